This design comes from an exercise in tuning for small area on the open sky130 flow, not from production work. At most, simulation tests tie the RTL to the original design; equivalence was not proved. Runs are listed by start time; runs that overlapped did not see each other's results, and the first one shown may already differ from the original design. Some runs may be left out. An edit can pass the tests and still lose a function that they never use. The RTL of runs 5 to 8 and 13 was laid out without a check of its function. Power figures rest on the tool's default switching activity, not on a simulated workload.

**flow/config.mk**
```make
export PLATFORM = sky130hd
export DESIGN_NAME = m1h4_core
export DESIGN_NICKNAME = m1h4_core
export VERILOG_FILES = /design/flow/design.v
export SDC_FILE = /design/flow/constraint.sdc
export NUM_CORES = 4
export LEC_CHECK = 0
export CAP_MARGIN = 20
export CORE_MARGIN = 2
export CORE_UTILIZATION = 40
export SLEW_MARGIN = 20
```
**flow/constraint.sdc**
```tcl
create_clock -name core_clock -period 12.0 [get_ports {clk}]
set_input_delay 2.4000 -clock core_clock [delete_from_list [all_inputs] [get_ports {clk}]]
set_output_delay 2.4000 -clock core_clock [all_outputs]
set_load 0.01 [all_outputs]
```
**flow/design.v**
```verilog
module m1h4_core (
    input              clk,
    input              rst,           
    input      [13:0]  ibound,        
    output     [12:0]  imem_addr,
    input      [111:0] imem_rdata,
    output     [12:0]  dmem_raddr,
    input      [31:0]  dmem_rdata,
    output             dmem_we,
    output     [12:0]  dmem_waddr,
    output     [31:0]  dmem_wdata,
    output             out_valid,
    output     [7:0]   out_byte,
    input              in_valid,
    input      [7:0]   in_byte,
    output             in_ready,
    output             stopped,
    output     [1:0]   cause,
    input      [3:0]   dbg_idx,
    output     [31:0]  dbg_data
);
    localparam [2:0] K_NONE = 3'd0, K_REG = 3'd1, K_ADDR = 3'd2, K_CHAR = 3'd4;
    localparam [3:0] S_CLEAR = 4'd0,  S_FETCH = 4'd1,  S_FCHK = 4'd2,  S_IWAIT = 4'd3,
                     S_DEC   = 4'd4,  S_A1    = 4'd5,  S_C1   = 4'd6,  S_A2    = 4'd7,
                     S_C2    = 4'd8,  S_X0    = 4'd9,  S_X1   = 4'd10, S_X1B   = 4'd11,
                     S_X2    = 4'd12, S_X3    = 4'd13, S_PC   = 4'd14, S_HALT  = 4'd15;
    reg  [31:0] ring [0:15];
    reg  [3:0]  phase;
    reg  [3:0]  state;
    reg  [31:0] T;
    reg  [12:0] F;
    reg         flag;
    reg         stopped_q;
    reg  [1:0]  cause_q;
    wire [3:0]  op = imem_rdata[111:108];
    wire [2:0]  k0 = imem_rdata[107:105];
    wire [2:0]  k1 = imem_rdata[104:102];
    wire [2:0]  k2 = imem_rdata[101:99];
    wire [31:0] v0 = imem_rdata[95:64];
    wire [31:0] v1 = imem_rdata[63:32];
    wire [31:0] v2 = imem_rdata[31:0];
    wire o_jump  = (op == 4'd1);
    wire o_cond  = (op == 4'd2);
    wire o_move  = (op == 4'd3);
    wire o_add   = (op == 4'd4);
    wire o_sub   = (op == 4'd5);
    wire o_write = (op == 4'd6);
    wire o_read  = (op == 4'd7);
    wire o_load  = (op == 4'd8);
    wire o_store = (op == 4'd9);
    wire o_push  = (op == 4'd10);
    wire o_pop   = (op == 4'd11);
    wire o_break = (op == 4'd12);
    wire o_addsub = o_add | o_sub;
    reg hdr_ok;
    always @(*) begin
        case (imem_rdata[111:96])
            16'h1200, 16'h1400,
            16'h2200, 16'h2600, 16'h2400,
            16'h3240, 16'h32C0, 16'h3280, 16'h3440, 16'h34C0, 16'h3480,
            16'h4248, 16'h4258, 16'h4250, 16'h42C8, 16'h42D8, 16'h42D0,
            16'h4288, 16'h4298, 16'h4290,
            16'h5248, 16'h5258, 16'h5250, 16'h52C8, 16'h52D8, 16'h52D0,
            16'h5288, 16'h5298, 16'h5290,
            16'h6800, 16'h6600, 16'h6200,
            16'h7200,
            16'h8240, 16'h82C0,
            16'h9240, 16'h92C0, 16'h9640, 16'h96C0,
            16'hA200, 16'hA600,
            16'hB200,
            16'hC000:
                hdr_ok = 1'b1;
            default:
                hdr_ok = 1'b0;
        endcase
    end
    wire slot0_ok = (k0 == K_NONE) ? (v0 == 32'd0) :
                    (k0 == K_REG)  ? (v0[31:4] == 28'd0) :
                    (k0 == K_CHAR) ? (v0[31:8] == 24'd0) : 1'b1;
    wire slot1_ok = (k1 == K_NONE) ? (v1 == 32'd0) :
                    (k1 == K_REG)  ? (v1[31:4] == 28'd0) :
                    (k1 == K_CHAR) ? (v1[31:8] == 24'd0) : 1'b1;
    wire slot2_ok = (k2 == K_NONE) ? (v2 == 32'd0) :
                    (k2 == K_REG)  ? (v2[31:4] == 28'd0) :
                    (k2 == K_CHAR) ? (v2[31:8] == 24'd0) : 1'b1;
    wire well_formed = hdr_ok && slot0_ok && slot1_ok && slot2_ok;
    wire need_c1 = o_jump | o_load | o_store | o_push | o_pop |
                   (o_cond & (k0 == K_ADDR)) | ((o_move | o_addsub) & (k1 == K_ADDR));
    wire need_c2 = (o_move & (k0 == K_ADDR)) | (o_addsub & (k2 == K_ADDR));
    wire wr_reg  = (o_move & (k0 == K_REG)) | o_addsub | o_read | o_load | o_pop;
    reg  [1:0] sl;                          
    reg        s_r, s_v, s_m, s_in;         
    reg        use14, use15;                
    reg        q_t, q_1, q_inv, c_in;       
    reg        t_en, wen;
    wire [2:0]  ksl = (sl == 2'd0) ? k0 : (sl == 2'd1) ? k1 : k2;
    wire [31:0] vsl = (sl == 2'd0) ? v0 : (sl == 2'd1) ? v1 : v2;
    task automatic by_kind;
        begin
            if (ksl == K_REG)       s_r = 1'b1;
            else if (ksl == K_ADDR) s_m = 1'b1;
            else                    s_v = 1'b1;
        end
    endtask
    always @(*) begin
        sl = 2'd1; s_r = 1'b0; s_v = 1'b0; s_m = 1'b0; s_in = 1'b0;
        use14 = 1'b0; use15 = 1'b0;
        q_t = 1'b0; q_1 = 1'b0; q_inv = 1'b0; c_in = 1'b0;
        t_en = 1'b0; wen = 1'b0;
        case (state)
            S_CLEAR: wen = 1'b1;                        
            S_FETCH: begin use14 = 1'b1; s_r = 1'b1; t_en = 1'b1; end
            S_A1: begin
                t_en = 1'b1;
                sl = (o_jump | o_cond | o_store) ? 2'd0 : 2'd1;
                if (o_push | o_pop) begin
                    use15 = 1'b1; s_r = 1'b1; q_inv = o_pop;    
                end else if (ksl == K_REG) s_r = 1'b1;
                else                       s_v = 1'b1;
            end
            S_A2: begin
                t_en = 1'b1;
                sl = o_move ? 2'd0 : 2'd2;
                s_v = 1'b1;
            end
            S_X1: begin
                sl = o_addsub ? 2'd2 : (o_cond | o_write | o_push) ? 2'd0 : 2'd1;
                if (o_read) begin
                    s_in = 1'b1; t_en = in_valid;
                end else begin
                    by_kind;
                    t_en = o_addsub;
                end
            end
            S_X2: begin
                sl = 2'd1;
                if (o_load | o_pop) s_m = 1'b1;
                else if (!o_read)   by_kind;
                q_t   = o_addsub | o_read;
                q_inv = o_sub;
                c_in  = o_sub;
                wen   = wr_reg & (phase == v0[3:0]);
            end
            S_X3: begin
                use15 = 1'b1; s_r = 1'b1;
                q_1   = o_push;
                q_inv = o_pop;
                wen   = (o_push | o_pop) & (phase == 4'd15);
            end
            S_PC: begin
                use14 = 1'b1;
                s_r   = !o_jump;
                q_t   = o_jump;
                q_1   = !o_jump;
                c_in  = o_cond & flag;
                wen   = (phase == 4'd14);
            end
            default: ;
        endcase
    end
    wire [3:0]  ridx  = stopped_q ? dbg_idx : use14 ? 4'd14 : use15 ? 4'd15 : vsl[3:0];
    wire [31:0] R     = ring[ridx - phase];
    wire [31:0] S = ({32{s_r}} & R) | ({32{s_v}} & vsl) | ({32{s_m}} & dmem_rdata) |
                    {24'd0, {8{s_in}} & in_byte};
    wire [31:0] Q = (({32{q_t}} & T) | {31'd0, q_1}) ^ {32{q_inv}};
    wire [31:0] W = S + Q + {31'd0, c_in};
    wire lt_ib  = (T[31:14] == 18'd0) && (T[13:0] < ibound);
    wire lt_cap = (T[31:13] == 19'd0);
    wire dvalid = !lt_ib && lt_cap;
    integer i;
    always @(posedge clk) begin
        for (i = 0; i < 15; i = i + 1)
            ring[i] <= ring[i + 1];
        ring[15] <= wen ? W : ring[0];
    end
    always @(posedge clk) begin
        if (rst) phase <= 4'd0;
        else     phase <= phase + 4'd1;
    end
    always @(posedge clk)
        if (t_en) T <= W;
    always @(posedge clk)
        if (state == S_FCHK) F <= T[12:0];
    always @(posedge clk)
        if (state == S_X1) flag <= (S != 32'd0);
    always @(posedge clk) begin
        if (rst) begin
            state     <= S_CLEAR;
            stopped_q <= 1'b0;
        end else begin
            case (state)
                S_CLEAR: if (phase == 4'd15) state <= S_FETCH;
                S_FETCH: state <= S_FCHK;
                S_FCHK: begin
                    if (lt_ib) state <= S_IWAIT;
                    else begin
                        stopped_q <= 1'b1; cause_q <= 2'd1; state <= S_HALT;
                    end
                end
                S_IWAIT: state <= S_DEC;
                S_DEC: begin
                    if (op == 4'd0) begin
                        stopped_q <= 1'b1; cause_q <= 2'd3; state <= S_HALT;
                    end else if (!well_formed) begin
                        stopped_q <= 1'b1; cause_q <= 2'd1; state <= S_HALT;
                    end else if (o_break) begin
                        stopped_q <= 1'b1; cause_q <= 2'd0; state <= S_HALT;
                    end else if (need_c1)
                        state <= S_A1;
                    else if (need_c2)
                        state <= S_A2;
                    else
                        state <= S_X0;
                end
                S_A1: state <= S_C1;
                S_C1: begin
                    if (o_jump ? !lt_ib : !dvalid) begin
                        stopped_q <= 1'b1; cause_q <= o_jump ? 2'd1 : 2'd2; state <= S_HALT;
                    end else if (o_jump)
                        state <= S_PC;
                    else if (need_c2)
                        state <= S_A2;
                    else
                        state <= S_X0;
                end
                S_A2: state <= S_C2;
                S_C2: begin
                    if (!dvalid) begin
                        stopped_q <= 1'b1; cause_q <= 2'd2; state <= S_HALT;
                    end else
                        state <= S_X0;
                end
                S_X0:  state <= S_X1;
                S_X1:  if (!o_read || in_valid) state <= S_X1B;
                S_X1B: state <= S_X2;
                S_X2:  if (!wr_reg || phase == v0[3:0]) state <= S_X3;
                S_X3:  if (!(o_push | o_pop) || phase == 4'd15) state <= S_PC;
                S_PC:  if (phase == 4'd14) state <= S_FETCH;
                default: state <= S_HALT;
            endcase
        end
    end
    assign imem_addr  = F;
    assign dmem_raddr = (o_load | o_pop) ? T[12:0] :
                        (o_addsub & ((state == S_X0) | (state == S_X1))) ? v2[12:0] :
                        o_cond ? v0[12:0] : v1[12:0];
    assign dmem_we    = (state == S_X1) & (o_store | o_push | (o_move & (k0 == K_ADDR)));
    assign dmem_waddr = T[12:0];
    assign dmem_wdata = S;
    assign out_valid  = (state == S_X1) & o_write;
    assign out_byte   = S[7:0];
    assign in_ready   = (state == S_X1) & o_read;
    assign stopped    = stopped_q;
    assign cause      = cause_q;
    assign dbg_data   = R;
endmodule
```
**flow/run.sh**
```bash
#!/bin/bash
# synth_recipe.tcl (not shown) runs the flow's synth.tcl, then flattens the netlist and writes it again
# the make line also repeats each setting of config.mk as NAME=value (left out here)
make -C /OpenROAD-flow-scripts/flow DESIGN_CONFIG=/design/flow/config.mk WORK_HOME=/design/flow/orfs CLKGATE_MAP_FILE= SYNTH_SCRIPT=/design/flow/synth_recipe.tcl finish
```
==> results of run 1 <==
-- worst max-delay path, stage by stage --
cell and delay (ns):
sky130_fd_sc_hd__clkdlybuf4s50_1 0.89, sky130_fd_sc_hd__and4bb_2 0.35, sky130_fd_sc_hd__o2bb2ai_2 0.40, sky130_fd_sc_hd__a21oi_2 0.08
sky130_fd_sc_hd__buf_4 0.26, sky130_fd_sc_hd__nand2_1 0.11, sky130_fd_sc_hd__nand3_1 0.13, sky130_fd_sc_hd__o22a_1 0.20
sky130_fd_sc_hd__ha_1 0.41, sky130_fd_sc_hd__and3b_1 0.25, sky130_fd_sc_hd__o21a_1 0.23, sky130_fd_sc_hd__or2_2 0.41
sky130_fd_sc_hd__a211oi_1 0.55, sky130_fd_sc_hd__or3_1 0.28, sky130_fd_sc_hd__buf_4 0.26, sky130_fd_sc_hd__and3_1 0.18
sky130_fd_sc_hd__a31oi_1 0.05, sky130_fd_sc_hd__o21ai_0 0.61, sky130_fd_sc_hd__a221o_1 0.42, sky130_fd_sc_hd__clkdlybuf4s50_1 0.60
-- routing by layer --
layer / track usage, % / vias up / wire length, um
met2: 49.0 / 940 / 40800
met1: 40.3 / 9475 / 38300
met5: 0 / - / 8
met4: 16.9 / 2 / 5360
li1: - / 8749 / -
met3: 5.44 / 215 / 7110
-- state kept, by name, indices dropped and copies added (netlist names) --
register   count
ring         512
T             32
F             13
phase          4
state          4
cause_q        2
flag           1
stopped_q      1
-- worst max path at each step --
stage | to | slack [ns]
2_1_floorplan | ring[15][31] | 1.58
6_report | dmem_wdata[9] | 0.50
3_5_place_dp | dmem_wdata[9] | 0.67
3_3_place_gp | dmem_wdata[9] | 0.85
4_1_cts | dmem_wdata[9] | 0.65
5_1_grt | dmem_wdata[9] | 0.25
-- metrics by stage --
stage	power [mW]	hold slack [ns]
floorplan	5.13	0.323
global placement	7.55	0.330
detailed placement	7.57	0.331
CTS	9.40	0.298
global route	9.82	0.309
finish	9.44	0.315
-- power by group through the flow --
stage / clock (mW) / sequential (mW) / combinational, mW
3_5_place_dp: 0 / 2.89 / 4.68
5_1_grt: 1.92 / 2.91 / 4.99
3_3_place_gp: 0 / 2.87 / 4.68
4_1_cts: 1.84 / 2.85 / 4.71
2_1_floorplan: 0 / 2.73 / 2.40
6_report: 1.81 / 2.86 / 4.77
-- logic make-up after synthesis --
kind of cell | after synthesis | share of synthesized area [%]
xor gates and xnor gates | 71 | 2.78
adders and majority gates | 51 | 2.95
muxes | 106 | 5.32
AOI/OAI and AO/OA | 617 | 19.2
and+or+nand+nor | 610 | 12.9
buffers and inverters | 193 | 3.74
DFF | 569 | 53.1
-- Yosys cell counts, types with 38 or more instances --
cell type | count | area (um^2)
sky130_fd_sc_hd__a21oi_1 | 150 | 751
sky130_fd_sc_hd__a22oi_1 | 85 | 638
sky130_fd_sc_hd__clkbuf_1 | 93 | 349
sky130_fd_sc_hd__dfxtp_1 | 521 | 10400
sky130_fd_sc_hd__edfxtp_1 | 48 | 1440
sky130_fd_sc_hd__ha_1 | 48 | 601
sky130_fd_sc_hd__inv_1 | 45 | 169
sky130_fd_sc_hd__mux2_2 | 38 | 428
sky130_fd_sc_hd__mux2i_1 | 61 | 611
sky130_fd_sc_hd__nand2_1 | 245 | 920
sky130_fd_sc_hd__nand3_1 | 58 | 290
sky130_fd_sc_hd__nor2_1 | 121 | 454
sky130_fd_sc_hd__nor4_1 | 39 | 244
sky130_fd_sc_hd__o21ai_0 | 106 | 531
sky130_fd_sc_hd__xor2_1 | 43 | 377
-- layout make-up --
class / instances / area share (%)
antenna: 4 / 0.0353
inverter: 47 / 0.627
clock inverter: 25 / 0.967
multi-input combinational: 1455 / 34.6
sequential: 569 / 41.9
clock buffer: 80 / 5.94
tap: 748 / 3.30
timing repair buffer: 373 / 12.7
==> run summary, run 1 <==
maximum number of pins on one net before global-route repair=60; critical path class=in2out; max capacitance violation total=0; clock transition at the registers of the reported paths=0.06 ns; Worst Reg-to-Reg Cells=30; final period utilization=95.9%; gr ovfl total=0; area of placed instances=0.0264 mm^2; startpoint class of the critical path=input pin; first-pass iteration count of the detailed router=6; final slew viol count=0; Total Die Area=0.0578 mm^2; count of state elements after synthesis=approximately 570; proportion of synthesized flip-flops having asynchronous set or reset=0%; Avg Cell Area, Syn=10.1 um^2; share of final-layout standard cells stronger than drive strength 1=11.1%; worst hold path class=reg2reg; Fin Setup TNS=0 ns; global-route wire length before repair=131,000 um; number of hold-repair buffers added at the cts stage=0; final estimated routing congestion in global placement=between 0.9 and 1; final clock skew=0.0577 ns; detailed-route wire length per cell=roughly 28 um; leakage power of the design=10.9 nW; worst setup slack for register-to-register paths=around 2.8 ns; required arrival time at the worst endpoint=9.60 ns; number of port buffers=289; CTS root buffer=sky130_fd_sc_hd__clkbuf_16; Post CTS Setup Buffer Count=0; standard-cell rows=86; cell area power density=333 mW/mm^2; core region area=0.0552 mm^2; number of ports placed on the die boundary=290; total length of routed wires=about 92,000 um; Die W=240 um; most common cell after layout, fill and taps aside=sky130_fd_sc_hd__dfxtp_1; total number of clock tree sinks=569; combinational power share=50.5%; Via density=~5.9; Iter 0 DRT Violations=1,789; Switch Pwr=4.14 mW; number of gates resized after cts=0; area of the multi-input gates=roughly 0.0098 mm^2; warnings from Yosys=2; hold violation total from the final report=0; crit path time final=11.50 ns; Min-Delay Endpoint=ring[10][11]; final non-filler cell area=0.0283 mm^2; Distinct cells, synth=93; run status=finished clean; Internal=5.30 mW; CP Launch Point=imem_rdata[110]; Detailed Place HPWL=69,600 um; pre-CTS worst setup slack=0.672 ns; number of cells on the worst hold path=0; Inserted Clock Buffers=56; number of nets at the end of the flow=2,726; sequential group share of total power=30.3%; overall via count from detail_route=~19,000; vias in the first global route=approximately 19,000; clock latency on the worst-skew pair=0.64 ns; Final Setup Violations=0; endpoint of the lowest-slack register-to-register path=ring[15][31]; buffer levels on the longest clock path=3; setup repair after global routing missed its margin=false; Synth Net Count=2,441; data arrival time of the worst path=9.10 ns; commonest register cell after synthesis=sky130_fd_sc_hd__dfxtp_1; Total GRT Usage=31.0%; filler cell count=approximately 5,000; maximum fanout count along the critical path=34; Synth Instances=around 2,200; most frequent cells in the layout=sky130_fd_sc_hd__dfxtp_1, sky130_fd_sc_hd__clkdlybuf4s50_1, sky130_fd_sc_hd__nand2_1; post-layout instance count excluding filler cells=about 3,300; Final Worst Setup Slack=0.497 ns; Starting Density=between 40 and 50%; vertical die dimension=approximately 240 um; combined flip-flop and latch cell area=0.0119 mm^2; Detail Route Antenna Nets=0; DRC violation count after routing=0; Final Core Density=51.3%; Worst Tran Pin Value=approximately 0.90 ns; Slew HR=40.1%; count of H-tree levels built during CTS=2; power share of the clock group=19.2%; total placed cells including tap cells=3,192; number of synthesized flops with an enable pin=48; post-synthesis cell area=0.0224 mm^2; synthesis-to-finish area growth=26.7%; startpoint of the lowest-slack register-to-register path=state[1]; launch instance of the worst min-delay path=ring[11][11]; fraction of power spent switching nets=43.9%; Critical Path End Type=output port; initial antenna violation count=4; highest attainable clock frequency=0.0869 GHz; worst supply voltage drop on vdd=220 uV; sequential share of the synthesized area=53.1%; clock tree from TritonCTS=done
==> inputs of run 2 (changes only) <==
==> flow/flow/run.sh (new file) <==
#!/bin/bash
# Own flow: the standard layout (standard.sh) with smaller port buffers and a
# clock tree built from smaller clock buffers without dummy loads.
set -euo pipefail
export BUFFER_PORTS_ARGS="-buffer_cell sky130_fd_sc_hd__buf_1"
export CTS_ARGS="-sink_clustering_enable -repair_clock_nets -dont_use_dummy_load -buf_list {sky130_fd_sc_hd__clkbuf_4 sky130_fd_sc_hd__clkbuf_8}"
bash standard.sh > standard_flow.log 2>&1
==> flow/standard.sh (new file) <==
#!/bin/bash
# synth_recipe.tcl (not shown) runs the flow's synth.tcl, then flattens the netlist and writes it again
# the make line also repeats each setting of config.mk as NAME=value (left out here)
make -C /OpenROAD-flow-scripts/flow DESIGN_CONFIG=/design/flow/config.mk WORK_HOME=/design/flow/orfs CLKGATE_MAP_FILE= SYNTH_SCRIPT=/design/flow/synth_recipe.tcl "${@:-finish}"
--- a/flow/config.mk
+++ b/flow/config.mk
@@ -7,5 +7,5 @@
 export LEC_CHECK = 0
 export CAP_MARGIN = 20
 export CORE_MARGIN = 2
-export CORE_UTILIZATION = 40
+export CORE_UTILIZATION = 60
 export SLEW_MARGIN = 20
removed: flow/run.sh
==> run 2 against run 1 <==
Synthesized cell count unchanged. Via count increased by 3.3%. Clock-buffer cell count up 7. Cell area shrank 10%. Sequential share of layout area is 4.8 points higher. Register-to-register slack about the same. Worst hold slack lost 0.0028 ns. Critical endpoint is now dmem_wdata[21].
==> run summary, run 2 <==
run status=finished clean; Iter 0 DRT Violations=2,420 (+35%); Worst path top cell family by delay=compound AO/OA/AOI/OAI gates; total placed cells including tap cells=2,906 (-9.0%); dominant cell by count in the synthesized netlist=sky130_fd_sc_hd__dfxtp_1; final estimated routing congestion in global placement=1.06 (+7.9%); synthesis-to-finish area growth=13.7%; Yosys top cell area share=46.6% (unchanged); CTS root buffer=sky130_fd_sc_hd__clkbuf_8; biggest area contributors in the synthesized netlist=sky130_fd_sc_hd__dfxtp_1, sky130_fd_sc_hd__edfxtp_1, sky130_fd_sc_hd__nand2_1; combined flip-flop and latch cell area=0.0119 mm^2 (unchanged); maximum fanout count along the critical path=34 (unchanged); largest register by flop count=ring; clock latency on the worst-skew pair=0.66 ns (+0.02 ns); count of H-tree levels built during CTS=3 (+1); Fin Setup TNS=0 ns (unchanged); worst hold path class=reg2reg; area of the multi-input gates=0.00981 mm^2 (+0.13%); global-route wire length before repair=124,000 um (-5.2%); number of port buffers=289 (unchanged); Post CTS Setup Buffer Count=0 (unchanged); Inserted Clock Buffers=87 (+55%); Synth Instances=2,217 (unchanged); Largest register FFs=512 (unchanged); maximum single-stage delay on the critical path=0.65 ns (-0.24 ns); Distinct cells, synth=93 (unchanged); Detail Route Antenna Nets=0 (unchanged); startpoint class of the critical path=input pin; number of nets at the end of the flow=2,753 (+0.99%); chain of cells forming the critical path=buf_1, and4bb_2, o2bb2ai_2, a21oi_2, nand2_1, nand3_1, o22a_1, ha_1, and3b_1, o21a_1, or2_2, a211oi_1, or3_1, buf_4, and3_1, o22ai_1, o32a_1, a221o_1, buf_1; data arrival time of the worst path=8.72 ns (-0.38 ns); maximum number of pins on one net before global-route repair=58 (-3.3%); clock tree from TritonCTS=done; post-synth top area cell=sky130_fd_sc_hd__dfxtp_1; most frequent cell on the critical path=sky130_fd_sc_hd__buf_1; standard-cell rows=70 (-19%); Total GRT Usage=43.3% (+12 points); registers with the highest flip-flop counts=ring: 512 flops, T: 32 flops, F: 13 flops; Starting Density=60.9% (+20 points); share of final-layout standard cells stronger than drive strength 1=10.7% (-0.42 points); cell at the slowest stage of the critical path=sky130_fd_sc_hd__o2bb2ai_2; Critical Path End Type=output port; most common cell after layout, fill and taps aside=sky130_fd_sc_hd__dfxtp_1; Die W=197 um (-18%); required arrival time at the worst endpoint=9.60 ns (about the same); first-pass iteration count of the detailed router=6 (unchanged); final slew viol count=0 (unchanged); vertical die dimension=197 um (-18%); Via density=6.66 (+14%); post-layout instance count excluding filler cells=3,003 (-9.0%); count of state elements after synthesis=569 (unchanged); sequential share of the synthesized area=53.1% (unchanged); Worst Tran Pin Value=1.16 ns (+0.261 ns); gr ovfl total=0 (unchanged); core region area=0.0367 mm^2 (-34%); Total Die Area=0.0388 mm^2 (-33%); post-synthesis cell area=0.0224 mm^2 (unchanged); final clock skew=0.0741 ns (+0.0164 ns); buffer levels on the longest clock path=3 (unchanged); overall via count from detail_route=20,000 (+3.3%); total buffers and inverters traversed by the critical path=3 (-1); number of ports placed on the die boundary=290 (unchanged); crit path time final=11.12 ns (-0.382 ns); DRC violation count after routing=0 (unchanged); Min Hold Slack=0.312 ns (-0.00283 ns); highest attainable clock frequency=0.0899 GHz (+3.4%); filler cell count=2,827 (-44%); Final Setup Violations=0 (unchanged); vias in the first global route=19,100 (+1.0%); total number of clock tree sinks=569 (unchanged); total length of routed wires=85,000 um (-7.2%); pre-CTS worst setup slack=0.967 ns (+0.296 ns); Slew HR=22.1% (-18 points); most frequent cells in the layout=sky130_fd_sc_hd__dfxtp_1, sky130_fd_sc_hd__buf_1, sky130_fd_sc_hd__nand2_1; detailed-route wire length per cell=28.3 um (+2.1%); number of gates resized after cts=0 (unchanged); Detailed Place HPWL=63,200 um (-9.1%); setup repair after global routing missed its margin=false; number of hold-repair buffers added at the cts stage=0 (unchanged); critical path class=in2out; final period utilization=92.7% (-3.2 points); initial antenna violation count=10 (+6); hold violation total from the final report=0 (unchanged); Post-synth top cells=sky130_fd_sc_hd__dfxtp_1, sky130_fd_sc_hd__nand2_1, sky130_fd_sc_hd__a21oi_1, sky130_fd_sc_hd__nor2_1, sky130_fd_sc_hd__o21ai_0; number of synthesized flops with an enable pin=48 (unchanged); Synth Net Count=2,441 (unchanged); Avg Cell Area, Syn=10.1 um^2 (unchanged); max capacitance violation total=0 (unchanged); Final Worst Setup Slack=0.879 ns (+0.382 ns); clock transition at the registers of the reported paths=0.06 ns (about the same); proportion of synthesized flip-flops having asynchronous set or reset=0% (unchanged); warnings from Yosys=2 (unchanged); commonest register cell after synthesis=sky130_fd_sc_hd__dfxtp_1
==> run 2: cell counts after synthesis <==
Identical to the previous run, type by type.
==> run 2: metal layers <==
metal,part of all wire [%],GRT usage (%),wire [um]
met5,0.031,0,26
met4,8.1,31.5,6920
met3,11,12.2,9560
met2,43,63.6,36300
met1,38,54.8,32200
==> run 2: final timing paths <==
path / startpoint / to / slack, ns / cells past startpoint
worst max-delay path: imem_rdata[111] / dmem_wdata[21] / 0.88 / 19
worst min-delay path: ring[11][0] / ring[10][0] / 0.31 / 0
worst max register to register: state[0] / ring[15][26] / 2.74 / 30
worst min register to register: ring[11][0] / ring[10][0] / 0.31 / 0
==> run 2: final cells by class <==
class	instances	area share, %
clock buffers	87	4.71
repair buffers	369	6.88
flip-flops and latches	569	46.7
well taps	468	2.30
diodes	8	0.0788
inverters	47	0.699
multi-input cells	1455	38.6
==> run 2: kinds of logic after synthesis <==
| kind of cell | count (synthesis) | share of synthesized area [%] |
|---|---|---|
| AOI/OAI and AO/OA | 617 | 19.2 |
| xor gates and xnor gates | 71 | 2.78 |
| adders and majority gates | 51 | 2.95 |
| buffers and inverters | 193 | 3.74 |
| DFF | 569 | 53.1 |
| muxes | 106 | 5.32 |
| and+or+nand+nor | 610 | 12.9 |
==> run 2: metrics by stage <==
step	instance area (um^2)	utilization, %
finish	25400	69.2
CTS	25400	69.1
floorplan	22400	-
global route	25400	69.2
global placement	24200	65.9
detailed placement	24200	65.9
Power of run 2 is not shown: the default activity estimate is doubtful for this run.
==> inputs of run 3 (changes only) <==
--- a/flow/design.v
+++ b/flow/design.v
@@ -90,7 +90,6 @@
     wire wr_reg  = (o_move & (k0 == K_REG)) | o_addsub | o_read | o_load | o_pop;
     reg  [1:0] sl;                          
     reg        s_r, s_v, s_m, s_in;         
-    reg        use14, use15;                
     reg        q_t, q_1, q_inv, c_in;       
     reg        t_en, wen;
     wire [2:0]  ksl = (sl == 2'd0) ? k0 : (sl == 2'd1) ? k1 : k2;
@@ -104,17 +103,16 @@
     endtask
     always @(*) begin
         sl = 2'd1; s_r = 1'b0; s_v = 1'b0; s_m = 1'b0; s_in = 1'b0;
-        use14 = 1'b0; use15 = 1'b0;
         q_t = 1'b0; q_1 = 1'b0; q_inv = 1'b0; c_in = 1'b0;
         t_en = 1'b0; wen = 1'b0;
         case (state)
             S_CLEAR: wen = 1'b1;                        
-            S_FETCH: begin use14 = 1'b1; s_r = 1'b1; t_en = 1'b1; end
+            S_FETCH: begin s_r = 1'b1; t_en = 1'b1; end
             S_A1: begin
                 t_en = 1'b1;
                 sl = (o_jump | o_cond | o_store) ? 2'd0 : 2'd1;
                 if (o_push | o_pop) begin
-                    use15 = 1'b1; s_r = 1'b1; q_inv = o_pop;    
+                    s_r = 1'b1; q_inv = o_pop;    
                 end else if (ksl == K_REG) s_r = 1'b1;
                 else                       s_v = 1'b1;
             end
@@ -142,13 +140,12 @@
                 wen   = wr_reg & (phase == v0[3:0]);
             end
             S_X3: begin
-                use15 = 1'b1; s_r = 1'b1;
+                s_r = 1'b1;
                 q_1   = o_push;
                 q_inv = o_pop;
                 wen   = (o_push | o_pop) & (phase == 4'd15);
             end
             S_PC: begin
-                use14 = 1'b1;
                 s_r   = !o_jump;
                 q_t   = o_jump;
                 q_1   = !o_jump;
@@ -158,8 +155,9 @@
             default: ;
         endcase
     end
-    wire [3:0]  ridx  = stopped_q ? dbg_idx : use14 ? 4'd14 : use15 ? 4'd15 : vsl[3:0];
-    wire [31:0] R     = ring[ridx - phase];
+    reg  [3:0]  rsel;
+    wire [3:0]  rpos = stopped_q ? (dbg_idx - phase) : rsel;
+    wire [31:0] R    = ring[rpos];
     wire [31:0] S = ({32{s_r}} & R) | ({32{s_v}} & vsl) | ({32{s_m}} & dmem_rdata) |
                     {24'd0, {8{s_in}} & in_byte};
     wire [31:0] Q = (({32{q_t}} & T) | {31'd0, q_1}) ^ {32{q_inv}};
@@ -183,61 +181,77 @@
         if (state == S_FCHK) F <= T[12:0];
     always @(posedge clk)
         if (state == S_X1) flag <= (S != 32'd0);
+    reg  [3:0] state_n;
+    reg        stop_n;
+    reg  [1:0] cause_n;
+    always @(*) begin
+        state_n = state;
+        stop_n  = 1'b0;
+        cause_n = 2'd0;
+        case (state)
+            S_CLEAR: if (phase == 4'd15) state_n = S_FETCH;
+            S_FETCH: state_n = S_FCHK;
+            S_FCHK: begin
+                if (lt_ib) state_n = S_IWAIT;
+                else begin stop_n = 1'b1; cause_n = 2'd1; end
+            end
+            S_IWAIT: state_n = S_DEC;
+            S_DEC: begin
+                if (op == 4'd0)        begin stop_n = 1'b1; cause_n = 2'd3; end
+                else if (!well_formed) begin stop_n = 1'b1; cause_n = 2'd1; end
+                else if (o_break)      begin stop_n = 1'b1; cause_n = 2'd0; end
+                else if (need_c1)      state_n = S_A1;
+                else if (need_c2)      state_n = S_A2;
+                else                   state_n = S_X0;
+            end
+            S_A1: state_n = S_C1;
+            S_C1: begin
+                if (o_jump ? !lt_ib : !dvalid) begin
+                    stop_n = 1'b1; cause_n = o_jump ? 2'd1 : 2'd2;
+                end else if (o_jump) state_n = S_PC;
+                else if (need_c2)    state_n = S_A2;
+                else                 state_n = S_X0;
+            end
+            S_A2: state_n = S_C2;
+            S_C2: begin
+                if (!dvalid) begin stop_n = 1'b1; cause_n = 2'd2; end
+                else         state_n = S_X0;
+            end
+            S_X0:  state_n = S_X1;
+            S_X1:  if (!o_read || in_valid) state_n = S_X1B;
+            S_X1B: state_n = S_X2;
+            S_X2:  if (!wr_reg || phase == v0[3:0]) state_n = S_X3;
+            S_X3:  if (!(o_push | o_pop) || phase == 4'd15) state_n = S_PC;
+            S_PC:  if (phase == 4'd14) state_n = S_FETCH;
+            default: state_n = S_HALT;
+        endcase
+        if (stop_n) state_n = S_HALT;
+    end
+    reg [3:0] ridx_n;
+    always @(*) begin
+        case (state_n)
+            S_FETCH, S_PC: ridx_n = 4'd14;
+            S_X3:          ridx_n = 4'd15;
+            S_A1:          ridx_n = (o_push | o_pop) ? 4'd15 :
+                                    (o_jump | o_cond | o_store) ? v0[3:0] : v1[3:0];
+            S_A2:          ridx_n = o_move ? v0[3:0] : v2[3:0];
+            S_X1:          ridx_n = o_addsub ? v2[3:0] :
+                                    (o_cond | o_write | o_push) ? v0[3:0] : v1[3:0];
+            default:       ridx_n = v1[3:0];
+        endcase
+    end
+    always @(posedge clk)
+        rsel <= ridx_n + ~phase;                  
     always @(posedge clk) begin
         if (rst) begin
             state     <= S_CLEAR;
             stopped_q <= 1'b0;
         end else begin
-            case (state)
-                S_CLEAR: if (phase == 4'd15) state <= S_FETCH;
-                S_FETCH: state <= S_FCHK;
-                S_FCHK: begin
-                    if (lt_ib) state <= S_IWAIT;
-                    else begin
-                        stopped_q <= 1'b1; cause_q <= 2'd1; state <= S_HALT;
-                    end
-                end
-                S_IWAIT: state <= S_DEC;
-                S_DEC: begin
-                    if (op == 4'd0) begin
-                        stopped_q <= 1'b1; cause_q <= 2'd3; state <= S_HALT;
-                    end else if (!well_formed) begin
-                        stopped_q <= 1'b1; cause_q <= 2'd1; state <= S_HALT;
-                    end else if (o_break) begin
-                        stopped_q <= 1'b1; cause_q <= 2'd0; state <= S_HALT;
-                    end else if (need_c1)
-                        state <= S_A1;
-                    else if (need_c2)
-                        state <= S_A2;
-                    else
-                        state <= S_X0;
-                end
-                S_A1: state <= S_C1;
-                S_C1: begin
-                    if (o_jump ? !lt_ib : !dvalid) begin
-                        stopped_q <= 1'b1; cause_q <= o_jump ? 2'd1 : 2'd2; state <= S_HALT;
-                    end else if (o_jump)
-                        state <= S_PC;
-                    else if (need_c2)
-                        state <= S_A2;
-                    else
-                        state <= S_X0;
-                end
-                S_A2: state <= S_C2;
-                S_C2: begin
-                    if (!dvalid) begin
-                        stopped_q <= 1'b1; cause_q <= 2'd2; state <= S_HALT;
-                    end else
-                        state <= S_X0;
-                end
-                S_X0:  state <= S_X1;
-                S_X1:  if (!o_read || in_valid) state <= S_X1B;
-                S_X1B: state <= S_X2;
-                S_X2:  if (!wr_reg || phase == v0[3:0]) state <= S_X3;
-                S_X3:  if (!(o_push | o_pop) || phase == 4'd15) state <= S_PC;
-                S_PC:  if (phase == 4'd14) state <= S_FETCH;
-                default: state <= S_HALT;
-            endcase
+            state <= state_n;
+            if (stop_n) begin
+                stopped_q <= 1'b1;
+                cause_q   <= cause_n;
+            end
         end
     end
     assign imem_addr  = F;
==> flow/flow/run.sh (replaced) <==
#!/bin/bash
# Own flow: the standard synthesis (standard.sh synth), then the combinational
# logic of that netlist re-mapped for area with ABC (deepsyn, then a check by cec) (every register instance is kept
# as it is: same name, same cell), then the standard layout (standard.sh) with
# smaller port buffers and a clock tree of smaller clock buffers.
# Each tool's output goes to a log file of its own in this folder.
set -euo pipefail
W=$PWD
RES=$W/orfs/results/sky130hd/m1h4_core/base
LIB=$FLOW_HOME/platforms/sky130hd/lib/sky130_fd_sc_hd__tt_025C_1v80.lib

export BUFFER_PORTS_ARGS="-buffer_cell sky130_fd_sc_hd__buf_1"
export CTS_ARGS="-sink_clustering_enable -repair_clock_nets -dont_use_dummy_load -buf_list {sky130_fd_sc_hd__clkbuf_8} -sink_clustering_size 18 -sink_clustering_max_diameter 70"

# 1. standard synthesis
bash standard.sh synth > log_1_standard_synth.log 2>&1
cp "$RES/1_2_yosys.v" "$W/standard_1_2_yosys.v"

# 2. area re-mapping of the combinational logic
DU=""
for c in $(grep -o "sky130_fd_sc_hd__lpflow[a-z0-9_]*" "$FLOW_HOME/platforms/sky130hd/config.mk" | sort -u); do
  DU="$DU -dont_use $c"
done
SEQ=$(grep -oE "sky130_fd_sc_hd__[a-z]*df[a-z]*_[0-9]+" "$W/standard_1_2_yosys.v" | sort -u | tr '\n' ' ')
# models of the combinational cells, for the re-mapping to flatten them into gates
yosys -p "read_liberty -ignore_miss_func $LIB; delete $SEQ; write_verilog -noattr $W/comb_cells.v" > log_2_cells.log 2>&1
cat > "$W/resyn.ys" <<EOT
read_liberty -lib $LIB
read_verilog $W/standard_1_2_yosys.v
hierarchy -top $FLOW_TOP
techmap -map $W/comb_cells.v
techmap
opt -fast
abc -showtmp -liberty $LIB $DU -script +strash;&get,-n;&deepsyn,-T,60;&put;&get,-n;&dch,-f;&nf,-R,1000;&put;cec
opt_clean -purge
hilomap -singleton -hicell sky130_fd_sc_hd__conb_1 HI -locell sky130_fd_sc_hd__conb_1 LO
insbuf -buf sky130_fd_sc_hd__buf_4 A X
opt_clean -purge
stat -liberty $LIB
check -assert -mapped
write_verilog -noattr -nohex -nodec $W/resyn_1_2_yosys.v
EOT
yosys -s "$W/resyn.ys" > log_2_resyn.log 2>&1

# keep the re-mapped netlist only if ABC proved it equivalent to the standard one and it
# has exactly the standard registers
reglist() { grep -oE "^ *sky130_fd_sc_hd__[a-z]*df[a-z]*_[0-9]+ +[^ ]+" "$1" | awk '{print $1, $2}' | sort; }
if grep -q "Networks are equivalent" log_2_resyn.log && \
   [[ "$(reglist "$W/standard_1_2_yosys.v")" == "$(reglist "$W/resyn_1_2_yosys.v")" ]]; then
  cp "$W/resyn_1_2_yosys.v" "$RES/1_2_yosys.v"
  rm -f "$RES/1_synth.odb"
  echo "using the re-mapped netlist" > log_2_choice.log
else
  echo "not proved equivalent or register lists differ; using the standard netlist" > log_2_choice.log
fi

# 3. standard layout
bash standard.sh > log_3_layout.log 2>&1
==> run 3 against run 2 <==
Routed wire length fell by 11%. First-iteration DRC count rose by 17%. Still clean on timing, DRC and antenna. Utilization is 1.8 points higher. Clock skew rose by 0.043 ns. Largest cell class unchanged. Setup slack got worse by 0.34 ns. Global-route usage down 1.3 points. Cell area is 8.5% lower. Worst hold slack worse by 0.029 ns. Final cell count shrank 9.2%.
==> run summary, run 3 <==
synthesis-to-finish area growth=15.9%; crit path time final=11.46 ns (+0.344 ns); Via density=6.55 (-1.7%); vertical die dimension=187 um (-5.2%); total number of clock tree sinks=573 (+0.70%); run status=finished clean; DR WL met2=33,600 um (-7.3%); leakage power of the design=8.73 nW; Final Worst Setup Slack=0.535 ns (-0.344 ns); worst supply voltage drop on vdd=roughly 180 uV; number of port buffers=289 (unchanged); highest attainable clock frequency=0.0872 GHz (-3.0%); number of nets at the end of the flow=2,456 (-11%); final clock skew=0.118 ns (+0.0435 ns); total placed cells including tap cells=2,681 (-7.7%); final slew viol count=0 (unchanged); Worst Tran Pin Value=1.10 ns (-0.0604 ns); filler cell count=2,526 (-11%); Detailed Place HPWL=56,800 um (-10%); share of final-layout standard cells stronger than drive strength 1=12.6% (+1.9 points); Starting Density=61.3% (+0.41 points); post-layout power=6.68 mW; Die W=187 um (-5.2%); data arrival time of the worst path=12.00 ns (+3.28 ns); final period utilization=95.5% (+2.9 points); Final Setup Violations=0 (unchanged); count of H-tree levels built during CTS=2 (-1); post-synthesis cell area=0.0201 mm^2 (-10%); routed metal-1 wire length=28,200 um (-13%); maximum fanout count along the critical path=4 (-88%); final estimated routing congestion in global placement=1.00 (-5.8%); number of hold-repair buffers added at the cts stage=0 (unchanged); Min Hold Slack=0.283 ns (-0.0289 ns); number of ports placed on the die boundary=290 (unchanged); clock tree from TritonCTS=done; post-layout instance count excluding filler cells=2,726 (-9.2%); max capacitance violation total=0 (unchanged); overall via count from detail_route=17,900 (-11%); global-route wire length before repair=110,000 um (-11%); vias in the first global route=17,300 (-9.5%); clock latency on the worst-skew pair=0.64 ns (-0.02 ns); Synth Instances=1,876 (-15%); clock transition at the registers of the reported paths=0.12 ns (+0.06 ns); Synth Net Count=2,049 (-16%); registers with the highest flip-flop counts=ring: 512 flops, T: 32 flops, F: 13 flops; Detail Route met3 WL=8790 um (-8.0%); Inserted Clock Buffers=39 (-55%); Total Die Area=0.0349 mm^2 (-10%); cell at the slowest stage of the critical path=sky130_fd_sc_hd__a222oi_1; Total GRT Usage=42.0% (-1.3 points); most frequent cell on the critical path=sky130_fd_sc_hd__o21ai_1; warnings from Yosys=2 (unchanged); Avg Cell Area, Syn=10.7 um^2 (+6.0%); buffer levels on the longest clock path=3 (unchanged); area of the multi-input gates=0.00750 mm^2 (-24%); maximum single-stage delay on the critical path=0.46 ns (-0.19 ns); pre-CTS worst setup slack=-0.425 ns (-1.39 ns); maximum number of pins on one net before global-route repair=33 (-43%); Detail Route Antenna Nets=0 (unchanged); total length of routed wires=75,800 um (-11%); core region area=0.0327 mm^2 (-11%); cell area power density=approximately 290 mW/mm^2; worst hold path class=reg2reg; startpoint class of the critical path=input pin; Iter 0 DRT Violations=2,833 (+17%); required arrival time at the worst endpoint=12.53 ns (+2.93 ns); largest register by flop count=ring; most frequent cells in the layout=sky130_fd_sc_hd__dfxtp_1, sky130_fd_sc_hd__buf_1, sky130_fd_sc_hd__buf_4; final non-filler cell area=0.0232 mm^2 (-8.5%); combined flip-flop and latch cell area=0.0120 mm^2 (+0.67%); standard-cell rows=66 (-5.7%); initial antenna violation count=3 (-7); gr ovfl total=0 (unchanged); detailed-route wire length per cell=27.8 um (-1.8%); CTS root buffer=sky130_fd_sc_hd__clkbuf_8; first-pass iteration count of the detailed router=8 (+2); area of placed instances=0.0226 mm^2 (-6.5%); critical path class=in2reg; Largest register FFs=512 (unchanged); hold violation total from the final report=0 (unchanged); highest metal used=met4; DRC violation count after routing=0 (unchanged); Critical Path End Type=flop; Slew HR=27.0% (+4.8 points); most common cell after layout, fill and taps aside=sky130_fd_sc_hd__dfxtp_1
run 3: where the power goes:
group | leakage, nW | total [mW] | internal [mW] | switching (mW)
Clock | 0.280 | 0.867 | 0.294 | 0.574
Sequential | 4.75 | 2.82 | 2.47 | 0.342
Combinational | 3.70 | 3.00 | 1.00 | 2.00
run 3: metrics by stage:
stage / util (%) / TNS [ns]
after global routing: 71.1 / -0.0236
after floorplan: - / 0
after CTS: 70.8 / 0
after global placement: 69.1 / -0.221
after detailed placement: 69.1 / -0.944
final: 71.1 / 0
run 3: worst max-delay path, delay by kind of cell:
kind                       cells  cell delay [ns]
AOI/OAI and AO/OA             26             3.43
muxes                          1             0.29
buffers and inverters          2             0.25
xor gates and xnor gates       4             0.66
and+or+nand+nor               18             2.27
adders and majority gates      9             2.68
run 3: cell type report:
type	count	area share, %
clock buffers	39	2.31
inverters	73	1.18
repair buffers	464	10.4
well taps	442	2.38
flip-flops and latches	573	51.4
multi-input cells	1132	32.3
diodes	3	0.0323
run 3: routing by layer:
| layer | global-route usage, % | vias to the layer above |
|---|---|---|
| met5 | 0 | - |
| met4 | 26.3 | 0 |
| met3 | 9.10 | 310 |
| met2 | 65.3 | 1404 |
| met1 | 53.5 | 8428 |
| li1 | - | 7708 |
run 3: timing repair:
action / 4_1_cts / 5_1_grt
gates resized for setup: 0 / 29
endpoints found under the setup margin: 0 / 8
setup buffers: 0 / 3
endpoints found under the hold margin: 0 / 0
run 3: path summary, 6_finish.rpt:
| path | slack [ns] | startpoint | cells after the start | to |
|---|---|---|---|---|
| setup reg to reg | 1.73 | phase[0] | 60 | ring[15][31] |
| hold reg to reg | 0.28 | ring[4][5] | 0 | ring[3][5] |
| setup / recovery | 0.54 | dbg_idx[2] | 60 | ring[15][31] |
| hold / removal | 0.28 | ring[4][5] | 0 | ring[3][5] |
==> inputs of run 4 (changes only) <==
==> flow/flow/run.sh (replaced) <==
#!/bin/bash
# Own flow: the standard synthesis (standard.sh synth), then the combinational
# logic of that netlist re-mapped for area with ABC (every register instance is kept
# as it is: same name, same cell), then the standard layout (standard.sh) with
# smaller port buffers and a clock tree of smaller clock buffers.
# Each tool's output goes to a log file of its own in this folder.
set -euo pipefail
W=$PWD
RES=$W/orfs/results/sky130hd/m1h4_core/base
LIB=$FLOW_HOME/platforms/sky130hd/lib/sky130_fd_sc_hd__tt_025C_1v80.lib

export BUFFER_PORTS_ARGS="-buffer_cell sky130_fd_sc_hd__buf_1"
export CTS_ARGS="-sink_clustering_enable -repair_clock_nets -dont_use_dummy_load -buf_list {sky130_fd_sc_hd__clkbuf_4 sky130_fd_sc_hd__clkbuf_8}"

# 1. standard synthesis
bash standard.sh synth > log_1_standard_synth.log 2>&1
cp "$RES/1_2_yosys.v" "$W/standard_1_2_yosys.v"

# 2. area re-mapping of the combinational logic
DU=""
for c in $(grep -o "sky130_fd_sc_hd__lpflow[a-z0-9_]*" "$FLOW_HOME/platforms/sky130hd/config.mk" | sort -u); do
  DU="$DU -dont_use $c"
done
SEQ=$(grep -oE "sky130_fd_sc_hd__[a-z]*df[a-z]*_[0-9]+" "$W/standard_1_2_yosys.v" | sort -u | tr '\n' ' ')
# models of the combinational cells, for the re-mapping to flatten them into gates
yosys -p "read_liberty -ignore_miss_func $LIB; delete $SEQ; write_verilog -noattr $W/comb_cells.v" > log_2_cells.log 2>&1
cat > "$W/resyn.ys" <<EOT
read_liberty -lib $LIB
read_verilog $W/standard_1_2_yosys.v
hierarchy -top $FLOW_TOP
techmap -map $W/comb_cells.v
techmap
opt -fast
abc -liberty $LIB $DU
opt_clean -purge
hilomap -singleton -hicell sky130_fd_sc_hd__conb_1 HI -locell sky130_fd_sc_hd__conb_1 LO
insbuf -buf sky130_fd_sc_hd__buf_4 A X
opt_clean -purge
stat -liberty $LIB
check -assert -mapped
write_verilog -noattr -nohex -nodec $W/resyn_1_2_yosys.v
EOT
yosys -s "$W/resyn.ys" > log_2_resyn.log 2>&1

# keep the re-mapped netlist only if it has exactly the standard registers
reglist() { grep -oE "^ *sky130_fd_sc_hd__[a-z]*df[a-z]*_[0-9]+ +[^ ]+" "$1" | awk '{print $1, $2}' | sort; }
if [[ "$(reglist "$W/standard_1_2_yosys.v")" == "$(reglist "$W/resyn_1_2_yosys.v")" ]]; then
  cp "$W/resyn_1_2_yosys.v" "$RES/1_2_yosys.v"
  rm -f "$RES/1_synth.odb"
  echo "using the re-mapped netlist" > log_2_choice.log
else
  echo "register lists differ; using the standard netlist" > log_2_choice.log
fi

# 3. standard layout
bash standard.sh > log_3_layout.log 2>&1
==> run 4 against run 3 <==
First-iteration DRC count fell by 2.6%. Non-clock buffer count fell by 138. Still clean on timing, DRC and antenna. Sequential share of layout area fell by 0.70 points. Utilization fell by 2.9 points. Sequential cell count did not move. Total power fell by 9.1%. Worst hold slack improved by 0.030 ns. Routed wire length rose by 0.11%.
==> run summary, run 4 <==
total buffers and inverters traversed by the critical path=3 (+1); final estimated routing congestion in global placement=0.990 (-1.0%); maximum number of pins on one net before global-route repair=35 (+6.1%); startpoint of the lowest-slack register-to-register path=state[1]; standard-cell rows=68 (+3.0%); capturing element of the worst setup path=dmem_raddr[7]; gr ovfl total=0 (unchanged); highest attainable clock frequency=0.102 GHz (+17%); overall via count from detail_route=18,700 (+4.6%); leakage power of the design=8.66 nW (-0.71%); buffer levels on the longest clock path=3 (unchanged); detailed-route wire length per cell=27.5 um (-1.1%); Worst path top cell family by delay=compound AO/OA/AOI/OAI gates; Largest register FFs=512 (unchanged); final non-filler cell area=0.0236 mm^2 (+1.4%); Detailed Place HPWL=52,000 um (-8.5%); Fin Setup TNS=0 ns (unchanged); CTS root buffer=sky130_fd_sc_hd__clkbuf_8; number of ports placed on the die boundary=290 (unchanged); run status=finished clean; worst hold path class=reg2reg; critical path class=in2out; Critical Path End Type=output port; number of nets at the end of the flow=2,479 (+0.94%); Slew HR=25.2% (-1.7 points); registers with the highest flip-flop counts=ring: 512 flops, T: 32 flops, F: 13 flops; Worst Tran Pin Value=1.12 ns (+0.0259 ns); cell at the slowest stage of the critical path=sky130_fd_sc_hd__o21ai_0; DRC violation count after routing=0 (unchanged); clock tree from TritonCTS=done; post-layout instance count excluding filler cells=2,760 (+1.2%); Avg Cell Area, Syn=10.6 um^2 (-1.1%); vertical die dimension=191 um (+2.4%); most common cell after layout, fill and taps aside=sky130_fd_sc_hd__dfxtp_1; filler cell count=2,756 (+9.1%); max capacitance violation total=0 (unchanged); initial antenna violation count=2 (-1); critical path depth=21 (-65%); final slew viol count=0 (unchanged); Total GRT Usage=40.5% (-1.5 points); chain of cells forming the critical path=buf_1, nor2b_1, maj3_1, maj3_1, o221ai_1, a31oi_1, a221oi_1, o221ai_1, a221oi_1, o2bb2ai_1, nor3b_1, nand3b_1, o21ai_0, a31oi_1, a21boi_0, nor2_1, nand3_1, buf_4, o21ai_0, o21ai_0, buf_1; final period utilization=81.9% (-14 points); Total Die Area=0.0366 mm^2 (+4.8%); Final Setup Violations=0 (unchanged); total number of clock tree sinks=573 (unchanged); startpoint class of the critical path=input pin; share of final-layout standard cells stronger than drive strength 1=6.12% (-6.5 points); endpoint of the lowest-slack register-to-register path=ring[15][31]; synthesis-to-finish area growth=12.0%; first-pass iteration count of the detailed router=8 (unchanged); hold violation total from the final report=0 (unchanged); final clock skew=0.0747 ns (-0.0429 ns); post-synthesis cell area=0.0210 mm^2 (+4.9%); setup repair after global routing missed its margin=false; global-route wire length before repair=109,000 um (-0.67%); clock transition at the registers of the reported paths=0.06 ns (-0.06 ns); data arrival time of the worst path=7.43 ns (-4.57 ns); crit path time final=9.83 ns (-1.64 ns); Die W=191 um (+2.4%); post-layout power=6.07 mW (-9.1%); most frequent cell on the critical path=sky130_fd_sc_hd__o21ai_0; area of placed instances=0.0224 mm^2 (-0.99%); clock latency on the worst-skew pair=0.65 ns (about the same); worst setup slack for register-to-register paths=4.06 ns (+2.33 ns); vias in the first global route=17,800 (+2.5%); worst supply voltage drop on vdd=203 uV (+14%); Starting Density=60.9% (-0.41 points); count of H-tree levels built during CTS=3 (+1); Via density=6.77 (+3.3%); cell area power density=258 mW/mm^2 (-10%); most frequent cells in the layout=sky130_fd_sc_hd__dfxtp_1, sky130_fd_sc_hd__buf_1, sky130_fd_sc_hd__nand2_1; largest register by flop count=ring; Inserted Clock Buffers=86 (+120%); Synth Net Count=2,163 (+5.6%); Iter 0 DRT Violations=2,758 (-2.6%); Detail Route Antenna Nets=0 (unchanged); total length of routed wires=75,800 um (+0.11%); CP Launch Point=ibound[0]; warnings from Yosys=2 (unchanged); Worst Reg-to-Reg Cells=24 (-60%); number of port buffers=289 (unchanged); Synth Instances=1,990 (+6.1%); number of hold-repair buffers added at the cts stage=0 (unchanged); number of gates resized after cts=0 (unchanged); total placed cells including tap cells=2,673 (-0.30%); Post CTS Setup Buffer Count=0 (unchanged); maximum single-stage delay on the critical path=0.56 ns (+0.10 ns); maximum fanout count along the critical path=26 (+22); core region area=0.0345 mm^2 (+5.6%); required arrival time at the worst endpoint=9.60 ns (-2.93 ns)
[run 4: routing by layer]
layer	GRT usage, %	routed length, um	vias up
met3	10.1	9730	246
met2	63.6	34000	1426
met1	52.1	28300	8909
li1	-	-	8092
met5	0	13	-
met4	20.0	3740	2
[run 4: metrics by stage]
step / hold WS [ns] / util (%) / setup WS [ns]
6_report: 0.313 / 68.2 / 2.17
5_1_grt: 0.311 / 68.2 / 1.93
4_1_cts: 0.303 / 68.2 / 2.28
3_5_place_dp: 0.333 / 64.8 / 2.30
3_3_place_gp: 0.329 / 64.8 / 2.41
2_1_floorplan: 0.323 / - / 1.23
[run 4: final cells by class]
type                    count  area (um^2)  share of cell area, %
well taps                 455          569                   2.42
clock buffers              86         1180                   5.02
inverters                  60          225                  0.956
flip-flops and latches    573        12000                   50.7
diodes                      1         2.50                 0.0106
multi-input cells        1259         8270                   35.1
repair buffers            326         1360                   5.78
[run 4: report_power, final]
part	leakage, nW	internal, mW	total, mW	switching (mW)
Sequential	4.72	2.64	3.05	0.413
Clock	0.618	0.632	1.28	0.650
Combinational	3.32	0.490	1.74	1.25
Total	8.66	3.76	6.07	2.31
[run 4: how the worst min path moves through the flow]
stage	startpoint	slack [ns]	end	depth (start not counted)
floorplan	ring[14][31]	0.32	ring[13][31]	0
global placement	ring[2][12]	0.33	ring[1][12]	0
detailed placement	ring[12][7]	0.33	ring[11][7]	0
CTS	ring[9][29]	0.30	ring[8][29]	0
global route	ring[9][29]	0.31	ring[8][29]	0
finish	ring[9][29]	0.31	ring[8][29]	0
==> inputs of run 5 (changes only) <==
--- a/flow/design.v
+++ b/flow/design.v
@@ -20,14 +20,14 @@
     output     [31:0]  dbg_data
 );
     localparam [2:0] K_NONE = 3'd0, K_REG = 3'd1, K_ADDR = 3'd2, K_CHAR = 3'd4;
-    localparam [3:0] S_CLEAR = 4'd0,  S_FETCH = 4'd1,  S_FCHK = 4'd2,  S_IWAIT = 4'd3,
-                     S_DEC   = 4'd4,  S_A1    = 4'd5,  S_C1   = 4'd6,  S_A2    = 4'd7,
-                     S_C2    = 4'd8,  S_X0    = 4'd9,  S_X1   = 4'd10, S_X1B   = 4'd11,
-                     S_X2    = 4'd12, S_X3    = 4'd13, S_PC   = 4'd14, S_HALT  = 4'd15;
+    localparam [3:0] S_CLEAR = 4'd0,  S_FETCH = 4'd1,  S_IWAIT = 4'd2,  S_DEC  = 4'd3,
+                     S_A1    = 4'd4,  S_A2    = 4'd5,  S_X0    = 4'd6,  S_X1   = 4'd7,
+                     S_X2    = 4'd8,  S_X2B   = 4'd9,  S_X3    = 4'd10, S_PC   = 4'd11,
+                     S_HALT  = 4'd15;
     reg  [31:0] ring [0:15];
     reg  [3:0]  phase;
     reg  [3:0]  state;
-    reg  [31:0] T;
+    reg  [12:0] T;
     reg  [12:0] F;
     reg         flag;
     reg         stopped_q;
@@ -88,10 +88,15 @@
                    (o_cond & (k0 == K_ADDR)) | ((o_move | o_addsub) & (k1 == K_ADDR));
     wire need_c2 = (o_move & (k0 == K_ADDR)) | (o_addsub & (k2 == K_ADDR));
     wire wr_reg  = (o_move & (k0 == K_REG)) | o_addsub | o_read | o_load | o_pop;
+    wire [3:0] dst  = v0[3:0];
+    wire a_is_d   = (k1 == K_REG) & (v1[3:0] == dst);
+    wire b_is_d   = (k2 == K_REG) & (v2[3:0] == dst);
+    wire one_step = (o_add & (a_is_d | b_is_d)) | (o_sub & b_is_d);
+    wire neg_step = o_sub & a_is_d & !b_is_d;    
     reg  [1:0] sl;                          
-    reg        s_r, s_v, s_m, s_in;         
-    reg        q_t, q_1, q_inv, c_in;       
-    reg        t_en, wen;
+    reg        s_r, s_v, s_m, s_t, s_in;    
+    reg        q_d, q_1, q_inv, c_in;       
+    reg        t_en, wen, chk;
     wire [2:0]  ksl = (sl == 2'd0) ? k0 : (sl == 2'd1) ? k1 : k2;
     wire [31:0] vsl = (sl == 2'd0) ? v0 : (sl == 2'd1) ? v1 : v2;
     task automatic by_kind;
@@ -101,55 +106,65 @@
             else                    s_v = 1'b1;
         end
     endtask
-    always @(*) begin
-        sl = 2'd1; s_r = 1'b0; s_v = 1'b0; s_m = 1'b0; s_in = 1'b0;
-        q_t = 1'b0; q_1 = 1'b0; q_inv = 1'b0; c_in = 1'b0;
-        t_en = 1'b0; wen = 1'b0;
+    wire [1:0] x1_sl = o_addsub ? ((one_step & !(o_add & a_is_d)) ? 2'd1 : 2'd2) :
+                       (o_cond | o_write | o_push) ? 2'd0 : 2'd1;
+    wire [1:0] c1_sl = (o_jump | o_cond | o_store) ? 2'd0 : 2'd1;
+    always @(*) begin
+        sl = x1_sl; s_r = 1'b0; s_v = 1'b0; s_m = 1'b0; s_t = 1'b0; s_in = 1'b0;
+        q_d = 1'b0; q_1 = 1'b0; q_inv = 1'b0; c_in = 1'b0;
+        t_en = 1'b0; wen = 1'b0; chk = 1'b0;
         case (state)
             S_CLEAR: wen = 1'b1;                        
-            S_FETCH: begin s_r = 1'b1; t_en = 1'b1; end
-            S_A1: begin
-                t_en = 1'b1;
-                sl = (o_jump | o_cond | o_store) ? 2'd0 : 2'd1;
+            S_FETCH: s_r = 1'b1;                        
+            S_A1: begin                                 
+                t_en = 1'b1; chk = 1'b1;
+                sl = c1_sl;
                 if (o_push | o_pop) begin
-                    s_r = 1'b1; q_inv = o_pop;    
+                    s_r = 1'b1; q_inv = o_pop;          
                 end else if (ksl == K_REG) s_r = 1'b1;
                 else                       s_v = 1'b1;
             end
-            S_A2: begin
-                t_en = 1'b1;
+            S_A2: begin                                 
+                t_en = 1'b1; chk = 1'b1;
                 sl = o_move ? 2'd0 : 2'd2;
                 s_v = 1'b1;
             end
             S_X1: begin
-                sl = o_addsub ? 2'd2 : (o_cond | o_write | o_push) ? 2'd0 : 2'd1;
                 if (o_read) begin
                     s_in = 1'b1; t_en = in_valid;
-                end else begin
+                end else
                     by_kind;
-                    t_en = o_addsub;
-                end
-            end
-            S_X2: begin
+            end
+            S_X2: begin                                 
+                if (o_load | o_pop) s_m = 1'b1;
+                else if (o_read)    s_t = 1'b1;
+                else                by_kind;
+                q_d   = o_addsub & (one_step | neg_step);
+                q_inv = o_sub & (one_step | neg_step);
+                c_in  = o_sub & (one_step | neg_step);
+                wen   = wr_reg & (phase == dst);
+            end
+            S_X2B: begin                                
                 sl = 2'd1;
-                if (o_load | o_pop) s_m = 1'b1;
-                else if (!o_read)   by_kind;
-                q_t   = o_addsub | o_read;
+                if (!neg_step) by_kind;
+                q_d   = 1'b1;
                 q_inv = o_sub;
                 c_in  = o_sub;
-                wen   = wr_reg & (phase == v0[3:0]);
+                wen   = (phase == dst);
             end
             S_X3: begin
-                s_r = 1'b1;
+                s_r   = 1'b1;
                 q_1   = o_push;
                 q_inv = o_pop;
                 wen   = (o_push | o_pop) & (phase == 4'd15);
             end
             S_PC: begin
-                s_r   = !o_jump;
-                q_t   = o_jump;
-                q_1   = !o_jump;
-                c_in  = o_cond & flag;
+                sl    = 2'd0;
+                if (o_jump) begin
+                    if (k0 == K_REG) s_r = 1'b1; else s_v = 1'b1;
+                end else begin
+                    s_r = 1'b1; q_1 = 1'b1; c_in = o_cond & flag;
+                end
                 wen   = (phase == 4'd14);
             end
             default: ;
@@ -159,11 +174,11 @@
     wire [3:0]  rpos = stopped_q ? (dbg_idx - phase) : rsel;
     wire [31:0] R    = ring[rpos];
     wire [31:0] S = ({32{s_r}} & R) | ({32{s_v}} & vsl) | ({32{s_m}} & dmem_rdata) |
-                    {24'd0, {8{s_in}} & in_byte};
-    wire [31:0] Q = (({32{q_t}} & T) | {31'd0, q_1}) ^ {32{q_inv}};
+                    {19'd0, {13{s_t}} & T} | {24'd0, {8{s_in}} & in_byte};
+    wire [31:0] Q = (({32{q_d}} & ring[0]) | {31'd0, q_1}) ^ {32{q_inv}};
     wire [31:0] W = S + Q + {31'd0, c_in};
-    wire lt_ib  = (T[31:14] == 18'd0) && (T[13:0] < ibound);
-    wire lt_cap = (T[31:13] == 19'd0);
+    wire lt_ib  = (W[31:14] == 18'd0) && (W[13:0] < ibound);
+    wire lt_cap = (W[31:13] == 19'd0);
     wire dvalid = !lt_ib && lt_cap;
     integer i;
     always @(posedge clk) begin
@@ -176,9 +191,9 @@
         else     phase <= phase + 4'd1;
     end
     always @(posedge clk)
-        if (t_en) T <= W;
-    always @(posedge clk)
-        if (state == S_FCHK) F <= T[12:0];
+        if (t_en) T <= W[12:0];
+    always @(posedge clk)
+        if (state == S_FETCH) F <= W[12:0];
     always @(posedge clk)
         if (state == S_X1) flag <= (S != 32'd0);
     reg  [3:0] state_n;
@@ -190,8 +205,7 @@
         cause_n = 2'd0;
         case (state)
             S_CLEAR: if (phase == 4'd15) state_n = S_FETCH;
-            S_FETCH: state_n = S_FCHK;
-            S_FCHK: begin
+            S_FETCH: begin
                 if (lt_ib) state_n = S_IWAIT;
                 else begin stop_n = 1'b1; cause_n = 2'd1; end
             end
@@ -204,23 +218,22 @@
                 else if (need_c2)      state_n = S_A2;
                 else                   state_n = S_X0;
             end
-            S_A1: state_n = S_C1;
-            S_C1: begin
+            S_A1: begin
                 if (o_jump ? !lt_ib : !dvalid) begin
                     stop_n = 1'b1; cause_n = o_jump ? 2'd1 : 2'd2;
                 end else if (o_jump) state_n = S_PC;
                 else if (need_c2)    state_n = S_A2;
                 else                 state_n = S_X0;
             end
-            S_A2: state_n = S_C2;
-            S_C2: begin
+            S_A2: begin
                 if (!dvalid) begin stop_n = 1'b1; cause_n = 2'd2; end
                 else         state_n = S_X0;
             end
             S_X0:  state_n = S_X1;
-            S_X1:  if (!o_read || in_valid) state_n = S_X1B;
-            S_X1B: state_n = S_X2;
-            S_X2:  if (!wr_reg || phase == v0[3:0]) state_n = S_X3;
+            S_X1:  if (!o_read || in_valid) state_n = S_X2;
+            S_X2:  if (!wr_reg || phase == dst)
+                       state_n = (o_addsub & !one_step) ? S_X2B : S_X3;
+            S_X2B: if (phase == dst) state_n = S_X3;
             S_X3:  if (!(o_push | o_pop) || phase == 4'd15) state_n = S_PC;
             S_PC:  if (phase == 4'd14) state_n = S_FETCH;
             default: state_n = S_HALT;
@@ -230,14 +243,14 @@
     reg [3:0] ridx_n;
     always @(*) begin
         case (state_n)
-            S_FETCH, S_PC: ridx_n = 4'd14;
+            S_FETCH:       ridx_n = 4'd14;
             S_X3:          ridx_n = 4'd15;
+            S_PC:          ridx_n = o_jump ? v0[3:0] : 4'd14;
             S_A1:          ridx_n = (o_push | o_pop) ? 4'd15 :
-                                    (o_jump | o_cond | o_store) ? v0[3:0] : v1[3:0];
-            S_A2:          ridx_n = o_move ? v0[3:0] : v2[3:0];
-            S_X1:          ridx_n = o_addsub ? v2[3:0] :
-                                    (o_cond | o_write | o_push) ? v0[3:0] : v1[3:0];
-            default:       ridx_n = v1[3:0];
+                                    (c1_sl == 2'd0) ? v0[3:0] : v1[3:0];
+            S_X2B:         ridx_n = v1[3:0];
+            default:       ridx_n = (x1_sl == 2'd0) ? v0[3:0] :
+                                    (x1_sl == 2'd1) ? v1[3:0] : v2[3:0];
         endcase
     end
     always @(posedge clk)
@@ -255,11 +268,9 @@
         end
     end
     assign imem_addr  = F;
-    assign dmem_raddr = (o_load | o_pop) ? T[12:0] :
-                        (o_addsub & ((state == S_X0) | (state == S_X1))) ? v2[12:0] :
-                        o_cond ? v0[12:0] : v1[12:0];
+    assign dmem_raddr = (o_load | o_pop) ? T : vsl[12:0];
     assign dmem_we    = (state == S_X1) & (o_store | o_push | (o_move & (k0 == K_ADDR)));
-    assign dmem_waddr = T[12:0];
+    assign dmem_waddr = T;
     assign dmem_wdata = S;
     assign out_valid  = (state == S_X1) & o_write;
     assign out_byte   = S[7:0];
--- a/flow/flow/run.sh
+++ b/flow/flow/run.sh
@@ -1,6 +1,6 @@
 #!/bin/bash
 # Own flow: the standard synthesis (standard.sh synth), then the combinational
-# logic of that netlist re-mapped for area with ABC (every register instance is kept
+# logic of that netlist re-mapped for area with ABC (deepsyn, then a check by cec) (every register instance is kept
 # as it is: same name, same cell), then the standard layout (standard.sh) with
 # smaller port buffers and a clock tree of smaller clock buffers.
 # Each tool's output goes to a log file of its own in this folder.
@@ -10,7 +10,7 @@
 LIB=$FLOW_HOME/platforms/sky130hd/lib/sky130_fd_sc_hd__tt_025C_1v80.lib
 
 export BUFFER_PORTS_ARGS="-buffer_cell sky130_fd_sc_hd__buf_1"
-export CTS_ARGS="-sink_clustering_enable -repair_clock_nets -dont_use_dummy_load -buf_list {sky130_fd_sc_hd__clkbuf_4 sky130_fd_sc_hd__clkbuf_8}"
+export CTS_ARGS="-sink_clustering_enable -repair_clock_nets -dont_use_dummy_load -buf_list {sky130_fd_sc_hd__clkbuf_8} -sink_clustering_size 16 -sink_clustering_max_diameter 60"
 
 # 1. standard synthesis
 bash standard.sh synth > log_1_standard_synth.log 2>&1
@@ -31,7 +31,7 @@
 techmap -map $W/comb_cells.v
 techmap
 opt -fast
-abc -liberty $LIB $DU
+abc -showtmp -liberty $LIB $DU -script +strash;&get,-n;&deepsyn,-T,60;&put;&get,-n;&dch,-f;&nf,-R,1000;&put;cec
 opt_clean -purge
 hilomap -singleton -hicell sky130_fd_sc_hd__conb_1 HI -locell sky130_fd_sc_hd__conb_1 LO
 insbuf -buf sky130_fd_sc_hd__buf_4 A X
@@ -42,14 +42,16 @@
 EOT
 yosys -s "$W/resyn.ys" > log_2_resyn.log 2>&1
 
-# keep the re-mapped netlist only if it has exactly the standard registers
+# keep the re-mapped netlist only if ABC proved it equivalent to the standard one and it
+# has exactly the standard registers
 reglist() { grep -oE "^ *sky130_fd_sc_hd__[a-z]*df[a-z]*_[0-9]+ +[^ ]+" "$1" | awk '{print $1, $2}' | sort; }
-if [[ "$(reglist "$W/standard_1_2_yosys.v")" == "$(reglist "$W/resyn_1_2_yosys.v")" ]]; then
+if grep -q "Networks are equivalent" log_2_resyn.log && \
+   [[ "$(reglist "$W/standard_1_2_yosys.v")" == "$(reglist "$W/resyn_1_2_yosys.v")" ]]; then
   cp "$W/resyn_1_2_yosys.v" "$RES/1_2_yosys.v"
   rm -f "$RES/1_synth.odb"
   echo "using the re-mapped netlist" > log_2_choice.log
 else
-  echo "register lists differ; using the standard netlist" > log_2_choice.log
+  echo "not proved equivalent or register lists differ; using the standard netlist" > log_2_choice.log
 fi
 
 # 3. standard layout
--- a/flow/config.mk
+++ b/flow/config.mk
@@ -8,4 +8,5 @@
 export CAP_MARGIN = 20
 export CORE_MARGIN = 2
 export CORE_UTILIZATION = 60
+export GPL_TIMING_DRIVEN = 0
 export SLEW_MARGIN = 20
==> run 5 against run 4 <==
The layout now fails its checks (negative setup slack). Final cell count down 2.5%. Sequential cell count shrank 19. Critical path depth is 52 higher. Total power increased by 27%. Largest cell class unchanged. Highest routed layer unchanged.
==> run summary, run 5 <==
Final Setup Violations=45 (+45); Min Hold Slack=0.290 ns (-0.0235 ns); Fin Setup TNS=-100.33 ns (-100.33 ns); cell at the slowest stage of the critical path=sky130_fd_sc_hd__a222oi_1; Via density=6.70 (-0.94%); Synth Net Count=1,977 (-8.6%); core region area=0.0316 mm^2 (-8.4%); Worst path top cell family by delay=simple AND/OR/NAND/NOR gates; Inserted Clock Buffers=41 (-52%); vertical die dimension=184 um (-4.0%); Slew HR=27.8% (+2.6 points); pre-CTS worst setup slack=-5.94 ns (-8.24 ns); standard-cell rows=65 (-4.4%); count of H-tree levels built during CTS=2 (-1); largest register by flop count=ring; crit path time final=15.17 ns (+5.34 ns); highest attainable clock frequency=0.0659 GHz (-35%); gr ovfl total=0 (unchanged); Layout Check Failures=negative setup slack; total buffers and inverters traversed by the critical path=3 (unchanged); Total Die Area=0.0337 mm^2 (-7.9%); startpoint class of the critical path=input pin; warnings from Yosys=2 (unchanged); filler cell count=2,170 (-21%); global-route wire length before repair=106,000 um (-2.6%); cell area power density=318 mW/mm^2 (+23%); Critical Path End Type=flop; number of port buffers=289 (unchanged); most frequent cell on the critical path=sky130_fd_sc_hd__maj3_2; Avg Cell Area, Syn=10.7 um^2 (+1.5%); required arrival time at the worst endpoint=12.46 ns (+2.86 ns); number of nets at the end of the flow=2,460 (-0.77%); clock tree from TritonCTS=done; final estimated routing congestion in global placement=0.977 (-1.3%); total length of routed wires=74,200 um (-2.1%); CTS root buffer=sky130_fd_sc_hd__clkbuf_8; Largest register FFs=512 (unchanged); clock transition at the registers of the reported paths=0.10 ns (+0.04 ns); final slew viol count=0 (unchanged); detailed-route wire length per cell=27.6 um (+0.40%); Total GRT Usage=42.5% (+2.0 points); Iter 0 DRT Violations=2,369 (-14%); final clock skew=0.0643 ns (-0.0104 ns); leakage power of the design=9.16 nW (+5.8%); final period utilization=126% (+45 points); synthesis-to-finish area growth=25.8%; initial antenna violation count=10 (+8); critical path class=in2reg; overall via count from detail_route=18,000 (-3.4%); DRC violation count after routing=0 (unchanged); worst supply voltage drop on vdd=194 uV (-4.5%); worst hold path class=reg2reg; Synth Instances=1,804 (-9.3%); Detailed Place HPWL=48,100 um (-7.5%); clock latency on the worst-skew pair=0.61 ns (-0.04 ns); post-synthesis cell area=0.0194 mm^2 (-8.0%); most frequent cells in the layout=sky130_fd_sc_hd__dfxtp_1, sky130_fd_sc_hd__buf_1, sky130_fd_sc_hd__buf_4; max capacitance violation total=0 (unchanged); vias in the first global route=17,300 (-2.9%); maximum fanout count along the critical path=7 (-73%); first-pass iteration count of the detailed router=9 (+1); registers with the highest flip-flop counts=ring: 512 flops, F: 13 flops, T: 13 flops; maximum number of pins on one net before global-route repair=34 (-2.9%); Worst Tran Pin Value=1.08 ns (-0.0443 ns); total number of clock tree sinks=554 (-3.3%); Final Worst Setup Slack=-3.17 ns (-5.34 ns); setup repair after global routing missed its margin=true; hold violation total from the final report=0 (unchanged); data arrival time of the worst path=15.63 ns (+8.20 ns); maximum single-stage delay on the critical path=0.49 ns (-0.07 ns); Detail Route Antenna Nets=0 (unchanged); Starting Density=61.2% (+0.25 points); run status=finished with violations; buffer levels on the longest clock path=3 (unchanged); number of ports placed on the die boundary=290 (unchanged); most common cell after layout, fill and taps aside=sky130_fd_sc_hd__dfxtp_1; Die W=184 um (-4.0%); share of final-layout standard cells stronger than drive strength 1=20.4% (+14 points)
-- run 5: worst paths after layout --
| check | startpoint | end | slack [ns] | cells past startpoint |
|---|---|---|---|---|
| worst max register to register | state[1] | rsel[3] | -2.09 | 72 |
| worst min-delay path | ring[1][6] | ring[0][6] | 0.29 | 0 |
| worst min register to register | ring[1][6] | ring[0][6] | 0.29 | 0 |
| worst max-delay path | imem_rdata[35] | rsel[3] | -3.17 | 73 |
-- run 5: metal layers --
layer	share of wire, %	up-vias	wire, um	GRT usage, %
met5	0.079	-	59	0
met4	6.4	10	4760	24.4
met3	13	340	9480	11.9
met2	44	1405	32700	66.8
met1	37	8590	27200	52.6
li1	-	7692	-	-
-- run 5: final cells by class --
class / count / area (um^2) / share of cell area [%]
Multi-Input combinational cell: 1127 / 8340 / 34.2
Timing Repair Buffer: 431 / 2730 / 11.2
Tap cell: 402 / 503 / 2.07
Buffer: 85 / 638 / 2.62
Antenna cell: 4 / 10.0 / 0.0411
Sequential cell: 554 / 11400 / 46.8
Inverter: 47 / 183 / 0.750
Clock buffer: 41 / 564 / 2.32
-- run 5: report_power, final --
group	leakage (nW)	switching, mW	internal, mW	total, mW
sequential	4.57	0.324	2.43	2.76
clock	0.295	0.552	0.308	0.860
combinational	4.30	2.43	1.69	4.12
total	9.16	3.31	4.43	7.74
-- run 5: what timing repair did --
action                                  CTS  global route
cloned                                    8             1
hold buffers                              0             0
resized for setup                        94            77
setup buffers                            83            34
pin swaps                                89            68
endpoints found under the setup margin   45            45
-- run 5: metrics by stage --
step	power, mW	instances	utilization (%)	area (um^2)
after detailed placement	6.10	2523	69.7	22000
after global routing	8.00	2689	76.9	24300
after global placement	5.86	2495	67.4	21300
final	7.74	2691	76.9	24300
after CTS	7.35	2655	75.2	23800
after floorplan	4.76	1804	-	19700
==> inputs of run 6 (changes only) <==
--- a/flow/design.v
+++ b/flow/design.v
@@ -170,8 +170,8 @@
             default: ;
         endcase
     end
-    reg  [3:0]  rsel;
-    wire [3:0]  rpos = stopped_q ? (dbg_idx - phase) : rsel;
+    reg  [3:0]  ridx_n;
+    wire [3:0]  rpos = (stopped_q ? dbg_idx : ridx_n) - phase;
     wire [31:0] R    = ring[rpos];
     wire [31:0] S = ({32{s_r}} & R) | ({32{s_v}} & vsl) | ({32{s_m}} & dmem_rdata) |
                     {19'd0, {13{s_t}} & T} | {24'd0, {8{s_in}} & in_byte};
@@ -240,9 +240,8 @@
         endcase
         if (stop_n) state_n = S_HALT;
     end
-    reg [3:0] ridx_n;
-    always @(*) begin
-        case (state_n)
+    always @(*) begin
+        case (state)
             S_FETCH:       ridx_n = 4'd14;
             S_X3:          ridx_n = 4'd15;
             S_PC:          ridx_n = o_jump ? v0[3:0] : 4'd14;
@@ -253,8 +252,6 @@
                                     (x1_sl == 2'd1) ? v1[3:0] : v2[3:0];
         endcase
     end
-    always @(posedge clk)
-        rsel <= ridx_n + ~phase;                  
     always @(posedge clk) begin
         if (rst) begin
             state     <= S_CLEAR;
==> run 6 against run 5 <==
Cell area down 0.84%. Still fails the layout checks on negative setup slack. Maximum frequency decreased by 3.7%. Via count shrank 0.79%. Synthesized cell count is 2.1% higher. Clock skew is 0.013 ns lower. Largest cell class unchanged. Area after synthesis decreased by 0.39%. Highest routed layer unchanged. Final cell count is 1.7% higher.
==> run summary, run 6 <==
run status=finished with violations; Layout Check Failures=negative setup slack; antenna diode count=0 (-4); worst hold path class=reg2reg; Synth Net Count=2,014 (+1.9%); synthesis-to-finish area growth=25.2%; gr ovfl total=0 (unchanged); Slew HR=31.0% (+3.2 points); global-route wire length before repair=104,000 um (-2.0%); hold violation total from the final report=0 (unchanged); maximum single-stage delay on the critical path=0.53 ns (+0.04 ns); Synth Instances=1,841 (+2.1%); Via density=6.54 (-2.4%); Largest register FFs=512 (unchanged); maximum fanout count along the critical path=23 (+16); total length of routed wires=72,100 um (-2.9%); Detailed Place HPWL=48,700 um (+1.2%); final slew viol count=0 (unchanged); Avg Cell Area, Syn=10.5 um^2 (-2.4%); setup repair after global routing missed its margin=true; Final Worst Setup Slack=-3.76 ns (-0.585 ns); Detail Route Antenna Nets=0 (unchanged); number of ports placed on the die boundary=290 (unchanged); warnings from Yosys=2 (unchanged); CTS root buffer=sky130_fd_sc_hd__clkbuf_8; final period utilization=131% (+4.9 points); vias in the first global route=16,800 (-2.4%); max capacitance violation total=0 (unchanged); Total Die Area=0.0336 mm^2 (-0.39%); number of port buffers=289 (unchanged); initial antenna violation count=2 (-8); number of nets at the end of the flow=2,509 (+2.0%); first-pass iteration count of the detailed router=9 (unchanged); Min Hold Slack=0.325 ns (+0.0356 ns); Final Setup Violations=22 (-51%); overall via count from detail_route=17,900 (-0.79%); highest attainable clock frequency=0.0635 GHz (-3.7%); vertical die dimension=183 um (-0.19%); pre-CTS worst setup slack=-7.51 ns (-1.56 ns); Die W=183 um (-0.19%); total number of clock tree sinks=550 (-0.72%); core region area=0.0316 mm^2 (unchanged); Inserted Clock Buffers=41 (unchanged); Iter 0 DRT Violations=2,435 (+2.8%); registers with the highest flip-flop counts=ring: 512 flops, F: 13 flops, T: 13 flops; highest metal used=met5; post-synthesis cell area=0.0193 mm^2 (-0.39%); final estimated routing congestion in global placement=0.972 (-0.50%); buffer levels on the longest clock path=3 (unchanged); Detail Route met3 WL=8040 um (-15%); Starting Density=60.9% (-0.24 points); most frequent cell on the critical path=sky130_fd_sc_hd__maj3_2; data arrival time of the worst path=16.19 ns (+0.56 ns); largest register by flop count=ring; required arrival time at the worst endpoint=12.44 ns (-0.02 ns); crit path time final=15.76 ns (+0.585 ns); maximum number of pins on one net before global-route repair=29 (-15%); count of H-tree levels built during CTS=2 (unchanged); standard-cell rows=65 (unchanged); clock tree from TritonCTS=done; DRC violation count after routing=0 (unchanged); critical path class=in2reg; most common cell after layout, fill and taps aside=sky130_fd_sc_hd__dfxtp_1; detailed-route wire length per cell=26.4 um (-4.5%); cell at the slowest stage of the critical path=sky130_fd_sc_hd__or4b_4; Worst Tran Pin Value=1.04 ns (-0.0420 ns); most frequent cells in the layout=sky130_fd_sc_hd__dfxtp_1, sky130_fd_sc_hd__buf_1, sky130_fd_sc_hd__buf_4; clock transition at the registers of the reported paths=0.10 ns (about the same); number of hold-repair buffers added at the cts stage=0 (unchanged); startpoint class of the critical path=input pin; share of final-layout standard cells stronger than drive strength 1=19.1% (-1.3 points); Critical Path End Type=flop; DR WL met2=31,300 um (-4.4%); final clock skew=0.0516 ns (-0.0127 ns); worst setup slack for register-to-register paths=-2.62 ns (-0.53 ns); clock latency on the worst-skew pair=0.61 ns (about the same); Total GRT Usage=41.6% (-0.87 points); routed metal-1 wire length=27,300 um (+0.30%)
-- run 6: metal layers --
layer  up-vias  GRT usage [%]
met2      1288           64.5
met1      8548           52.7
met4         4           26.0
met5         -              0
li1       7753              -
met3       301           9.95
-- run 6: timing repair --
item | 4_1_cts | 5_1_grt
gates resized for setup | 121 | 46
setup buffers | 113 | 30
cloned | 2 | 1
pin swaps | 74 | 58
setup endpoints to repair | 40 | 24
-- run 6: critical path, delay by kind of cell --
kind                     cells  cell delay [ns]
buffers and inverters       10             1.61
AO/OA/AOI/OAI               17             3.18
AND/OR/NAND/NOR             24             3.34
XOR/XNOR                     2             0.31
adder cells (fa/ha/maj)     18             5.29
-- run 6: layout make-up --
type	count	area, um^2
clock buffers	41	564
plain buffers	85	638
well taps	402	503
fillers	2249	7500
multi-input cells	1140	7990
flip-flops and latches	550	11300
inverters	68	277
repair buffers	450	2870
-- run 6: final timing paths --
kind / from / to / depth (start not counted)
max reg2reg: state[2] / state[3] / 70
max: imem_rdata[34] / state[3] / 71
min: ring[6][5] / ring[5][5] / 0
min reg2reg: ring[6][5] / ring[5][5] / 0
-- run 6: stage by stage --
step / setup TNS (ns) / instances / util (%) / cell area, um^2
global placement: -333.85 / 2532 / 66.8 / 21100
global route: -58.34 / 2736 / 76.3 / 24100
finish: -51.37 / 2736 / 76.3 / 24100
detailed placement: -159.00 / 2568 / 69.2 / 21900
floorplan: -45.07 / 1841 / - / 19500
CTS: -46.59 / 2717 / 75.2 / 23800
Power of run 6 is not shown: the default activity estimate is doubtful for this run.
==> inputs of run 7 (changes only) <==
--- a/flow/design.v
+++ b/flow/design.v
@@ -91,8 +91,10 @@
     wire [3:0] dst  = v0[3:0];
     wire a_is_d   = (k1 == K_REG) & (v1[3:0] == dst);
     wire b_is_d   = (k2 == K_REG) & (v2[3:0] == dst);
-    wire one_step = (o_add & (a_is_d | b_is_d)) | (o_sub & b_is_d);
-    wire neg_step = o_sub & a_is_d & !b_is_d;    
+    wire one_step_d = (o_add & (a_is_d | b_is_d)) | (o_sub & b_is_d);
+    wire neg_step_d = o_sub & a_is_d & !b_is_d;  
+    wire s2_first_d = !(one_step_d & !(o_add & a_is_d));    
+    reg  one_step, neg_step, s2_first;           
     reg  [1:0] sl;                          
     reg        s_r, s_v, s_m, s_t, s_in;    
     reg        q_d, q_1, q_inv, c_in;       
@@ -106,7 +108,7 @@
             else                    s_v = 1'b1;
         end
     endtask
-    wire [1:0] x1_sl = o_addsub ? ((one_step & !(o_add & a_is_d)) ? 2'd1 : 2'd2) :
+    wire [1:0] x1_sl = o_addsub ? (s2_first ? 2'd2 : 2'd1) :
                        (o_cond | o_write | o_push) ? 2'd0 : 2'd1;
     wire [1:0] c1_sl = (o_jump | o_cond | o_store) ? 2'd0 : 2'd1;
     always @(*) begin
@@ -170,16 +172,18 @@
             default: ;
         endcase
     end
-    reg  [3:0]  ridx_n;
-    wire [3:0]  rpos = (stopped_q ? dbg_idx : ridx_n) - phase;
+    reg  [3:0]  rsel;
+    wire [3:0]  rpos = stopped_q ? (dbg_idx - phase) : rsel;
     wire [31:0] R    = ring[rpos];
     wire [31:0] S = ({32{s_r}} & R) | ({32{s_v}} & vsl) | ({32{s_m}} & dmem_rdata) |
                     {19'd0, {13{s_t}} & T} | {24'd0, {8{s_in}} & in_byte};
     wire [31:0] Q = (({32{q_d}} & ring[0]) | {31'd0, q_1}) ^ {32{q_inv}};
     wire [31:0] W = S + Q + {31'd0, c_in};
-    wire lt_ib  = (W[31:14] == 18'd0) && (W[13:0] < ibound);
-    wire lt_cap = (W[31:13] == 19'd0);
-    wire dvalid = !lt_ib && lt_cap;
+    wire        pop_chk = o_pop & (state == S_A1);
+    wire [14:0] ib_p   = {1'b0, ibound} + {14'd0, pop_chk};
+    wire        lt_ib  = (S[31:14] == 18'd0) && ({1'b0, S[13:0]} < ib_p);
+    wire        lt_cap = (S[31:13] == 19'd0) || (pop_chk && S == 32'd8192);
+    wire        dvalid = !lt_ib && lt_cap;
     integer i;
     always @(posedge clk) begin
         for (i = 0; i < 15; i = i + 1)
@@ -193,7 +197,13 @@
     always @(posedge clk)
         if (t_en) T <= W[12:0];
     always @(posedge clk)
-        if (state == S_FETCH) F <= W[12:0];
+        if (state == S_FETCH) F <= S[12:0];
+    always @(posedge clk)
+        if (state == S_DEC) begin
+            one_step <= one_step_d;
+            neg_step <= neg_step_d;
+            s2_first <= s2_first_d;
+        end
     always @(posedge clk)
         if (state == S_X1) flag <= (S != 32'd0);
     reg  [3:0] state_n;
@@ -240,8 +250,9 @@
         endcase
         if (stop_n) state_n = S_HALT;
     end
-    always @(*) begin
-        case (state)
+    reg [3:0] ridx_n;
+    always @(*) begin
+        case (state_n)
             S_FETCH:       ridx_n = 4'd14;
             S_X3:          ridx_n = 4'd15;
             S_PC:          ridx_n = o_jump ? v0[3:0] : 4'd14;
@@ -252,6 +263,8 @@
                                     (x1_sl == 2'd1) ? v1[3:0] : v2[3:0];
         endcase
     end
+    always @(posedge clk)
+        rsel <= ridx_n + ~phase;                  
     always @(posedge clk) begin
         if (rst) begin
             state     <= S_CLEAR;
==> run 7 against run 6 <==
Still fails the layout checks on negative setup slack. Area after synthesis grew 2.2%. Die area grew 2.1%. Sequential share of layout area grew 0.64 points. Non-clock buffer count shrank 35. Utilization shrank 1.8 points. Sequential cell count grew 7. Critical path type unchanged. Largest cell class unchanged. Highest routed layer unchanged.
==> run summary, run 7 <==
run status=finished with violations; Layout Check Failures=negative setup slack; synthesis-to-finish area growth=22.7%; number of ports placed on the die boundary=290 (unchanged); area of placed instances=0.0223 mm^2 (+1.9%); Synth Instances=1,876 (+1.9%); startpoint of the lowest-slack register-to-register path=state[1]; data arrival time of the worst path=15.62 ns (-0.57 ns); final non-filler cell area=0.0242 mm^2 (+0.13%); number of nets at the end of the flow=2,516 (+0.28%); global-route wire length before repair=109,000 um (+4.9%); DRC violation count after routing=0 (unchanged); clock transition at the registers of the reported paths=0.10 ns (about the same); first-pass iteration count of the detailed router=8 (-1); final estimated routing congestion in global placement=0.971 (-0.11%); final slew viol count=0 (unchanged); Synth Net Count=2,049 (+1.7%); Final Setup Violations=10 (-55%); DR WL met2=33,200 um (+6.0%); Iter 0 DRT Violations=3,117 (+28%); total number of clock tree sinks=557 (+1.3%); crit path time final=15.04 ns (-0.714 ns); worst hold path class=reg2reg; share of final-layout standard cells stronger than drive strength 1=16.5% (-2.6 points); highest attainable clock frequency=0.0665 GHz (+4.7%); Detail Route met3 WL=9840 um (+22%); Detailed Place HPWL=50,300 um (+3.4%); Worst Tran Pin Value=1.26 ns (+0.227 ns); pre-CTS worst setup slack=-5.40 ns (+2.11 ns); count of H-tree levels built during CTS=2 (unchanged); most common cell after layout, fill and taps aside=sky130_fd_sc_hd__dfxtp_1; overall via count from detail_route=18,500 (+3.6%); Fin Setup TNS=-17.81 ns (+33.56 ns); buffer levels on the longest clock path=3 (unchanged); Via density=6.66 (+1.8%); Critical Path End Type=flop; setup repair after global routing missed its margin=true; initial antenna violation count=4 (+2); standard-cell rows=66 (+1.5%); total length of routed wires=76,100 um (+5.6%); critical path class=in2reg; Largest register FFs=512 (unchanged); max capacitance violation total=0 (unchanged); final clock skew=0.0924 ns (+0.0408 ns); vertical die dimension=185 um (+1.1%); clock latency on the worst-skew pair=0.64 ns (+0.03 ns); Slew HR=15.1% (-16 points); CP Launch Point=dbg_idx[1]; maximum number of pins on one net before global-route repair=45 (+55%); Worst path top cell family by delay=adder cells; hold violation total from the final report=0 (unchanged); CTS root buffer=sky130_fd_sc_hd__clkbuf_8; Detail Route Antenna Nets=0 (unchanged); highest metal used=met5; Min Hold Slack=0.310 ns (-0.0153 ns); vias in the first global route=17,700 (+4.8%); Total Die Area=0.0343 mm^2 (+2.1%); launch instance of the worst min-delay path=ring[12][26]; Die W=185 um (+1.1%); final period utilization=125% (-6.0 points); post-synthesis cell area=0.0197 mm^2 (+2.2%); gr ovfl total=0 (unchanged); warnings from Yosys=2 (unchanged); total buffers and inverters traversed by the critical path=7 (-3); most frequent cells in the layout=sky130_fd_sc_hd__dfxtp_1, sky130_fd_sc_hd__buf_1, sky130_fd_sc_hd__buf_4; routed metal-1 wire length=27,800 um (+2.0%); Inserted Clock Buffers=43 (+4.9%); detailed-route wire length per cell=27.3 um (+3.7%); Starting Density=60.7% (-0.25 points); Avg Cell Area, Syn=10.5 um^2 (+0.26%); startpoint class of the critical path=input pin; number of hold-repair buffers added at the cts stage=0 (unchanged); clock tree from TritonCTS=done; number of port buffers=289 (unchanged); core region area=0.0325 mm^2 (+2.6%); largest register by flop count=ring; Final Worst Setup Slack=-3.04 ns (+0.714 ns); maximum single-stage delay on the critical path=0.38 ns (-0.15 ns); registers with the highest flip-flop counts=ring: 512 flops, F: 13 flops, T: 13 flops; most frequent cell on the critical path=sky130_fd_sc_hd__maj3_2; maximum fanout count along the critical path=4 (-83%); Total GRT Usage=43.4% (+1.8 points); required arrival time at the worst endpoint=12.58 ns (+0.14 ns); cell at the slowest stage of the critical path=sky130_fd_sc_hd__maj3_2
## run 7: changes by cell type in the layout (fill, tap and decap cells not counted), moves of 18 or more
cell and delta:
sky130_fd_sc_hd__clkinv_1 -18, sky130_fd_sc_hd__mux2_1 +20, sky130_fd_sc_hd__buf_4 -22, sky130_fd_sc_hd__nor2_1 +20, sky130_fd_sc_hd__a221oi_1 -36, sky130_fd_sc_hd__a22oi_1 -42, sky130_fd_sc_hd__a222oi_1 +61
## run 7: metal layers
| metal | track usage (%) | vias up |
|---|---|---|
| li1 | - | 7948 |
| met1 | 55.3 | 8803 |
| met2 | 65.8 | 1461 |
| met3 | 11.3 | 327 |
| met4 | 27.5 | 2 |
| met5 | 0 | - |
## run 7: area by class of cell
| cell class | instances | area, um^2 |
|---|---|---|
| Antenna cell | 2 | 5.00 |
| Clock buffer | 43 | 592 |
| Multi-Input combinational cell | 1193 | 8240 |
| Sequential cell | 557 | 11500 |
| Inverter | 48 | 186 |
| Timing Repair Buffer | 415 | 2490 |
| Buffer | 85 | 638 |
| Tap cell | 442 | 553 |
| Fill cell | 2370 | 8280 |
## run 7: through the flow
| stage | instances | util [%] |
|---|---|---|
| floorplan | 1876 | - |
| global placement | 2607 | 66.8 |
| detailed placement | 2633 | 68.7 |
| CTS | 2767 | 73.7 |
| global route | 2784 | 74.5 |
| finish | 2785 | 74.5 |
## run 7: worst reg2reg max path: cells and delay by family (launching register included)
kind / cells / cell delay [ns]
xor+xnor: 10 / 1.47
fa+ha+maj: 13 / 4.41
buf+inv: 4 / 0.66
flops: 1 / 0.57
simple gates: 21 / 3.44
compound gates: 21 / 3.87
## run 7: worst paths after layout
kind	slack, ns	end	depth (start not counted)
min reg2reg	0.31	ring[11][26]	0
min	0.31	ring[11][26]	0
max reg2reg	-2.43	ring[15][31]	69
max	-3.04	ring[15][31]	76
## run 7: what timing repair did
action                                  4_1_cts  5_1_grt
pin swaps                                    66       53
setup buffers                                86       20
resized for setup                            69       22
cloned                                        8        0
endpoints found under the setup margin       18       12
Power of run 7 is not shown: the default activity estimate is doubtful for this run.
==> inputs of run 8 (changes only) <==
--- a/flow/design.v
+++ b/flow/design.v
@@ -91,86 +91,99 @@
     wire [3:0] dst  = v0[3:0];
     wire a_is_d   = (k1 == K_REG) & (v1[3:0] == dst);
     wire b_is_d   = (k2 == K_REG) & (v2[3:0] == dst);
-    wire one_step_d = (o_add & (a_is_d | b_is_d)) | (o_sub & b_is_d);
-    wire neg_step_d = o_sub & a_is_d & !b_is_d;  
-    wire s2_first_d = !(one_step_d & !(o_add & a_is_d));    
-    reg  one_step, neg_step, s2_first;           
+    wire one_step = (o_add & (a_is_d | b_is_d)) | (o_sub & b_is_d);
+    wire neg_step = o_sub & a_is_d & !b_is_d;    
+    wire s2_first = !(one_step & !(o_add & a_is_d));    
     reg  [1:0] sl;                          
     reg        s_r, s_v, s_m, s_t, s_in;    
     reg        q_d, q_1, q_inv, c_in;       
     reg        t_en, wen, chk;
-    wire [2:0]  ksl = (sl == 2'd0) ? k0 : (sl == 2'd1) ? k1 : k2;
     wire [31:0] vsl = (sl == 2'd0) ? v0 : (sl == 2'd1) ? v1 : v2;
-    task automatic by_kind;
-        begin
-            if (ksl == K_REG)       s_r = 1'b1;
-            else if (ksl == K_ADDR) s_m = 1'b1;
-            else                    s_v = 1'b1;
-        end
-    endtask
     wire [1:0] x1_sl = o_addsub ? (s2_first ? 2'd2 : 2'd1) :
                        (o_cond | o_write | o_push) ? 2'd0 : 2'd1;
     wire [1:0] c1_sl = (o_jump | o_cond | o_store) ? 2'd0 : 2'd1;
     always @(*) begin
-        sl = x1_sl; s_r = 1'b0; s_v = 1'b0; s_m = 1'b0; s_t = 1'b0; s_in = 1'b0;
-        q_d = 1'b0; q_1 = 1'b0; q_inv = 1'b0; c_in = 1'b0;
         t_en = 1'b0; wen = 1'b0; chk = 1'b0;
         case (state)
             S_CLEAR: wen = 1'b1;                        
-            S_FETCH: s_r = 1'b1;                        
+            S_A1, S_A2: begin t_en = 1'b1; chk = 1'b1; end
+            S_X1:  t_en = o_read & in_valid;
+            S_X2:  wen = wr_reg & (phase == dst);
+            S_X2B: wen = (phase == dst);
+            S_X3:  wen = (o_push | o_pop) & (phase == 4'd15);
+            S_PC:  wen = (phase == 4'd14);
+            default: ;
+        endcase
+    end
+    reg  [1:0] sl_n;
+    reg        s_r_n, s_v_n, s_m_n, s_t_n, s_in_n;
+    reg        q_d_n, q_1_n, q_inv_n, c_in_n;
+    reg  [2:0] ksl_n;
+    wire [3:0] st_c = rst ? S_CLEAR : state_n;
+    always @(*) begin
+        sl_n = x1_sl;
+        case (st_c)
+            S_A1:        sl_n = c1_sl;
+            S_A2:        sl_n = o_move ? 2'd0 : 2'd2;
+            S_X2B, S_PC: sl_n = (st_c == S_PC) ? 2'd0 : 2'd1;
+            default: ;
+        endcase
+        ksl_n = (sl_n == 2'd0) ? k0 : (sl_n == 2'd1) ? k1 : k2;
+        s_r_n = 1'b0; s_v_n = 1'b0; s_m_n = 1'b0; s_t_n = 1'b0; s_in_n = 1'b0;
+        q_d_n = 1'b0; q_1_n = 1'b0; q_inv_n = 1'b0; c_in_n = 1'b0;
+        case (st_c)
+            S_FETCH: s_r_n = 1'b1;                      
             S_A1: begin                                 
-                t_en = 1'b1; chk = 1'b1;
-                sl = c1_sl;
                 if (o_push | o_pop) begin
-                    s_r = 1'b1; q_inv = o_pop;          
-                end else if (ksl == K_REG) s_r = 1'b1;
-                else                       s_v = 1'b1;
-            end
-            S_A2: begin                                 
-                t_en = 1'b1; chk = 1'b1;
-                sl = o_move ? 2'd0 : 2'd2;
-                s_v = 1'b1;
-            end
+                    s_r_n = 1'b1; q_inv_n = o_pop;      
+                end else if (ksl_n == K_REG) s_r_n = 1'b1;
+                else                         s_v_n = 1'b1;
+            end
+            S_A2: s_v_n = 1'b1;                         
             S_X1: begin
-                if (o_read) begin
-                    s_in = 1'b1; t_en = in_valid;
-                end else
-                    by_kind;
+                if (o_read)                  s_in_n = 1'b1;
+                else if (ksl_n == K_REG)     s_r_n = 1'b1;
+                else if (ksl_n == K_ADDR)    s_m_n = 1'b1;
+                else                         s_v_n = 1'b1;
             end
             S_X2: begin                                 
-                if (o_load | o_pop) s_m = 1'b1;
-                else if (o_read)    s_t = 1'b1;
-                else                by_kind;
-                q_d   = o_addsub & (one_step | neg_step);
-                q_inv = o_sub & (one_step | neg_step);
-                c_in  = o_sub & (one_step | neg_step);
-                wen   = wr_reg & (phase == dst);
+                if (o_load | o_pop)          s_m_n = 1'b1;
+                else if (o_read)             s_t_n = 1'b1;
+                else if (ksl_n == K_REG)     s_r_n = 1'b1;
+                else if (ksl_n == K_ADDR)    s_m_n = 1'b1;
+                else                         s_v_n = 1'b1;
+                q_d_n   = o_addsub & (one_step | neg_step);
+                q_inv_n = o_sub & (one_step | neg_step);
+                c_in_n  = o_sub & (one_step | neg_step);
             end
             S_X2B: begin                                
-                sl = 2'd1;
-                if (!neg_step) by_kind;
-                q_d   = 1'b1;
-                q_inv = o_sub;
-                c_in  = o_sub;
-                wen   = (phase == dst);
+                if (neg_step)                ;
+                else if (ksl_n == K_REG)     s_r_n = 1'b1;
+                else if (ksl_n == K_ADDR)    s_m_n = 1'b1;
+                else                         s_v_n = 1'b1;
+                q_d_n   = 1'b1;
+                q_inv_n = o_sub;
+                c_in_n  = o_sub;
             end
             S_X3: begin
-                s_r   = 1'b1;
-                q_1   = o_push;
-                q_inv = o_pop;
-                wen   = (o_push | o_pop) & (phase == 4'd15);
+                s_r_n   = 1'b1;
+                q_1_n   = o_push;
+                q_inv_n = o_pop;
             end
             S_PC: begin
-                sl    = 2'd0;
                 if (o_jump) begin
-                    if (k0 == K_REG) s_r = 1'b1; else s_v = 1'b1;
+                    if (k0 == K_REG) s_r_n = 1'b1; else s_v_n = 1'b1;
                 end else begin
-                    s_r = 1'b1; q_1 = 1'b1; c_in = o_cond & flag;
+                    s_r_n = 1'b1; q_1_n = 1'b1; c_in_n = o_cond & flag;
                 end
-                wen   = (phase == 4'd14);
             end
             default: ;
         endcase
+    end
+    always @(posedge clk) begin
+        sl <= sl_n;
+        s_r <= s_r_n; s_v <= s_v_n; s_m <= s_m_n; s_t <= s_t_n; s_in <= s_in_n;
+        q_d <= q_d_n; q_1 <= q_1_n; q_inv <= q_inv_n; c_in <= c_in_n;
     end
     reg  [3:0]  rsel;
     wire [3:0]  rpos = stopped_q ? (dbg_idx - phase) : rsel;
@@ -199,12 +212,6 @@
     always @(posedge clk)
         if (state == S_FETCH) F <= S[12:0];
     always @(posedge clk)
-        if (state == S_DEC) begin
-            one_step <= one_step_d;
-            neg_step <= neg_step_d;
-            s2_first <= s2_first_d;
-        end
-    always @(posedge clk)
         if (state == S_X1) flag <= (S != 32'd0);
     reg  [3:0] state_n;
     reg        stop_n;
==> run 8 against run 7 <==
Still fails the layout checks on negative setup slack. Global-route usage decreased by 1.4 points. Area after synthesis down 0.40%. First-iteration DRC count shrank 23%. Critical path depth down 7. Final cell count up 0.68%. Cell area increased by 0.18%. Utilization rose by 0.33 points. Highest routed layer is now met4. Register-to-register slack gained 1.9 ns. Die area decreased by 0.39%. Sequential cell count is 8 higher. Synthesized cell count is 1.1% lower.
==> run summary, run 8 <==
run status=finished with violations; Layout Check Failures=negative setup slack; CP Launch Point=dbg_idx[0]; post-synthesis cell area=0.0196 mm^2 (-0.40%); initial antenna violation count=3 (-1); number of nets at the end of the flow=2,534 (+0.72%); startpoint of the lowest-slack register-to-register path=phase[1]; Slew HR=18.1% (+3.0 points); overall via count from detail_route=18,200 (-1.9%); Fin Setup TNS=-6.72 ns (+11.10 ns); vertical die dimension=185 um (-0.20%); number of hold-repair buffers added at the cts stage=0 (unchanged); crit path time final=13.78 ns (-1.27 ns); Worst Reg-to-Reg Cells=68 (-1.4%); clock latency on the worst-skew pair=0.63 ns (about the same); Min Hold Slack=0.307 ns (-0.00334 ns); share of final-layout standard cells stronger than drive strength 1=17.0% (+0.42 points); Largest register FFs=512 (unchanged); setup repair after global routing missed its margin=true; total number of clock tree sinks=565 (+1.4%); Die W=185 um (-0.20%); DRC violation count after routing=0 (unchanged); capturing element of the worst setup path=ring[15][31]; detailed-route wire length per cell=26.2 um (-4.1%); maximum single-stage delay on the critical path=0.37 ns (about the same); Final Setup Violations=6 (-4); most frequent cell on the critical path=sky130_fd_sc_hd__maj3_2; critical path class=in2reg; maximum fanout count along the critical path=5 (+1); number of ports placed on the die boundary=290 (unchanged); Critical Path End Type=flop; vias in the first global route=17,400 (-1.4%); worst supply voltage drop on vdd=162 uV; Via density=6.48 (-2.6%); warnings from Yosys=2 (unchanged); Worst Tran Pin Value=1.22 ns (-0.0451 ns); Detail Route Antenna Nets=0 (unchanged); largest register by flop count=ring; clock tree from TritonCTS=done; leakage power of the design=around 9.3 nW; final period utilization=115% (-11 points); Avg Cell Area, Syn=10.6 um^2 (+0.73%); startpoint class of the critical path=input pin; worst hold path class=reg2reg; global-route wire length before repair=106,000 um (-3.0%); data arrival time of the worst path=14.30 ns (-1.32 ns); max capacitance violation total=0 (unchanged); registers with the highest flip-flop counts=ring: 512 flops, F: 13 flops, T: 13 flops; Iter 0 DRT Violations=2,406 (-23%); post-layout instance count excluding filler cells=2,804 (+0.68%); Inserted Clock Buffers=44 (+2.3%); count of H-tree levels built during CTS=2 (unchanged); total length of routed wires=73,500 um (-3.4%); final slew viol count=0 (unchanged); endpoint of the lowest-slack register-to-register path=ring[15][31]; hold violation total from the final report=0 (unchanged); cell at the slowest stage of the critical path=sky130_fd_sc_hd__maj3_2; post-layout power=6.89 mW; Synth Net Count=2,028 (-1.0%); Total GRT Usage=42.0% (-1.4 points); maximum number of pins on one net before global-route repair=38 (-16%); most common cell after layout, fill and taps aside=sky130_fd_sc_hd__dfxtp_1; Detailed Place HPWL=49,200 um (-2.2%); most frequent cells in the layout=sky130_fd_sc_hd__dfxtp_1, sky130_fd_sc_hd__buf_1, sky130_fd_sc_hd__nand2_1; CTS root buffer=sky130_fd_sc_hd__clkbuf_8; clock transition at the registers of the reported paths=0.11 ns (about the same); standard-cell rows=66 (unchanged); Final Worst Setup Slack=-1.78 ns (+1.27 ns); number of port buffers=289 (unchanged); synthesis-to-finish area growth=23.4%; highest attainable clock frequency=0.0726 GHz (+9.2%); Synth Instances=1,855 (-1.1%); buffer levels on the longest clock path=3 (unchanged); worst setup slack for register-to-register paths=-0.52 ns (+1.91 ns); Starting Density=60.6% (-0.089 points); core region area=0.0324 mm^2 (-0.25%); total placed cells including tap cells=2,618 (-0.57%); gr ovfl total=0 (unchanged); required arrival time at the worst endpoint=12.52 ns (-0.06 ns); Total Die Area=0.0342 mm^2 (-0.39%); first-pass iteration count of the detailed router=13 (+5); final clock skew=0.0876 ns (-0.00487 ns); cell area power density=284 mW/mm^2; final estimated routing congestion in global placement=0.983 (+1.3%)
[run 8: cell types whose count changed in the layout (fill, tap and decap cells not counted), moves of 13 or more]
cell                       change
sky130_fd_sc_hd__a211oi_1     -13
sky130_fd_sc_hd__a21oi_1      -35
sky130_fd_sc_hd__a222oi_1     -25
sky130_fd_sc_hd__a22oi_1      +16
sky130_fd_sc_hd__buf_4        +38
sky130_fd_sc_hd__mux2i_1      +14
sky130_fd_sc_hd__nand2_1      +54
sky130_fd_sc_hd__nor2_1       -43
sky130_fd_sc_hd__o21ai_0      +15
sky130_fd_sc_hd__o22a_1       +16
[run 8: worst min-delay path by stage]
| stage | start | endpoint | slack [ns] | cells past startpoint |
|---|---|---|---|---|
| finish | ring[10][2] | ring[9][2] | 0.31 | 0 |
| global route | ring[10][2] | ring[9][2] | 0.31 | 0 |
| CTS | ring[10][2] | ring[9][2] | 0.31 | 0 |
| detailed placement | ring[12][5] | ring[11][5] | 0.33 | 0 |
| global placement | ring[12][1] | ring[11][1] | 0.33 | 0 |
| floorplan | ring[12][1] | ring[11][1] | 0.32 | 0 |
[run 8: critical path, delay by kind of cell]
kind	cells	cell delay, ns
buf+inv	4	0.40
xor+xnor	6	0.98
simple gates	26	3.22
fa+ha+maj	10	3.27
compound gates	23	4.00
[run 8: what timing repair did]
action,in CTS,in global routing
pin swaps,57,46
endpoints found under the setup margin,11,8
cloned,1,0
gates resized for setup,41,15
setup buffers,117,21
[run 8: cell type report]
class | count | area (um^2)
sequential | 565 | 11600
fill | 2345 | 8160
multi-input combinational | 1165 | 7810
timing repair buffer | 459 | 2840
buffer | 85 | 638
clock buffer | 44 | 606
tap | 442 | 553
inverter | 41 | 156
antenna | 3 | 7.51
[run 8: routing by layer]
| layer | vias up | track usage, % | routed length (um) |
|---|---|---|---|
| met5 | - | 0 | 0 |
| met4 | 0 | 21.4 | 3820 |
| met3 | 278 | 9.83 | 8690 |
| met2 | 1347 | 68.7 | 33600 |
| met1 | 8716 | 52.2 | 27400 |
| li1 | 7839 | - | - |
[run 8: report_power, final]
part,switching [mW],internal [mW]
clock,0.586,0.329
sequential,0.417,2.53
combinational,1.79,1.23
[run 8: per-stage QoR]
| stage | utilization, % | setup slack, ns | area (um^2) |
|---|---|---|---|
| 3_3_place_gp | 66.5 | -4.33 | 21500 |
| 3_5_place_dp | 68.8 | -4.36 | 22300 |
| 2_1_floorplan | - | -1.31 | 19900 |
| 5_1_grt | 74.8 | -2.13 | 24200 |
| 4_1_cts | 74.0 | -1.60 | 24000 |
| 6_report | 74.8 | -1.78 | 24200 |
==> inputs of run 9 (changes only) <==
--- a/flow/design.v
+++ b/flow/design.v
@@ -30,6 +30,8 @@
     reg  [12:0] T;
     reg  [12:0] F;
     reg         flag;
+    reg         settled;                    
+    reg         c16_q;                      
     reg         stopped_q;
     reg  [1:0]  cause_q;
     wire [3:0]  op = imem_rdata[111:108];
@@ -108,10 +110,10 @@
             S_CLEAR: wen = 1'b1;                        
             S_A1, S_A2: begin t_en = 1'b1; chk = 1'b1; end
             S_X1:  t_en = o_read & in_valid;
-            S_X2:  wen = wr_reg & (phase == dst);
-            S_X2B: wen = (phase == dst);
-            S_X3:  wen = (o_push | o_pop) & (phase == 4'd15);
-            S_PC:  wen = (phase == 4'd14);
+            S_X2:  wen = wr_reg & (phase == dst) & settled;
+            S_X2B: wen = (phase == dst) & settled;
+            S_X3:  wen = (o_push | o_pop) & (phase == 4'd15) & settled;
+            S_PC:  wen = (phase == 4'd14) & settled;
             default: ;
         endcase
     end
@@ -191,7 +193,14 @@
     wire [31:0] S = ({32{s_r}} & R) | ({32{s_v}} & vsl) | ({32{s_m}} & dmem_rdata) |
                     {19'd0, {13{s_t}} & T} | {24'd0, {8{s_in}} & in_byte};
     wire [31:0] Q = (({32{q_d}} & ring[0]) | {31'd0, q_1}) ^ {32{q_inv}};
-    wire [31:0] W = S + Q + {31'd0, c_in};
+    wire [15:0] Q1  = (({16{q_d}} & ring[1][15:0]) | {15'd0, q_1}) ^ {16{q_inv}};
+    wire [16:0] lo1 = {1'b0, S[15:0]} + {1'b0, Q1} + {16'd0, c_in};
+    wire [16:0] lo  = {1'b0, S[15:0]} + {1'b0, Q[15:0]} + {16'd0, c_in};
+    wire        c16 = c16_q & (q_d | q_1 | q_inv | c_in);   
+    wire [15:0] hi  = S[31:16] + Q[31:16] + {15'd0, c16};
+    wire [31:0] W   = {hi, lo[15:0]};
+    always @(posedge clk)
+        c16_q <= lo1[16];
     wire        pop_chk = o_pop & (state == S_A1);
     wire [14:0] ib_p   = {1'b0, ibound} + {14'd0, pop_chk};
     wire        lt_ib  = (S[31:14] == 18'd0) && ({1'b0, S[13:0]} < ib_p);
@@ -248,11 +257,11 @@
             end
             S_X0:  state_n = S_X1;
             S_X1:  if (!o_read || in_valid) state_n = S_X2;
-            S_X2:  if (!wr_reg || phase == dst)
+            S_X2:  if (!wr_reg || (phase == dst && settled))
                        state_n = (o_addsub & !one_step) ? S_X2B : S_X3;
-            S_X2B: if (phase == dst) state_n = S_X3;
-            S_X3:  if (!(o_push | o_pop) || phase == 4'd15) state_n = S_PC;
-            S_PC:  if (phase == 4'd14) state_n = S_FETCH;
+            S_X2B: if (phase == dst && settled) state_n = S_X3;
+            S_X3:  if (!(o_push | o_pop) || (phase == 4'd15 && settled)) state_n = S_PC;
+            S_PC:  if (phase == 4'd14 && settled) state_n = S_FETCH;
             default: state_n = S_HALT;
         endcase
         if (stop_n) state_n = S_HALT;
@@ -278,6 +287,7 @@
             stopped_q <= 1'b0;
         end else begin
             state <= state_n;
+            settled <= (state_n == state);
             if (stop_n) begin
                 stopped_q <= 1'b1;
                 cause_q   <= cause_n;
==> run 9 against run 8 <==
Maximum frequency up 19%. Sequential cell count up 2. Routed wire length down 3.8%. Setup slack better by 2.2 ns. Register-to-register slack better by 2.3 ns. The run now finishes clean. Highest routed layer unchanged.
==> run summary, run 9 <==
most common cell after layout, fill and taps aside=sky130_fd_sc_hd__dfxtp_1; overall via count from detail_route=18,300 (+0.45%); number of nets at the end of the flow=2,519 (-0.59%); Worst Reg-to-Reg Cells=36 (-47%); data arrival time of the worst path=12.09 ns (-2.21 ns); highest attainable clock frequency=0.0864 GHz (+19%); area of placed instances=0.0226 mm^2 (+1.7%); run status=finished clean; Critical Path End Type=flop; Total Die Area=0.0352 mm^2 (+2.9%); final non-filler cell area=0.0234 mm^2 (-3.3%); largest register by flop count=ring; post-layout instance count excluding filler cells=2,794 (-0.36%); cell at the slowest stage of the critical path=sky130_fd_sc_hd__nor2_2; number of port buffers=289 (unchanged); crit path time final=11.58 ns (-2.20 ns); vias in the first global route=17,700 (+1.6%); pre-CTS worst setup slack=-1.58 ns (+2.78 ns); registers with the highest flip-flop counts=ring: 512 flops, F: 13 flops, T: 13 flops; most frequent cell on the critical path=sky130_fd_sc_hd__maj3_1; final estimated routing congestion in global placement=1.00 (+1.8%); gr ovfl total=0 (unchanged); Detail Route Antenna Nets=0 (unchanged); most frequent cells in the layout=sky130_fd_sc_hd__dfxtp_1, sky130_fd_sc_hd__buf_1, sky130_fd_sc_hd__nand2_1; max capacitance violation total=0 (unchanged); Final Setup Violations=0 (-6); filler cell count=2,652 (+13%); Worst Tran Pin Value=1.10 ns (-0.116 ns); DRC violation count after routing=0 (unchanged); worst hold path class=reg2reg; maximum fanout count along the critical path=14 (+9); post-layout power=7.33 mW (+6.4%); vertical die dimension=188 um (+1.5%); Synth Net Count=2,138 (+5.4%); buffer levels on the longest clock path=3 (unchanged); clock transition at the registers of the reported paths=0.09 ns (-0.02 ns); required arrival time at the worst endpoint=12.51 ns (about the same); Die W=188 um (+1.5%); number of ports placed on the die boundary=290 (unchanged); share of final-layout standard cells stronger than drive strength 1=8.87% (-8.1 points); clock latency on the worst-skew pair=0.64 ns (about the same); setup repair after global routing missed its margin=false; total length of routed wires=70,800 um (-3.8%); worst supply voltage drop on vdd=169 uV (+4.5%); total number of clock tree sinks=567 (+0.35%); standard-cell rows=67 (+1.5%); Iter 0 DRT Violations=2,720 (+13%); worst setup slack for register-to-register paths=1.81 ns (+2.33 ns); detailed-route wire length per cell=25.3 um (-3.5%); CTS root buffer=sky130_fd_sc_hd__clkbuf_8; Avg Cell Area, Syn=10.3 um^2 (-2.8%); hold violation total from the final report=0 (unchanged); Slew HR=25.8% (+7.7 points); synthesis-to-finish area growth=15.8%; startpoint class of the critical path=input pin; Inserted Clock Buffers=44 (unchanged); number of hold-repair buffers added at the cts stage=0 (unchanged); Detailed Place HPWL=51,000 um (+3.8%); Synth Instances=1,965 (+5.9%); clock tree from TritonCTS=done; count of H-tree levels built during CTS=2 (unchanged); Total GRT Usage=39.4% (-2.6 points); launch instance of the worst min-delay path=ring[2][1]; Via density=6.54 (+0.81%); Fin Setup TNS=0 ns (+6.72 ns); leakage power of the design=8.63 nW (-7.2%); final clock skew=0.104 ns (+0.0169 ns); initial antenna violation count=2 (-1); global-route wire length before repair=106,000 um (about the same); Min-Delay Endpoint=ring[1][1]; core region area=0.0334 mm^2 (+3.1%); final period utilization=96.5% (-18 points); startpoint of the lowest-slack register-to-register path=phase[0]; number of cells on the worst hold path=0 (unchanged); final slew viol count=0 (unchanged); first-pass iteration count of the detailed router=10 (-3); warnings from Yosys=2 (unchanged); Largest register FFs=512 (unchanged); endpoint of the lowest-slack register-to-register path=ring[15][31]; cell area power density=313 mW/mm^2 (+10%); total placed cells including tap cells=2,738 (+4.6%); maximum number of pins on one net before global-route repair=32 (-16%); maximum single-stage delay on the critical path=0.76 ns (+0.39 ns); post-synthesis cell area=0.0202 mm^2 (+3.0%); critical path class=in2reg; Starting Density=60.6% (about the same); Final Worst Setup Slack=0.422 ns (+2.20 ns)
==> run 9: per-stage QoR <==
stage                     hold slack [ns]  util [%]
after global placement              0.330      65.5
after global routing                0.322      70.1
after detailed placement            0.337      67.8
after CTS                           0.314      69.8
after floorplan                     0.326         -
final                               0.324      70.1
==> run 9: area by class of cell <==
cell class | instances | area (um^2) | area share, %
diodes | 2 | 5.00 | 0.0214
plain buffers | 85 | 638 | 2.73
clock buffers | 44 | 606 | 2.59
inverters | 81 | 305 | 1.30
multi-input cells | 1233 | 7830 | 33.5
flip-flops and latches | 567 | 11700 | 49.8
well taps | 448 | 561 | 2.39
repair buffers | 334 | 1800 | 7.70
==> run 9: metal layers <==
layer,track usage [%],vias to the layer above,wire length (um)
met4,20.0,0,3910
met1,51.3,8735,27100
met5,0,-,0
met2,62.5,1278,31600
met3,8.25,231,8070
li1,-,8018,-
==> run 9: how the worst max path moves through the flow <==
stage | startpoint | to | slack, ns | depth (start not counted)
3_3_place_gp | dbg_idx[0] | q_inv | -4.42 | 44
3_5_place_dp | dbg_idx[0] | q_inv | -1.58 | 48
2_1_floorplan | dbg_idx[0] | ring[15][15] | 0.45 | 36
6_report | dbg_idx[0] | ring[15][31] | 0.42 | 37
5_1_grt | dbg_idx[0] | q_inv | 0.03 | 48
4_1_cts | dbg_idx[0] | q_inv | 0.08 | 48
==> run 9: where the power goes <==
group	leakage, nW	switching [mW]	internal, mW
Clock	0.316	0.578	0.329
Sequential	4.73	0.444	2.63
Combinational	3.59	2.07	1.27
==> run 9: repair_timing <==
item / in CTS / in global routing
resized for setup: 6 / 6
pin swaps: 0 / 1
endpoints found under the setup margin: 6 / 4
cloned: 1 / 0
setup buffers: 0 / 8
==> run 9: critical path: cells and delay by family <==
kind            cells  cell delay, ns
fa+ha+maj          12            4.23
simple gates       11            2.89
compound gates      4            1.34
buf+inv             8            0.66
xor+xnor            2            0.53
==> inputs of run 10 (changes only) <==
--- a/flow/flow/run.sh
+++ b/flow/flow/run.sh
@@ -33,8 +33,10 @@
 opt -fast
 abc -showtmp -liberty $LIB $DU -script +strash;&get,-n;&deepsyn,-T,60;&put;&get,-n;&dch,-f;&nf,-R,1000;&put;cec
 opt_clean -purge
+rename -hide w:_*
+opt_clean -purge
 hilomap -singleton -hicell sky130_fd_sc_hd__conb_1 HI -locell sky130_fd_sc_hd__conb_1 LO
-insbuf -buf sky130_fd_sc_hd__buf_4 A X
+insbuf -buf sky130_fd_sc_hd__buf_1 A X
 opt_clean -purge
 stat -liberty $LIB
 check -assert -mapped
==> run 10 against run 9 <==
Critical path depth did not move. Non-clock buffer count shrank 84. Worst hold slack worse by 0.057 ns. Clock power down 0.9%. Maximum frequency shrank 0.60%. Register-to-register slack lost 0.03 ns. Clock-buffer cell count unchanged. Via count down 1.8%. Global-route usage increased by 1.5 points. First-iteration DRC count is 13% lower.
==> run summary, run 10 <==
Final Setup Violations=0 (unchanged); Detailed Place HPWL=51,700 um (+1.3%); post-synthesis cell area=0.0196 mm^2 (-3.0%); Internal=3.95 mW (-6.7%); gr ovfl total=0 (unchanged); final estimated routing congestion in global placement=0.959 (-4.2%); share of final-layout standard cells stronger than drive strength 1=5.22% (-3.7 points); Worst Reg-to-Reg Cells=36 (unchanged); count of H-tree levels built during CTS=2 (unchanged); routed metal-1 wire length=27,200 um (+0.35%); Slew HR=19.6% (-6.3 points); final clock skew=0.118 ns (+0.0131 ns); data arrival time of the worst path=12.13 ns (+0.04 ns); Worst path top cell family by delay=adder cells; first-pass iteration count of the detailed router=6 (-4); vertical die dimension=185 um (-1.5%); initial antenna violation count=3 (+1); CP Launch Point=dbg_idx[0]; number of hold-repair buffers added at the cts stage=0 (unchanged); vias in the first global route=17,100 (-3.5%); total buffers and inverters traversed by the critical path=8 (unchanged); CTS root buffer=sky130_fd_sc_hd__clkbuf_8; worst supply voltage drop on vdd=145 uV (-14%); run status=finished clean; Detail Route Antenna Nets=0 (unchanged); Total Die Area=0.0341 mm^2 (-2.9%); Final Core Density=70.1% (about the same); max capacitance violation total=0 (unchanged); Iter 0 DRT Violations=2,356 (-13%); Avg Cell Area, Syn=10.4 um^2 (+0.95%); Die W=185 um (-1.5%); power share of the clock group=12.8% (+0.4 points); startpoint class of the critical path=input pin; endpoint of the lowest-slack register-to-register path=ring[15][31]; clock transition at the registers of the reported paths=0.09 ns (about the same); Critical Path End Type=flop; core region area=0.0324 mm^2 (-3.0%); highest metal used=met4; critical path class=in2reg; most frequent cell on the critical path=sky130_fd_sc_hd__maj3_1; total number of clock tree sinks=567 (unchanged); Final Worst Setup Slack=0.352 ns (-0.0694 ns); standard-cell rows=66 (-1.5%); Worst Tran Pin Value=1.20 ns (+0.0946 ns); number of port buffers=289 (unchanged); global-route wire length before repair=104,000 um (-1.8%); Starting Density=60.5% (about the same); final slew viol count=0 (unchanged); maximum fanout count along the critical path=14 (unchanged); total length of routed wires=71,300 um (+0.84%); startpoint of the lowest-slack register-to-register path=phase[1]; required arrival time at the worst endpoint=12.49 ns (-0.02 ns); Inserted Clock Buffers=44 (unchanged); leakage power of the design=8.15 nW (-5.6%); worst setup slack for register-to-register paths=1.78 ns (-0.03 ns); number of nets at the end of the flow=2,435 (-3.3%); capturing element of the worst setup path=ring[15][31]; DR WL met2=31,600 um (-0.22%); Detail Route met3 WL=8540 um (+5.8%); most frequent cells in the layout=sky130_fd_sc_hd__dfxtp_1, sky130_fd_sc_hd__buf_1, sky130_fd_sc_hd__nand2_1; overall via count from detail_route=17,900 (-1.8%); setup repair after global routing missed its margin=false; clock latency on the worst-skew pair=0.63 ns (about the same); hold violation total from the final report=0 (unchanged); Total GRT Usage=40.9% (+1.5 points); number of ports placed on the die boundary=290 (unchanged); Largest register FFs=512 (unchanged); buffer levels on the longest clock path=3 (unchanged); post-layout power=7.01 mW (-4.3%); clock tree from TritonCTS=done; detailed-route wire length per cell=26.4 um (+4.2%); Synth Net Count=2,061 (-3.6%); registers with the highest flip-flop counts=ring: 512 flops, F: 13 flops, T: 13 flops; sequential group share of total power=43.8% (+1.9 points); worst hold path class=reg2reg; highest attainable clock frequency=0.0859 GHz (-0.60%); most common cell after layout, fill and taps aside=sky130_fd_sc_hd__dfxtp_1; cell area power density=309 mW/mm^2 (-1.3%); final period utilization=97.1% (+0.58 points); largest register by flop count=ring; maximum single-stage delay on the critical path=0.72 ns (-0.04 ns); Via density=6.63 (+1.5%); Switch Pwr=3.07 mW (-0.99%); combinational power share=43.4% (-2.3 points); cell at the slowest stage of the critical path=sky130_fd_sc_hd__nor2_2; maximum number of pins on one net before global-route repair=32 (unchanged); warnings from Yosys=2 (unchanged); fraction of power spent switching nets=43.7% (+1.5 points); crit path time final=11.65 ns (+0.0694 ns); synthesis-to-finish area growth=15.8% (about the same); DRC violation count after routing=0 (unchanged); critical path depth=37 (unchanged); pre-CTS worst setup slack=-1.07 ns (+0.508 ns); Synth Instances=1,888 (-3.9%)
-- run 10: changes by cell type in the layout (fill, tap and decap cells not counted) --
cell / before / now
sky130_fd_sc_hd__buf_1: 289 / 297
sky130_fd_sc_hd__buf_12: 7 / 3
sky130_fd_sc_hd__buf_16: 13 / 14
sky130_fd_sc_hd__buf_4: 103 / 15
sky130_fd_sc_hd__buf_6: 3 / 4
sky130_fd_sc_hd__buf_8: 3 / 1
sky130_fd_sc_hd__nor2b_2: 0 / 1
sky130_fd_sc_hd__nor2b_4: 1 / 0
sky130_fd_sc_hd__nor4_1: 31 / 29
sky130_fd_sc_hd__nor4_2: 0 / 2
sky130_fd_sc_hd__o21ai_0: 89 / 88
sky130_fd_sc_hd__o21ai_1: 1 / 2
sky130_fd_sc_hd__o311ai_0: 3 / 4
sky130_fd_sc_hd__o311ai_1: 1 / 0
-- run 10: per-stage QoR --
stage,setup TNS [ns],hold WS (ns),cell area [um^2],instances
after CTS,0,0.273,22600,2696
after global routing,0,0.267,22700,2703
after detailed placement,-3.43,0.330,22000,2652
after floorplan,0,0.326,19600,1888
final,0,0.267,22700,2704
after global placement,-158.53,0.329,21200,2619
-- run 10: worst min-delay path by stage --
stage                     start          end  slack [ns]  cells past startpoint
floorplan            ring[8][0]   ring[7][0]        0.33                      0
global placement    ring[8][26]  ring[7][26]        0.33                      0
detailed placement  ring[8][16]  ring[7][16]        0.33                      0
CTS                  ring[8][1]   ring[7][1]        0.27                      0
global route         ring[8][1]   ring[7][1]        0.27                      0
finish               ring[8][1]   ring[7][1]        0.27                      0
-- run 10: power groups by stage --
stage / registers [mW] / logic [mW] / clock network [mW]
finish: 3.07 / 3.04 / 0.899
detailed placement: 3.07 / 2.90 / 0
global route: 3.13 / 3.21 / 0.965
floorplan: 2.94 / 1.62 / 0
global placement: 3.06 / 2.65 / 0
CTS: 3.05 / 2.93 / 0.899
-- run 10: worst reg2reg max path, delay by kind of cell, from the launching register on --
kind | cells | cell delay [ns]
AO/OA/AOI/OAI | 4 | 1.37
flip-flops | 1 | 0.53
adder cells (fa/ha/maj) | 12 | 4.23
AND/OR/NAND/NOR | 10 | 2.75
buffers and inverters | 8 | 0.76
XOR/XNOR | 2 | 0.56
-- run 10: final cells by class --
type | instances | area, um^2
flip-flops and latches | 567 | 11700
multi-input cells | 1233 | 7840
repair buffers | 327 | 1710
well taps | 442 | 553
diodes | 2 | 5.00
fillers | 2603 | 9670
plain buffers | 8 | 30.0
inverters | 81 | 305
clock buffers | 44 | 606
-- run 10: per-layer routing --
layer,global-route usage [%],vias up
met4,21.9,0
met3,10.5,262
met2,64.9,1295
met5,0,-
met1,51.3,8532
li1,-,7850
-- run 10: what timing repair did --
| item | in CTS | in global routing |
|---|---|---|
| gates cloned | 0 | 1 |
| pin swaps | 0 | 1 |
| endpoints found under the setup margin | 3 | 3 |
| setup buffers | 0 | 4 |
| gates resized for setup | 4 | 6 |
==> inputs of run 11 (changes only) <==
--- a/flow/config.mk
+++ b/flow/config.mk
@@ -5,8 +5,8 @@
 export SDC_FILE = /design/flow/constraint.sdc
 export NUM_CORES = 4
 export LEC_CHECK = 0
-export CAP_MARGIN = 20
+export CAP_MARGIN = 10
 export CORE_MARGIN = 2
 export CORE_UTILIZATION = 60
 export GPL_TIMING_DRIVEN = 0
-export SLEW_MARGIN = 20
+export SLEW_MARGIN = 10
==> run 11 against run 10 <==
Still clean on timing, DRC and antenna. Global-route usage decreased by 0.13 points. Clock-buffer cell count decreased by 2. Sequential cell count unchanged. Setup slack got worse by 0.033 ns. Highest routed layer is now met5.
==> run summary, run 11 <==
registers with the highest flip-flop counts=ring: 512 flops, F: 13 flops, T: 13 flops; global-route track usage on met2=65.2% (+0.27 points); required arrival time at the worst endpoint=12.47 ns (-0.02 ns); clock transition at the registers of the reported paths=0.10 ns (about the same); leakage power of the design=8.10 nW (-0.52%); number of ports placed on the die boundary=290 (unchanged); cell at the slowest stage of the critical path=sky130_fd_sc_hd__nor2_2; detailed-route wire length per cell=26.4 um (+0.19%); CP Launch Point=dbg_idx[0]; final estimated routing congestion in global placement=0.959 (unchanged); initial antenna violation count=2 (-1); crit path time final=11.68 ns (+0.0326 ns); Fin Setup TNS=0 ns (unchanged); launch instance of the worst min-delay path=ring[12][1]; core region area=0.0324 mm^2 (unchanged); Synth Instances=1,888 (unchanged); share of final-layout standard cells stronger than drive strength 1=4.79% (-0.43 points); Via density=6.61 (-0.32%); global-route wire length before repair=103,000 um (-0.31%); most frequent cells in the layout=sky130_fd_sc_hd__dfxtp_1, sky130_fd_sc_hd__buf_1, sky130_fd_sc_hd__nand2_1; Worst Tran Pin Value=1.32 ns (+0.123 ns); Starting Density=60.5% (unchanged); number of hold-repair buffers added at the cts stage=0 (unchanged); Synth Net Count=2,061 (unchanged); total number of clock tree sinks=567 (unchanged); total length of routed wires=71,300 um (about the same); Total GRT Usage=40.8% (-0.13 points); final period utilization=97.3% (+0.27 points); worst hold path class=reg2reg; pre-CTS worst setup slack=-1.49 ns (-0.416 ns); post-layout instance count excluding filler cells=2,697 (-0.26%); Final Core Density=69.9% (-0.23 points); first-pass iteration count of the detailed router=8 (+2); most used routing layer=met2; Slew HR=12.1% (-7.5 points); warnings from Yosys=2 (unchanged); count of H-tree levels built during CTS=2 (unchanged); CTS root buffer=sky130_fd_sc_hd__clkbuf_8; gr ovfl total=0 (unchanged); Die W=185 um (unchanged); highest attainable clock frequency=0.0856 GHz (-0.28%); post-synthesis cell area=0.0196 mm^2 (unchanged); hold violation total from the final report=0 (unchanged); clock latency on the worst-skew pair=0.60 ns (-0.03 ns); cell area power density=309 mW/mm^2 (-0.13%); startpoint of the lowest-slack register-to-register path=phase[1]; vias in the first global route=17,000 (-0.30%); max capacitance violation total=0 (unchanged); number of port buffers=289 (unchanged); clock tree from TritonCTS=done; startpoint class of the critical path=input pin; final clock skew=0.0932 ns (-0.0244 ns); setup repair after global routing missed its margin=false; most frequent cell on the critical path=sky130_fd_sc_hd__maj3_1; Detail Route Antenna Nets=0 (unchanged); number of nets at the end of the flow=2,429 (-0.25%); buffer levels on the longest clock path=3 (unchanged); Min Hold Slack=0.299 ns (+0.0315 ns); Critical Path End Type=flop; worst supply voltage drop on vdd=160 uV (+10%); Iter 0 DRT Violations=2,484 (+5.4%); vertical die dimension=185 um (unchanged); maximum fanout count along the critical path=14 (unchanged); Final Worst Setup Slack=0.320 ns (-0.0326 ns); post-layout power=6.98 mW (-0.46%); final slew viol count=0 (unchanged); DRC violation count after routing=0 (unchanged); maximum number of pins on one net before global-route repair=34 (+6.3%); Avg Cell Area, Syn=10.4 um^2 (unchanged); data arrival time of the worst path=12.15 ns (+0.02 ns); critical path class=in2reg; standard-cell rows=66 (unchanged); area of placed instances=0.0219 mm^2 (-0.22%); total placed cells including tap cells=2,649 (-0.11%); synthesis-to-finish area growth=15.5%; run status=finished clean; Total Die Area=0.0341 mm^2 (unchanged); final non-filler cell area=0.0226 mm^2 (-0.33%); maximum single-stage delay on the critical path=0.75 ns (+0.03 ns); global routing met3 resource utilization=9.15% (-1.3 points); Largest register FFs=512 (unchanged); Detailed Place HPWL=51,600 um (-0.13%); met1 demand-to-capacity share in global routing=51.6% (+0.30 points); largest register by flop count=ring; Inserted Clock Buffers=42 (-4.5%); most common cell after layout, fill and taps aside=sky130_fd_sc_hd__dfxtp_1; overall via count from detail_route=17,800 (-0.58%); Final Setup Violations=0 (unchanged)
run 11: worst max-delay path: cells and delay by family:
family	cells	cell delay [ns]
XOR/XNOR	2	0.54
buffers and inverters	8	0.66
AO/OA/AOI/OAI	4	1.36
adder cells (fa/ha/maj)	12	4.25
AND/OR/NAND/NOR	11	2.91
run 11: area by class of cell:
class                   count  area [um^2]
flip-flops and latches    567        11700
fillers                  2597         9740
multi-input cells        1233         7840
repair buffers            323         1670
clock buffers              42          578
well taps                 442          553
inverters                  81          304
plain buffers               8         30.0
diodes                      1         2.50
run 11: per-layer routing:
layer | wire length [um] | up-vias
met1 | 27100 | 8506
li1 | - | 7837
met4 | 3970 | 2
met5 | 16 | -
met2 | 31800 | 1239
met3 | 8390 | 251
run 11: power breakdown:
group	leakage [nW]	switching [mW]	internal [mW]	total (mW)
Clock	0.302	0.564	0.315	0.879
Combinational	3.08	2.05	0.981	3.03
Sequential	4.72	0.447	2.63	3.08
Total	8.10	3.06	3.93	6.98
run 11: path summary, 6_finish.rpt:
check,endpoint,slack [ns],depth (start not counted)
worst min-delay path,ring[11][1],0.30,0
worst max register to register,ring[15][31],1.78,36
worst max-delay path,ring[15][31],0.32,37
worst min register to register,ring[11][1],0.30,0
run 11: repair_timing:
| item | CTS | global route |
|---|---|---|
| pin swaps | 0 | 1 |
| cloned | 0 | 1 |
| resized for setup | 5 | 8 |
| endpoints found under the setup margin | 5 | 3 |
| setup buffers | 0 | 4 |
==> inputs of run 12 (changes only) <==
--- a/flow/flow/run.sh
+++ b/flow/flow/run.sh
@@ -31,7 +31,7 @@
 techmap -map $W/comb_cells.v
 techmap
 opt -fast
-abc -showtmp -liberty $LIB $DU -script +strash;&get,-n;&deepsyn,-T,60;&put;&get,-n;&dch,-f;&nf,-R,1000;&put;cec
+abc -showtmp -liberty $LIB $DU -script +strash;&get,-n;&deepsyn,-T,150;&put;&get,-n;&dch,-f;&nf,-R,1000;&put;cec
 opt_clean -purge
 rename -hide w:_*
 opt_clean -purge
--- a/flow/config.mk
+++ b/flow/config.mk
@@ -5,8 +5,8 @@
 export SDC_FILE = /design/flow/constraint.sdc
 export NUM_CORES = 4
 export LEC_CHECK = 0
-export CAP_MARGIN = 10
+export CAP_MARGIN = 0
 export CORE_MARGIN = 2
 export CORE_UTILIZATION = 60
 export GPL_TIMING_DRIVEN = 0
-export SLEW_MARGIN = 10
+export SLEW_MARGIN = 0
==> run 12 against run 11 <==
Still clean. Sequential power is essentially flat. Global-route usage up 0.065 points. Routed wire length shrank 0.46%. First-iteration DRC count up 7.9%. Sequential share of layout area about the same. Critical path depth stayed put. Clock power grew 0.9%. Synthesized cell count is the same. Worst hold slack better by 0.017 ns. Non-clock buffer count fell by 4. Via count hardly changed. Maximum frequency rose by 0.27%.
==> run summary, run 12 <==
initial antenna violation count=3 (+1); data arrival time of the worst path=12.15 ns (about the same); Final Core Density=69.9% (about the same); CTS root buffer=sky130_fd_sc_hd__clkbuf_8; post-layout power=6.99 mW (about the same); Detailed Place HPWL=51,000 um (-1.2%); global-route wire length before repair=104,000 um (+0.46%); worst hold path class=reg2reg; Iter 0 DRT Violations=2,681 (+7.9%); Synth Net Count=2,061 (unchanged); combined flip-flop and latch cell area=0.0117 mm^2 (about the same); area of the multi-input gates=0.00784 mm^2 (unchanged); total length of routed wires=71,000 um (-0.46%); max capacitance violation total=0 (unchanged); total placed cells including tap cells=2,646 (-0.11%); Avg Cell Area, Syn=10.4 um^2 (unchanged); maximum fanout count along the critical path=14 (unchanged); final clock skew=0.0626 ns (-0.0306 ns); final period utilization=97.1% (-0.26 points); total buffers and inverters traversed by the critical path=8 (unchanged); most common cell after layout, fill and taps aside=sky130_fd_sc_hd__dfxtp_1; most frequent cells in the layout=sky130_fd_sc_hd__dfxtp_1, sky130_fd_sc_hd__buf_1, sky130_fd_sc_hd__nand2_1; vertical die dimension=185 um (unchanged); number of port buffers=289 (unchanged); Die W=185 um (unchanged); detailed-route wire length per cell=26.3 um (-0.42%); worst supply voltage drop on vdd=164 uV (+2.8%); Worst Tran Pin Value=1.41 ns (+0.0863 ns); post-synthesis cell area=0.0196 mm^2 (unchanged); count of H-tree levels built during CTS=2 (unchanged); crit path time final=11.65 ns (-0.0313 ns); core region area=0.0324 mm^2 (unchanged); cell at the slowest stage of the critical path=sky130_fd_sc_hd__nor2_2; required arrival time at the worst endpoint=12.50 ns (+0.03 ns); Worst path top cell family by delay=adder cells; final slew viol count=0 (unchanged); warnings from Yosys=2 (unchanged); Via density=6.61 (about the same); critical path class=in2reg; Detail Route Antenna Nets=0 (unchanged); vias in the first global route=17,000 (-0.071%); Min Hold Slack=0.316 ns (+0.0173 ns); clock transition at the registers of the reported paths=0.10 ns (about the same); clock latency on the worst-skew pair=0.60 ns (about the same); number of hold-repair buffers added at the cts stage=0 (unchanged); synthesis-to-finish area growth=15.4% (about the same); number of ports placed on the die boundary=290 (unchanged); Total GRT Usage=40.8% (+0.065 points); Final Setup Violations=0 (unchanged); number of nets at the end of the flow=2,426 (-0.12%); most frequent cell on the critical path=sky130_fd_sc_hd__maj3_1; share of final-layout standard cells stronger than drive strength 1=4.58% (-0.22 points); Starting Density=60.5% (unchanged); Critical Path End Type=flop; setup repair after global routing missed its margin=false; clock tree from TritonCTS=done; post-layout instance count excluding filler cells=2,696 (-0.037%); filler cell count=2,582 (-0.58%); gr ovfl total=0 (unchanged); cell area power density=309 mW/mm^2 (about the same); Fin Setup TNS=0 ns (unchanged); startpoint class of the critical path=input pin; Largest register FFs=512 (unchanged); maximum single-stage delay on the critical path=0.73 ns (-0.02 ns); buffer levels on the longest clock path=3 (unchanged); Inserted Clock Buffers=43 (+2.4%); Total Die Area=0.0341 mm^2 (unchanged); run status=finished clean; Slew HR=6.19% (-5.9 points); hold violation total from the final report=0 (unchanged); final estimated routing congestion in global placement=0.959 (unchanged); largest register by flop count=ring; total number of clock tree sinks=567 (unchanged); highest attainable clock frequency=0.0858 GHz (+0.27%); leakage power of the design=8.09 nW (-0.14%); standard-cell rows=66 (unchanged); DRC violation count after routing=0 (unchanged); Synth Instances=1,888 (unchanged); overall via count from detail_route=17,800 (-0.095%); registers with the highest flip-flop counts=ring: 512 flops, F: 13 flops, T: 13 flops; first-pass iteration count of the detailed router=8 (unchanged); maximum number of pins on one net before global-route repair=34 (unchanged)
==> run 12: repair_timing <==
item,4_1_cts,5_1_grt
hold endpoints to repair,0,0
setup buffers,0,3
setup endpoints to repair,5,4
gates resized for setup,5,10
pin swaps,0,3
cloned,0,1
==> run 12: per-layer routing <==
layer / vias to the layer above / global-route usage, % / wire (um)
li1: 7839 / - / -
met1: 8446 / 52.6 / 27100
met2: 1306 / 64.9 / 31700
met3: 227 / 9.68 / 8700
met4: 0 / 19.7 / 3500
met5: - / 0 / 0
==> run 12: where the power goes <==
part | switching (mW) | leakage [nW] | internal (mW)
Combinational | 2.03 | 3.06 | 0.985
Sequential | 0.453 | 4.72 | 2.63
Clock | 0.565 | 0.309 | 0.322
Total | 3.05 | 8.09 | 3.94
==> run 12: path summary, 6_finish.rpt <==
kind / from / end / slack, ns / depth (start not counted)
worst max-delay path: dbg_idx[0] / ring[15][31] / 0.35 / 37
worst min-delay path: ring[11][19] / ring[10][19] / 0.32 / 0
worst max register to register: phase[0] / ring[15][31] / 1.77 / 36
worst min register to register: ring[11][19] / ring[10][19] / 0.32 / 0
==> run 12: area by class of cell <==
class	count	area share [%]
flip-flops and latches	567	51.5
inverters	81	1.34
well taps	442	2.44
repair buffers	319	7.28
multi-input cells	1233	34.6
clock buffers	43	2.62
plain buffers	8	0.133
diodes	3	0.0332
==> run 12: through the flow <==
step	instance area (um^2)	worst slack (ns)
final	22600	0.351
after global routing	22600	0.00650
after CTS	22500	0.106
after detailed placement	21900	-1.43
after global placement	21200	-4.77
after floorplan	19600	0.276
==> run 12: worst reg2reg max path: cells and delay by family (launching register included) <==
family | cells | cell delay [ns]
AO/OA/AOI/OAI | 4 | 1.36
flip-flops | 1 | 0.55
XOR/XNOR | 2 | 0.53
AND/OR/NAND/NOR | 11 | 2.92
adder cells (fa/ha/maj) | 12 | 4.25
buffers and inverters | 7 | 0.55
==> inputs of run 13 (changes only) <==
--- a/flow/design.v
+++ b/flow/design.v
@@ -121,7 +121,7 @@
     reg        s_r_n, s_v_n, s_m_n, s_t_n, s_in_n;
     reg        q_d_n, q_1_n, q_inv_n, c_in_n;
     reg  [2:0] ksl_n;
-    wire [3:0] st_c = rst ? S_CLEAR : state_n;
+    wire [3:0] st_c = state;
     always @(*) begin
         sl_n = x1_sl;
         case (st_c)
@@ -182,10 +182,10 @@
             default: ;
         endcase
     end
-    always @(posedge clk) begin
-        sl <= sl_n;
-        s_r <= s_r_n; s_v <= s_v_n; s_m <= s_m_n; s_t <= s_t_n; s_in <= s_in_n;
-        q_d <= q_d_n; q_1 <= q_1_n; q_inv <= q_inv_n; c_in <= c_in_n;
+    always @(*) begin
+        sl = sl_n;
+        s_r = s_r_n; s_v = s_v_n; s_m = s_m_n; s_t = s_t_n; s_in = s_in_n;
+        q_d = q_d_n; q_1 = q_1_n; q_inv = q_inv_n; c_in = c_in_n;
     end
     reg  [3:0]  rsel;
     wire [3:0]  rpos = stopped_q ? (dbg_idx - phase) : rsel;
--- a/flow/flow/run.sh
+++ b/flow/flow/run.sh
@@ -31,7 +31,7 @@
 techmap -map $W/comb_cells.v
 techmap
 opt -fast
-abc -showtmp -liberty $LIB $DU -script +strash;&get,-n;&deepsyn,-T,150;&put;&get,-n;&dch,-f;&nf,-R,1000;&put;cec
+abc -showtmp -liberty $LIB $DU -script +strash;&get,-n;&deepsyn,-T,60;&put;&get,-n;&dch,-f;&nf,-R,1000;&put;cec
 opt_clean -purge
 rename -hide w:_*
 opt_clean -purge
--- a/flow/config.mk
+++ b/flow/config.mk
@@ -5,8 +5,8 @@
 export SDC_FILE = /design/flow/constraint.sdc
 export NUM_CORES = 4
 export LEC_CHECK = 0
-export CAP_MARGIN = 0
+export CAP_MARGIN = 10
 export CORE_MARGIN = 2
 export CORE_UTILIZATION = 60
 export GPL_TIMING_DRIVEN = 0
-export SLEW_MARGIN = 0
+export SLEW_MARGIN = 10
==> run 13 against run 12 <==
First-iteration DRC count is 13% higher. Critical path type unchanged. Sequential cell count is 11 lower. Routed wire length is 2.4% higher. Sequential share of layout area is 1.1 points lower. Clock skew is 0.024 ns higher. Largest cell class unchanged. Utilization is 2.4 points higher. Global-route usage is 1.2 points higher. Clock-buffer cell count stayed put. Maximum frequency is 0.19% lower. Setup slack worse by 0.022 ns.
==> run summary, run 13 <==
maximum fanout count along the critical path=7 (-7); final period utilization=97.3% (+0.18 points); first-pass iteration count of the detailed router=13 (+5); Via density=6.92 (+4.7%); warnings from Yosys=2 (unchanged); DR WL met2=31,800 um (+0.31%); Detail Route met3 WL=9930 um (+14%); Starting Density=60.5% (about the same); detailed-route wire length per cell=27.9 um (+6.2%); overall via count from detail_route=18,000 (+0.98%); global-route wire length before repair=104,000 um (+0.19%); filler cell count=2,369 (-8.2%); post-synthesis cell area=0.0190 mm^2 (-3.1%); synthesis-to-finish area growth=19.4%; most frequent cell on the critical path=sky130_fd_sc_hd__maj3_1; number of cells on the worst hold path=0 (unchanged); maximum single-stage delay on the critical path=0.50 ns (-0.23 ns); initial antenna violation count=0 (-3); Avg Cell Area, Syn=10.7 um^2 (+3.4%); Largest register FFs=512 (unchanged); final estimated routing congestion in global placement=1.02 (+6.7%); number of port buffers=289 (unchanged); CTS root buffer=sky130_fd_sc_hd__clkbuf_8; highest metal used=met4; count of H-tree levels built during CTS=2 (unchanged); Detail Route Antenna Nets=0 (unchanged); buffer levels on the longest clock path=3 (unchanged); max capacitance violation total=0 (unchanged); startpoint class of the critical path=input pin; share of final-layout standard cells stronger than drive strength 1=9.78% (+5.2 points); vertical die dimension=182 um (-1.5%); final clock skew=0.0864 ns (+0.0238 ns); Synth Net Count=1,943 (-5.7%); cell at the slowest stage of the critical path=sky130_fd_sc_hd__or4b_4; Slew HR=9.19% (+3.0 points); pre-CTS worst setup slack=-3.22 ns (-1.79 ns); standard-cell rows=65 (-1.5%); Final Worst Setup Slack=0.329 ns (-0.0217 ns); routed metal-1 wire length=27,200 um (+0.41%); highest attainable clock frequency=0.0857 GHz (-0.19%); run status=finished clean; worst hold path class=reg2reg; total number of clock tree sinks=556 (-1.9%); Total Die Area=0.0331 mm^2 (-3.0%); Total GRT Usage=42.1% (+1.2 points); maximum number of pins on one net before global-route repair=27 (-21%); final slew viol count=0 (unchanged); gr ovfl total=0 (unchanged); number of ports placed on the die boundary=290 (unchanged); registers with the highest flip-flop counts=ring: 512 flops, F: 13 flops, T: 13 flops; Worst Tran Pin Value=1.36 ns (-0.0432 ns); Die W=182 um (-1.5%); critical path class=in2reg; total length of routed wires=72,600 um (+2.4%); largest register by flop count=ring; Synth Instances=1,770 (-6.3%); number of nets at the end of the flow=2,373 (-2.2%); Final Setup Violations=0 (unchanged); most common cell after layout, fill and taps aside=sky130_fd_sc_hd__dfxtp_1; vias in the first global route=17,100 (+0.31%); Final Core Density=72.3% (+2.4 points); Worst Reg-to-Reg Cells=45 (+25%); Detailed Place HPWL=49,800 um (-2.4%); Iter 0 DRT Violations=3,039 (+13%); crit path time final=11.67 ns (+0.0217 ns); antenna diode count=0 (-3); DRC violation count after routing=0 (unchanged); Critical Path End Type=flop; required arrival time at the worst endpoint=12.45 ns (-0.05 ns); hold violation total from the final report=0 (unchanged); clock latency on the worst-skew pair=0.63 ns (+0.03 ns); data arrival time of the worst path=12.12 ns (-0.03 ns); clock tree from TritonCTS=done; clock transition at the registers of the reported paths=0.09 ns (about the same); core region area=0.0314 mm^2 (-3.0%); most frequent cells in the layout=sky130_fd_sc_hd__dfxtp_1, sky130_fd_sc_hd__buf_1, sky130_fd_sc_hd__nor2_1; Inserted Clock Buffers=43 (unchanged)
## run 13: worst paths after layout
check                                    start          to  slack (ns)
worst max register to register        phase[0]     rsel[3]        1.56
worst max-delay path            imem_rdata[65]     rsel[3]        0.33
worst min-delay path                ring[5][0]  ring[4][0]        0.30
worst min register to register      ring[5][0]  ring[4][0]        0.30
## run 13: layout make-up
type | instances | area, um^2 | area share [%]
Sequential cell | 556 | 11400 | 50.4
Multi-Input combinational cell | 1173 | 7840 | 34.6
Timing Repair Buffer | 380 | 2150 | 9.46
Clock buffer | 43 | 592 | 2.61
Tap cell | 402 | 503 | 2.22
Inverter | 38 | 143 | 0.629
Buffer | 8 | 30.0 | 0.132
## run 13: layer usage
metal  track usage [%]  vias up
met1              54.9     8511
met5                 0        -
met4              21.8        0
met2              64.5     1486
met3              11.3      292
li1                  -     7704
## run 13: per-stage QoR
| stage | std cells | TNS (ns) | cell area [um^2] | hold slack, ns |
|---|---|---|---|---|
| final | 2600 | 0 | 22700 | 0.305 |
| after global routing | 2600 | -0.0737 | 22700 | 0.307 |
| after CTS | 2555 | 0 | 22300 | 0.306 |
| after detailed placement | 2487 | -35.50 | 21400 | 0.335 |
| after global placement | 2461 | -46.24 | 20600 | 0.333 |
| after floorplan | 1770 | 0 | 19000 | 0.330 |
## run 13: what timing repair did
item / 4_1_cts / 5_1_grt
pin swaps: 12 / 29
endpoints found under the setup margin: 22 / 5
cloned: 4 / 1
setup buffers: 21 / 41
resized for setup: 25 / 32
hold buffers: 0 / 0
## run 13: critical path, delay by kind of cell
| kind | cells | cell delay [ns] |
|---|---|---|
| xor gates and xnor gates | 3 | 0.47 |
| adders and majority gates | 11 | 3.89 |
| buffers and inverters | 5 | 0.66 |
| and+or+nand+nor | 14 | 2.44 |
| AOI/OAI and AO/OA | 13 | 2.26 |
Power of run 13 is not shown: the default activity estimate is doubtful for this run.
==> inputs of run 14 (changes only) <==
--- a/flow/design.v
+++ b/flow/design.v
@@ -121,7 +121,7 @@
     reg        s_r_n, s_v_n, s_m_n, s_t_n, s_in_n;
     reg        q_d_n, q_1_n, q_inv_n, c_in_n;
     reg  [2:0] ksl_n;
-    wire [3:0] st_c = state;
+    wire [3:0] st_c = rst ? S_CLEAR : state_n;
     always @(*) begin
         sl_n = x1_sl;
         case (st_c)
@@ -182,10 +182,10 @@
             default: ;
         endcase
     end
-    always @(*) begin
-        sl = sl_n;
-        s_r = s_r_n; s_v = s_v_n; s_m = s_m_n; s_t = s_t_n; s_in = s_in_n;
-        q_d = q_d_n; q_1 = q_1_n; q_inv = q_inv_n; c_in = c_in_n;
+    always @(posedge clk) begin
+        sl <= sl_n;
+        s_r <= s_r_n; s_v <= s_v_n; s_m <= s_m_n; s_t <= s_t_n; s_in <= s_in_n;
+        q_d <= q_d_n; q_1 <= q_1_n; q_inv <= q_inv_n; c_in <= c_in_n;
     end
     reg  [3:0]  rsel;
     wire [3:0]  rpos = stopped_q ? (dbg_idx - phase) : rsel;
--- a/flow/flow/run.sh
+++ b/flow/flow/run.sh
@@ -31,7 +31,7 @@
 techmap -map $W/comb_cells.v
 techmap
 opt -fast
-abc -showtmp -liberty $LIB $DU -script +strash;&get,-n;&deepsyn,-T,60;&put;&get,-n;&dch,-f;&nf,-R,1000;&put;cec
+abc -showtmp -liberty $LIB $DU -script +strash;&get,-n;&deepsyn,-T,60;&put;dch,-f;amap;cec
 opt_clean -purge
 rename -hide w:_*
 opt_clean -purge
==> run 14 against run 13 <==
Still clean. Setup slack gained 0.44 ns. Routed wire length up 4.6%. Clock skew up 0.0040 ns. Worst hold slack improved by 0.013 ns. Via count is 5.8% higher. Maximum frequency increased by 3.9%. Highest routed layer is now met5.
==> run summary, run 14 <==
largest register by flop count=ring; Starting Density=60.7% (+0.16 points); clock latency on the worst-skew pair=0.63 ns (about the same); startpoint class of the critical path=input pin; total length of routed wires=76,000 um (+4.6%); Worst Tran Pin Value=1.33 ns (-0.0326 ns); buffer levels on the longest clock path=3 (unchanged); final period utilization=93.6% (-3.7 points); worst hold path class=reg2reg; Worst path top cell family by delay=compound AO/OA/AOI/OAI gates; Final Worst Setup Slack=0.771 ns (+0.441 ns); clock transition at the registers of the reported paths=0.09 ns (about the same); Detail Route Antenna Nets=0 (unchanged); most common cell after layout, fill and taps aside=sky130_fd_sc_hd__dfxtp_1; highest attainable clock frequency=0.0891 GHz (+3.9%); overall via count from detail_route=19,000 (+5.8%); Final Setup Violations=0 (unchanged); Largest register FFs=512 (unchanged); detailed-route wire length per cell=27.0 um (-3.2%); most frequent cells in the layout=sky130_fd_sc_hd__dfxtp_1, sky130_fd_sc_hd__buf_1, sky130_fd_sc_hd__nor2_1; crit path time final=11.23 ns (-0.441 ns); initial antenna violation count=4 (+4); DRC violation count after routing=0 (unchanged); maximum fanout count along the critical path=7 (unchanged); critical path class=in2reg; Slew HR=11.0% (+1.8 points); Die W=185 um (+1.6%); total number of clock tree sinks=567 (+2.0%); number of hold-repair buffers added at the cts stage=0 (unchanged); synthesis-to-finish area growth=17.1%; Inserted Clock Buffers=44 (+2.3%); Total GRT Usage=43.0% (+0.88 points); pre-CTS worst setup slack=-2.48 ns (+0.747 ns); final non-filler cell area=0.0230 mm^2 (+1.4%); post-synthesis cell area=0.0196 mm^2 (+3.4%); total buffers and inverters traversed by the critical path=10 (+5); number of nets at the end of the flow=2,540 (+7.0%); vias in the first global route=17,700 (+4.1%); Via density=6.78 (-2.1%); maximum number of pins on one net before global-route repair=37 (+37%); number of port buffers=289 (unchanged); Min Hold Slack=0.317 ns (+0.0126 ns); CTS root buffer=sky130_fd_sc_hd__clkbuf_8; first-pass iteration count of the detailed router=8 (-5); Avg Cell Area, Syn=10.0 um^2 (-6.8%); registers with the highest flip-flop counts=ring: 512 flops, F: 13 flops, T: 13 flops; Detailed Place HPWL=54,500 um (+9.4%); vertical die dimension=185 um (+1.6%); final estimated routing congestion in global placement=1.00 (-2.0%); gr ovfl total=0 (unchanged); standard-cell rows=66 (+1.5%); final slew viol count=0 (unchanged); Synth Instances=1,963 (+11%); data arrival time of the worst path=11.67 ns (-0.45 ns); global-route wire length before repair=109,000 um (+4.2%); Critical Path End Type=flop; Final Core Density=71.1% (-1.2 points); area of placed instances=0.0220 mm^2 (+3.1%); Total Die Area=0.0342 mm^2 (+3.3%); core region area=0.0324 mm^2 (+3.1%); final clock skew=0.0904 ns (+0.00398 ns); hold violation total from the final report=0 (unchanged); cell at the slowest stage of the critical path=sky130_fd_sc_hd__o41ai_2; count of H-tree levels built during CTS=2 (unchanged); Synth Net Count=2,136 (+9.9%); Iter 0 DRT Violations=2,970 (-2.3%); clock tree from TritonCTS=done; number of ports placed on the die boundary=290 (unchanged); max capacitance violation total=0 (unchanged); share of final-layout standard cells stronger than drive strength 1=6.64% (-3.1 points); warnings from Yosys=2 (unchanged); required arrival time at the worst endpoint=12.44 ns (about the same); run status=finished clean; maximum single-stage delay on the critical path=0.44 ns (-0.06 ns)
## run 14: final timing paths
path	from	endpoint	slack (ns)	cells after the start
setup reg to reg	sl[1]	q_inv	0.78	25
hold reg to reg	ring[8][7]	ring[7][7]	0.32	0
setup / recovery	dbg_idx[1]	q_inv	0.77	46
hold / removal	ring[8][7]	ring[7][7]	0.32	0
## run 14: area by class of cell
cell class	count	area, um^2
flip-flops and latches	567	11700
fillers	2531	9370
multi-input cells	1212	7560
repair buffers	358	1910
inverters	176	674
clock buffers	44	606
well taps	442	553
plain buffers	8	30.0
diodes	3	7.51
## run 14: repair_timing
action,in CTS,in global routing
hold endpoints to repair,0,0
setup buffers,6,25
pin swaps,3,13
resized for setup,12,16
setup endpoints to repair,19,7
## run 14: metal layers
metal  wire length, um  global-route usage, %  share of wire, %  up-vias
li1                  -                      -                 -     8235
met1             29000                   55.7                38     8993
met2             32800                   65.8                43     1512
met3              9870                   11.3                13      294
met4              4240                   23.2               5.6        6
met5                42                      0             0.055        -
## run 14: per-stage QoR
step,TNS (ns),std cells
floorplan,0,1963
global placement,-386.74,2694
detailed placement,-28.20,2732
CTS,0,2782
global route,-0.0700,2807
finish,0,2810
## run 14: worst register-to-register path, cell delays in order (launching register included)
cell and delay (ns):
sky130_fd_sc_hd__dfxtp_1 0.87, sky130_fd_sc_hd__clkinv_1 1.10, sky130_fd_sc_hd__nand2_1 1.40, sky130_fd_sc_hd__clkinv_1 0.93
sky130_fd_sc_hd__and3_1 0.44, sky130_fd_sc_hd__a2111oi_2 0.84, sky130_fd_sc_hd__nand3b_1 0.15, sky130_fd_sc_hd__nor4_1 0.27
sky130_fd_sc_hd__nand4_1 0.12, sky130_fd_sc_hd__nor3_1 0.77, sky130_fd_sc_hd__clkinv_1 0.30, sky130_fd_sc_hd__or2_0 0.29
sky130_fd_sc_hd__nor4_1 0.48, sky130_fd_sc_hd__nor2b_1 0.30, sky130_fd_sc_hd__or3_1 0.48, sky130_fd_sc_hd__a21oi_1 0.26
sky130_fd_sc_hd__clkinv_1 0.15, sky130_fd_sc_hd__o22ai_2 0.25, sky130_fd_sc_hd__nor2_1 0.12, sky130_fd_sc_hd__a222oi_1 0.44
sky130_fd_sc_hd__o32ai_1 0.19, sky130_fd_sc_hd__o32ai_1 0.18, sky130_fd_sc_hd__o21ai_0 0.22, sky130_fd_sc_hd__o21ai_0 0.12
sky130_fd_sc_hd__o21ai_0 0.12, sky130_fd_sc_hd__a31o_1 0.27
Power of run 14 is not shown: the default activity estimate is doubtful for this run.

port drivers added, routing unchanged:
Ports are ideal in the flow. The routed layouts listed here were re-timed in OpenROAD. Step 1, drivers: a clkbuf_16 drives clk and a buf_2 each remaining input, both assumed. Step 2 moves the port delays by t, midway between the first and last clock arrival at a register: inputs arrive t later, outputs are due t later. That takes back most of the time a late clock gives input paths. Slacks: no drivers / after step 1 / after step 2; pairs: no drivers / after step 1.
| run | shift t [ns] | setup WS [ns] | hold slack, ns | slew at the worst register clock pin (ns) |
|---|---|---|---|---|
| run 1 | 0.669 | 0.497 / 0.463 / 0.463 | 0.315 / 0.315 / 0.315 | 0.08 / 0.08 |
| run 2 | 0.673 | 0.879 / 0.847 / 0.666 | 0.312 / 0.312 / 0.312 | 0.06 / 0.06 |
| run 3 | 0.636 | 0.535 / 0.565 / -0.071 | 0.283 / 0.283 / 0.283 | 0.12 / 0.12 |
| run 4 | 0.666 | 2.171 / 2.149 / 2.047 | 0.313 / 0.313 / 0.313 | 0.07 / 0.07 |
| run 5 | 0.625 | -3.170 / -3.164 / -3.789 | 0.290 / 0.290 / 0.290 | 0.10 / 0.10 |
| run 6 | 0.634 | -3.756 / -3.753 / -4.387 | 0.325 / 0.325 / 0.325 | 0.11 / 0.11 |
| run 7 | 0.647 | -3.042 / -3.039 / -3.686 | 0.310 / 0.310 / 0.310 | 0.10 / 0.10 |
| run 8 | 0.637 | -1.776 / -1.757 / -2.395 | 0.307 / 0.307 / 0.307 | 0.11 / 0.11 |
| run 9 | 0.639 | 0.422 / 0.444 / -0.196 | 0.324 / 0.324 / 0.324 | 0.11 / 0.11 |
| run 10 | 0.621 | 0.352 / 0.380 / -0.241 | 0.267 / 0.267 / 0.267 | 0.10 / 0.10 |
| run 11 | 0.607 | 0.320 / 0.344 / -0.262 | 0.299 / 0.299 / 0.299 | 0.11 / 0.11 |
| run 12 | 0.619 | 0.351 / 0.380 / -0.239 | 0.316 / 0.316 / 0.316 | 0.10 / 0.10 |
| run 13 | 0.639 | 0.329 / 0.359 / -0.280 | 0.305 / 0.305 / 0.305 | 0.11 / 0.11 |
| run 14 | 0.633 | 0.771 / 0.782 / 0.158 | 0.317 / 0.317 / 0.317 | 0.11 / 0.11 |
Met with ideal ports but missed after step 2: setup timing in 6 of these runs. For run 7, which loses most, drivers alone change the setup slack by +0.003 ns; drivers and shift together by -0.644 ns.
